Background: an optimization exercise with open tools, aiming at small area, a short achievable clock period and few clock cycles per item. Do not read the settings as production practice. RTL that was checked went through simulation tests only; none was proved equivalent to the original. Order is by start time. A run may have started before the one above it ended, and the first run may already hold edits. Some runs may be left out. An edit can pass the tests and still lose a function that they never use. The RTL of runs 3 to 10, 12 to 17 and 22 was laid out without a check of its function. Power is estimated from default activity; no workload was simulated.

<file path="flow/run.sh">
#!/bin/bash
# synth_recipe.tcl (not shown) runs the flow's synth.tcl, then flattens the netlist and writes it again
# the make line also repeats each setting of config.mk as NAME=value (left out here)
make -C /OpenROAD-flow-scripts/flow DESIGN_CONFIG=/design/flow/config.mk WORK_HOME=/design/flow/orfs CLKGATE_MAP_FILE= SYNTH_SCRIPT=/design/flow/synth_recipe.tcl finish
</file>
<file path="flow/config.mk">
export PLATFORM = sky130hd
export DESIGN_NAME = bls_alu
export DESIGN_NICKNAME = bls_alu
export VERILOG_FILES = /design/flow/design.v
export SDC_FILE = /design/flow/constraint.sdc
export NUM_CORES = 4
export LEC_CHECK = 0
export CAP_MARGIN = 20
export CORE_MARGIN = 2
export CORE_UTILIZATION = 40
export SLEW_MARGIN = 20
</file>
<file path="flow/constraint.sdc">
create_clock -name core_clock -period 10.0 [get_ports {clk}]
set_input_delay 2.0000 -clock core_clock [delete_from_list [all_inputs] [get_ports {clk}]]
set_output_delay 2.0000 -clock core_clock [all_outputs]
set_load 0.01 [all_outputs]
</file>
<file path="flow/design.v">
module bls_alu #(
    parameter integer N = 32
) (
    input  wire           clk,
    input  wire           rst,       
    input  wire           start,     
    input  wire [2*N+6:0] iw,        
    output wire           ready,
    output reg            done,
    output reg  [N-1:0]   res,
    output reg  [4:0]     flags,     
    output reg  [1:0]     evt,       
    output reg  [7:0]     fault,     
    output reg  [7:0]     finfo
);
    localparam [3:0] OP_ADD = 4'd0, OP_SUB = 4'd1, OP_MUL = 4'd2, OP_DIV = 4'd3,
                     OP_AND = 4'd4, OP_OR  = 4'd5, OP_XOR = 4'd6, OP_NOT = 4'd7,
                     OP_SHL = 4'd8, OP_SHR = 4'd9, OP_ROL = 4'd10, OP_ROR = 4'd11;
    localparam [1:0] S_IDLE = 2'd0, S_EXEC = 2'd1, S_MUL = 2'd2, S_DIV = 2'd3;
    wire         vop = iw[2*N+6];
    wire         va  = iw[2*N+5];
    wire         vb  = iw[2*N+4];
    wire [3:0]   op  = iw[2*N+3:2*N];
    wire [N-1:0] fa  = iw[2*N-1:N];
    wire [N-1:0] fb  = iw[N-1:0];
    reg  [1:0]     state;
    reg  [3:0]     op_r;
    reg  [N-1:0]   a_r;
    reg  [N-1:0]   b_r;
    reg  [2*N-1:0] acc;      
    reg  [2*N-1:0] wa;       
    reg  [N-1:0]   mb;       
    reg  [N-1:0]   dacc;     
    reg  [N-1:0]   dq;       
    reg  [$clog2(N+1)-1:0] cnt;
    assign ready = (state == S_IDLE);
    wire [N:0]   add_full = {1'b0, a_r} + {1'b0, b_r};
    wire [N-1:0] neg_b    = ~b_r + {{(N-1){1'b0}}, 1'b1};
    wire [N:0]   sub_full = {1'b0, a_r} + {1'b0, neg_b};
    wire [N-1:0] sub_d    = sub_full[N-1:0];
    wire         sub_ov   = (a_r[N-1] ^ b_r[N-1]) & ~(sub_d[N-1] ^ b_r[N-1]);
    reg [N-1:0] e_res;
    reg         e_c;
    reg         e_v;
    reg [1:0]   e_evt;
    always @(*) begin
        e_res = {N{1'b0}};
        e_c   = 1'b0;
        e_v   = 1'b0;
        e_evt = 2'd0;
        case (op_r)
            OP_ADD: begin e_res = add_full[N-1:0]; e_c = add_full[N]; end
            OP_SUB: begin e_res = sub_d; e_c = ~sub_full[N]; e_v = sub_ov; end
            OP_AND: e_res = a_r & b_r;
            OP_OR:  e_res = a_r | b_r;
            OP_XOR: e_res = a_r ^ b_r;
            OP_NOT: e_res = ~a_r;
            OP_SHL: begin e_res = {a_r[N-2:0], 1'b0};     e_c = a_r[N-1]; end
            OP_SHR: begin e_res = {1'b0, a_r[N-1:1]};     e_c = a_r[0];   end
            OP_ROL: begin e_res = {a_r[N-2:0], a_r[N-1]}; e_c = a_r[N-1]; end
            OP_ROR: begin e_res = {a_r[0], a_r[N-1:1]};   e_c = a_r[0];   end
            default: e_evt = 2'd1;    
        endcase
    end
    wire [N-1:0] d_shift = {dacc[N-2:0], dq[N-1]};
    wire [N-1:0] d_diff  = d_shift - b_r;
    wire [2*N-1:0] m_sum = acc + wa;
    function [4:0] mkflags(input [N-1:0] r, input c, input v);
        mkflags = {^r, r[N-1], v, c, ~|r};
    endfunction
    always @(posedge clk) begin
        if (rst) begin
            state <= S_IDLE;
            done  <= 1'b0;
            res   <= {N{1'b0}};
            flags <= 5'd0;
            evt   <= 2'd0;
            fault <= 8'd0;
            finfo <= 8'd0;
        end else begin
            done <= 1'b0;
            case (state)
                S_IDLE: begin
                    if (start) begin
                        op_r <= op;
                        a_r  <= fa;
                        b_r  <= (op < OP_NOT) ? fb : {N{1'b0}};
                        if (!vop || !va) begin
                            fault <= 8'h01;
                            finfo <= {6'd0, ~va, ~vop};
                            done  <= 1'b1;
                        end else if (op < OP_NOT && !vb) begin
                            fault <= 8'h02;
                            finfo <= {4'd0, op};
                            done  <= 1'b1;
                        end else if (op == OP_MUL) begin
                            acc   <= {2*N{1'b0}};
                            wa    <= {{N{1'b0}}, fa};
                            mb    <= fb;
                            cnt   <= 0;
                            state <= S_MUL;
                        end else if (op == OP_DIV) begin
                            if (fb == {N{1'b0}}) begin
                                res   <= {N{1'b0}};
                                flags <= 5'b00001;
                                evt   <= 2'd2;
                                fault <= 8'h00;
                                finfo <= 8'h00;
                                done  <= 1'b1;
                            end else begin
                                dacc  <= {N{1'b0}};
                                dq    <= fa;
                                cnt   <= 0;
                                state <= S_DIV;
                            end
                        end else begin
                            state <= S_EXEC;
                        end
                    end
                end
                S_EXEC: begin
                    res   <= e_res;
                    flags <= mkflags(e_res, e_c, e_v);
                    evt   <= e_evt;
                    fault <= 8'h00;
                    finfo <= 8'h00;
                    done  <= 1'b1;
                    state <= S_IDLE;
                end
                S_MUL: begin
                    if (cnt == N) begin
                        res   <= acc[N-1:0];
                        flags <= mkflags(acc[N-1:0], 1'b0, |acc[2*N-1:N]);
                        evt   <= 2'd0;
                        fault <= 8'h00;
                        finfo <= 8'h00;
                        done  <= 1'b1;
                        state <= S_IDLE;
                    end else begin
                        if (mb[0]) acc <= m_sum;
                        wa  <= {wa[2*N-2:0], 1'b0};
                        mb  <= {1'b0, mb[N-1:1]};
                        cnt <= cnt + 1'b1;
                    end
                end
                S_DIV: begin
                    if (cnt == N) begin
                        res   <= dq;
                        flags <= mkflags(dq, 1'b0, 1'b0);
                        evt   <= 2'd0;
                        fault <= 8'h00;
                        finfo <= 8'h00;
                        done  <= 1'b1;
                        state <= S_IDLE;
                    end else begin
                        if (d_diff[N-1]) begin
                            dacc <= d_shift;
                            dq   <= {dq[N-2:0], 1'b0};
                        end else begin
                            dacc <= d_diff;
                            dq   <= {dq[N-2:0], 1'b1};
                        end
                        cnt <= cnt + 1'b1;
                    end
                end
                default: state <= S_IDLE;
            endcase
        end
    end
endmodule
</file>
==> flow_metrics.py, run 1 <==
metrics = {
    "die": {
        "die_y_microns": 264.8,
        "initial_utilization_pct": 40.43,
        "die_w_microns": 264.8,
        "dieArea_sq_um": 70110,
        "core-area_sq_um": 67280,
        "num_io_pins": 131,
        "rows": 95,
    },
    "synthesis": {
        "ys_async_sr_fraction_pct": 0,
        "ys_seq_area_share_pct": 36.25,
        "synth_top_cell_by_area": "edfxtp_1",
        "synth_seq_cells": 344,
        "synth_ff_type": "edfxtp_1",
        "ys_types": 98,
        "ys_top_cells_by_area": "edfxtp_1 33%, ha_1 12%, xnor2_1 4.4%",
        "synthCells": 2951,
        "synth_edf_count": 297,
        "syn_avg_cell_area_sq_um": 9.218,
        "synth_top_area_share_pct": 32.79,
        "ys_warn_count": 1,
        "synthesis.area_sq_um": 27200,
    },
    "sta": {
        "skew_ns": 0.01983,
        "timing.final.crit_share_pct": 65.45,
        "slew_headroom_pct": 26.62,
        "fin_setup_tns_ns": 0,
        "max_freq_mhz": 152.8,
        "final.min_clock_period_ns": 6.545,
        "rsz0062_at_grt": "no",
        "fin_ws_ns": 3.455,
        "drv_slew": 0,
        "worstMarginPinSlew_ns": 1.101,
        "setup_violations": 0,
        "hold_slack_ns": 0.4555,
        "final_hold_viol_count": 0,
    },
    "setup_path": {
        "cp-end-kind": "flop",
        "startpoint_type": "flop",
        "r2r_slack_ns": 3.45,
        "path_delay_family": "simple AND/OR/NAND/NOR gates",
        "path_common_cell": "xnor2_1",
        "critical_path_class": "reg -> reg",
        "critPathArrivalTime_ns": 7.02,
        "crit_buf_inv": 1,
        "cpMaxStageDelayCell": "nor4_1",
        "crit-reg2reg-launch": "b_r[3]",
        "required_ns": 10.48,
        "reg2reg_depth": 28,
        "cpPeakStageDelay_ns": 0.54,
        "regToRegEndpoint": "flags[4]",
        "path_max_fanout": 6,
    },
    "clock_tree": {
        "post_cts_buffers": 0,
        "path_clk_slew_ns": 0.06,
        "numCtsBuffers": 44,
        "clock_latency_ns": 0.61,
        "holdBufCountCts": 0,
        "htree_levels": 2,
        "clock_path_buffers": 3,
        "cts_tree": "done",
        "cts-root-buf": "clkbuf_16",
        "cts_resized": 0,
        "cts.sinks": 344,
    },
    "power_and_ir_drop": {
        "ir_drop_uv": 133.5,
        "seqPwrFrac_pct": 32.7,
        "internal-power_mw": 3.571,
        "leakagePower_nw": 12.17,
        "p_sw_mw": 2.224,
        "clkPwrFrac_pct": 27.9,
        "switching_share_pct": 38.37,
        "comb_power_share_pct": 39.4,
        "total_power_mw": 5.795,
        "power_density_nw_per_um2": 188.8,
    },
    "placement": {
        "io_buffers": 120,
        "place_ws_ns": 3.560,
        "dp_hpwl_microns": 72360,
        "place_inst": 3842,
        "place_congestion": 0.9523,
        "dpl_cell_area_sq_um": 29240,
    },
    "detailed_routing": {
        "post-route-drc-count": 0,
        "via_count": 23250,
        "first_pass_iters": 8,
        "post_drt_via_cell_ratio": 5.925,
        "route.antenna.remaining_nets": 0,
        "drtIter0Drc": 2590,
        "post_drt_wl_per_cell_microns": 24.05,
        "finalWirelength_microns": 94350,
    },
    "global_routing": {
        "grt_usage_pct": 26.26,
        "grt_pass1_wl_microns": 140800,
        "antenna_found_initial": 4,
        "grt_pass1_vias": 22350,
        "grt_max_degree": 69,
        "grt-ovfl-total": 0,
    },
    "layout": {
        "fin_util_pct": 45.61,
        "fin_cells": 3924,
        "layout-drive-gt1-share_pct": 8.033,
        "nNetsFinal": 3346,
        "final_area_sq_um": 30690,
        "synthToLayoutAreaGrowth_pct": 12.82,
    },
    "worst_hold_path": {
        "hold_start": "fault[1]",
        "hold_path_end": "fault[1]",
        "min_path_type": "reg -> reg",
        "hold_path_depth": 2,
    },
    "run": {
        "drv_cap": 0,
    },
    "outcome": {
        "status": "no timing/DRC/antenna violations",
    },
}
-- power groups by stage --
stage	registers (mW)	clock network [mW]	logic, mW
after floorplan	1.88	0	1.57
after global placement	1.92	0	2.22
after detailed placement	1.92	0	2.24
after CTS	1.89	1.65	2.26
after global routing	1.91	1.70	2.47
final	1.90	1.62	2.28
-- routing by layer --
| layer | wire length (microns) | vias up | track usage, % |
|---|---|---|---|
| li1 | - | 10960 | - |
| met1 | 41630 | 11220 | 36.14 |
| met2 | 42640 | 920 | 42.14 |
| met3 | 7079 | 144 | 4.403 |
| met4 | 2991 | 2 | 8.215 |
| met5 | 12 | - | 0 |
-- cell families (layout without fill, tap and decap cells) --
| kind of cell | count (synthesis) | after routing | synth area share (%) |
|---|---|---|---|
| simple gates | 852 | 852 | 14.78 |
| fa+ha+maj | 257 | 257 | 11.93 |
| other cells | 1 | 11 | 0.01379 |
| buf+inv | 348 | 438 | 5.110 |
| compound gates | 836 | 836 | 20.80 |
| xor+xnor | 196 | 196 | 6.389 |
| flops | 344 | 344 | 36.25 |
| mux | 117 | 117 | 4.719 |
-- cell type report --
type	count	area [sq um]
Fill cell	6436	36590
Antenna cell	1	2.502
Timing Repair Buffer	156	1466
Tap cell	873	1092
Multi-Input combinational cell	2268	16070
Sequential cell	344	9859
Inverter	201	754.5
Clock inverter	21	211.5
Clock buffer	60	1232
-- synthesized netlist by cell type (14+ instances only) --
master,instances
nor2b_1,16
ha_1,253
mux2i_1,36
inv_1,199
o22ai_1,19
xor2_1,57
and3_1,18
nor2_1,207
dfxtp_1,47
o21ai_0,173
buf_2,16
a22o_1,17
buf_1,14
o21a_1,18
mux2_2,80
a22oi_1,34
edfxtp_1,297
o31ai_1,14
and2_1,79
o21bai_1,35
a21o_1,108
a21oi_1,203
nand2_1,278
a222oi_1,19
clkbuf_1,102
a31oi_1,20
a221oi_1,16
nand3_1,56
xnor2_1,137
nor4_1,33
a211oi_1,22
o211ai_1,14
nand2b_1,20
nand4_1,44
a221o_1,14
nor3_1,56
-- layout by cell type, fill, tap and decap left out, types with 34 or more instances in the layout --
| master | n |
|---|---|
| nand4_1 | 44 |
| clkdlybuf4s50_1 | 119 |
| nor2_1 | 205 |
| mux2i_1 | 36 |
| inv_1 | 198 |
| xor2_1 | 57 |
| nor3_1 | 56 |
| buf_4 | 36 |
| mux2_2 | 80 |
| nand3_1 | 56 |
| a21o_1 | 108 |
| o21ai_0 | 173 |
| o21bai_1 | 35 |
| dfxtp_1 | 47 |
| clkbuf_16 | 45 |
| edfxtp_1 | 297 |
| xnor2_1 | 136 |
| nand2_1 | 278 |
| and2_1 | 79 |
| a21oi_1 | 203 |
| ha_1 | 251 |
| a22oi_1 | 34 |
-- worst register-to-register path: cells and delay by family (launching register included) --
family	cells	cell delay [ns]
flip-flops	1	0.46
AND/OR/NAND/NOR	10	2.26
XOR/XNOR	6	0.89
adder cells (fa/ha/maj)	2	0.63
AO/OA/AOI/OAI	9	2.06
buffers and inverters	1	0.11
-- worst max-delay path by stage --
stage / start / to / slack (ns) / cells past startpoint
floorplan: iw[64] / acc[0] / 1.04 / 6
global placement: b_r[3] / flags[4] / 3.60 / 25
detailed placement: b_r[3] / flags[4] / 3.56 / 25
CTS: b_r[3] / flags[4] / 3.50 / 25
global route: b_r[3] / flags[4] / 3.00 / 28
finish: b_r[3] / flags[4] / 3.45 / 28
-- flip-flops by register name, summed over array words and instances (netlist names), 31 cells and up --
name / count
acc: 64
wa: 64
a_r: 32
b_r: 32
dq: 32
mb: 32
dacc: 31
res: 31
Testbench counts, summed over its fixed seeds: cycles 11,699, instrs 1,600.
==> run 2: changes to the inputs <==
==> flow/design.v (replaced) <==
module bls_alu #(
    parameter integer N = 32
) (
    input  wire           clk,
    input  wire           rst,       
    input  wire           start,     
    input  wire [2*N+6:0] iw,        
    output wire           ready,
    output reg            done,
    output reg  [N-1:0]   res,
    output wire [4:0]     flags,     
    output reg  [1:0]     evt,       
    output wire [7:0]     fault,     
    output wire [7:0]     finfo
);
    localparam [3:0] OP_ADD = 4'd0, OP_SUB = 4'd1, OP_MUL = 4'd2, OP_DIV = 4'd3,
                     OP_AND = 4'd4, OP_OR  = 4'd5, OP_XOR = 4'd6, OP_NOT = 4'd7,
                     OP_SHL = 4'd8, OP_SHR = 4'd9, OP_ROL = 4'd10, OP_ROR = 4'd11;
    localparam integer NSTEP = N / 2;    
    wire         vop = iw[2*N+6];
    wire         va  = iw[2*N+5];
    wire         vb  = iw[2*N+4];
    wire [3:0]   op  = iw[2*N+3:2*N];
    wire [N-1:0] fa  = iw[2*N-1:N];
    wire [N-1:0] fb  = iw[N-1:0];
    reg          busy;       
    reg          mode_mul;   
    reg  [3:0]   cnt;
    reg  [N-1:0] acc;        
    reg          c_r, v_r, vsel, zen;
    reg  [1:0]   f_r;
    reg  [3:0]   fi_r;
    assign ready = ~busy;
    assign fault = {6'd0, f_r};
    assign finfo = {4'd0, fi_r};
    assign flags = {^res, res[N-1], v_r | (vsel & |acc), c_r, zen & ~|res};
    wire go     = start & ~busy;
    wire bad1   = ~vop | ~va;
    wire bad2   = (op < OP_NOT) & ~vb;
    wire b_zero = ~|fb;
    wire         is_sub   = (op == OP_SUB);
    wire [N:0]   as_full  = {1'b0, fa} + {1'b0, is_sub ? ~fb : fb} + {{N{1'b0}}, is_sub};
    wire [N-1:0] as_res   = as_full[N-1:0];
    reg [N-1:0] e_res;
    reg         e_c;
    reg         e_v;
    reg [1:0]   e_evt;
    always @(*) begin
        e_res = {N{1'b0}};
        e_c   = 1'b0;
        e_v   = 1'b0;
        e_evt = 2'd0;
        case (op)
            OP_ADD: begin e_res = as_res; e_c = as_full[N]; end
            OP_SUB: begin
                e_res = as_res;
                e_c   = ~as_full[N] | b_zero;
                e_v   = (fa[N-1] ^ fb[N-1]) & ~(as_res[N-1] ^ fb[N-1]);
            end
            OP_MUL: ;
            OP_DIV: e_evt = 2'd2;       
            OP_AND: e_res = fa & fb;
            OP_OR:  e_res = fa | fb;
            OP_XOR: e_res = fa ^ fb;
            OP_NOT: e_res = ~fa;
            OP_SHL: begin e_res = {fa[N-2:0], 1'b0};    e_c = fa[N-1]; end
            OP_SHR: begin e_res = {1'b0, fa[N-1:1]};    e_c = fa[0];   end
            OP_ROL: begin e_res = {fa[N-2:0], fa[N-1]}; e_c = fa[N-1]; end
            OP_ROR: begin e_res = {fa[0], fa[N-1:1]};   e_c = fa[0];   end
            default: e_evt = 2'd1;      
        endcase
    end
    wire [N-1:0] hi_in = go ? {N{1'b0}} : acc;
    wire [N-1:0] lo_in = go ? ((op == OP_MUL) ? fb : fa) : res;
    wire         smul  = go ? (op == OP_MUL) : mode_mul;
    wire [N+1:0] m_t = {2'b00, hi_in}
                     + {2'b00, lo_in[0] ? fa : {N{1'b0}}}
                     + {1'b0, lo_in[1] ? fa : {N{1'b0}}, 1'b0};
    wire [N-1:0] m_hi = m_t[N+1:2];
    wire [N-1:0] m_lo = {m_t[1:0], lo_in[N-1:2]};
    wire [N-1:0] d_s1 = {hi_in[N-2:0], lo_in[N-1]};
    wire [N-1:0] d_d1 = d_s1 - fb;
    wire         d_q1 = ~d_d1[N-1];
    wire [N-1:0] d_a1 = d_q1 ? d_d1 : d_s1;
    wire [N-1:0] d_s2 = {d_a1[N-2:0], lo_in[N-2]};
    wire [N-1:0] d_d2 = d_s2 - fb;
    wire         d_q2 = ~d_d2[N-1];
    wire [N-1:0] d_a2 = d_q2 ? d_d2 : d_s2;
    wire [N-1:0] d_lo = {lo_in[N-3:0], d_q1, d_q2};
    wire [N-1:0] st_hi = smul ? m_hi : d_a2;
    wire [N-1:0] st_lo = smul ? m_lo : d_lo;
    wire iter_start = (op == OP_MUL) | ((op == OP_DIV) & ~b_zero);
    wire last       = (cnt == NSTEP - 2);
    always @(posedge clk) begin
        if (rst) begin
            busy  <= 1'b0;
            done  <= 1'b0;
            res   <= {N{1'b0}};
            c_r   <= 1'b0;
            v_r   <= 1'b0;
            vsel  <= 1'b0;
            zen   <= 1'b0;
            evt   <= 2'd0;
            f_r   <= 2'd0;
            fi_r  <= 4'd0;
        end else begin
            done <= 1'b0;
            if (go) begin
                if (bad1) begin
                    f_r  <= 2'd1;
                    fi_r <= {2'd0, ~va, ~vop};
                    done <= 1'b1;
                end else if (bad2) begin
                    f_r  <= 2'd2;
                    fi_r <= op;
                    done <= 1'b1;
                end else if (iter_start) begin
                    acc      <= st_hi;
                    res      <= st_lo;
                    mode_mul <= (op == OP_MUL);
                    cnt      <= 4'd0;
                    busy     <= 1'b1;
                end else begin
                    res  <= e_res;
                    c_r  <= e_c;
                    v_r  <= e_v;
                    vsel <= 1'b0;
                    zen  <= 1'b1;
                    evt  <= e_evt;
                    f_r  <= 2'd0;
                    fi_r <= 4'd0;
                    done <= 1'b1;
                end
            end else if (busy) begin
                acc <= st_hi;
                res <= st_lo;
                cnt <= cnt + 1'b1;
                if (last) begin
                    busy <= 1'b0;
                    done <= 1'b1;
                    c_r  <= 1'b0;
                    v_r  <= 1'b0;
                    vsel <= mode_mul;
                    zen  <= 1'b1;
                    evt  <= 2'd0;
                    f_r  <= 2'd0;
                    fi_r <= 4'd0;
                end
            end
        end
    end
endmodule
==> flow_metrics.py, run 2 <==
metrics = {
    "outcome": {
        "status": "no timing/DRC/antenna violations",
    },
    "synthesis": {
        "ys_top_cells_by_area": "ha_1 16%, edfxtp_1 6.8%, a21oi_1 6.1%",
        "ys_seq_area_share_pct": 12.47,
        "ys_async_sr_fraction_pct": 0,
        "synthCells": 2220,
        "ys_types": 80,
        "synth_edf_count": 37,
        "yosysMostFrequentCell": "ha_1",
        "synth_top_cell_by_area": "ha_1",
        "syn_avg_cell_area_sq_um": 7.341,
        "ys_warn_count": 1,
        "synth_seq_cells": 83,
        "synth_ff_type": "dfxtp_1",
        "synth_common_cells": "207 x ha_1, 199 x a21oi_1, 186 x nand2_1",
        "synth_top_area_share_pct": 15.89,
        "synthesis.area_sq_um": 16300,
    },
    "global_routing": {
        "antenna_found_initial": 0,
        "grt_max_degree": 84,
        "grt_pass1_wl_microns": 101400,
        "grt_usage_pct": 31.37,
        "grt-ovfl-total": 0,
        "grt_pass1_vias": 16870,
    },
    "placement": {
        "dp_hpwl_microns": 52990,
        "io_buffers": 120,
        "place_congestion": 0.9803,
        "place_inst": 2784,
    },
    "layout": {
        "final_common_cell": "ha_1",
        "nNetsFinal": 2586,
        "fillers": 4123,
        "n_antenna_cell": 0,
        "mostFrequentLayoutCells": "207 x ha_1, 196 x a21oi_1, 183 x nand2_1",
        "fin_util_pct": 45.87,
        "layout-drive-gt1-share_pct": 4.350,
        "fin_cells": 2801,
        "reg_top3": "acc x32, res x32",
        "synthToLayoutAreaGrowth_pct": 12.61,
    },
    "clock_tree": {
        "path_clk_slew_ns": 0.07,
        "post_cts_buffers": 0,
        "clock_latency_ns": 0.38,
        "clock_path_buffers": 2,
        "cts.sinks": 83,
        "htree_levels": 3,
        "cts-root-buf": "clkbuf_16",
        "numCtsBuffers": 9,
        "cts_tree": "done",
    },
    "die": {
        "die_y_microns": 205.8,
        "dieArea_sq_um": 42370,
        "rows": 73,
        "core-area_sq_um": 40010,
        "num_io_pins": 131,
        "initial_utilization_pct": 40.74,
        "die_w_microns": 205.8,
    },
    "detailed_routing": {
        "drtIter0Drc": 2166,
        "finalWirelength_microns": 67510,
        "post_drt_via_cell_ratio": 6.337,
        "route.antenna.remaining_nets": 0,
        "via_count": 17750,
        "post_drt_wl_per_cell_microns": 24.10,
        "first_pass_iters": 6,
        "post-route-drc-count": 0,
    },
    "sta": {
        "timing.final.crit_share_pct": 95.99,
        "max_freq_mhz": 104.2,
        "final.min_clock_period_ns": 9.599,
        "slew_headroom_pct": 25.30,
        "worstMarginPinSlew_ns": 1.092,
        "setup_violations": 0,
        "final_hold_viol_count": 0,
        "rsz0062_at_grt": "no",
        "drv_slew": 0,
        "skew_ns": 0.01647,
    },
    "run": {
        "drv_cap": 0,
    },
    "power_and_ir_drop": {
        "total_power_mw": 2.072,
        "power_density_nw_per_um2": 112.9,
        "ir_drop_uv": 70.47,
        "leakagePower_nw": 7.608,
    },
    "setup_path": {
        "path_max_fanout": 22,
        "required_ns": 10.16,
        "cp-end-kind": "flop",
        "critical_path_class": "in -> reg",
        "startpoint_type": "primary input",
        "critPathArrivalTime_ns": 9.76,
    },
    "worst_hold_path": {
        "min_path_type": "reg -> reg",
    },
}
[run 2: cell types whose count changed after synthesis, moves of 25 or more]
cell | before | now
a211oi_1 | 22 | 50
a221oi_1 | 16 | 45
xnor2_1 | 137 | 112
o21ai_0 | 173 | 137
ha_1 | 253 | 207
edfxtp_1 | 297 | 37
o211ai_1 | 14 | 48
mux2_2 | 80 | 1
fa_1 | 4 | 34
a21o_1 | 108 | 53
inv_1 | 199 | 159
nor2_1 | 207 | 168
nand2_1 | 278 | 186
[run 2: cell families after synthesis]
kind of cell,after synthesis,synth area share (%)
mux,18,1.113
other cells,1,0.02301
fa+ha+maj,241,20.07
xor+xnor,150,8.061
simple gates,684,20.33
compound gates,753,30.89
flops,83,12.47
buf+inv,290,7.040
[run 2: area by class of cell]
class	instances	area, sq um	share of cell area (%)
multi-input cells	1856	13220	72.03
flip-flops and latches	83	2032	11.07
repair buffers	162	1531	8.345
well taps	525	656.9	3.579
inverters	159	596.8	3.252
clock buffers	12	289.0	1.575
clock inverters	4	27.53	0.1500
[run 2: path summary, 6_finish.rpt]
| path | endpoint | cells past startpoint | slack (ns) | startpoint |
|---|---|---|---|---|
| worst min-delay path | v_r | 2 | 0.45 | v_r |
| worst min register to register | v_r | 2 | 0.45 | v_r |
| worst max register to register | acc[18] | 22 | 2.14 | busy |
| worst max-delay path | acc[18] | 23 | 0.40 | start |
[run 2: routing by layer]
metal  wire length (microns)  part of all wire, %  vias to the layer above  GRT usage (%)
met5                       0                    0                        -              0
met4                    2739                  4.1                        0          12.98
met3                    6025                  8.9                      149          4.324
met2                   29560                   44                      935          49.33
met1                   29190                   43                     8423          43.00
li1                        -                    -                     8243              -
[run 2: repair_timing]
| item | in CTS | in global routing |
|---|---|---|
| resized for setup | 0 | 4 |
| endpoints found under the setup margin | 0 | 21 |
| hold buffers | 0 | 0 |
[run 2: where the power goes]
part | total (mW) | internal [mW] | leakage [nW] | switching, mW
logic | 1.30 | 0.510 | 6.74 | 0.792
registers | 0.392 | 0.381 | 0.710 | 0.0110
clock network | 0.377 | 0.206 | 0.155 | 0.171
[run 2: metrics by stage]
step	hold WS, ns	setup TNS, ns	setup slack [ns]	instance area, sq um
floorplan	0.4267	0	1.593	16330
global placement	0.4400	-0.1263	-0.02884	18000
finish	0.4522	0	0.4005	18350
detailed placement	0.4441	-1.782	-0.2462	18000
CTS	0.4563	0	0.06410	18320
global route	0.4804	0	0.008704	18350
[run 2: worst max-delay path, cell delays in order]
cell	delay, ns
clkdlybuf4s50_1	0.70
nand2b_2	0.37
buf_4	0.31
and2_1	0.21
ha_1	0.33
a21o_1	0.18
a211o_1	0.31
a2111oi_0	0.48
a21oi_1	0.18
or3_1	0.44
and2_2	0.40
o31ai_1	0.59
ha_1	0.40
o31a_1	0.30
o32a_1	0.26
o2111a_1	0.32
o21ai_0	0.35
xnor2_1	0.32
inv_1	0.11
nand3_1	0.18
buf_4	0.30
nand2_2	0.22
o311ai_0	0.45
Testbench counts for the RTL of run 2, summed over its fixed seeds: cycles 5,590, instrs 1,600.
==> run 3: changes to the inputs <==
--- a/flow/design.v
+++ b/flow/design.v
@@ -17,5 +17,5 @@
                      OP_AND = 4'd4, OP_OR  = 4'd5, OP_XOR = 4'd6, OP_NOT = 4'd7,
                      OP_SHL = 4'd8, OP_SHR = 4'd9, OP_ROL = 4'd10, OP_ROR = 4'd11;
-    localparam integer NSTEP = N / 2;    
+    localparam integer NSTEP = N;        
     wire         vop = iw[2*N+6];
     wire         va  = iw[2*N+5];
@@ -26,5 +26,5 @@
     reg          busy;       
     reg          mode_mul;   
-    reg  [3:0]   cnt;
+    reg  [4:0]   cnt;
     reg  [N-1:0] acc;        
     reg          c_r, v_r, vsel, zen;
@@ -39,7 +39,15 @@
     wire bad2   = (op < OP_NOT) & ~vb;
     wire b_zero = ~|fb;
-    wire         is_sub   = (op == OP_SUB);
-    wire [N:0]   as_full  = {1'b0, fa} + {1'b0, is_sub ? ~fb : fb} + {{N{1'b0}}, is_sub};
-    wire [N-1:0] as_res   = as_full[N-1:0];
+    wire         smul   = go ? (op == OP_MUL) : mode_mul;
+    wire         sdiv   = go ? (op == OP_DIV) : ~mode_mul;
+    wire         is_sub = go ? (op == OP_SUB) : 1'b0;
+    wire [N-1:0] hi_in  = go ? {N{1'b0}} : acc;
+    wire [N-1:0] lo_in  = go ? ((op == OP_MUL) ? fb : fa) : res;
+    wire [N-1:0] d_s    = {hi_in[N-2:0], lo_in[N-1]};
+    wire         dsub   = (go & is_sub) | (~go & ~mode_mul) | (go & (op == OP_DIV));
+    wire [N-1:0] ad_x = (go & ~smul & ~sdiv) ? fa : (smul ? hi_in : d_s);
+    wire [N-1:0] ad_y = smul ? (lo_in[0] ? fa : {N{1'b0}}) : (dsub ? ~fb : fb);
+    wire [N:0]   ad   = {1'b0, ad_x} + {1'b0, ad_y} + {{N{1'b0}}, dsub};
+    wire [N-1:0] as_res = ad[N-1:0];
     reg [N-1:0] e_res;
     reg         e_c;
@@ -52,8 +60,8 @@
         e_evt = 2'd0;
         case (op)
-            OP_ADD: begin e_res = as_res; e_c = as_full[N]; end
+            OP_ADD: begin e_res = as_res; e_c = ad[N]; end
             OP_SUB: begin
                 e_res = as_res;
-                e_c   = ~as_full[N] | b_zero;
+                e_c   = ~ad[N] | b_zero;
                 e_v   = (fa[N-1] ^ fb[N-1]) & ~(as_res[N-1] ^ fb[N-1]);
             end
@@ -71,22 +79,10 @@
         endcase
     end
-    wire [N-1:0] hi_in = go ? {N{1'b0}} : acc;
-    wire [N-1:0] lo_in = go ? ((op == OP_MUL) ? fb : fa) : res;
-    wire         smul  = go ? (op == OP_MUL) : mode_mul;
-    wire [N+1:0] m_t = {2'b00, hi_in}
-                     + {2'b00, lo_in[0] ? fa : {N{1'b0}}}
-                     + {1'b0, lo_in[1] ? fa : {N{1'b0}}, 1'b0};
-    wire [N-1:0] m_hi = m_t[N+1:2];
-    wire [N-1:0] m_lo = {m_t[1:0], lo_in[N-1:2]};
-    wire [N-1:0] d_s1 = {hi_in[N-2:0], lo_in[N-1]};
-    wire [N-1:0] d_d1 = d_s1 - fb;
-    wire         d_q1 = ~d_d1[N-1];
-    wire [N-1:0] d_a1 = d_q1 ? d_d1 : d_s1;
-    wire [N-1:0] d_s2 = {d_a1[N-2:0], lo_in[N-2]};
-    wire [N-1:0] d_d2 = d_s2 - fb;
-    wire         d_q2 = ~d_d2[N-1];
-    wire [N-1:0] d_a2 = d_q2 ? d_d2 : d_s2;
-    wire [N-1:0] d_lo = {lo_in[N-3:0], d_q1, d_q2};
-    wire [N-1:0] st_hi = smul ? m_hi : d_a2;
+    wire [N-1:0] m_hi = ad[N:1];
+    wire [N-1:0] m_lo = {ad[0], lo_in[N-1:1]};
+    wire         d_q  = ~ad[N-1];
+    wire [N-1:0] d_hi = d_q ? ad[N-1:0] : d_s;
+    wire [N-1:0] d_lo = {lo_in[N-2:0], d_q};
+    wire [N-1:0] st_hi = smul ? m_hi : d_hi;
     wire [N-1:0] st_lo = smul ? m_lo : d_lo;
     wire iter_start = (op == OP_MUL) | ((op == OP_DIV) & ~b_zero);
@@ -119,5 +115,5 @@
                     res      <= st_lo;
                     mode_mul <= (op == OP_MUL);
-                    cnt      <= 4'd0;
+                    cnt      <= 5'd0;
                     busy     <= 1'b1;
                 end else begin
==> flow_metrics.py, run 3 <==
metrics = {
    "outcome": {
        "status": "no timing/DRC/antenna violations",
    },
    "global_routing": {
        "antenna_found_initial": 0,
        "grt_usage_pct": 30.02,
        "grt-ovfl-total": 0,
        "grt_pass1_vias": 11240,
        "grt_pass1_wl_microns": 70200,
        "grt_max_degree": 93,
    },
    "layout": {
        "reg_top3": "acc x32, res x32, cnt x5",
        "mostFrequentLayoutCells": "142 x nor2_1, 124 x nand2_1, 119 x clkdlybuf4s50_1",
        "layout-drive-gt1-share_pct": 5.440,
        "multiInputGateArea_sq_um": 8467,
        "fin_cells": 1959,
        "n_antenna_cell": 0,
        "fillers": 2846,
        "synthToLayoutAreaGrowth_pct": 15.24,
        "final_common_cell": "nor2_1",
        "regArea_sq_um": 2062,
        "nNetsFinal": 1765,
    },
    "sta": {
        "timing.final.crit_share_pct": 82.87,
        "max_freq_mhz": 120.7,
        "setup_violations": 0,
        "slew_headroom_pct": 35.37,
        "drv_slew": 0,
        "worstMarginPinSlew_ns": 0.9672,
        "fin_setup_tns_ns": 0,
        "skew_ns": 0.01256,
        "final.min_clock_period_ns": 8.287,
        "final_hold_viol_count": 0,
        "hold_slack_ns": 0.4540,
        "rsz0062_at_grt": "no",
    },
    "synthesis": {
        "synth_top_cell_by_area": "ha_1",
        "synth-compound-area-share_pct": 29.94,
        "synth_top_area_share_pct": 12.41,
        "synth_mux_area_share_pct": 5.402,
        "synth_seq_cells": 84,
        "synth_ff_type": "dfxtp_1",
        "synthCells": 1539,
        "ys_top_cells_by_area": "ha_1 12%, edfxtp_1 10%, dfxtp_1 8.1%",
        "yosysMostFrequentCell": "nor2_1",
        "ys_types": 91,
        "synth_xor_area_share_pct": 5.457,
        "syn_avg_cell_area_sq_um": 7.405,
        "synth_common_cells": "142 x nor2_1, 125 x nand2_1, 118 x a21oi_1",
        "post_synth_and_or_nand_nor_area_fraction_pct": 19.64,
        "ys_seq_area_share_pct": 18.09,
        "synth-adder-area-share_pct": 12.76,
        "synthesis.area_sq_um": 11400,
        "synth_edf_count": 38,
        "ys_async_sr_fraction_pct": 0,
        "ys_warn_count": 1,
        "synth_comb_area_leader": "compound AO/OA/AOI/OAI gates",
    },
    "setup_path": {
        "required_ns": 10.20,
        "path_common_cell": "buf_4",
        "crit_chain": "clkdlybuf4s50_1, or4b_1, inv_2, buf_4, nand2_1, o211ai_1, o21ai_2, buf_4, o22ai_1, ha_1, and3_1, o21ai_2, a311oi_4, mux2i_1, o41ai_4, nor2_4, buf_4, a31oi_1, a21oi_1",
        "startpoint_type": "primary input",
        "cp-end-kind": "flop",
        "reg2reg_depth": 16,
        "critPathArrivalTime_ns": 8.49,
        "cpMaxStageDelayCell": "or4b_1",
        "critical_path_class": "in -> reg",
        "path_max_fanout": 53,
        "cpPeakStageDelay_ns": 0.94,
    },
    "power_and_ir_drop": {
        "power_density_nw_per_um2": 126.9,
        "p_sw_uw": 729.5,
        "clkPwrFrac_pct": 22.6,
        "total_power_mw": 1.667,
        "internal-power_uw": 937.6,
        "comb_power_share_pct": 53.1,
        "seqPwrFrac_pct": 24.3,
        "switching_share_pct": 43.76,
        "leakagePower_nw": 4.971,
        "ir_drop_uv": 70.58,
    },
    "die": {
        "num_io_pins": 131,
        "initial_utilization_pct": 40.80,
        "die_y_microns": 172.8,
        "core-area_sq_um": 27930,
        "die_w_microns": 172.8,
        "dieArea_sq_um": 29860,
        "rows": 61,
    },
    "placement": {
        "io_buffers": 120,
        "place_inst": 1943,
        "dp_hpwl_microns": 34150,
        "place_congestion": 0.9494,
    },
    "clock_tree": {
        "post_cts_buffers": 0,
        "cts.sinks": 84,
        "htree_levels": 3,
        "cts_resized": 0,
        "path_clk_slew_ns": 0.07,
        "clock_latency_ns": 0.37,
        "cts-root-buf": "clkbuf_16",
        "cts_tree": "done",
        "numCtsBuffers": 9,
        "clock_path_buffers": 2,
        "holdBufCountCts": 0,
    },
    "detailed_routing": {
        "first_pass_iters": 10,
        "drtIter0Drc": 1737,
        "post-route-drc-count": 0,
        "via_count": 12320,
        "post_drt_via_cell_ratio": 6.291,
        "post_drt_wl_per_cell_microns": 23.64,
        "route.antenna.remaining_nets": 0,
        "finalWirelength_microns": 46310,
    },
    "worst_hold_path": {
        "min_path_type": "reg -> reg",
        "hold_path_depth": 2,
    },
    "run": {
        "drv_cap": 0,
    },
}
==> run 3: cell count changes in the layout (fill, tap and decap cells not counted), sizes merged, moves of 27 or more <==
cell   change
o21ai     -38
fa        -32
a21oi     -78
nand2     -60
ha        -94
a21o      -39
inv       -46
xor2      -27
mux2i     +37
xnor2     -52
and2      -83
==> run 3: final cells by class <==
type,count,area share (%)
sequential,84,15.70
timing repair buffer,145,10.63
clock buffer,10,1.905
clock inverter,6,0.5145
inverter,111,3.173
multi-input combinational,1225,64.47
tap,378,3.601
==> run 3: through the flow <==
| step | worst slack [ns] | util (%) | area, sq um |
|---|---|---|---|
| after floorplan | 3.746 | - | 11430 |
| after global placement | 1.727 | 45.87 | 12810 |
| after detailed placement | 1.474 | 45.87 | 12810 |
| after CTS | 1.847 | 47.01 | 13130 |
| after global routing | 1.350 | 47.01 | 13130 |
| final | 1.713 | 47.01 | 13130 |
==> run 3: final timing paths <==
kind	to	slack [ns]	start
worst max-delay path	acc[25]	1.71	iw[64]
worst min-delay path	zen	0.45	zen
worst max register to register	acc[25]	4.17	busy
worst min register to register	zen	0.45	zen
==> run 3: kinds of logic after synthesis <==
group                      count (synthesis)
AOI/OAI and AO/OA                        499
other                                      1
muxes                                     60
DFF                                       84
and+or+nand+nor                          470
xor gates and xnor gates                  71
buffers and inverters                    239
adders and majority gates                115
==> run 3: power by group through the flow <==
| stage | Combinational, mW | Clock, mW | Sequential [mW] |
|---|---|---|---|
| after CTS | 0.860 | 0.377 | 0.406 |
| final | 0.885 | 0.376 | 0.406 |
| after floorplan | 0.568 | 0 | 0.413 |
| after detailed placement | 0.857 | 0 | 0.413 |
| after global placement | 0.845 | 0 | 0.413 |
| after global routing | 0.947 | 0.386 | 0.408 |
==> run 3: layer usage <==
| metal | track usage (%) | part of all wire, % |
|---|---|---|
| met5 | 0 | 0 |
| met1 | 44.54 | 45 |
| met2 | 43.34 | 42 |
| met3 | 5.079 | 10 |
| met4 | 10.66 | 3.3 |
==> run 3: worst max-delay path: cells and delay by family <==
family	cells	cell delay (ns)
buffers and inverters	5	2.01
AO/OA/AOI/OAI	8	1.60
adder cells (fa/ha/maj)	1	0.28
multiplexers	1	0.36
AND/OR/NAND/NOR	4	2.16
==> run 4: changes to the inputs <==
--- a/flow/config.mk
+++ b/flow/config.mk
@@ -9,3 +9,4 @@
 export CORE_MARGIN = 2
 export CORE_UTILIZATION = 40
+export SETUP_SLACK_MARGIN = 3.5
 export SLEW_MARGIN = 20
==> flow_metrics.py, run 4 <==
metrics = {
    "setup_path": {
        "reg2reg_depth": 19,
        "r2r_slack_ns": 4.83,
        "crit-reg2reg-launch": "mode_mul",
        "critPathArrivalTime_ns": 6.52,
        "required_ns": 10.09,
        "setup.worst_path.start": "iw[67]",
        "cpMaxStageDelayCell": "or4b_4",
        "path_delay_family": "compound AO/OA/AOI/OAI gates",
        "path_max_fanout": 27,
        "cp-end-kind": "flop",
        "regToRegEndpoint": "acc[29]",
        "startpoint_type": "primary input",
        "cpPeakStageDelay_ns": 0.60,
        "critical_path_class": "in -> reg",
        "crit_chain": "clkbuf_2, or4b_4, inv_2, buf_12, nand2_1, o211ai_1, buf_4, o21ai_4, o22ai_1, ha_1, a21o_1, nor2b_2, o311ai_4, a21boi_2, o41ai_4, buf_6, nor2_4, buf_4, buf_4, a31oi_1, a22oi_1",
        "crit_buf_inv": 7,
        "path_common_cell": "buf_4",
    },
    "synthesis": {
        "synth-adder-area-share_pct": 12.76,
        "yosysMostFrequentCell": "nor2_1",
        "ys_warn_count": 1,
        "synth_top_cell_by_area": "ha_1",
        "synth_xor_area_share_pct": 5.457,
        "syn_avg_cell_area_sq_um": 7.405,
        "synth_comb_area_leader": "compound AO/OA/AOI/OAI gates",
        "ys_top_cells_by_area": "ha_1 12%, edfxtp_1 10%, dfxtp_1 8.1%",
        "ys_types": 91,
        "synthesis.area_sq_um": 11400,
        "synth_mux_area_share_pct": 5.402,
        "synth_top_area_share_pct": 12.41,
        "post_synth_and_or_nand_nor_area_fraction_pct": 19.64,
        "synth-compound-area-share_pct": 29.94,
        "ys_seq_area_share_pct": 18.09,
        "synth_common_cells": "142 x nor2_1, 125 x nand2_1, 118 x a21oi_1",
        "synthCells": 1539,
        "synth_edf_count": 38,
        "ys_async_sr_fraction_pct": 0,
        "synth_seq_cells": 84,
        "synth_ff_type": "dfxtp_1",
    },
    "layout": {
        "mostFrequentLayoutCells": "140 x nor2_1, 124 x nand2_1, 114 x clkdlybuf4s50_1",
        "fillers": 2808,
        "reg_top3": "acc x32, res x32, cnt x5",
        "layout-drive-gt1-share_pct": 9.385,
        "synthToLayoutAreaGrowth_pct": 20.04,
        "final_common_cell": "nor2_1",
        "nNetsFinal": 1793,
        "fin_cells": 1987,
        "n_antenna_cell": 0,
    },
    "worst_hold_path": {
        "hold_path_end": "zen",
        "hold_start": "zen",
        "min_path_type": "reg -> reg",
        "hold_path_depth": 2,
    },
    "die": {
        "die_w_microns": 172.8,
        "dieArea_sq_um": 29860,
        "die_y_microns": 172.8,
        "num_io_pins": 131,
        "rows": 61,
        "core-area_sq_um": 27930,
        "initial_utilization_pct": 40.80,
    },
    "sta": {
        "worstMarginPinSlew_ns": 0.8777,
        "skew_ns": 0.01226,
        "final_hold_viol_count": 0,
        "final.min_clock_period_ns": 6.435,
        "max_freq_mhz": 155.4,
        "setup_violations": 0,
        "rsz0062_at_grt": "yes",
        "timing.final.crit_share_pct": 64.35,
        "drv_slew": 0,
        "fin_setup_tns_ns": 0,
        "hold_slack_ns": 0.4515,
        "fin_ws_ns": 3.565,
        "slew_headroom_pct": 41.48,
    },
    "clock_tree": {
        "path_clk_slew_ns": 0.07,
        "clock_path_buffers": 2,
        "cts_tree": "done",
        "numCtsBuffers": 9,
        "cts.sinks": 84,
        "htree_levels": 3,
        "cts-root-buf": "clkbuf_16",
        "clock_latency_ns": 0.36,
        "holdBufCountCts": 0,
    },
    "global_routing": {
        "grt_max_degree": 93,
        "use_met2_pct": 44.65,
        "use_met1_pct": 44.63,
        "grt_usage_pct": 30.62,
        "grt.busiest_layer": "met2",
        "antenna_found_initial": 0,
        "globalRouteMet3Util_pct": 5.673,
        "grt_pass1_wl_microns": 71600,
        "grt_pass1_vias": 11500,
        "grt-ovfl-total": 0,
    },
    "placement": {
        "place_inst": 1943,
        "place_congestion": 0.9494,
        "dp_hpwl_microns": 34150,
        "place_ws_ns": 1.474,
        "io_buffers": 120,
    },
    "power_and_ir_drop": {
        "power_density_nw_per_um2": 128.2,
        "total_power_mw": 1.753,
        "leakagePower_nw": 5.193,
        "ir_drop_uv": 72.12,
    },
    "detailed_routing": {
        "post_drt_wl_per_cell_microns": 24.12,
        "finalWirelength_microns": 47940,
        "via_count": 12680,
        "first_pass_iters": 7,
        "post-route-drc-count": 0,
        "drtIter0Drc": 1821,
        "route.antenna.remaining_nets": 0,
        "post_drt_via_cell_ratio": 6.383,
    },
    "run": {
        "drv_cap": 0,
    },
    "outcome": {
        "status": "no timing/DRC/antenna violations",
    },
}
## run 4: cell counts after synthesis
Identical to the previous run, type by type.
## run 4: worst register-to-register path, cell delays in order (launching register included)
cell and delay, ns:
edfxtp_1 0.38, buf_4 0.28, buf_4 0.55, inv_1 0.21
nor2_2 0.32, a31oi_1 0.07, o21ai_0 0.33, fa_2 0.32
inv_1 0.07, fa_1 0.45, nor2b_1 0.22, o2111ai_2 0.18
a21oi_2 0.24, o21ai_1 0.10, buf_4 0.17, a2111oi_4 0.43
nor4_2 0.12, nor3_1 0.22, buf_4 0.16, a22oi_1 0.08
## run 4: layer usage
metal	vias up	routed length [microns]
met5	-	0
met4	0	1700
met3	96	5365
met2	803	20120
met1	5970	20750
li1	5815	-
## run 4: worst max path at each step
stage / endpoint / depth (start not counted)
after global routing: acc[27] / 21
after CTS: res[27] / 19
final: acc[29] / 21
after floorplan: acc[12] / 17
after global placement: acc[29] / 19
after detailed placement: acc[23] / 19
## run 4: logic make-up after synthesis
logic type | after synthesis
mux | 60
compound gates | 499
xor+xnor | 71
buf+inv | 239
flops | 84
other cells | 1
simple gates | 470
fa+ha+maj | 115
## run 4: per-stage QoR
step | utilization, % | cell area, sq um
floorplan | - | 11430
global placement | 45.87 | 12810
detailed placement | 45.87 | 12810
CTS | 48.30 | 13490
global route | 48.97 | 13680
finish | 48.97 | 13680
## run 4: timing repair
action | CTS | global route
gates resized for setup | 41 | 39
pin swaps | 5 | 7
endpoints found under the setup margin | 65 | 56
gates cloned | 2 | 3
setup buffers | 18 | 5
## run 4: power breakdown
part           total, mW  internal [mW]  switching [mW]
logic              0.971          0.388           0.583
clock network      0.376          0.211           0.165
registers          0.406          0.392          0.0147
## run 4: final cells by class
type | count | area [sq um] | share of cell area (%)
clock buffers | 10 | 250.2 | 1.829
clock inverters | 6 | 67.56 | 0.4939
inverters | 111 | 416.7 | 3.046
multi-input cells | 1227 | 8698 | 63.59
flip-flops and latches | 84 | 2062 | 15.07
well taps | 378 | 473.0 | 3.457
repair buffers | 171 | 1712 | 12.51
==> run 5: changes to the inputs <==
--- a/flow/config.mk
+++ b/flow/config.mk
@@ -6,4 +6,5 @@
 export NUM_CORES = 4
 export LEC_CHECK = 0
+export ABC_CLOCK_PERIOD_IN_PS = 5000
 export CAP_MARGIN = 20
 export CORE_MARGIN = 2
==> flow_metrics.py, run 5 <==
metrics = {
    "setup_path": {
        "crit_buf_inv": 7,
        "path_delay_family": "compound AO/OA/AOI/OAI gates",
        "startpoint_type": "primary input",
        "critPathArrivalTime_ns": 6.52,
        "required_ns": 10.09,
        "cp-end-kind": "flop",
        "critical_path_class": "in -> reg",
        "cpPeakStageDelay_ns": 0.60,
        "path_max_fanout": 27,
        "path_common_cell": "buf_4",
        "crit_chain": "clkbuf_2, or4b_4, inv_2, buf_12, nand2_1, o211ai_1, buf_4, o21ai_4, o22ai_1, ha_1, a21o_1, nor2b_2, o311ai_4, a21boi_2, o41ai_4, buf_6, nor2_4, buf_4, buf_4, a31oi_1, a22oi_1",
        "cpMaxStageDelayCell": "or4b_4",
    },
    "layout": {
        "fin_cells": 1987,
        "synthToLayoutAreaGrowth_pct": 20.04,
        "regArea_sq_um": 2062,
        "reg_top3": "acc x32, res x32, cnt x5",
        "nNetsFinal": 1793,
        "final_common_cell": "nor2_1",
        "mostFrequentLayoutCells": "140 x nor2_1, 124 x nand2_1, 114 x clkdlybuf4s50_1",
        "fin_util_pct": 48.97,
        "layout-drive-gt1-share_pct": 9.385,
        "fillers": 2808,
        "n_antenna_cell": 0,
        "multiInputGateArea_sq_um": 8698,
    },
    "global_routing": {
        "grt-ovfl-total": 0,
        "grt_pass1_vias": 11500,
        "grt_usage_pct": 30.62,
        "antenna_found_initial": 0,
        "grt_pass1_wl_microns": 71600,
        "grt_max_degree": 93,
    },
    "clock_tree": {
        "clock_latency_ns": 0.36,
        "path_clk_slew_ns": 0.07,
        "cts_tree": "done",
        "holdBufCountCts": 0,
        "htree_levels": 3,
        "cts-root-buf": "clkbuf_16",
        "cts.sinks": 84,
        "numCtsBuffers": 9,
        "clock_path_buffers": 2,
    },
    "synthesis": {
        "ys_types": 91,
        "ys_seq_area_share_pct": 18.09,
        "synthesis.area_sq_um": 11400,
        "synth_mux_area_share_pct": 5.402,
        "synth_top_area_share_pct": 12.41,
        "synth_comb_area_leader": "compound AO/OA/AOI/OAI gates",
        "ys_warn_count": 1,
        "ys_async_sr_fraction_pct": 0,
        "synth_common_cells": "142 x nor2_1, 125 x nand2_1, 118 x a21oi_1",
        "synth_seq_cells": 84,
        "synth_xor_area_share_pct": 5.457,
        "synth-adder-area-share_pct": 12.76,
        "synth_ff_type": "dfxtp_1",
        "syn_avg_cell_area_sq_um": 7.405,
        "synth_top_cell_by_area": "ha_1",
        "synth-compound-area-share_pct": 29.94,
        "yosysMostFrequentCell": "nor2_1",
        "synthCells": 1539,
        "synth_edf_count": 38,
        "post_synth_and_or_nand_nor_area_fraction_pct": 19.64,
        "ys_top_cells_by_area": "ha_1 12%, edfxtp_1 10%, dfxtp_1 8.1%",
    },
    "sta": {
        "timing.final.crit_share_pct": 64.35,
        "max_freq_mhz": 155.4,
        "worstMarginPinSlew_ns": 0.8777,
        "final.min_clock_period_ns": 6.435,
        "slew_headroom_pct": 41.48,
        "fin_ws_ns": 3.565,
        "setup_violations": 0,
        "final_hold_viol_count": 0,
        "skew_ns": 0.01226,
        "fin_setup_tns_ns": 0,
        "rsz0062_at_grt": "yes",
        "drv_slew": 0,
    },
    "detailed_routing": {
        "route.antenna.remaining_nets": 0,
        "via_count": 12680,
        "post_drt_wl_per_cell_microns": 24.12,
        "post-route-drc-count": 0,
        "first_pass_iters": 7,
        "finalWirelength_microns": 47940,
        "drtIter0Drc": 1821,
        "post_drt_via_cell_ratio": 6.383,
    },
    "run": {
        "drv_cap": 0,
    },
    "die": {
        "initial_utilization_pct": 40.80,
        "rows": 61,
        "die_y_microns": 172.8,
        "core-area_sq_um": 27930,
        "num_io_pins": 131,
        "dieArea_sq_um": 29860,
        "die_w_microns": 172.8,
    },
    "placement": {
        "place_inst": 1943,
        "place_ws_ns": 1.474,
        "dp_hpwl_microns": 34150,
        "place_congestion": 0.9494,
        "io_buffers": 120,
    },
    "outcome": {
        "status": "no timing/DRC/antenna violations",
    },
    "power_and_ir_drop": {
        "power_density_nw_per_um2": 128.2,
        "leakagePower_nw": 5.193,
        "total_power_mw": 1.753,
        "ir_drop_uv": 72.12,
    },
    "worst_hold_path": {
        "min_path_type": "reg -> reg",
    },
}
run 5: kinds of logic (layout without fill, tap and decap cells):
family,count (synthesis),count (layout)
XOR/XNOR,71,71
buffers and inverters,239,298
AND/OR/NAND/NOR,470,471
adder cells (fa/ha/maj),115,115
multiplexers,60,60
flip-flops,84,84
other,1,10
AO/OA/AOI/OAI,499,500
run 5: worst reg2reg max path, stage by stage, from the launching register on:
cell and delay [ns]:
edfxtp_1 0.38, buf_4 0.28, buf_4 0.55, inv_1 0.21, nor2_2 0.32, a31oi_1 0.07, o21ai_0 0.33, fa_2 0.32
inv_1 0.07, fa_1 0.45, nor2b_1 0.22, o2111ai_2 0.18, a21oi_2 0.24, o21ai_1 0.10, buf_4 0.17, a2111oi_4 0.43
nor4_2 0.12, nor3_1 0.22, buf_4 0.16, a22oi_1 0.08
run 5: cell type report:
type	count	area share, %
inverters	111	3.046
clock buffers	10	1.829
multi-input cells	1227	63.59
well taps	378	3.457
flip-flops and latches	84	15.07
clock inverters	6	0.4939
repair buffers	171	12.51
run 5: what timing repair did:
action                     4_1_cts  5_1_grt
gates resized for setup         41       39
gates cloned                     2        3
pin swaps                        5        7
setup buffers                   18        5
setup endpoints to repair       65       56
run 5: report_power, final:
part           internal [mW]  switching, mW
sequential             0.392         0.0147
clock                  0.211          0.165
combinational          0.388          0.583
run 5: path summary, 6_finish.rpt:
| check | start | to | slack, ns | depth (start not counted) |
|---|---|---|---|---|
| setup / recovery | iw[67] | acc[29] | 3.57 | 21 |
| hold / removal | zen | zen | 0.45 | 2 |
| setup reg to reg | mode_mul | acc[29] | 4.83 | 19 |
| hold reg to reg | zen | zen | 0.45 | 2 |
run 5: layer usage:
layer  global-route usage [%]  share of wire, %  vias up
li1                         -                 -     5815
met1                    44.63                43     5970
met2                    44.65                42      803
met3                    5.673                11       96
met4                    11.23               3.5        0
met5                        0                 0        -
run 5: through the flow:
| stage | area, sq um | hold WS (ns) |
|---|---|---|
| 6_report | 13680 | 0.4515 |
| 5_1_grt | 13680 | 0.4645 |
| 4_1_cts | 13490 | 0.4523 |
| 3_5_place_dp | 12810 | 0.4434 |
| 3_3_place_gp | 12810 | 0.4344 |
| 2_1_floorplan | 11430 | 0.4258 |
==> run 6: changes to the inputs <==
--- a/flow/config.mk
+++ b/flow/config.mk
@@ -6,8 +6,7 @@
 export NUM_CORES = 4
 export LEC_CHECK = 0
-export ABC_CLOCK_PERIOD_IN_PS = 5000
 export CAP_MARGIN = 20
 export CORE_MARGIN = 2
-export CORE_UTILIZATION = 40
-export SETUP_SLACK_MARGIN = 3.5
+export CORE_UTILIZATION = 60
+export SETUP_SLACK_MARGIN = 5
 export SLEW_MARGIN = 20
==> flow_metrics.py, run 6 <==
metrics = {
    "outcome": {
        "status": "aborted with a tool error",
        "stop_stage": "global routing",
        "error_message": "[ERROR GRT-0232] Routing congestion too high. Check the congestion heatmap in the GUI.",
    },
    "die": {
        "die_w_microns": 141.8,
        "rows": 50,
        "initial_utilization_pct": 61.13,
        "die_y_microns": 141.8,
        "num_io_pins": 131,
    },
    "synthesis": {
        "synth_top_cell_by_area": "ha_1",
        "ys_seq_area_share_pct": 18.09,
        "synth_top_area_share_pct": 12.41,
        "yosysMostFrequentCell": "nor2_1",
        "synthCells": 1539,
        "ys_async_sr_fraction_pct": 0,
        "ys_types": 91,
        "synth_ff_type": "dfxtp_1",
        "synthesis.area_sq_um": 11400,
        "ys_warn_count": 1,
        "synth_edf_count": 38,
        "synth_seq_cells": 84,
        "syn_avg_cell_area_sq_um": 7.405,
        "synth_common_cells": "142 x nor2_1, 125 x nand2_1, 118 x a21oi_1",
        "ys_top_cells_by_area": "ha_1 12%, edfxtp_1 10%, dfxtp_1 8.1%",
    },
    "global_routing": {
        "grt_usage_pct": 80.63,
        "grt_max_degree": 52,
        "grt-ovfl-total": 7,
        "antenna_found_initial": 6,
    },
    "clock_tree": {
        "clock_path_buffers": 2,
        "cts.sinks": 84,
        "cts-root-buf": "clkbuf_16",
        "numCtsBuffers": 9,
        "htree_levels": 3,
    },
    "placement": {
        "place_congestion": 0.9685,
        "dp_hpwl_microns": 31840,
        "io_buffers": 120,
        "place_inst": 1796,
    },
    "sta": {
        "worstEndpointGrtRepair": "acc[18]$_DFFE_PP_/D",
        "worst-ep-kind": "register input",
    },
}
[run 6: cell counts after synthesis]
Identical to the previous run, type by type.
[run 6: per-stage QoR]
stage / util [%] / hold slack, ns / setup WS, ns / cell area (sq um)
4_1_cts: 83.15 / 0.4598 / 4.260 / 15500
3_3_place_gp: 68.75 / 0.4379 / 1.840 / 12820
3_5_place_dp: 68.75 / 0.4464 / 1.754 / 12820
2_1_floorplan: - / 0.4258 / 4.226 / 11790
[run 6: what timing repair did]
action / 4_1_cts
setup endpoints to repair: 98
endpoints found under the hold margin: 0
setup buffers: 105
pin swaps: 131
cloned: 15
hold buffers: 0
gates resized for setup: 272
[run 6: layer usage]
metal,global-route usage (%),overflow
met3,69.36,0
met4,76.79,1
met2,92.05,5
met1,81.92,1
met5,55.14,0
[run 6: worst min path at each step]
stage / to / slack, ns / from / depth (start not counted)
after CTS: zen / 0.46 / zen / 2
after detailed placement: zen / 0.45 / zen / 2
after global placement: zen / 0.44 / zen / 2
after floorplan: zen / 0.43 / zen / 2
[run 6: power by group through the flow]
stage | clock network [mW] | registers (mW) | logic, mW
after CTS | 0.401 | 0.406 | 1.17
after detailed placement | 0 | 0.414 | 0.854
after global placement | 0 | 0.413 | 0.838
after floorplan | 0 | 0.413 | 0.604
[run 6: cells by family after synthesis]
group                      Yosys count  share of synthesized area [%]
AOI/OAI and AO/OA                  499                          29.94
and+or+nand+nor                    470                          19.64
buffers and inverters              239                          8.674
adders and majority gates          115                          12.76
DFF                                 84                          18.09
xor gates and xnor gates            71                          5.457
muxes                               60                          5.402
other                                1                        0.03291
==> run 7: changes to the inputs <==
--- a/flow/design.v
+++ b/flow/design.v
@@ -17,5 +17,5 @@
                      OP_AND = 4'd4, OP_OR  = 4'd5, OP_XOR = 4'd6, OP_NOT = 4'd7,
                      OP_SHL = 4'd8, OP_SHR = 4'd9, OP_ROL = 4'd10, OP_ROR = 4'd11;
-    localparam integer NSTEP = N;        
+    localparam integer W = N + 4;    
     wire         vop = iw[2*N+6];
     wire         va  = iw[2*N+5];
@@ -26,6 +26,7 @@
     reg          busy;       
     reg          mode_mul;   
-    reg  [4:0]   cnt;
+    reg  [3:0]   cnt;
     reg  [N-1:0] acc;        
+    reg  [N-1:0] opr;        
     reg          c_r, v_r, vsel, zen;
     reg  [1:0]   f_r;
@@ -39,15 +40,38 @@
     wire bad2   = (op < OP_NOT) & ~vb;
     wire b_zero = ~|fb;
-    wire         smul   = go ? (op == OP_MUL) : mode_mul;
-    wire         sdiv   = go ? (op == OP_DIV) : ~mode_mul;
-    wire         is_sub = go ? (op == OP_SUB) : 1'b0;
-    wire [N-1:0] hi_in  = go ? {N{1'b0}} : acc;
-    wire [N-1:0] lo_in  = go ? ((op == OP_MUL) ? fb : fa) : res;
-    wire [N-1:0] d_s    = {hi_in[N-2:0], lo_in[N-1]};
-    wire         dsub   = (go & is_sub) | (~go & ~mode_mul) | (go & (op == OP_DIV));
-    wire [N-1:0] ad_x = (go & ~smul & ~sdiv) ? fa : (smul ? hi_in : d_s);
-    wire [N-1:0] ad_y = smul ? (lo_in[0] ? fa : {N{1'b0}}) : (dsub ? ~fb : fb);
-    wire [N:0]   ad   = {1'b0, ad_x} + {1'b0, ad_y} + {{N{1'b0}}, dsub};
-    wire [N-1:0] as_res = ad[N-1:0];
+    wire op_mul = (op == OP_MUL);
+    wire op_div = (op == OP_DIV);
+    wire op_sub = (op == OP_SUB);
+    wire [W-1:0] m_p0 = {4'd0, res[0] ? opr : {N{1'b0}}};
+    wire [W-1:0] m_p1 = {3'd0, res[1] ? opr : {N{1'b0}}, 1'b0};
+    wire [W-1:0] m_p2 = {2'd0, res[2] ? opr : {N{1'b0}}, 2'b0};
+    wire [W-1:0] m_p3 = {1'd0, res[3] ? opr : {N{1'b0}}, 3'b0};
+    wire [W-1:0] m_p4 = {4'd0, acc};
+    wire [W-1:0] cs1_s = m_p0 ^ m_p1 ^ m_p4;
+    wire [W-1:0] cs1_c = {(m_p0[W-2:0] & m_p1[W-2:0]) | (m_p0[W-2:0] & m_p4[W-2:0]) | (m_p1[W-2:0] & m_p4[W-2:0]), 1'b0};
+    wire [W-1:0] cs2_s = cs1_s ^ cs1_c ^ m_p2;
+    wire [W-1:0] cs2_c = {(cs1_s[W-2:0] & cs1_c[W-2:0]) | (cs1_s[W-2:0] & m_p2[W-2:0]) | (cs1_c[W-2:0] & m_p2[W-2:0]), 1'b0};
+    wire [W-1:0] cs3_s = cs2_s ^ cs2_c ^ m_p3;
+    wire [W-1:0] cs3_c = {(cs2_s[W-2:0] & cs2_c[W-2:0]) | (cs2_s[W-2:0] & m_p3[W-2:0]) | (cs2_c[W-2:0] & m_p3[W-2:0]), 1'b0};
+    wire [N-1:0] d_s1 = {acc[N-2:0], res[N-1]};
+    wire [N-1:0] d_d1;
+    wire         d_co1;
+    bls_alu_add #(.N(N), .L(5)) u_sub (.x(d_s1), .y(~opr), .ci(1'b1), .s(d_d1), .co(d_co1));
+    wire         d_q1 = ~d_d1[N-1];
+    wire [N-1:0] d_a1 = d_q1 ? d_d1 : d_s1;
+    wire [N-1:0] d_s2 = {d_a1[N-2:0], res[N-2]};
+    wire         inv  = busy ? ~mode_mul : op_sub;
+    wire [W-1:0] ad_x = busy ? (mode_mul ? cs3_s : {4'd0, d_s2})
+                             : {4'd0, fa};
+    wire [W-1:0] ad_y = busy ? (mode_mul ? cs3_c : {4'd0, ~opr})
+                             : {4'd0, op_sub ? ~fb : fb};
+    wire [W-1:0] ad;
+    wire         ad_co;
+    bls_alu_add #(.N(W), .L(6)) u_add (.x(ad_x), .y(ad_y), .ci(inv), .s(ad), .co(ad_co));
+    wire         d_q2 = ~ad[N-1];
+    wire [N-1:0] d_a2 = d_q2 ? ad[N-1:0] : d_s2;
+    wire [N-1:0] st_hi = mode_mul ? ad[W-1:4] : d_a2;
+    wire [N-1:0] st_lo = mode_mul ? {ad[3:0], res[N-1:4]} : {res[N-3:0], d_q1, d_q2};
+    wire [N:0]  as_full = {ad[N], ad[N-1:0]};
     reg [N-1:0] e_res;
     reg         e_c;
@@ -60,9 +84,9 @@
         e_evt = 2'd0;
         case (op)
-            OP_ADD: begin e_res = as_res; e_c = ad[N]; end
+            OP_ADD: begin e_res = as_full[N-1:0]; e_c = as_full[N]; end
             OP_SUB: begin
-                e_res = as_res;
-                e_c   = ~ad[N] | b_zero;
-                e_v   = (fa[N-1] ^ fb[N-1]) & ~(as_res[N-1] ^ fb[N-1]);
+                e_res = as_full[N-1:0];
+                e_c   = ~as_full[N] | b_zero;
+                e_v   = (fa[N-1] ^ fb[N-1]) & ~(as_full[N-1] ^ fb[N-1]);
             end
             OP_MUL: ;
@@ -79,13 +103,23 @@
         endcase
     end
-    wire [N-1:0] m_hi = ad[N:1];
-    wire [N-1:0] m_lo = {ad[0], lo_in[N-1:1]};
-    wire         d_q  = ~ad[N-1];
-    wire [N-1:0] d_hi = d_q ? ad[N-1:0] : d_s;
-    wire [N-1:0] d_lo = {lo_in[N-2:0], d_q};
-    wire [N-1:0] st_hi = smul ? m_hi : d_hi;
-    wire [N-1:0] st_lo = smul ? m_lo : d_lo;
-    wire iter_start = (op == OP_MUL) | ((op == OP_DIV) & ~b_zero);
-    wire last       = (cnt == NSTEP - 2);
+    wire iter_start = op_mul | (op_div & ~b_zero);
+    wire d_exact = ~fb[N-1] | ~|fb[N-2:0];
+    wire sk24 = d_exact & ((|fb[N-1:24]) | ~|fa[N-1:8]);
+    wire sk16 = d_exact & ((|fb[N-1:16]) | ~|fa[N-1:16]);
+    wire sk8  = d_exact & ((|fb[N-1:8])  | ~|fa[N-1:24]);
+    reg [N-1:0] d_acc0, d_res0;
+    reg [3:0]   d_cnt0;
+    always @(*) begin
+        if (sk24) begin
+            d_acc0 = {8'd0, fa[N-1:8]};   d_res0 = {fa[7:0], 24'd0};  d_cnt0 = 4'd12;
+        end else if (sk16) begin
+            d_acc0 = {16'd0, fa[N-1:16]}; d_res0 = {fa[15:0], 16'd0}; d_cnt0 = 4'd8;
+        end else if (sk8) begin
+            d_acc0 = {24'd0, fa[N-1:24]}; d_res0 = {fa[23:0], 8'd0};  d_cnt0 = 4'd4;
+        end else begin
+            d_acc0 = {N{1'b0}};           d_res0 = fa;                d_cnt0 = 4'd0;
+        end
+    end
+    wire last       = mode_mul ? (cnt == 4'd7) : (cnt == 4'd15);
     always @(posedge clk) begin
         if (rst) begin
@@ -112,8 +146,9 @@
                     done <= 1'b1;
                 end else if (iter_start) begin
-                    acc      <= st_hi;
-                    res      <= st_lo;
-                    mode_mul <= (op == OP_MUL);
-                    cnt      <= 5'd0;
+                    acc      <= op_mul ? {N{1'b0}} : d_acc0;
+                    opr      <= op_mul ? fa : fb;
+                    res      <= op_mul ? fb : d_res0;
+                    mode_mul <= op_mul;
+                    cnt      <= op_mul ? 4'd0 : d_cnt0;
                     busy     <= 1'b1;
                 end else begin
@@ -147,2 +182,36 @@
     end
 endmodule
+module bls_alu_add #(
+    parameter integer N = 32,
+    parameter integer L = 5       
+) (
+    input  wire [N-1:0] x,
+    input  wire [N-1:0] y,
+    input  wire         ci,
+    output wire [N-1:0] s,
+    output wire         co
+);
+    wire [N-1:0] p = x ^ y;
+    wire [N-1:0] g = x & y;
+    wire [N-1:0] gl [0:L];
+    wire [N-1:0] pl [0:L];
+    assign gl[0] = {g[N-1:1], g[0] | (p[0] & ci)};
+    assign pl[0] = p;
+    genvar l, i;
+    generate
+        for (l = 0; l < L; l = l + 1) begin : lv
+            for (i = 0; i < N; i = i + 1) begin : bt
+                if ((i >> l) & 1) begin : cmb
+                    localparam integer J = ((i >> l) << l) - 1;
+                    assign gl[l+1][i] = gl[l][i] | (pl[l][i] & gl[l][J]);
+                    assign pl[l+1][i] = pl[l][i] & pl[l][J];
+                end else begin : pas
+                    assign gl[l+1][i] = gl[l][i];
+                    assign pl[l+1][i] = pl[l][i];
+                end
+            end
+        end
+    endgenerate
+    assign s  = p ^ {gl[L][N-2:0], ci};
+    assign co = gl[L][N-1];
+endmodule
--- a/flow/config.mk
+++ b/flow/config.mk
@@ -8,5 +8,5 @@
 export CAP_MARGIN = 20
 export CORE_MARGIN = 2
-export CORE_UTILIZATION = 60
-export SETUP_SLACK_MARGIN = 5
+export CORE_UTILIZATION = 40
+export SETUP_SLACK_MARGIN = 4
 export SLEW_MARGIN = 20
==> flow_metrics.py, run 7 <==
metrics = {
    "sta": {
        "rsz0062_at_grt": "yes",
        "final.min_clock_period_ns": 6.516,
        "max_freq_mhz": 153.5,
        "fin_ws_ns": 3.484,
        "slew_headroom_pct": 19.11,
        "drv_slew": 0,
        "worstMarginPinSlew_ns": 1.205,
        "final_hold_viol_count": 0,
        "fin_setup_tns_ns": 0,
        "hold_slack_ns": 0.4676,
        "timing.final.crit_share_pct": 65.16,
        "skew_ns": 0.01388,
        "setup_violations": 0,
    },
    "layout": {
        "final_area_sq_um": 21650,
        "synthToLayoutAreaGrowth_pct": 24.27,
        "layout-drive-gt1-share_pct": 14.79,
        "reg_top3": "acc x32, opr x32, res x32",
        "mostFrequentLayoutCells": "297 x nand2_1, 221 x inv_1, 184 x o21ai_0",
        "fin_util_pct": 50.36,
        "nNetsFinal": 2705,
        "fin_cells": 2973,
        "final_common_cell": "nand2_1",
    },
    "detailed_routing": {
        "post-route-drc-count": 0,
        "drtIter0Drc": 3121,
        "wl_met1_microns": 32170,
        "finalWirelength_microns": 84880,
        "wl_met3_microns": 10180,
        "first_pass_iters": 9,
        "post_drt_wl_per_cell_microns": 28.55,
        "route.antenna.remaining_nets": 0,
        "via_count": 19370,
        "wl_met2_microns": 36510,
        "highest_layer": "met5",
        "post_drt_via_cell_ratio": 6.517,
    },
    "clock_tree": {
        "path_clk_slew_ns": 0.07,
        "cts.sinks": 115,
        "clock_latency_ns": 0.47,
        "holdBufCountCts": 0,
        "cts-root-buf": "clkbuf_16",
        "numCtsBuffers": 17,
        "clock_path_buffers": 2,
        "htree_levels": 4,
        "cts_tree": "done",
    },
    "setup_path": {
        "required_ns": 10.20,
        "crit_buf_inv": 6,
        "cpPeakStageDelay_ns": 0.50,
        "path_common_cell": "o211ai_1",
        "crit-reg2reg-launch": "acc[3]",
        "path_max_fanout": 7,
        "critical_path_class": "reg -> reg",
        "cp-end-kind": "flop",
        "setup.worst_path.start": "acc[3]",
        "critPathArrivalTime_ns": 6.71,
        "path_delay_family": "compound AO/OA/AOI/OAI gates",
        "crit_chain": "ha_1, o211ai_1, o211ai_1, nand3_2, a211o_4, a21o_1, a311oi_4, buf_6, buf_16, buf_4, mux2i_2, o221ai_1, ha_2, o2111ai_4, a2111oi_4, buf_4, o211ai_1, a211oi_2, o21bai_4, and2_4, buf_4, buf_6, a22oi_2, o211ai_1",
        "startpoint_type": "flop",
        "cpMaxStageDelayCell": "edfxtp_1",
    },
    "power_and_ir_drop": {
        "total_power_mw": 2.184,
        "power_density_nw_per_um2": 100.9,
        "ir_drop_uv": 117.6,
        "leakagePower_nw": 8.824,
    },
    "synthesis": {
        "synth_top_cell_by_area": "fa_1",
        "yosysMostFrequentCell": "nand2_1",
        "syn_avg_cell_area_sq_um": 7.752,
        "synth_ff_type": "edfxtp_1",
        "synth_edf_count": 69,
        "synth_common_cells": "302 x nand2_1, 227 x inv_1, 215 x o21ai_0",
        "ys_async_sr_fraction_pct": 0,
        "synthCells": 2247,
        "ys_top_cells_by_area": "fa_1 12%, edfxtp_1 12%, ha_1 11%",
        "synth_top_area_share_pct": 12.07,
        "ys_seq_area_share_pct": 17.18,
        "ys_types": 81,
        "synth_seq_cells": 115,
        "synthesis.area_sq_um": 17420,
        "ys_warn_count": 3,
    },
    "placement": {
        "place_inst": 2837,
        "dpl_cell_area_sq_um": 19080,
        "io_buffers": 120,
        "place_ws_ns": 2.078,
        "dp_hpwl_microns": 59750,
        "place_congestion": 1.011,
    },
    "die": {
        "die_y_microns": 212.7,
        "die_w_microns": 212.7,
        "core-area_sq_um": 42980,
        "dieArea_sq_um": 45230,
        "initial_utilization_pct": 40.52,
        "num_io_pins": 131,
        "rows": 76,
    },
    "worst_hold_path": {
        "min_path_type": "reg -> reg",
        "hold_start": "v_r",
    },
    "global_routing": {
        "antenna_found_initial": 3,
        "grt-ovfl-total": 0,
        "grt_pass1_vias": 18600,
        "grt_pass1_wl_microns": 122500,
        "grt_usage_pct": 37.16,
        "grt_max_degree": 102,
    },
    "outcome": {
        "status": "no timing/DRC/antenna violations",
    },
    "run": {
        "drv_cap": 0,
    },
}
-- run 7: path summary, 6_finish.rpt --
path / endpoint / slack [ns] / cells after the start
setup / recovery: acc[23] / 3.48 / 24
hold / removal: v_r / 0.47 / 2
setup reg to reg: acc[23] / 3.48 / 24
hold reg to reg: v_r / 0.47 / 2
-- run 7: kinds of logic after synthesis --
| group | count (synthesis) | synth area share [%] |
|---|---|---|
| buf+inv | 395 | 9.094 |
| flops | 115 | 17.18 |
| other cells | 1 | 0.02153 |
| mux | 83 | 4.777 |
| xor+xnor | 96 | 4.827 |
| compound gates | 662 | 25.10 |
| simple gates | 638 | 16.01 |
| fa+ha+maj | 257 | 22.99 |
-- run 7: metal layers --
layer,vias up,GRT usage (%)
met5,-,0
met4,2,20.93
met3,400,9.193
met2,1449,56.87
met1,9301,47.89
li1,8222,-
-- run 7: worst min-delay path: cells and delay by family, from the launching register on --
family / cells / cell delay, ns
flops: 1 / 0.30
simple gates: 1 / 0.06
compound gates: 1 / 0.06
-- run 7: area by class of cell --
type | count | area (sq um)
clock buffer | 19 | 432.9
sequential | 115 | 2998
tap | 585 | 732.0
inverter | 232 | 875.8
clock inverter | 13 | 185.2
multi-input combinational | 1752 | 14010
fill | 4169 | 21340
antenna | 1 | 2.502
timing repair buffer | 256 | 2414
-- run 7: repair_timing --
| action | CTS | global route |
|---|---|---|
| cloned | 9 | 0 |
| endpoints found under the setup margin | 64 | 62 |
| resized for setup | 163 | 70 |
| setup buffers | 70 | 23 |
| pin swaps | 87 | 61 |
-- run 7: power by group --
group	switching, mW	internal [mW]	leakage (nW)
Combinational	0.579	0.388	7.53
Sequential	0.0143	0.518	0.998
Clock	0.269	0.416	0.297
==> run 8: changes to the inputs <==
--- a/flow/design.v
+++ b/flow/design.v
@@ -73,35 +73,26 @@
     wire [N-1:0] st_hi = mode_mul ? ad[W-1:4] : d_a2;
     wire [N-1:0] st_lo = mode_mul ? {ad[3:0], res[N-1:4]} : {res[N-3:0], d_q1, d_q2};
-    wire [N:0]  as_full = {ad[N], ad[N-1:0]};
-    reg [N-1:0] e_res;
-    reg         e_c;
-    reg         e_v;
-    reg [1:0]   e_evt;
-    always @(*) begin
-        e_res = {N{1'b0}};
-        e_c   = 1'b0;
-        e_v   = 1'b0;
-        e_evt = 2'd0;
-        case (op)
-            OP_ADD: begin e_res = as_full[N-1:0]; e_c = as_full[N]; end
-            OP_SUB: begin
-                e_res = as_full[N-1:0];
-                e_c   = ~as_full[N] | b_zero;
-                e_v   = (fa[N-1] ^ fb[N-1]) & ~(as_full[N-1] ^ fb[N-1]);
-            end
-            OP_MUL: ;
-            OP_DIV: e_evt = 2'd2;       
-            OP_AND: e_res = fa & fb;
-            OP_OR:  e_res = fa | fb;
-            OP_XOR: e_res = fa ^ fb;
-            OP_NOT: e_res = ~fa;
-            OP_SHL: begin e_res = {fa[N-2:0], 1'b0};    e_c = fa[N-1]; end
-            OP_SHR: begin e_res = {1'b0, fa[N-1:1]};    e_c = fa[0];   end
-            OP_ROL: begin e_res = {fa[N-2:0], fa[N-1]}; e_c = fa[N-1]; end
-            OP_ROR: begin e_res = {fa[0], fa[N-1:1]};   e_c = fa[0];   end
-            default: e_evt = 2'd1;      
-        endcase
-    end
-    wire iter_start = op_mul | (op_div & ~b_zero);
+    wire [N:0]   as_full = {ad[N], ad[N-1:0]};
+    wire s_as  = (op[3:1] == 3'd0);                  
+    wire s_and = (op == OP_AND), s_or = (op == OP_OR), s_xor = (op == OP_XOR);
+    wire s_not = (op == OP_NOT);
+    wire s_shl = (op == OP_SHL) | (op == OP_ROL);
+    wire s_shr = (op == OP_SHR) | (op == OP_ROR);
+    wire [N-1:0] sh_l = {fa[N-2:0], (op == OP_ROL) & fa[N-1]};
+    wire [N-1:0] sh_r = {(op == OP_ROR) & fa[0], fa[N-1:1]};
+    wire [N-1:0] e_res = ({N{s_as}}         & as_full[N-1:0])
+                       | ({N{s_and | s_or}} & (fa & fb))
+                       | ({N{s_or | s_xor}} & (fa ^ fb))
+                       | ({N{s_not}}        & ~fa)
+                       | ({N{s_shl}}        & sh_l)
+                       | ({N{s_shr}}        & sh_r);
+    wire e_c = ((op == OP_ADD) & as_full[N])
+             | (op_sub & (~as_full[N] | b_zero))
+             | (s_shl & fa[N-1])
+             | (s_shr & fa[0]);
+    wire e_v = op_sub & (fa[N-1] ^ fb[N-1]) & ~(as_full[N-1] ^ fb[N-1]);
+    wire [1:0] e_evt = {op_div, op[3] & op[2]};      
+    wire a_zero = ~|fa;
+    wire iter_start = (op_mul & ~a_zero & ~b_zero) | (op_div & ~b_zero);
     wire d_exact = ~fb[N-1] | ~|fb[N-2:0];
     wire sk24 = d_exact & ((|fb[N-1:24]) | ~|fa[N-1:8]);
--- a/flow/config.mk
+++ b/flow/config.mk
@@ -9,4 +9,4 @@
 export CORE_MARGIN = 2
 export CORE_UTILIZATION = 40
-export SETUP_SLACK_MARGIN = 4
+export SETUP_SLACK_MARGIN = 4.5
 export SLEW_MARGIN = 20
==> flow_metrics.py, run 8 <==
metrics = {
    "sta": {
        "timing.final.crit_share_pct": 68.22,
        "final_hold_viol_count": 0,
        "fin_setup_tns_ns": 0,
        "rsz0062_at_grt": "yes",
        "slew_headroom_pct": 16.12,
        "worstMarginPinSlew_ns": 1.254,
        "final.min_clock_period_ns": 6.822,
        "drv_slew": 0,
        "max_freq_mhz": 146.6,
        "setup_violations": 0,
        "skew_ns": 0.01282,
    },
    "global_routing": {
        "grt-ovfl-total": 0,
        "grt.busiest_layer": "met2",
        "grt_pass1_vias": 18090,
        "grt_pass1_wl_microns": 114800,
        "grt_max_degree": 160,
        "use_met1_pct": 46.72,
        "use_met2_pct": 53.16,
        "antenna_found_initial": 1,
        "grt_usage_pct": 35.11,
        "globalRouteMet3Util_pct": 6.186,
    },
    "layout": {
        "nNetsFinal": 2589,
        "layout-drive-gt1-share_pct": 18.76,
        "fin_util_pct": 52.50,
        "synthToLayoutAreaGrowth_pct": 29.62,
        "final_common_cell": "nand2_1",
        "final_area_sq_um": 21390,
        "reg_top3": "acc x32, opr x32, res x32",
        "mostFrequentLayoutCells": "289 x nand2_1, 190 x nor2_1, 177 x inv_1",
        "fin_cells": 2841,
    },
    "placement": {
        "place_inst": 2668,
        "dpl_cell_area_sq_um": 18160,
        "dp_hpwl_microns": 53170,
        "place_congestion": 1.018,
        "io_buffers": 120,
    },
    "clock_tree": {
        "cts.sinks": 115,
        "clock_path_buffers": 2,
        "path_clk_slew_ns": 0.06,
        "numCtsBuffers": 17,
        "htree_levels": 4,
        "clock_latency_ns": 0.46,
        "holdBufCountCts": 0,
        "cts_tree": "done",
        "cts-root-buf": "clkbuf_16",
    },
    "detailed_routing": {
        "route.antenna.remaining_nets": 0,
        "first_pass_iters": 9,
        "drtIter0Drc": 2415,
        "post_drt_via_cell_ratio": 6.541,
        "via_count": 18580,
        "post-route-drc-count": 0,
        "finalWirelength_microns": 78420,
        "post_drt_wl_per_cell_microns": 27.60,
    },
    "outcome": {
        "status": "no timing/DRC/antenna violations",
    },
    "synthesis": {
        "synthCells": 2142,
        "synth_common_cells": "295 x nand2_1, 205 x nor2_1, 186 x o21ai_0",
        "syn_avg_cell_area_sq_um": 7.703,
        "synth_ff_type": "edfxtp_1",
        "synth_edf_count": 69,
        "ys_warn_count": 3,
        "ys_top_cells_by_area": "fa_1 13%, edfxtp_1 13%, ha_1 8.7%",
        "ys_async_sr_fraction_pct": 0,
        "synth_seq_cells": 115,
        "synthesis.area_sq_um": 16500,
        "yosysMostFrequentCell": "nand2_1",
        "ys_types": 78,
        "synth_top_cell_by_area": "fa_1",
        "ys_seq_area_share_pct": 18.14,
        "synth_top_area_share_pct": 12.74,
    },
    "die": {
        "dieArea_sq_um": 42890,
        "die_w_microns": 207.1,
        "die_y_microns": 207.1,
        "rows": 74,
        "initial_utilization_pct": 40.50,
        "core-area_sq_um": 40740,
        "num_io_pins": 131,
    },
    "setup_path": {
        "cpPeakStageDelay_ns": 0.62,
        "cpMaxStageDelayCell": "fa_2",
        "startpoint_type": "flop",
        "path_max_fanout": 6,
        "critical_path_class": "reg -> reg",
        "critPathArrivalTime_ns": 7.14,
        "required_ns": 10.32,
        "r2r_slack_ns": 3.18,
        "cp-end-kind": "flop",
        "reg2reg_depth": 32,
        "regToRegEndpoint": "c_r",
        "crit-reg2reg-launch": "res[31]",
    },
    "run": {
        "drv_cap": 0,
    },
    "power_and_ir_drop": {
        "power_density_nw_per_um2": 101.6,
        "total_power_mw": 2.173,
        "leakagePower_nw": 8.482,
        "ir_drop_uv": 86.43,
    },
    "worst_hold_path": {
        "hold_path_end": "zen",
        "hold_path_depth": 2,
        "min_path_type": "reg -> reg",
        "hold_start": "zen",
    },
}
==> run 8: through the flow <==
step | setup WS [ns] | hold slack, ns
3_3_place_gp | 2.142 | 0.4400
5_1_grt | 3.030 | 0.4893
3_5_place_dp | 2.167 | 0.4465
6_report | 3.178 | 0.4618
4_1_cts | 3.283 | 0.4556
2_1_floorplan | 3.876 | 0.4258
==> run 8: layout make-up <==
class | instances | area (sq um)
Multi-Input combinational cell | 1684 | 13620
Inverter | 181 | 683.2
Clock inverter | 10 | 65.06
Antenna cell | 1 | 2.502
Timing Repair Buffer | 296 | 2845
Sequential cell | 115 | 3002
Clock buffer | 22 | 506.7
Fill cell | 3791 | 19350
Tap cell | 532 | 665.6
==> run 8: how the worst max path moves through the flow <==
stage	depth (start not counted)	end	slack (ns)	startpoint
after floorplan	31	c_r	3.88	opr[0]
after global placement	24	c_r	2.14	iw[65]
after detailed placement	24	c_r	2.17	iw[66]
after CTS	32	c_r	3.28	res[31]
after global routing	33	c_r	3.03	res[31]
final	32	c_r	3.18	res[31]
==> run 8: cell families (layout without fill, tap and decap cells) <==
| group | after synthesis | after routing | synth area share, % |
|---|---|---|---|
| xor gates and xnor gates | 97 | 97 | 5.149 |
| adders and majority gates | 220 | 220 | 21.46 |
| other | 1 | 11 | 0.02273 |
| and+or+nand+nor | 669 | 672 | 17.52 |
| DFF | 115 | 115 | 18.14 |
| muxes | 76 | 76 | 4.770 |
| AOI/OAI and AO/OA | 609 | 609 | 24.30 |
| buffers and inverters | 355 | 509 | 8.637 |
==> run 8: what timing repair did <==
action / CTS / global route
gates cloned: 4 / 0
setup buffers: 81 / 55
endpoints found under the setup margin: 70 / 103
hold endpoints to repair: 0 / 0
pin swaps: 83 / 120
gates resized for setup: 160 / 121
==> run 8: power breakdown <==
group | internal, mW | switching, mW
Clock | 0.360 | 0.265
Combinational | 0.442 | 0.573
Sequential | 0.518 | 0.0151
==> run 8: critical path, delay by kind of cell, from the launching register on <==
family / cells / cell delay, ns
simple gates: 8 / 1.24
compound gates: 15 / 2.86
flops: 1 / 0.36
mux: 2 / 0.54
fa+ha+maj: 4 / 1.29
buf+inv: 3 / 0.38
==> run 8: routing by layer <==
metal	up-vias	routed length, microns
met2	1330	33840
met3	327	8318
li1	7898	-
met1	9028	30480
met5	-	0
met4	0	5788
==> run 9: changes to the inputs <==
--- a/flow/design.v
+++ b/flow/design.v
@@ -29,4 +29,5 @@
     reg  [N-1:0] acc;        
     reg  [N-1:0] opr;        
+    reg          dq;         
     reg          c_r, v_r, vsel, zen;
     reg  [1:0]   f_r;
@@ -54,15 +55,14 @@
     wire [W-1:0] cs3_s = cs2_s ^ cs2_c ^ m_p3;
     wire [W-1:0] cs3_c = {(cs2_s[W-2:0] & cs2_c[W-2:0]) | (cs2_s[W-2:0] & m_p3[W-2:0]) | (cs2_c[W-2:0] & m_p3[W-2:0]), 1'b0};
-    wire [N-1:0] d_s1 = {acc[N-2:0], res[N-1]};
+    wire [N-1:0] d_x1 = {acc[N-2:0], res[N-1]};
     wire [N-1:0] d_d1;
     wire         d_co1;
-    bls_alu_add #(.N(N), .L(5)) u_sub (.x(d_s1), .y(~opr), .ci(1'b1), .s(d_d1), .co(d_co1));
+    bls_alu_add #(.N(N), .L(5)) u_sub (.x(d_x1), .y(dq ? ~opr : opr), .ci(dq), .s(d_d1), .co(d_co1));
     wire         d_q1 = ~d_d1[N-1];
-    wire [N-1:0] d_a1 = d_q1 ? d_d1 : d_s1;
-    wire [N-1:0] d_s2 = {d_a1[N-2:0], res[N-2]};
-    wire         inv  = busy ? ~mode_mul : op_sub;
-    wire [W-1:0] ad_x = busy ? (mode_mul ? cs3_s : {4'd0, d_s2})
+    wire [N-1:0] d_x2 = {d_d1[N-2:0], res[N-2]};
+    wire         inv  = busy ? (~mode_mul & d_q1) : op_sub;
+    wire [W-1:0] ad_x = busy ? (mode_mul ? cs3_s : {4'd0, d_x2})
                              : {4'd0, fa};
-    wire [W-1:0] ad_y = busy ? (mode_mul ? cs3_c : {4'd0, ~opr})
+    wire [W-1:0] ad_y = busy ? (mode_mul ? cs3_c : {4'd0, d_q1 ? ~opr : opr})
                              : {4'd0, op_sub ? ~fb : fb};
     wire [W-1:0] ad;
@@ -70,5 +70,5 @@
     bls_alu_add #(.N(W), .L(6)) u_add (.x(ad_x), .y(ad_y), .ci(inv), .s(ad), .co(ad_co));
     wire         d_q2 = ~ad[N-1];
-    wire [N-1:0] d_a2 = d_q2 ? ad[N-1:0] : d_s2;
+    wire [N-1:0] d_a2 = ad[N-1:0];
     wire [N-1:0] st_hi = mode_mul ? ad[W-1:4] : d_a2;
     wire [N-1:0] st_lo = mode_mul ? {ad[3:0], res[N-1:4]} : {res[N-3:0], d_q1, d_q2};
@@ -96,21 +96,9 @@
     wire iter_start = (op_mul & ~a_zero & ~b_zero) | (op_div & ~b_zero);
     wire d_exact = ~fb[N-1] | ~|fb[N-2:0];
-    wire sk24 = d_exact & ((|fb[N-1:24]) | ~|fa[N-1:8]);
-    wire sk16 = d_exact & ((|fb[N-1:16]) | ~|fa[N-1:16]);
-    wire sk8  = d_exact & ((|fb[N-1:8])  | ~|fa[N-1:24]);
-    reg [N-1:0] d_acc0, d_res0;
-    reg [3:0]   d_cnt0;
-    always @(*) begin
-        if (sk24) begin
-            d_acc0 = {8'd0, fa[N-1:8]};   d_res0 = {fa[7:0], 24'd0};  d_cnt0 = 4'd12;
-        end else if (sk16) begin
-            d_acc0 = {16'd0, fa[N-1:16]}; d_res0 = {fa[15:0], 16'd0}; d_cnt0 = 4'd8;
-        end else if (sk8) begin
-            d_acc0 = {24'd0, fa[N-1:24]}; d_res0 = {fa[23:0], 8'd0};  d_cnt0 = 4'd4;
-        end else begin
-            d_acc0 = {N{1'b0}};           d_res0 = fa;                d_cnt0 = 4'd0;
-        end
-    end
-    wire last       = mode_mul ? (cnt == 4'd7) : (cnt == 4'd15);
+    wire d_skip  = d_exact & ((|fb[N-1:26]) | ~|fa[N-1:6]);
+    wire [N-1:0] d_acc0 = d_skip ? {6'd0, fa[N-1:6]} : {N{1'b0}};
+    wire [N-1:0] d_res0 = d_skip ? {fa[5:0], 26'd0} : fa;
+    wire [3:0]   d_cnt0 = d_skip ? 4'd13 : 4'd0;
+    wire last = mode_mul ? (cnt == 4'd7) : (cnt == 4'd15);
     always @(posedge clk) begin
         if (rst) begin
@@ -142,4 +130,5 @@
                     mode_mul <= op_mul;
                     cnt      <= op_mul ? 4'd0 : d_cnt0;
+                    dq       <= 1'b1;
                     busy     <= 1'b1;
                 end else begin
@@ -157,4 +146,5 @@
                 acc <= st_hi;
                 res <= st_lo;
+                dq  <= d_q2;
                 cnt <= cnt + 1'b1;
                 if (last) begin
==> flow_metrics.py, run 9 <==
metrics = {
    "die": {
        "die_w_microns": 209.1,
        "num_io_pins": 131,
        "dieArea_sq_um": 43730,
        "die_y_microns": 209.1,
        "rows": 75,
        "core-area_sq_um": 41760,
        "initial_utilization_pct": 40.30,
    },
    "synthesis": {
        "synth_edf_count": 70,
        "synthCells": 2053,
        "ys_seq_area_share_pct": 17.96,
        "synth_top_area_share_pct": 12.49,
        "synth_ff_type": "edfxtp_1",
        "ys_warn_count": 3,
        "ys_async_sr_fraction_pct": 0,
        "synth_top_cell_by_area": "edfxtp_1",
        "ys_types": 94,
        "yosysMostFrequentCell": "nand2_1",
        "ys_top_cells_by_area": "edfxtp_1 12%, fa_1 12%, ha_1 8.5%",
        "synthesis.area_sq_um": 16830,
        "synth_seq_cells": 116,
        "synth_common_cells": "314 x nand2_1, 167 x a21oi_1, 151 x inv_1",
        "syn_avg_cell_area_sq_um": 8.198,
    },
    "clock_tree": {
        "path_clk_slew_ns": 0.06,
        "cts-root-buf": "clkbuf_16",
        "clock_path_buffers": 2,
        "cts_tree": "done",
        "cts.sinks": 116,
        "holdBufCountCts": 0,
        "htree_levels": 4,
        "clock_latency_ns": 0.46,
        "numCtsBuffers": 17,
    },
    "setup_path": {
        "cpMaxStageDelayCell": "fa_2",
        "setup.worst_path.start": "dq",
        "path_common_cell": "fa_2",
        "critPathArrivalTime_ns": 7.24,
        "crit-reg2reg-launch": "dq",
        "required_ns": 10.39,
        "path_max_fanout": 7,
        "startpoint_type": "flop",
        "cp-end-kind": "flop",
        "critical_path_class": "reg -> reg",
        "cpPeakStageDelay_ns": 0.57,
    },
    "worst_hold_path": {
        "hold_start": "evt[0]",
        "min_path_type": "reg -> reg",
    },
    "sta": {
        "setup_violations": 0,
        "rsz0062_at_grt": "yes",
        "drv_slew": 0,
        "fin_setup_tns_ns": 0,
        "worstMarginPinSlew_ns": 1.246,
        "final.min_clock_period_ns": 6.851,
        "timing.final.crit_share_pct": 68.51,
        "final_hold_viol_count": 0,
        "skew_ns": 0.01062,
        "slew_headroom_pct": 16.95,
        "max_freq_mhz": 146.0,
        "fin_ws_ns": 3.149,
    },
    "layout": {
        "layout-drive-gt1-share_pct": 14.99,
        "synthToLayoutAreaGrowth_pct": 22.58,
        "final_common_cell": "nand2_1",
        "n_antenna_cell": 0,
        "reg_top3": "acc x32, opr x32, res x32",
        "final_area_sq_um": 20630,
        "fin_util_pct": 49.40,
        "nNetsFinal": 2441,
        "mostFrequentLayoutCells": "310 x nand2_1, 149 x inv_1, 145 x a21oi_1",
    },
    "global_routing": {
        "antenna_found_initial": 0,
        "grt_pass1_vias": 16160,
        "grt_pass1_wl_microns": 100700,
        "grt-ovfl-total": 0,
        "grt_usage_pct": 30.37,
        "grt_max_degree": 183,
    },
    "placement": {
        "dp_hpwl_microns": 47430,
        "io_buffers": 120,
        "dpl_cell_area_sq_um": 18430,
        "place_ws_ns": 1.766,
        "place_congestion": 0.9853,
    },
    "detailed_routing": {
        "post-route-drc-count": 0,
        "via_count": 16580,
        "post_drt_via_cell_ratio": 6.140,
        "route.antenna.remaining_nets": 0,
        "first_pass_iters": 5,
        "finalWirelength_microns": 67110,
        "drtIter0Drc": 2020,
        "post_drt_wl_per_cell_microns": 24.86,
    },
    "power_and_ir_drop": {
        "leakagePower_nw": 8.418,
        "power_density_nw_per_um2": 110.0,
        "ir_drop_uv": 142.4,
    },
    "outcome": {
        "status": "no timing/DRC/antenna violations",
    },
    "run": {
        "drv_cap": 0,
    },
}
==> run 9: layout make-up <==
| cell class | instances | area (sq um) |
|---|---|---|
| multi-input combinational | 1629 | 13510 |
| clock inverter | 10 | 160.2 |
| clock buffer | 22 | 518.0 |
| inverter | 153 | 574.3 |
| tap | 539 | 674.4 |
| sequential | 116 | 3032 |
| fill | 3917 | 21130 |
| timing repair buffer | 231 | 2165 |
==> run 9: repair_timing <==
action                                  4_1_cts  5_1_grt
gates resized for setup                     101      110
setup buffers                                48       29
endpoints found under the setup margin       67       67
hold endpoints to repair                      0        0
pin swaps                                    57       77
==> run 9: logic make-up after synthesis <==
kind of cell	share of synthesized area (%)
flops	17.96
xor+xnor	10.68
other cells	0.02228
buf+inv	7.583
compound gates	20.44
simple gates	17.90
mux	4.438
fa+ha+maj	20.97
==> run 9: critical path, delay by kind of cell, from the launching register on <==
family,cells,cell delay (ns)
AND/OR/NAND/NOR,4,0.59
XOR/XNOR,3,0.45
AO/OA/AOI/OAI,17,3.27
flip-flops,1,0.46
adder cells (fa/ha/maj),4,1.53
buffers and inverters,4,0.48
==> run 9: metrics by stage <==
step	power (mW)	cells	hold WS, ns
floorplan	1.068	2062	0.4258
global placement	1.349	2591	0.4426
detailed placement	1.357	2591	0.4506
CTS	2.161	2671	0.4634
global route	2.359	2700	0.4720
finish	2.269	2700	0.4584
==> run 9: where the power goes <==
| part | leakage [nW] | internal [mW] | switching, mW |
|---|---|---|---|
| Sequential | 1.01 | 0.528 | 0.0314 |
| Combinational | 7.07 | 0.435 | 0.561 |
| Clock | 0.333 | 0.468 | 0.246 |
| Total | 8.42 | 1.43 | 0.838 |
==> run 9: worst paths after layout <==
kind	depth (start not counted)	endpoint	slack, ns
min reg2reg	2	evt[0]	0.46
min	2	evt[0]	0.46
max	32	c_r	3.15
max reg2reg	32	c_r	3.15
==> run 9: routing by layer <==
layer  share of wire (%)  wire, microns  global-route usage [%]  vias up
met5                   0              0                       0        -
met4                 5.5           3661                   16.77        0
met3                 9.3           6258                   4.073      224
met2                  44          29530                   46.10      994
met1                  41          27660                   41.87     8013
li1                    -              -                       -     7346
==> run 10: changes to the inputs <==
==> flow/flow/run.sh (new file) <==
#!/bin/bash
# The standard layout (standard.sh, standard synthesis included), with
# plain buf_2 cells as the input and output port buffers instead of the
# clock-delay buffers that buffer_ports picks on its own.
set -euo pipefail
cd "$(dirname "${BASH_SOURCE[0]}")/.."
export BUFFER_PORTS_ARGS="-buffer_cell sky130_fd_sc_hd__buf_2"
bash standard.sh > standard_flow.log 2>&1
==> flow/standard.sh (new file) <==
#!/bin/bash
# synth_recipe.tcl (not shown) runs the flow's synth.tcl, then flattens the netlist and writes it again
# the make line also repeats each setting of config.mk as NAME=value (left out here)
make -C /OpenROAD-flow-scripts/flow DESIGN_CONFIG=/design/flow/config.mk WORK_HOME=/design/flow/orfs CLKGATE_MAP_FILE= SYNTH_SCRIPT=/design/flow/synth_recipe.tcl "${@:-finish}"
removed: flow/run.sh
==> flow_metrics.py, run 10 <==
metrics = {
    "power_and_ir_drop": {
        "comb_power_share_pct": 44.1,
        "internal-power_mw": 1.373,
        "power_density_nw_per_um2": 110.7,
        "leakagePower_nw": 8.498,
        "ir_drop_uv": 131.0,
        "clkPwrFrac_pct": 30.8,
        "total_power_mw": 2.213,
        "p_sw_uw": 840.0,
        "seqPwrFrac_pct": 25.1,
        "switching_share_pct": 37.96,
    },
    "worst_hold_path": {
        "hold_path_depth": 2,
        "min_path_type": "reg -> reg",
    },
    "synthesis": {
        "synth_top_area_share_pct": 12.49,
        "syn_avg_cell_area_sq_um": 8.198,
        "ys_warn_count": 3,
        "synthCells": 2053,
        "ys_seq_area_share_pct": 17.96,
        "yosysMostFrequentCell": "nand2_1",
        "synth_seq_cells": 116,
        "synth_top_cell_by_area": "edfxtp_1",
        "ys_types": 94,
        "synthesis.area_sq_um": 16830,
        "ys_top_cells_by_area": "edfxtp_1 12%, fa_1 12%, ha_1 8.5%",
        "synth_common_cells": "314 x nand2_1, 167 x a21oi_1, 151 x inv_1",
        "ys_async_sr_fraction_pct": 0,
        "synth_edf_count": 70,
        "synth_ff_type": "edfxtp_1",
    },
    "die": {
        "die_y_microns": 209.1,
        "core-area_sq_um": 41760,
        "rows": 75,
        "num_io_pins": 131,
        "die_w_microns": 209.1,
        "dieArea_sq_um": 43730,
        "initial_utilization_pct": 40.30,
    },
    "layout": {
        "n_antenna_cell": 0,
        "multiInputGateArea_sq_um": 13510,
        "final_common_cell": "nand2_1",
        "layout-drive-gt1-share_pct": 19.86,
        "nNetsFinal": 2435,
        "final_area_sq_um": 19990,
        "fillers": 3905,
        "reg_top3": "acc x32, opr x32, res x32",
        "fin_util_pct": 47.87,
        "synthToLayoutAreaGrowth_pct": 18.78,
        "regArea_sq_um": 3032,
        "mostFrequentLayoutCells": "311 x nand2_1, 148 x a21oi_1, 148 x inv_1",
    },
    "sta": {
        "hold_slack_ns": 0.4555,
        "slew_headroom_pct": 25.56,
        "skew_ns": 0.01051,
        "setup_violations": 0,
        "timing.final.crit_share_pct": 69.57,
        "worstMarginPinSlew_ns": 1.113,
        "fin_setup_tns_ns": 0,
        "rsz0062_at_grt": "yes",
        "final_hold_viol_count": 0,
        "final.min_clock_period_ns": 6.957,
        "max_freq_mhz": 143.7,
        "drv_slew": 0,
    },
    "placement": {
        "io_buffers": 120,
        "place_congestion": 0.9630,
        "dp_hpwl_microns": 47450,
        "dpl_cell_area_sq_um": 17820,
    },
    "detailed_routing": {
        "drtIter0Drc": 1959,
        "post_drt_via_cell_ratio": 6.201,
        "post_drt_wl_per_cell_microns": 24.88,
        "first_pass_iters": 6,
        "post-route-drc-count": 0,
        "via_count": 16710,
        "finalWirelength_microns": 67020,
        "route.antenna.remaining_nets": 0,
    },
    "clock_tree": {
        "numCtsBuffers": 17,
        "holdBufCountCts": 0,
        "cts_tree": "done",
        "clock_latency_ns": 0.45,
        "cts.sinks": 116,
        "cts-root-buf": "clkbuf_16",
        "htree_levels": 4,
        "clock_path_buffers": 2,
        "path_clk_slew_ns": 0.06,
    },
    "setup_path": {
        "required_ns": 10.38,
        "critPathArrivalTime_ns": 7.34,
        "cpPeakStageDelay_ns": 0.60,
        "cpMaxStageDelayCell": "fa_2",
        "path_max_fanout": 6,
        "cp-end-kind": "flop",
        "startpoint_type": "flop",
        "critical_path_class": "reg -> reg",
        "reg2reg_depth": 33,
    },
    "global_routing": {
        "antenna_found_initial": 0,
        "grt_pass1_vias": 16560,
        "grt_pass1_wl_microns": 100800,
        "grt_usage_pct": 30.35,
        "grt_max_degree": 142,
        "grt-ovfl-total": 0,
    },
    "run": {
        "drv_cap": 0,
    },
    "outcome": {
        "status": "no timing/DRC/antenna violations",
    },
}
run 10: cell counts after synthesis:
No cell type changed its count.
run 10: logic make-up (layout without fill, tap and decap cells):
logic type	count (synthesis)	after routing	synth area share, %
compound gates	514	514	20.44
mux	74	74	4.438
fa+ha+maj	219	219	20.97
xor+xnor	158	158	10.68
flops	116	116	17.96
other cells	1	10	0.02228
buf+inv	317	410	7.583
simple gates	654	654	17.90
run 10: final cells by class:
class | instances | share of cell area, %
multi-input combinational | 1629 | 67.58
sequential | 116 | 15.17
timing repair buffer | 225 | 7.893
tap | 539 | 3.374
inverter | 153 | 2.873
clock buffer | 20 | 2.184
clock inverter | 12 | 0.9263
run 10: path summary, 6_finish.rpt:
check | start | to | slack (ns)
worst min register to register | evt[0] | evt[0] | 0.46
worst max-delay path | dq | c_r | 3.04
worst min-delay path | evt[0] | evt[0] | 0.46
worst max register to register | dq | c_r | 3.04
run 10: worst max-delay path: cells and delay by family (launching register included):
family	cells	cell delay (ns)
fa+ha+maj	3	1.28
compound gates	17	3.33
xor+xnor	2	0.35
buf+inv	7	0.88
simple gates	4	0.61
flops	1	0.43
run 10: repair_timing:
item                       in CTS  in global routing
setup endpoints to repair      67                 67
setup buffers                  51                 20
cloned                          2                  0
resized for setup             122                 83
pin swaps                      54                 81
run 10: power by group through the flow:
stage | clock (mW) | combinational (mW) | sequential, mW
detailed placement | 0 | 0.754 | 0.564
finish | 0.682 | 0.976 | 0.555
global placement | 0 | 0.744 | 0.564
floorplan | 0 | 0.514 | 0.553
CTS | 0.681 | 0.875 | 0.554
global route | 0.698 | 1.04 | 0.556
run 10: routing by layer:
layer | track usage (%) | vias up | wire (microns)
li1 | - | 7323 | -
met5 | 0 | - | 0
met4 | 17.98 | 0 | 4098
met3 | 4.974 | 263 | 6457
met2 | 47.74 | 1017 | 30020
met1 | 39.42 | 8103 | 26440
run 10: per-stage QoR:
stage	setup WS (ns)	std cells
finish	3.043	2694
global route	2.834	2694
CTS	3.179	2674
detailed placement	2.224	2589
global placement	2.406	2589
floorplan	3.407	2062
==> run 11: changes to the inputs <==
--- a/flow/design.v
+++ b/flow/design.v
@@ -58,20 +58,22 @@
     wire [N-1:0] d_d1;
     wire         d_co1;
-    bls_alu_add #(.N(N), .L(5)) u_sub (.x(d_x1), .y(dq ? ~opr : opr), .ci(dq), .s(d_d1), .co(d_co1));
+    bls_alu_add #(.N(N), .L(5)) u_sub (.x(d_x1), .y(dq ? ~opr : opr), .ci(dq), .s(d_d1), .co(d_co1), .c());
     wire         d_q1 = ~d_d1[N-1];
     wire [N-1:0] d_x2 = {d_d1[N-2:0], res[N-2]};
-    wire         inv  = busy ? (~mode_mul & d_q1) : op_sub;
-    wire [W-1:0] ad_x = busy ? (mode_mul ? cs3_s : {4'd0, d_x2})
-                             : {4'd0, fa};
-    wire [W-1:0] ad_y = busy ? (mode_mul ? cs3_c : {4'd0, d_q1 ? ~opr : opr})
-                             : {4'd0, op_sub ? ~fb : fb};
+    wire         s_div = busy & ~mode_mul;
+    wire [W-1:0] ad_x = s_div ? {4'd0, d_x2}
+                              : (busy ? cs3_s : {4'd0, fa});
+    wire [W-1:0] ad_y = s_div ? {4'd0, opr ^ {N{d_q1}}}
+                              : (busy ? cs3_c : {4'd0, op_sub ? ~fb : fb});
+    wire         inv  = s_div ? d_q1 : (~busy & op_sub);
     wire [W-1:0] ad;
     wire         ad_co;
-    bls_alu_add #(.N(W), .L(6)) u_add (.x(ad_x), .y(ad_y), .ci(inv), .s(ad), .co(ad_co));
+    wire [W:0]   ad_c;
+    bls_alu_add #(.N(W), .L(6)) u_add (.x(ad_x), .y(ad_y), .ci(inv), .s(ad), .co(ad_co), .c(ad_c));
     wire         d_q2 = ~ad[N-1];
     wire [N-1:0] d_a2 = ad[N-1:0];
     wire [N-1:0] st_hi = mode_mul ? ad[W-1:4] : d_a2;
     wire [N-1:0] st_lo = mode_mul ? {ad[3:0], res[N-1:4]} : {res[N-3:0], d_q1, d_q2};
-    wire [N:0]   as_full = {ad[N], ad[N-1:0]};
+    wire [N:0]   as_full = {ad_c[N], ad[N-1:0]};    
     wire s_as  = (op[3:1] == 3'd0);                  
     wire s_and = (op == OP_AND), s_or = (op == OP_OR), s_xor = (op == OP_XOR);
@@ -171,5 +173,6 @@
     input  wire         ci,
     output wire [N-1:0] s,
-    output wire         co
+    output wire         co,
+    output wire [N:0]   c         
 );
     wire [N-1:0] p = x ^ y;
@@ -194,5 +197,6 @@
         end
     endgenerate
-    assign s  = p ^ {gl[L][N-2:0], ci};
-    assign co = gl[L][N-1];
+    assign c  = {gl[L], ci};
+    assign s  = p ^ c[N-1:0];
+    assign co = c[N];
 endmodule
==> flow/run.sh (new file) <==
#!/bin/bash
# synth_recipe.tcl (not shown) runs the flow's synth.tcl, then flattens the netlist and writes it again
# the make line also repeats each setting of config.mk as NAME=value (left out here)
make -C /OpenROAD-flow-scripts/flow DESIGN_CONFIG=/design/flow/config.mk WORK_HOME=/design/flow/orfs CLKGATE_MAP_FILE= SYNTH_SCRIPT=/design/flow/synth_recipe.tcl finish
removed: flow/flow/run.sh
removed: flow/standard.sh
==> flow_metrics.py, run 11 <==
metrics = {
    "outcome": {
        "status": "no timing/DRC/antenna violations",
    },
    "synthesis": {
        "synth_top_area_share_pct": 13.16,
        "synthesis.area_sq_um": 15970,
        "synth_edf_count": 70,
        "ys_seq_area_share_pct": 18.93,
        "syn_avg_cell_area_sq_um": 7.915,
        "ys_async_sr_fraction_pct": 0,
        "ys_types": 74,
        "synthCells": 2018,
        "ys_warn_count": 3,
        "yosysMostFrequentCell": "nand2_1",
        "synth_seq_cells": 116,
        "synth_ff_type": "edfxtp_1",
        "synth_common_cells": "296 x nand2_1, 169 x nor2_1, 153 x inv_1",
        "ys_top_cells_by_area": "edfxtp_1 13%, fa_1 13%, ha_1 8.9%",
        "synth_top_cell_by_area": "edfxtp_1",
    },
    "die": {
        "num_io_pins": 131,
        "die_y_microns": 203.8,
        "initial_utilization_pct": 40.38,
        "die_w_microns": 203.8,
        "dieArea_sq_um": 41540,
        "core-area_sq_um": 39550,
        "rows": 73,
    },
    "placement": {
        "dp_hpwl_microns": 46520,
        "io_buffers": 120,
        "place_congestion": 0.9218,
        "place_inst": 2549,
        "place_ws_ns": 1.792,
    },
    "layout": {
        "reg_top3": "acc x32, opr x32, res x32",
        "nNetsFinal": 2408,
        "mostFrequentLayoutCells": "295 x nand2_1, 159 x nor2_1, 152 x inv_1",
        "synthToLayoutAreaGrowth_pct": 23.46,
        "fin_cells": 2653,
        "layout-drive-gt1-share_pct": 13.53,
        "final_common_cell": "nand2_1",
        "n_antenna_cell": 0,
    },
    "clock_tree": {
        "clock_latency_ns": 0.46,
        "cts.sinks": 116,
        "cts-root-buf": "clkbuf_16",
        "clock_path_buffers": 2,
        "numCtsBuffers": 17,
        "htree_levels": 4,
        "holdBufCountCts": 0,
        "path_clk_slew_ns": 0.06,
        "cts_tree": "done",
    },
    "setup_path": {
        "required_ns": 10.28,
        "critPathArrivalTime_ns": 7.27,
        "critical_path_class": "in -> reg",
        "startpoint_type": "primary input",
        "cp-end-kind": "flop",
        "reg2reg_depth": 25,
        "path_max_fanout": 16,
    },
    "detailed_routing": {
        "post_drt_wl_per_cell_microns": 25.28,
        "drtIter0Drc": 2121,
        "post_drt_via_cell_ratio": 6.245,
        "route.antenna.remaining_nets": 0,
        "post-route-drc-count": 0,
        "finalWirelength_microns": 67080,
        "via_count": 16570,
        "first_pass_iters": 7,
    },
    "sta": {
        "drv_slew": 0,
        "worstMarginPinSlew_ns": 1.165,
        "skew_ns": 0.01130,
        "max_freq_mhz": 143.2,
        "final.min_clock_period_ns": 6.986,
        "slew_headroom_pct": 22.17,
        "final_hold_viol_count": 0,
        "rsz0062_at_grt": "yes",
        "fin_setup_tns_ns": 0,
        "setup_violations": 0,
        "hold_slack_ns": 0.4958,
        "fin_ws_ns": 3.014,
        "timing.final.crit_share_pct": 69.86,
    },
    "global_routing": {
        "grt_max_degree": 70,
        "grt.busiest_layer": "met2",
        "grt_usage_pct": 32.41,
        "grt_pass1_wl_microns": 101300,
        "use_met2_pct": 49.64,
        "grt_pass1_vias": 16240,
        "grt-ovfl-total": 0,
        "antenna_found_initial": 0,
        "use_met1_pct": 43.89,
        "globalRouteMet3Util_pct": 6.872,
    },
    "worst_hold_path": {
        "min_path_type": "reg -> reg",
        "hold_path_depth": 2,
    },
    "power_and_ir_drop": {
        "power_density_nw_per_um2": 111.2,
        "ir_drop_uv": 153.2,
        "leakagePower_nw": 8.028,
    },
    "run": {
        "drv_cap": 0,
    },
}
[run 11: cell types whose count changed after synthesis, moves of 27 or more]
| cell | change |
|---|---|
| nor2_1 | +54 |
| a21oi_1 | -34 |
| o211ai_1 | -30 |
| xnor3_1 | -29 |
| a211oi_1 | +28 |
| a21boi_0 | -27 |
[run 11: worst paths after layout]
path                              start      end  slack [ns]
worst max register to register       dq  acc[28]        3.06
worst min register to register  fi_r[0]  fi_r[0]        0.50
worst min-delay path            fi_r[0]  fi_r[0]        0.50
worst max-delay path             iw[64]  acc[28]        3.01
[run 11: cells by family after synthesis]
logic type      Yosys count  synth area share, %
simple gates            670                18.89
compound gates          496                20.75
buf+inv                 318                7.881
fa+ha+maj               219                22.09
xor+xnor                140                7.771
flops                   116                18.93
mux                      58                3.666
other cells               1              0.02348
[run 11: critical path, stage by stage]
cell and delay [ns]:
clkdlybuf4s50_1 0.95, nand2_4 0.36, buf_6 0.30, xnor2_1 0.15
o22ai_1 0.10, a211oi_1 0.28, ha_1 0.31, o21ai_0 0.26
o21bai_1 0.17, a221o_1 0.42, and4bb_4 0.41, o31ai_4 0.08
a31o_4 0.24, a221o_1 0.34, a21oi_2 0.19, fa_2 0.48
a211oi_2 0.21
[run 11: repair_timing]
action | in CTS | in global routing
gates cloned | 3 | 3
endpoints found under the setup margin | 67 | 68
pin swaps | 86 | 19
resized for setup | 123 | 27
setup buffers | 54 | 12
[run 11: final cells by class]
cell class	instances	area, sq um
fill	3733	19830
clock inverter	12	116.4
timing repair buffer	227	2106
clock buffer	20	479.2
tap	525	656.9
multi-input combinational	1597	12740
sequential	116	3029
inverter	156	585.6
[run 11: per-stage QoR]
step,utilization (%),power (mW),instance area (sq um)
4_1_cts,49.13,2.146,19430
6_report,49.86,2.192,19720
2_1_floorplan,-,1.061,16140
3_3_place_gp,44.60,1.338,17640
5_1_grt,49.86,2.286,19720
3_5_place_dp,44.60,1.344,17640
[run 11: per-layer routing]
metal | vias up | routed length [microns]
met2 | 1087 | 29560
li1 | 7232 | -
met5 | - | 0
met3 | 232 | 7140
met1 | 8018 | 27160
met4 | 0 | 3218
[run 11: power by group]
| part | leakage (nW) | internal, mW | switching, mW |
|---|---|---|---|
| combinational | 6.72 | 0.435 | 0.559 |
| sequential | 1.02 | 0.529 | 0.0274 |
| clock | 0.293 | 0.375 | 0.266 |
Testbench counts for the RTL of run 11, summed over its fixed seeds: cycles 3,967, instrs 1,600.
==> run 12: changes to the inputs <==
--- a/flow/design.v
+++ b/flow/design.v
@@ -44,4 +44,5 @@
     wire op_div = (op == OP_DIV);
     wire op_sub = (op == OP_SUB);
+    wire op_sb  = op_sub | op_div;       
     wire [W-1:0] m_p0 = {4'd0, res[0] ? opr : {N{1'b0}}};
     wire [W-1:0] m_p1 = {3'd0, res[1] ? opr : {N{1'b0}}, 1'b0};
@@ -65,6 +66,6 @@
                               : (busy ? cs3_s : {4'd0, fa});
     wire [W-1:0] ad_y = s_div ? {4'd0, opr ^ {N{d_q1}}}
-                              : (busy ? cs3_c : {4'd0, op_sub ? ~fb : fb});
-    wire         inv  = s_div ? d_q1 : (~busy & op_sub);
+                              : (busy ? cs3_c : {4'd0, op_sb ? ~fb : fb});
+    wire         inv  = s_div ? d_q1 : (~busy & op_sb);
     wire [W-1:0] ad;
     wire         ad_co;
@@ -94,7 +95,6 @@
              | (s_shr & fa[0]);
     wire e_v = op_sub & (fa[N-1] ^ fb[N-1]) & ~(as_full[N-1] ^ fb[N-1]);
-    wire [1:0] e_evt = {op_div, op[3] & op[2]};      
+    wire [1:0] e_evt = {op_div & b_zero, op[3] & op[2]};
     wire a_zero = ~|fa;
-    wire iter_start = (op_mul & ~a_zero & ~b_zero) | (op_div & ~b_zero);
     wire d_exact = ~fb[N-1] | ~|fb[N-2:0];
     wire d_skip  = d_exact & ((|fb[N-1:26]) | ~|fa[N-1:6]);
@@ -102,4 +102,6 @@
     wire [N-1:0] d_res0 = d_skip ? {fa[5:0], 26'd0} : fa;
     wire [3:0]   d_cnt0 = d_skip ? 4'd13 : 4'd0;
+    wire d_a_lt_b = ~as_full[N];
+    wire iter_start = (op_mul & ~a_zero & ~b_zero) | (op_div & ~b_zero & ~(d_exact & d_a_lt_b));
     wire last = mode_mul ? (cnt == 4'd7) : (cnt == 4'd15);
     always @(posedge clk) begin
@@ -126,22 +128,24 @@
                     fi_r <= op;
                     done <= 1'b1;
-                end else if (iter_start) begin
+                end else begin
                     acc      <= op_mul ? {N{1'b0}} : d_acc0;
                     opr      <= op_mul ? fa : fb;
-                    res      <= op_mul ? fb : d_res0;
                     mode_mul <= op_mul;
                     cnt      <= op_mul ? 4'd0 : d_cnt0;
                     dq       <= 1'b1;
-                    busy     <= 1'b1;
-                end else begin
-                    res  <= e_res;
-                    c_r  <= e_c;
-                    v_r  <= e_v;
-                    vsel <= 1'b0;
-                    zen  <= 1'b1;
-                    evt  <= e_evt;
-                    f_r  <= 2'd0;
-                    fi_r <= 4'd0;
-                    done <= 1'b1;
+                    if (iter_start) begin
+                        res  <= op_mul ? fb : d_res0;
+                        busy <= 1'b1;
+                    end else begin
+                        res  <= e_res;
+                        c_r  <= e_c;
+                        v_r  <= e_v;
+                        vsel <= 1'b0;
+                        zen  <= 1'b1;
+                        evt  <= e_evt;
+                        f_r  <= 2'd0;
+                        fi_r <= 4'd0;
+                        done <= 1'b1;
+                    end
                 end
             end else if (busy) begin
==> flow/flow/run.sh (new file) <==
#!/bin/bash
# The standard layout (standard.sh, standard synthesis included), with
# plain buf_2 cells as the input and output port buffers instead of the
# clock-delay buffers that buffer_ports picks on its own.
set -euo pipefail
cd "$(dirname "${BASH_SOURCE[0]}")/.."
export BUFFER_PORTS_ARGS="-buffer_cell sky130_fd_sc_hd__buf_2"
bash standard.sh > standard_flow.log 2>&1
==> flow/standard.sh (new file) <==
#!/bin/bash
# synth_recipe.tcl (not shown) runs the flow's synth.tcl, then flattens the netlist and writes it again
# the make line also repeats each setting of config.mk as NAME=value (left out here)
make -C /OpenROAD-flow-scripts/flow DESIGN_CONFIG=/design/flow/config.mk WORK_HOME=/design/flow/orfs CLKGATE_MAP_FILE= SYNTH_SCRIPT=/design/flow/synth_recipe.tcl "${@:-finish}"
--- a/flow/config.mk
+++ b/flow/config.mk
@@ -9,4 +9,4 @@
 export CORE_MARGIN = 2
 export CORE_UTILIZATION = 40
-export SETUP_SLACK_MARGIN = 4.5
+export SETUP_SLACK_MARGIN = 3.0
 export SLEW_MARGIN = 20
removed: flow/run.sh
==> flow_metrics.py, run 12 <==
metrics = {
    "die": {
        "initial_utilization_pct": 40.68,
        "die_w_microns": 210.8,
        "core-area_sq_um": 42040,
        "num_io_pins": 131,
        "dieArea_sq_um": 44430,
        "die_y_microns": 210.8,
        "rows": 75,
    },
    "detailed_routing": {
        "drtIter0Drc": 2284,
        "post_drt_via_cell_ratio": 6.323,
        "route.antenna.remaining_nets": 0,
        "finalWirelength_microns": 69150,
        "post_drt_wl_per_cell_microns": 25.59,
        "post-route-drc-count": 0,
        "via_count": 17080,
        "first_pass_iters": 7,
    },
    "global_routing": {
        "grt_pass1_vias": 16510,
        "grt-ovfl-total": 0,
        "grt_usage_pct": 30.65,
        "grt_max_degree": 80,
        "antenna_found_initial": 0,
        "grt_pass1_wl_microns": 102600,
    },
    "setup_path": {
        "path_delay_family": "compound AO/OA/AOI/OAI gates",
        "r2r_slack_ns": 3.21,
        "regToRegEndpoint": "acc[29]",
        "crit_buf_inv": 4,
        "required_ns": 10.28,
        "startpoint_type": "flop",
        "reg2reg_depth": 28,
        "critPathArrivalTime_ns": 7.06,
        "crit-reg2reg-launch": "dq",
        "path_max_fanout": 16,
        "cp-end-kind": "flop",
        "critical_path_class": "reg -> reg",
        "cpPeakStageDelay_ns": 0.46,
        "setup.worst_path.start": "dq",
        "cpMaxStageDelayCell": "fa_1",
    },
    "worst_hold_path": {
        "hold_path_end": "f_r[1]",
        "min_path_type": "reg -> reg",
        "hold_path_depth": 1,
        "hold_start": "f_r[1]",
    },
    "synthesis": {
        "syn_avg_cell_area_sq_um": 8.011,
        "synth_top_cell_by_area": "edfxtp_1",
        "ys_top_cells_by_area": "edfxtp_1 12%, fa_1 12%, ha_1 8.3%",
        "ys_types": 96,
        "synth_edf_count": 70,
        "ys_async_sr_fraction_pct": 0,
        "synth_top_area_share_pct": 12.29,
        "ys_warn_count": 3,
        "synth_common_cells": "365 x nand2_1, 175 x a21oi_1, 153 x inv_1",
        "synth_seq_cells": 116,
        "synthesis.area_sq_um": 17100,
        "yosysMostFrequentCell": "nand2_1",
        "ys_seq_area_share_pct": 17.67,
        "synthCells": 2135,
        "synth_ff_type": "edfxtp_1",
    },
    "placement": {
        "dp_hpwl_microns": 49620,
        "io_buffers": 120,
        "place_ws_ns": 2.320,
        "place_congestion": 0.9969,
    },
    "power_and_ir_drop": {
        "leakagePower_nw": 7.970,
        "total_power_mw": 1.954,
        "ir_drop_uv": 107.8,
        "power_density_nw_per_um2": 104.4,
    },
    "layout": {
        "n_antenna_cell": 0,
        "multiInputGateArea_sq_um": 12910,
        "mostFrequentLayoutCells": "363 x nand2_1, 175 x a21oi_1, 152 x inv_1",
        "regArea_sq_um": 3027,
        "final_common_cell": "nand2_1",
        "layout-drive-gt1-share_pct": 12.30,
        "nNetsFinal": 2443,
        "reg_top3": "acc x32, opr x32, res x32",
        "fillers": 4245,
        "synthToLayoutAreaGrowth_pct": 9.473,
    },
    "clock_tree": {
        "clock_latency_ns": 0.45,
        "numCtsBuffers": 17,
        "cts-root-buf": "clkbuf_16",
        "holdBufCountCts": 0,
        "clock_path_buffers": 2,
        "cts.sinks": 116,
        "htree_levels": 4,
        "path_clk_slew_ns": 0.06,
        "cts_tree": "done",
    },
    "sta": {
        "skew_ns": 0.007288,
        "fin_setup_tns_ns": 0,
        "drv_slew": 0,
        "final.min_clock_period_ns": 6.789,
        "timing.final.crit_share_pct": 67.89,
        "final_hold_viol_count": 0,
        "setup_violations": 0,
        "rsz0062_at_grt": "no",
        "slew_headroom_pct": 19.63,
        "fin_ws_ns": 3.211,
        "worstMarginPinSlew_ns": 1.201,
        "max_freq_mhz": 147.3,
    },
    "outcome": {
        "status": "no timing/DRC/antenna violations",
    },
    "run": {
        "drv_cap": 0,
    },
}
## run 12: changes by cell type after synthesis, sizes merged, moves of 19 or more
cell and delta:
a211oi -41, o21ai +22, a21oi +50, o22ai -30, nor2 -54, buf +19, nand2 +69, xnor3 +27
nand3 +29, a221o -21
## run 12: final cells by class
cell class / instances / share of cell area [%]
multi-input combinational: 1699 / 68.96
sequential: 116 / 16.16
timing repair buffer: 161 / 5.172
tap: 539 / 3.602
inverter: 155 / 3.107
clock buffer: 18 / 2.345
clock inverter: 14 / 0.6482
## run 12: kinds of logic (layout without fill, tap and decap cells)
group | after synthesis | after routing | synth area share (%)
AOI/OAI and AO/OA | 537 | 537 | 21.27
muxes | 48 | 48 | 2.838
buffers and inverters | 329 | 348 | 7.930
other | 1 | 10 | 0.02192
adders and majority gates | 219 | 219 | 20.63
and+or+nand+nor | 731 | 731 | 19.45
xor gates and xnor gates | 154 | 154 | 10.18
DFF | 116 | 116 | 17.67
## run 12: repair_timing
| item | CTS | global route |
|---|---|---|
| pin swaps | 2 | 17 |
| setup endpoints to repair | 67 | 59 |
| cloned | 0 | 2 |
| setup buffers | 0 | 9 |
| gates resized for setup | 18 | 17 |
## run 12: per-layer routing
| layer | part of all wire [%] | vias up | track usage (%) | routed length [microns] |
|---|---|---|---|---|
| li1 | - | 7484 | - | - |
| met1 | 40 | 8246 | 41.44 | 27850 |
| met2 | 45 | 1143 | 48.33 | 30880 |
| met3 | 11 | 211 | 5.025 | 7374 |
| met4 | 4.4 | 0 | 13.55 | 3054 |
| met5 | 0 | - | 0 | 0 |
## run 12: stage by stage
stage | instance area (sq um) | utilization (%) | hold slack, ns | instances
after floorplan | 17140 | - | 0.4484 | 2144
after global placement | 17900 | 42.58 | 0.4544 | 2659
after detailed placement | 17900 | 42.58 | 0.4618 | 2659
after CTS | 18540 | 44.10 | 0.4798 | 2691
after global routing | 18720 | 44.54 | 0.4947 | 2702
final | 18720 | 44.54 | 0.4756 | 2702
## run 12: worst max-delay path by stage
stage,slack [ns],endpoint,depth (start not counted)
after floorplan,3.21,res[17],24
after global placement,2.47,res[17],29
after detailed placement,2.32,res[22],25
after CTS,3.00,acc[29],27
after global routing,2.99,res[16],28
final,3.21,acc[29],28
## run 12: report_power, final
group          internal, mW  total, mW  switching (mW)
Clock                 0.350      0.619           0.269
Sequential            0.528      0.550          0.0225
Combinational         0.290      0.785           0.495
## run 12: worst reg2reg max path: cells and delay by family, from the launching register on
kind                     cells  cell delay (ns)
AO/OA/AOI/OAI               11             2.62
XOR/XNOR                     4             0.67
adder cells (fa/ha/maj)      4             1.44
AND/OR/NAND/NOR              5             0.85
flip-flops                   1             0.43
buffers and inverters        4             0.60
==> run 13: changes to the inputs <==
--- a/flow/design.v
+++ b/flow/design.v
@@ -45,9 +45,11 @@
     wire op_sub = (op == OP_SUB);
     wire op_sb  = op_sub | op_div;       
-    wire [W-1:0] m_p0 = {4'd0, res[0] ? opr : {N{1'b0}}};
-    wire [W-1:0] m_p1 = {3'd0, res[1] ? opr : {N{1'b0}}, 1'b0};
-    wire [W-1:0] m_p2 = {2'd0, res[2] ? opr : {N{1'b0}}, 2'b0};
-    wire [W-1:0] m_p3 = {1'd0, res[3] ? opr : {N{1'b0}}, 3'b0};
-    wire [W-1:0] m_p4 = {4'd0, acc};
+    wire [N-1:0] m_a  = busy ? opr : fa;
+    wire [3:0]   m_b  = busy ? res[3:0] : fb[3:0];
+    wire [W-1:0] m_p0 = {4'd0, m_b[0] ? m_a : {N{1'b0}}};
+    wire [W-1:0] m_p1 = {3'd0, m_b[1] ? m_a : {N{1'b0}}, 1'b0};
+    wire [W-1:0] m_p2 = {2'd0, m_b[2] ? m_a : {N{1'b0}}, 2'b0};
+    wire [W-1:0] m_p3 = {1'd0, m_b[3] ? m_a : {N{1'b0}}, 3'b0};
+    wire [W-1:0] m_p4 = {4'd0, busy ? acc : {N{1'b0}}};
     wire [W-1:0] cs1_s = m_p0 ^ m_p1 ^ m_p4;
     wire [W-1:0] cs1_c = {(m_p0[W-2:0] & m_p1[W-2:0]) | (m_p0[W-2:0] & m_p4[W-2:0]) | (m_p1[W-2:0] & m_p4[W-2:0]), 1'b0};
@@ -63,9 +65,10 @@
     wire [N-1:0] d_x2 = {d_d1[N-2:0], res[N-2]};
     wire         s_div = busy & ~mode_mul;
+    wire         s_csa = busy ? mode_mul : op_mul;
     wire [W-1:0] ad_x = s_div ? {4'd0, d_x2}
-                              : (busy ? cs3_s : {4'd0, fa});
+                              : (s_csa ? cs3_s : {4'd0, fa});
     wire [W-1:0] ad_y = s_div ? {4'd0, opr ^ {N{d_q1}}}
-                              : (busy ? cs3_c : {4'd0, op_sb ? ~fb : fb});
-    wire         inv  = s_div ? d_q1 : (~busy & op_sb);
+                              : (s_csa ? cs3_c : {4'd0, op_sb ? ~fb : fb});
+    wire         inv  = s_div ? d_q1 : (~busy & op_sb & ~op_mul);
     wire [W-1:0] ad;
     wire         ad_co;
@@ -129,11 +132,11 @@
                     done <= 1'b1;
                 end else begin
-                    acc      <= op_mul ? {N{1'b0}} : d_acc0;
+                    acc      <= op_mul ? ad[W-1:4] : d_acc0;
                     opr      <= op_mul ? fa : fb;
                     mode_mul <= op_mul;
-                    cnt      <= op_mul ? 4'd0 : d_cnt0;
+                    cnt      <= op_mul ? 4'd1 : d_cnt0;
                     dq       <= 1'b1;
                     if (iter_start) begin
-                        res  <= op_mul ? fb : d_res0;
+                        res  <= op_mul ? {ad[3:0], fb[N-1:4]} : d_res0;
                         busy <= 1'b1;
                     end else begin
--- a/flow/config.mk
+++ b/flow/config.mk
@@ -9,4 +9,4 @@
 export CORE_MARGIN = 2
 export CORE_UTILIZATION = 40
-export SETUP_SLACK_MARGIN = 3.0
+export SETUP_SLACK_MARGIN = 4.0
 export SLEW_MARGIN = 20
==> flow_metrics.py, run 13 <==
metrics = {
    "outcome": {
        "status": "no timing/DRC/antenna violations",
    },
    "power_and_ir_drop": {
        "ir_drop_uv": 167.5,
        "p_sw_mw": 1.499,
        "leakagePower_nw": 8.131,
        "switching_share_pct": 45.33,
        "internal-power_mw": 1.807,
        "seqPwrFrac_pct": 18.3,
        "clkPwrFrac_pct": 19.4,
        "comb_power_share_pct": 62.3,
        "power_density_nw_per_um2": 164.7,
    },
    "sta": {
        "max_freq_mhz": 146.2,
        "worstMarginPinSlew_ns": 1.109,
        "final.min_clock_period_ns": 6.839,
        "slew_headroom_pct": 25.81,
        "skew_ns": 0.01327,
        "setup_violations": 0,
        "final_hold_viol_count": 0,
        "timing.final.crit_share_pct": 68.39,
        "hold_slack_ns": 0.4717,
        "drv_slew": 0,
        "rsz0062_at_grt": "yes",
        "fin_ws_ns": 3.161,
        "fin_setup_tns_ns": 0,
    },
    "die": {
        "initial_utilization_pct": 40.56,
        "num_io_pins": 131,
        "dieArea_sq_um": 41910,
        "rows": 73,
        "core-area_sq_um": 39730,
        "die_y_microns": 204.7,
        "die_w_microns": 204.7,
    },
    "synthesis": {
        "synth_xor_area_share_pct": 8.533,
        "synthCells": 2001,
        "ys_seq_area_share_pct": 18.76,
        "ys_warn_count": 3,
        "synth_comb_area_leader": "adder cells",
        "post_synth_and_or_nand_nor_area_fraction_pct": 18.93,
        "ys_async_sr_fraction_pct": 0,
        "synth_seq_cells": 116,
        "synth_edf_count": 70,
        "synth-adder-area-share_pct": 21.90,
        "synthesis.area_sq_um": 16110,
        "synth_top_area_share_pct": 13.04,
        "synth_mux_area_share_pct": 4.255,
        "ys_top_cells_by_area": "edfxtp_1 13%, fa_1 13%, ha_1 8.9%",
        "synth_common_cells": "292 x nand2_1, 218 x nor2_1, 138 x clkbuf_1",
        "syn_avg_cell_area_sq_um": 8.053,
        "synth_ff_type": "edfxtp_1",
        "synth-compound-area-share_pct": 21.64,
        "ys_types": 74,
        "yosysMostFrequentCell": "nand2_1",
        "synth_top_cell_by_area": "edfxtp_1",
    },
    "layout": {
        "layout-drive-gt1-share_pct": 25.31,
        "synthToLayoutAreaGrowth_pct": 24.58,
        "mostFrequentLayoutCells": "279 x nand2_1, 194 x nor2_1, 116 x buf_2",
        "multiInputGateArea_sq_um": 13600,
        "nNetsFinal": 2402,
        "reg_top3": "acc x32, opr x32, res x32",
        "final_common_cell": "nand2_1",
        "fin_util_pct": 50.52,
        "regArea_sq_um": 3027,
        "fillers": 3774,
    },
    "placement": {
        "io_buffers": 120,
        "dp_hpwl_microns": 49590,
        "place_ws_ns": 1.882,
        "place_congestion": 0.9594,
    },
    "detailed_routing": {
        "route.antenna.remaining_nets": 0,
        "first_pass_iters": 5,
        "via_count": 17040,
        "post_drt_wl_per_cell_microns": 26.80,
        "post-route-drc-count": 0,
        "drtIter0Drc": 2311,
        "post_drt_via_cell_ratio": 6.434,
        "finalWirelength_microns": 70990,
    },
    "setup_path": {
        "path_max_fanout": 7,
        "required_ns": 10.39,
        "critPathArrivalTime_ns": 7.22,
        "critical_path_class": "in -> reg",
        "cpMaxStageDelayCell": "fa_1",
        "reg2reg_depth": 27,
        "crit_chain": "buf_6, mux2i_4, buf_12, buf_4, nor2_2, fa_1, fa_1, fa_1, o221a_2, ha_1, a21o_1, a21o_1, a31oi_2, o21ai_2, and2_4, o31a_1, or3_4, o311a_4, o2111a_1, a21oi_2",
        "path_common_cell": "fa_1",
        "crit-reg2reg-launch": "dq",
        "cp-end-kind": "flop",
        "setup.worst_path.start": "iw[1]",
        "startpoint_type": "primary input",
        "cpPeakStageDelay_ns": 0.54,
    },
    "global_routing": {
        "grt_usage_pct": 33.81,
        "grt_pass1_vias": 16940,
        "grt_max_degree": 81,
        "use_met2_pct": 52.61,
        "antenna_found_initial": 2,
        "globalRouteMet3Util_pct": 7.731,
        "grt_pass1_wl_microns": 106500,
        "grt.busiest_layer": "met2",
        "use_met1_pct": 44.12,
        "grt-ovfl-total": 0,
    },
    "clock_tree": {
        "clock_path_buffers": 2,
        "numCtsBuffers": 17,
        "clock_latency_ns": 0.46,
        "path_clk_slew_ns": 0.06,
        "holdBufCountCts": 0,
        "cts-root-buf": "clkbuf_16",
        "cts_tree": "done",
        "htree_levels": 4,
        "cts.sinks": 116,
    },
    "worst_hold_path": {
        "min_path_type": "reg -> reg",
        "hold_start": "c_r",
        "hold_path_depth": 2,
    },
    "run": {
        "drv_cap": 0,
    },
}
run 13: worst paths after layout:
| path | endpoint | slack, ns |
|---|---|---|
| hold reg to reg | c_r | 0.47 |
| hold / removal | c_r | 0.47 |
| setup reg to reg | res[29] | 3.28 |
| setup / recovery | res[29] | 3.16 |
run 13: area by class of cell:
type,count,share of cell area [%]
Sequential cell,116,15.08
Antenna cell,2,0.02493
Inverter,65,1.215
Tap cell,525,3.272
Clock buffer,23,2.668
Clock inverter,9,0.2992
Timing Repair Buffer,253,9.692
Multi-Input combinational cell,1656,67.75
run 13: metrics by stage:
stage                     instances  power [mW]  instance area, sq um
after detailed placement       2518       2.133                 17420
after floorplan                2010       1.649                 16590
after CTS                      2617       3.048                 19330
final                          2649       3.306                 20070
after global placement         2517       2.124                 17390
after global routing           2647       3.451                 20070
run 13: power by group through the flow:
stage	sequential, mW	combinational, mW	clock (mW)
floorplan	0.592	1.06	0
global placement	0.612	1.51	0
detailed placement	0.612	1.52	0
CTS	0.602	1.81	0.640
global route	0.606	2.19	0.658
finish	0.604	2.06	0.642
run 13: cells by family after synthesis:
group / count (synthesis)
buf+inv: 239
fa+ha+maj: 219
xor+xnor: 157
mux: 68
simple gates: 692
other cells: 1
flops: 116
compound gates: 509
run 13: timing repair:
item                       CTS  global route
pin swaps                   68            67
setup endpoints to repair   79            77
resized for setup          141           116
gates cloned                 5             0
setup buffers               62            30
run 13: routing by layer:
metal	wire (microns)	up-vias	share of wire, %
met5	12	-	0.017
met4	3472	2	4.9
met3	8094	252	11
met2	31620	1161	45
met1	27800	8290	39
li1	-	7339	-
run 13: worst max-delay path: cells and delay by family:
kind	cells	cell delay, ns
AND/OR/NAND/NOR	3	0.65
AO/OA/AOI/OAI	9	2.15
buffers and inverters	3	0.47
adder cells (fa/ha/maj)	4	1.78
multiplexers	1	0.17
==> run 14: changes to the inputs <==
--- a/flow/config.mk
+++ b/flow/config.mk
@@ -9,4 +9,4 @@
 export CORE_MARGIN = 2
 export CORE_UTILIZATION = 40
-export SETUP_SLACK_MARGIN = 4.0
+export SETUP_SLACK_MARGIN = 2.5
 export SLEW_MARGIN = 20
==> flow_metrics.py, run 14 <==
metrics = {
    "outcome": {
        "status": "no timing/DRC/antenna violations",
    },
    "synthesis": {
        "yosysMostFrequentCell": "nand2_1",
        "synth_common_cells": "292 x nand2_1, 218 x nor2_1, 138 x clkbuf_1",
        "synth_ff_type": "edfxtp_1",
        "ys_top_cells_by_area": "edfxtp_1 13%, fa_1 13%, ha_1 8.9%",
        "synthesis.area_sq_um": 16110,
        "ys_warn_count": 3,
        "ys_seq_area_share_pct": 18.76,
        "ys_types": 74,
        "syn_avg_cell_area_sq_um": 8.053,
        "synth_top_cell_by_area": "edfxtp_1",
        "synth_seq_cells": 116,
        "ys_async_sr_fraction_pct": 0,
        "synth_edf_count": 70,
        "synthCells": 2001,
        "synth_top_area_share_pct": 13.04,
    },
    "clock_tree": {
        "clock_latency_ns": 0.45,
        "cts_tree": "done",
        "htree_levels": 4,
        "cts-root-buf": "clkbuf_16",
        "numCtsBuffers": 17,
        "cts.sinks": 116,
        "holdBufCountCts": 0,
        "path_clk_slew_ns": 0.06,
        "clock_path_buffers": 2,
    },
    "detailed_routing": {
        "highest_layer": "met5",
        "post-route-drc-count": 0,
        "via_count": 16400,
        "post_drt_wl_per_cell_microns": 26.30,
        "wl_met1_microns": 27690,
        "finalWirelength_microns": 67600,
        "drtIter0Drc": 1916,
        "wl_met2_microns": 29840,
        "first_pass_iters": 6,
        "post_drt_via_cell_ratio": 6.382,
        "route.antenna.remaining_nets": 0,
        "wl_met3_microns": 7273,
    },
    "worst_hold_path": {
        "hold_start": "fi_r[3]",
        "min_path_type": "reg -> reg",
        "hold_path_end": "fi_r[3]",
        "hold_path_depth": 1,
    },
    "run": {
        "drv_cap": 0,
    },
    "sta": {
        "skew_ns": 0.01313,
        "final_hold_viol_count": 0,
        "worstMarginPinSlew_ns": 1.191,
        "drv_slew": 0,
        "slew_headroom_pct": 20.59,
        "final.min_clock_period_ns": 7.263,
        "rsz0062_at_grt": "no",
        "max_freq_mhz": 137.7,
        "fin_setup_tns_ns": 0,
        "setup_violations": 0,
        "timing.final.crit_share_pct": 72.63,
    },
    "power_and_ir_drop": {
        "power_density_nw_per_um2": 156.3,
        "leakagePower_nw": 7.338,
        "total_power_mw": 2.807,
        "ir_drop_uv": 133.8,
    },
    "setup_path": {
        "r2r_slack_ns": 2.85,
        "reg2reg_depth": 27,
        "path_max_fanout": 18,
        "startpoint_type": "primary input",
        "crit-reg2reg-launch": "dq",
        "critical_path_class": "in -> reg",
        "regToRegEndpoint": "acc[29]",
        "critPathArrivalTime_ns": 7.63,
        "required_ns": 10.36,
        "cp-end-kind": "flop",
    },
    "placement": {
        "place_congestion": 0.9687,
        "dp_hpwl_microns": 48400,
        "dpl_cell_area_sq_um": 17100,
        "io_buffers": 120,
    },
    "die": {
        "num_io_pins": 131,
        "initial_utilization_pct": 40.56,
        "die_w_microns": 204.7,
        "rows": 73,
        "core-area_sq_um": 39730,
        "dieArea_sq_um": 41910,
        "die_y_microns": 204.7,
    },
    "global_routing": {
        "grt_usage_pct": 32.06,
        "grt-ovfl-total": 0,
        "grt_max_degree": 70,
        "grt_pass1_wl_microns": 100900,
        "grt_pass1_vias": 15970,
        "antenna_found_initial": 3,
    },
    "layout": {
        "mostFrequentLayoutCells": "291 x nand2_1, 210 x nor2_1, 120 x buf_2",
        "layout-drive-gt1-share_pct": 12.87,
        "reg_top3": "acc x32, opr x32, res x32",
        "final_common_cell": "nand2_1",
        "nNetsFinal": 2323,
        "final_area_sq_um": 17950,
        "synthToLayoutAreaGrowth_pct": 11.41,
    },
}
## run 14: changes by cell type in the layout (fill, tap and decap cells not counted), sizes merged
cell / before / now
buf: 250 / 173
mux2i: 65 / 66
bufinv: 0 / 2
inv: 68 / 72
bufbuf: 1 / 0
clkbuf: 25 / 17
## run 14: report_power, final
part	switching [mW]	internal (mW)	total (mW)
combinational	0.972	0.581	1.55
clock	0.276	0.373	0.650
sequential	0.0487	0.556	0.604
## run 14: kinds of logic after synthesis
group / after synthesis / share of synthesized area [%]
simple gates: 692 / 18.93
compound gates: 509 / 21.64
buf+inv: 239 / 5.963
fa+ha+maj: 219 / 21.90
xor+xnor: 157 / 8.533
flops: 116 / 18.76
mux: 68 / 4.255
other cells: 1 / 0.02327
## run 14: area by class of cell
cell class,instances,area [sq um]
Fill cell,3973,21780
Multi-Input combinational cell,1657,12380
Sequential cell,116,3027
Timing Repair Buffer,173,1049
Tap cell,525,656.9
Clock buffer,17,425.4
Inverter,65,244.0
Clock inverter,15,167.7
Antenna cell,2,5.005
## run 14: per-layer routing
layer | global-route usage, % | vias up
li1 | - | 7184
met1 | 43.70 | 8011
met4 | 13.41 | 2
met3 | 6.904 | 167
met2 | 49.01 | 1039
met5 | 0 | -
## run 14: stage by stage
stage	hold WS (ns)	setup slack, ns	cells	util [%]
finish	0.4602	2.737	2570	45.18
global route	0.5060	2.482	2568	45.17
CTS	0.4677	2.541	2561	44.86
detailed placement	0.4470	1.696	2517	43.03
global placement	0.4541	1.665	2517	43.03
floorplan	0.4399	3.090	2010	-
## run 14: how the worst max path moves through the flow
stage / start / end / slack (ns) / depth (start not counted)
finish: iw[0] / res[1] / 2.74 / 23
global route: dq / res[18] / 2.48 / 26
CTS: dq / res[18] / 2.54 / 26
detailed placement: iw[1] / res[1] / 1.70 / 21
global placement: iw[1] / res[1] / 1.66 / 21
floorplan: iw[1] / res[17] / 3.09 / 22
## run 14: timing repair
item                                    4_1_cts  5_1_grt
endpoints found under the setup margin       63       63
resized for setup                             2        8
setup buffers                                12        5
pin swaps                                     1        1
gates cloned                                  0        2
hold endpoints to repair                      0        0
## run 14: critical path: stages
cell and delay [ns]:
buf_2 0.16, mux2i_4 0.22, buf_4 0.31, buf_4 0.23, nor2_1 0.07, fa_1 0.43, fa_1 0.43, fa_1 0.46
nand2_1 0.07, a21oi_1 0.08, a31o_2 0.26, ha_1 0.43, nand2_1 0.19, nor3b_1 0.51, nand4_1 0.16, a21oi_1 0.36
nor4_4 0.11, nor3_4 0.19, buf_4 0.18, buf_4 0.27, nand3_1 0.11, o2111a_1 0.18, a211oi_1 0.20
==> run 15: changes to the inputs <==
--- a/flow/config.mk
+++ b/flow/config.mk
@@ -9,4 +9,4 @@
 export CORE_MARGIN = 2
 export CORE_UTILIZATION = 40
-export SETUP_SLACK_MARGIN = 2.5
+export SETUP_SLACK_MARGIN = 2.0
 export SLEW_MARGIN = 20
==> flow_metrics.py, run 15 <==
metrics = {
    "detailed_routing": {
        "drtIter0Drc": 2015,
        "post_drt_wl_per_cell_microns": 26.04,
        "post-route-drc-count": 0,
        "route.antenna.remaining_nets": 0,
        "via_count": 16350,
        "post_drt_via_cell_ratio": 6.383,
        "first_pass_iters": 7,
        "finalWirelength_microns": 66680,
    },
    "setup_path": {
        "path_max_fanout": 18,
        "critical_path_class": "reg -> reg",
        "cp-end-kind": "flop",
        "startpoint_type": "flop",
        "required_ns": 10.34,
        "critPathArrivalTime_ns": 7.94,
    },
    "global_routing": {
        "grt_max_degree": 70,
        "grt-ovfl-total": 0,
        "antenna_found_initial": 4,
        "grt_usage_pct": 32.02,
        "grt_pass1_vias": 15920,
        "grt_pass1_wl_microns": 100800,
    },
    "clock_tree": {
        "cts_tree": "done",
        "numCtsBuffers": 17,
        "htree_levels": 4,
        "cts-root-buf": "clkbuf_16",
        "clock_path_buffers": 2,
        "cts.sinks": 116,
        "path_clk_slew_ns": 0.06,
        "clock_latency_ns": 0.45,
    },
    "synthesis": {
        "synth_edf_count": 70,
        "ys_types": 74,
        "ys_async_sr_fraction_pct": 0,
        "ys_seq_area_share_pct": 18.76,
        "ys_top_cells_by_area": "edfxtp_1 13%, fa_1 13%, ha_1 8.9%",
        "synthCells": 2001,
        "synth_top_cell_by_area": "edfxtp_1",
        "synthesis.area_sq_um": 16110,
        "synth_ff_type": "edfxtp_1",
        "syn_avg_cell_area_sq_um": 8.053,
        "synth_top_area_share_pct": 13.04,
        "synth_common_cells": "292 x nand2_1, 218 x nor2_1, 138 x clkbuf_1",
        "ys_warn_count": 3,
        "synth_seq_cells": 116,
        "yosysMostFrequentCell": "nand2_1",
    },
    "die": {
        "num_io_pins": 131,
        "die_y_microns": 204.7,
        "rows": 73,
        "core-area_sq_um": 39730,
        "die_w_microns": 204.7,
        "initial_utilization_pct": 40.56,
        "dieArea_sq_um": 41910,
    },
    "power_and_ir_drop": {
        "leakagePower_nw": 7.285,
        "ir_drop_uv": 133.5,
        "total_power_mw": 2.773,
        "power_density_nw_per_um2": 155.7,
    },
    "sta": {
        "slew_headroom_pct": 20.52,
        "worstMarginPinSlew_ns": 1.180,
        "final_hold_viol_count": 0,
        "timing.final.crit_share_pct": 75.97,
        "final.min_clock_period_ns": 7.597,
        "max_freq_mhz": 131.6,
        "setup_violations": 0,
        "rsz0062_at_grt": "yes",
        "drv_slew": 0,
        "fin_setup_tns_ns": 0,
        "skew_ns": 0.01175,
    },
    "layout": {
        "synthToLayoutAreaGrowth_pct": 10.50,
        "layout-drive-gt1-share_pct": 12.38,
        "nNetsFinal": 2315,
        "final_common_cell": "nand2_1",
        "mostFrequentLayoutCells": "291 x nand2_1, 210 x nor2_1, 120 x buf_2",
        "reg_top3": "acc x32, opr x32, res x32",
        "fillers": 3996,
    },
    "run": {
        "drv_cap": 0,
    },
    "outcome": {
        "status": "no timing/DRC/antenna violations",
    },
    "placement": {
        "place_congestion": 0.9687,
        "dp_hpwl_microns": 48400,
        "io_buffers": 120,
    },
    "worst_hold_path": {
        "min_path_type": "reg -> reg",
    },
}
## run 15: cell counts after synthesis
No cell type changed its count.
## run 15: worst max-delay path, cell delays in order, from the launching register on
cell	delay, ns
edfxtp_1	0.39
buf_4	0.20
mux2_2	0.28
fa_1	0.46
a211oi_1	0.28
o211ai_1	0.21
nand4_1	0.19
a21oi_1	0.14
nor2_1	0.29
o21ai_1	0.20
a211oi_2	0.45
xor2_4	0.50
buf_4	0.36
xor2_1	0.17
o21ai_0	0.10
ha_1	0.39
a21oi_1	0.15
o21ai_0	0.17
a221oi_1	0.67
a21oi_1	0.30
nor4_4	0.41
nor3_4	0.08
buf_12	0.16
buf_4	0.21
a221oi_1	0.29
o21ai_0	0.21
o211a_1	0.18
## run 15: cells by family (layout without fill, tap and decap cells)
logic type / after synthesis / after routing / share of synthesized area [%]
AOI/OAI and AO/OA: 509 / 509 / 21.64
adders and majority gates: 219 / 219 / 21.90
DFF: 116 / 116 / 18.76
xor gates and xnor gates: 157 / 157 / 8.533
muxes: 68 / 68 / 4.255
buffers and inverters: 239 / 264 / 5.963
other: 1 / 11 / 0.02327
and+or+nand+nor: 692 / 692 / 18.93
## run 15: layer usage
metal	track usage [%]	wire length, microns
met3	6.888	6844
met1	43.75	27740
met2	49.07	29430
met4	12.91	2617
met5	0	37
## run 15: final cells by class
cell class	count	area [sq um]	area share, %
multi-input cells	1655	12300	69.10
clock inverters	15	167.7	0.9416
diodes	1	2.502	0.01405
inverters	65	244.0	1.370
clock buffers	17	425.4	2.389
flip-flops and latches	116	3027	17.00
repair buffers	167	978.4	5.495
well taps	525	656.9	3.689
## run 15: timing repair
item | CTS | global route
setup buffers | 4 | 7
resized for setup | 0 | 3
pin swaps | 0 | 1
hold buffers | 0 | 0
setup endpoints to repair | 4 | 30
## run 15: final timing paths
path	from	cells past startpoint	endpoint	slack [ns]
worst max register to register	dq	26	res[18]	2.40
worst min register to register	fi_r[3]	1	fi_r[3]	0.46
worst min-delay path	fi_r[3]	1	fi_r[3]	0.46
worst max-delay path	dq	26	res[18]	2.40
## run 15: report_power, final
group	switching, mW	internal (mW)
clock network	0.275	0.373
registers	0.0464	0.556
logic	0.957	0.566
## run 15: stage by stage
step           setup WS [ns]  hold WS [ns]  utilization (%)  cell area, sq um  instances
2_1_floorplan          3.090        0.4399                -             16150       2010
3_3_place_gp           1.665        0.4541            43.03             17100       2517
3_5_place_dp           1.696        0.4470            43.03             17100       2517
4_1_cts                2.133        0.4677            44.63             17730       2553
5_1_grt                1.997        0.5060            44.81             17800       2560
6_report               2.403        0.4626            44.82             17810       2561
==> run 16: changes to the inputs <==
--- a/flow/design.v
+++ b/flow/design.v
@@ -45,5 +45,5 @@
     wire op_sub = (op == OP_SUB);
     wire op_sb  = op_sub | op_div;       
-    wire [N-1:0] m_a  = busy ? opr : fa;
+    wire [N-1:0] m_a  = fa;
     wire [3:0]   m_b  = busy ? res[3:0] : fb[3:0];
     wire [W-1:0] m_p0 = {4'd0, m_b[0] ? m_a : {N{1'b0}}};
@@ -133,22 +133,18 @@
                 end else begin
                     acc      <= op_mul ? ad[W-1:4] : d_acc0;
-                    opr      <= op_mul ? fa : fb;
+                    opr      <= fb;
                     mode_mul <= op_mul;
                     cnt      <= op_mul ? 4'd1 : d_cnt0;
                     dq       <= 1'b1;
-                    if (iter_start) begin
-                        res  <= op_mul ? {ad[3:0], fb[N-1:4]} : d_res0;
-                        busy <= 1'b1;
-                    end else begin
-                        res  <= e_res;
-                        c_r  <= e_c;
-                        v_r  <= e_v;
-                        vsel <= 1'b0;
-                        zen  <= 1'b1;
-                        evt  <= e_evt;
-                        f_r  <= 2'd0;
-                        fi_r <= 4'd0;
-                        done <= 1'b1;
-                    end
+                    c_r  <= e_c;
+                    v_r  <= e_v;
+                    vsel <= 1'b0;
+                    zen  <= 1'b1;
+                    evt  <= e_evt;
+                    f_r  <= 2'd0;
+                    fi_r <= 4'd0;
+                    res  <= iter_start ? (op_mul ? {ad[3:0], fb[N-1:4]} : d_res0) : e_res;
+                    busy <= iter_start;
+                    done <= ~iter_start;
                 end
             end else if (busy) begin
--- a/flow/config.mk
+++ b/flow/config.mk
@@ -9,4 +9,4 @@
 export CORE_MARGIN = 2
 export CORE_UTILIZATION = 40
-export SETUP_SLACK_MARGIN = 2.0
+export SETUP_SLACK_MARGIN = 3.0
 export SLEW_MARGIN = 20
==> flow_metrics.py, run 16 <==
metrics = {
    "clock_tree": {
        "cts_tree": "done",
        "htree_levels": 4,
        "path_clk_slew_ns": 0.06,
        "numCtsBuffers": 17,
        "clock_latency_ns": 0.44,
        "clock_path_buffers": 2,
        "cts.sinks": 116,
        "holdBufCountCts": 0,
        "cts-root-buf": "clkbuf_16",
    },
    "sta": {
        "final_hold_viol_count": 0,
        "fin_ws_ns": 2.803,
        "fin_setup_tns_ns": 0,
        "slew_headroom_pct": 23.60,
        "skew_ns": 0.009626,
        "worstMarginPinSlew_ns": 1.142,
        "drv_slew": 0,
        "rsz0062_at_grt": "yes",
        "max_freq_mhz": 138.9,
        "final.min_clock_period_ns": 7.197,
        "setup_violations": 0,
        "timing.final.crit_share_pct": 71.97,
    },
    "power_and_ir_drop": {
        "leakagePower_nw": 7.871,
        "power_density_nw_per_um2": 120.7,
        "ir_drop_uv": 122.0,
        "total_power_mw": 2.327,
    },
    "worst_hold_path": {
        "hold_path_depth": 2,
        "hold_path_end": "v_r",
        "hold_start": "v_r",
        "min_path_type": "reg -> reg",
    },
    "setup_path": {
        "path_max_fanout": 6,
        "cpMaxStageDelayCell": "fa_1",
        "cp-end-kind": "flop",
        "critical_path_class": "in -> reg",
        "crit-reg2reg-launch": "opr[0]",
        "startpoint_type": "primary input",
        "critPathArrivalTime_ns": 7.51,
        "r2r_slack_ns": 2.89,
        "crit_chain": "buf_6, mux2i_4, buf_6, buf_4, nor2b_1, fa_1, inv_2, fa_1, inv_2, fa_1, o22ai_1, a21oi_1, ha_1, nor3_1, or4b_4, a31oi_4, o21ai_4, a2111oi_4, buf_4, o31ai_4, a21o_4, or3_4, a311oi_2, a211oi_2",
        "reg2reg_depth": 26,
        "regToRegEndpoint": "res[28]",
        "cpPeakStageDelay_ns": 0.57,
        "required_ns": 10.31,
        "path_common_cell": "fa_1",
    },
    "synthesis": {
        "syn_avg_cell_area_sq_um": 8.253,
        "synth_edf_count": 70,
        "ys_top_cells_by_area": "edfxtp_1 13%, fa_1 13%, ha_1 8.8%",
        "ys_warn_count": 3,
        "synth-adder-area-share_pct": 21.88,
        "yosysMostFrequentCell": "nand2_1",
        "synth_ff_type": "edfxtp_1",
        "synth_comb_area_leader": "adder cells",
        "ys_seq_area_share_pct": 18.75,
        "synth_common_cells": "188 x nand2_1, 172 x inv_1, 138 x clkbuf_1",
        "ys_types": 78,
        "synthesis.area_sq_um": 16130,
        "post_synth_and_or_nand_nor_area_fraction_pct": 17.52,
        "synth_seq_cells": 116,
        "synth_mux_area_share_pct": 2.312,
        "synthCells": 1954,
        "synth_top_cell_by_area": "edfxtp_1",
        "synth_xor_area_share_pct": 9.769,
        "ys_async_sr_fraction_pct": 0,
        "synth-compound-area-share_pct": 21.42,
        "synth_top_area_share_pct": 13.04,
    },
    "die": {
        "die_w_microns": 204.8,
        "rows": 73,
        "initial_utilization_pct": 40.59,
        "num_io_pins": 131,
        "core-area_sq_um": 39730,
        "dieArea_sq_um": 41930,
        "die_y_microns": 204.8,
    },
    "global_routing": {
        "grt_max_degree": 73,
        "grt_pass1_wl_microns": 100300,
        "grt-ovfl-total": 0,
        "grt_pass1_vias": 16370,
        "antenna_found_initial": 2,
        "grt_usage_pct": 31.70,
    },
    "placement": {
        "io_buffers": 120,
        "dp_hpwl_microns": 46570,
        "place_congestion": 0.9703,
        "place_ws_ns": 0.9629,
    },
    "outcome": {
        "status": "no timing/DRC/antenna violations",
    },
    "layout": {
        "layout-drive-gt1-share_pct": 19.16,
        "fillers": 3819,
        "regArea_sq_um": 3024,
        "synthToLayoutAreaGrowth_pct": 19.53,
        "nNetsFinal": 2336,
        "reg_top3": "acc x32, opr x32, res x32",
        "mostFrequentLayoutCells": "184 x nand2_1, 167 x inv_1, 122 x a21oi_1",
        "final_common_cell": "nand2_1",
        "multiInputGateArea_sq_um": 12810,
    },
    "detailed_routing": {
        "first_pass_iters": 7,
        "post-route-drc-count": 0,
        "post_drt_wl_per_cell_microns": 26.06,
        "via_count": 16380,
        "route.antenna.remaining_nets": 0,
        "finalWirelength_microns": 67300,
        "post_drt_via_cell_ratio": 6.345,
        "drtIter0Drc": 2206,
    },
    "run": {
        "drv_cap": 0,
    },
}
[run 16: area by class of cell]
type	instances	share of cell area [%]
tap	525	3.408
multi-input combinational	1516	66.45
clock buffer	26	2.928
clock inverter	6	0.2986
antenna	1	0.01298
timing repair buffer	218	7.822
inverter	174	3.389
sequential	116	15.69
[run 16: logic make-up (layout without fill, tap and decap cells)]
logic type	after synthesis	after routing
buf+inv	339	424
xor+xnor	176	176
simple gates	570	570
fa+ha+maj	219	219
other cells	1	11
compound gates	496	503
mux	37	38
flops	116	116
[run 16: report_power, final]
part	switching [mW]	internal, mW
Clock	0.249	0.413
Combinational	0.687	0.425
Sequential	0.0213	0.531
Total	0.957	1.37
[run 16: timing repair]
action	in CTS	in global routing
setup endpoints to repair	69	59
setup buffers	35	28
pin swaps	30	57
gates resized for setup	69	102
cloned	5	3
[run 16: per-layer routing]
metal,wire length [microns],vias to the layer above,global-route usage [%]
met2,29320,1043,49.36
li1,-,7059,-
met1,26190,7973,41.08
met4,4091,2,16.46
met5,13,-,0
met3,7686,305,7.031
[run 16: metrics by stage]
step           util, %  instance area (sq um)  cells  hold WS [ns]
2_1_floorplan        -                  16230   1963        0.4258
3_3_place_gp     42.98                  17080   2476        0.4598
3_5_place_dp     42.98                  17080   2476        0.4642
4_1_cts          46.43                  18450   2548        0.4777
5_1_grt          48.51                  19270   2581        0.4989
6_report         48.51                  19270   2582        0.4778
[run 16: worst max-delay path, delay by kind of cell]
family / cells / cell delay (ns)
fa+ha+maj: 4 / 1.89
compound gates: 9 / 1.67
simple gates: 4 / 1.05
buf+inv: 6 / 0.70
mux: 1 / 0.17
[run 16: how the worst max path moves through the flow]
stage	startpoint	end	slack [ns]
finish	iw[0]	res[28]	2.80
global route	iw[1]	res[28]	2.63
CTS	iw[1]	res[28]	2.84
detailed placement	dq	res[19]	0.96
global placement	dq	res[19]	1.05
floorplan	iw[1]	res[27]	3.04
==> run 17: changes to the inputs <==
--- a/flow/config.mk
+++ b/flow/config.mk
@@ -8,5 +8,5 @@
 export CAP_MARGIN = 20
 export CORE_MARGIN = 2
-export CORE_UTILIZATION = 40
+export CORE_UTILIZATION = 50
 export SETUP_SLACK_MARGIN = 3.0
 export SLEW_MARGIN = 20
==> flow_metrics.py, run 17 <==
metrics = {
    "layout": {
        "reg_top3": "acc x32, opr x32, res x32",
        "fillers": 2771,
        "synthToLayoutAreaGrowth_pct": 20.66,
        "nNetsFinal": 2357,
        "mostFrequentLayoutCells": "182 x nand2_1, 170 x inv_1, 118 x buf_2",
        "final_common_cell": "nand2_1",
        "layout-drive-gt1-share_pct": 21.38,
    },
    "clock_tree": {
        "path_clk_slew_ns": 0.07,
        "holdBufCountCts": 0,
        "htree_levels": 4,
        "clock_latency_ns": 0.46,
        "cts_tree": "done",
        "clock_path_buffers": 2,
        "cts-root-buf": "clkbuf_16",
        "numCtsBuffers": 17,
        "cts.sinks": 116,
    },
    "detailed_routing": {
        "wl_met1_microns": 26730,
        "wl_met2_microns": 29370,
        "wl_met3_microns": 8493,
        "post-route-drc-count": 0,
        "route.antenna.remaining_nets": 0,
        "post_drt_wl_per_cell_microns": 27.30,
        "finalWirelength_microns": 67710,
        "highest_layer": "met5",
        "post_drt_via_cell_ratio": 6.731,
        "via_count": 16690,
        "first_pass_iters": 8,
        "drtIter0Drc": 2462,
    },
    "global_routing": {
        "grt-ovfl-total": 0,
        "grt_max_degree": 65,
        "grt_usage_pct": 40.07,
        "grt_pass1_vias": 16220,
        "antenna_found_initial": 2,
        "grt_pass1_wl_microns": 101100,
    },
    "setup_path": {
        "required_ns": 10.29,
        "critPathArrivalTime_ns": 7.48,
        "regToRegEndpoint": "res[29]",
        "cp-end-kind": "flop",
        "crit-reg2reg-launch": "opr[0]",
        "reg2reg_depth": 29,
        "startpoint_type": "primary input",
        "path_max_fanout": 8,
        "critical_path_class": "in -> reg",
        "r2r_slack_ns": 2.90,
    },
    "worst_hold_path": {
        "min_path_type": "reg -> reg",
        "hold_path_depth": 2,
        "hold_path_end": "vsel",
        "hold_start": "vsel",
    },
    "synthesis": {
        "synth_top_cell_by_area": "edfxtp_1",
        "ys_types": 78,
        "synth_common_cells": "188 x nand2_1, 172 x inv_1, 138 x clkbuf_1",
        "ys_seq_area_share_pct": 18.75,
        "synthesis.area_sq_um": 16130,
        "synth_edf_count": 70,
        "ys_warn_count": 3,
        "ys_top_cells_by_area": "edfxtp_1 13%, fa_1 13%, ha_1 8.8%",
        "synthCells": 1954,
        "synth_top_area_share_pct": 13.04,
        "yosysMostFrequentCell": "nand2_1",
        "synth_ff_type": "edfxtp_1",
        "syn_avg_cell_area_sq_um": 8.253,
        "ys_async_sr_fraction_pct": 0,
        "synth_seq_cells": 116,
    },
    "power_and_ir_drop": {
        "internal-power_mw": 1.349,
        "power_density_nw_per_um2": 121.0,
        "leakagePower_nw": 8.039,
        "comb_power_share_pct": 49.6,
        "switching_share_pct": 42.72,
        "total_power_mw": 2.355,
        "ir_drop_uv": 138.5,
        "seqPwrFrac_pct": 23.5,
        "p_sw_mw": 1.006,
        "clkPwrFrac_pct": 26.9,
    },
    "sta": {
        "slew_headroom_pct": 23.58,
        "worstMarginPinSlew_ns": 1.146,
        "timing.final.crit_share_pct": 71.88,
        "skew_ns": 0.01908,
        "final.min_clock_period_ns": 7.188,
        "fin_setup_tns_ns": 0,
        "rsz0062_at_grt": "yes",
        "max_freq_mhz": 139.1,
        "drv_slew": 0,
        "setup_violations": 0,
        "final_hold_viol_count": 0,
    },
    "die": {
        "die_w_microns": 183.6,
        "num_io_pins": 131,
        "die_y_microns": 183.6,
        "initial_utilization_pct": 50.97,
        "dieArea_sq_um": 33700,
        "core-area_sq_um": 31640,
        "rows": 65,
    },
    "outcome": {
        "status": "no timing/DRC/antenna violations",
    },
    "placement": {
        "io_buffers": 120,
        "dp_hpwl_microns": 46110,
        "place_congestion": 1.023,
    },
    "run": {
        "drv_cap": 0,
    },
}
[run 17: layout make-up]
| class | instances | area (sq um) | area share, % |
|---|---|---|---|
| clock inverters | 9 | 62.56 | 0.3215 |
| diodes | 1 | 2.502 | 0.01286 |
| multi-input cells | 1514 | 13000 | 66.82 |
| well taps | 402 | 503.0 | 2.585 |
| repair buffers | 241 | 1699 | 8.733 |
| clock buffers | 23 | 510.5 | 2.624 |
| inverters | 174 | 653.1 | 3.357 |
| flip-flops and latches | 116 | 3025 | 15.55 |
[run 17: metal layers]
layer  global-route usage, %  up-vias
li1                        -     7105
met1                   54.76     8102
met2                   61.34     1236
met3                   9.390      246
met4                   15.74        4
met5                       0        -
[run 17: worst max-delay path, cell delays in order]
cell and delay (ns):
buf_12 0.12, mux2i_4 0.16, buf_12 0.17, buf_12 0.12, nor2b_4 0.04, fa_1 0.51, inv_2 0.04, fa_1 0.48
inv_1 0.05, fa_1 0.47, nand2_1 0.05, and3_4 0.20, a21oi_4 0.15, ha_4 0.22, buf_6 0.11, a21o_1 0.15
a21o_1 0.18, a221o_1 0.41, o21ai_4 0.28, a2111oi_4 0.11, buf_4 0.18, o31ai_4 0.33, a21o_4 0.27, buf_4 0.14
buf_6 0.10, a311oi_2 0.05, o31ai_2 0.27, a211oi_1 0.11
[run 17: logic make-up (layout without fill, tap and decap cells)]
group | after synthesis | count (layout) | share of synthesized area [%]
and+or+nand+nor | 570 | 570 | 17.52
other | 1 | 11 | 0.02326
muxes | 37 | 39 | 2.312
AOI/OAI and AO/OA | 496 | 499 | 21.42
buffers and inverters | 339 | 447 | 8.333
xor gates and xnor gates | 176 | 177 | 9.769
adders and majority gates | 219 | 219 | 21.88
DFF | 116 | 116 | 18.75
[run 17: how the worst max path moves through the flow]
stage,start,end,cells after the start
after floorplan,iw[1],res[27],23
after global placement,iw[0],res[14],23
after detailed placement,iw[0],res[14],23
after CTS,iw[0],res[28],25
after global routing,dq,res[29],30
final,iw[1],res[29],28
[run 17: power by group through the flow]
stage | Sequential (mW) | Clock [mW] | Combinational [mW]
2_1_floorplan | 0.555 | 0 | 0.623
3_3_place_gp | 0.561 | 0 | 0.909
3_5_place_dp | 0.561 | 0 | 0.916
4_1_cts | 0.551 | 0.632 | 1.03
5_1_grt | 0.554 | 0.648 | 1.24
6_report | 0.552 | 0.634 | 1.17
[run 17: what timing repair did]
action                     in CTS  in global routing
pin swaps                      50                 61
resized for setup              97                127
gates cloned                    6                  0
setup buffers                  57                 28
setup endpoints to repair      68                 59
[run 17: through the flow]
step | cell area, sq um | worst slack [ns] | cells | hold WS [ns] | utilization [%]
after CTS | 18540 | 2.902 | 2451 | 0.4578 | 58.61
after global placement | 16950 | 1.326 | 2356 | 0.4426 | 53.57
after detailed placement | 16950 | 1.305 | 2356 | 0.4468 | 53.57
after floorplan | 16230 | 3.041 | 1963 | 0.4258 | -
after global routing | 19450 | 2.674 | 2479 | 0.4856 | 61.49
final | 19460 | 2.812 | 2480 | 0.4547 | 61.50
==> run 18: changes to the inputs <==
--- a/flow/design.v
+++ b/flow/design.v
@@ -45,5 +45,5 @@
     wire op_sub = (op == OP_SUB);
     wire op_sb  = op_sub | op_div;       
-    wire [N-1:0] m_a  = fa;
+    wire [N-1:0] m_a  = busy ? opr : fa;
     wire [3:0]   m_b  = busy ? res[3:0] : fb[3:0];
     wire [W-1:0] m_p0 = {4'd0, m_b[0] ? m_a : {N{1'b0}}};
@@ -133,5 +133,5 @@
                 end else begin
                     acc      <= op_mul ? ad[W-1:4] : d_acc0;
-                    opr      <= fb;
+                    opr      <= op_mul ? fa : fb;
                     mode_mul <= op_mul;
                     cnt      <= op_mul ? 4'd1 : d_cnt0;
--- a/flow/config.mk
+++ b/flow/config.mk
@@ -8,5 +8,5 @@
 export CAP_MARGIN = 20
 export CORE_MARGIN = 2
-export CORE_UTILIZATION = 50
+export CORE_UTILIZATION = 40
 export SETUP_SLACK_MARGIN = 3.0
 export SLEW_MARGIN = 20
==> flow_metrics.py, run 18 <==
metrics = {
    "outcome": {
        "status": "no timing/DRC/antenna violations",
    },
    "detailed_routing": {
        "finalWirelength_microns": 69910,
        "via_count": 16900,
        "post_drt_wl_per_cell_microns": 26.41,
        "drtIter0Drc": 2099,
        "post_drt_via_cell_ratio": 6.385,
        "post-route-drc-count": 0,
        "route.antenna.remaining_nets": 0,
        "first_pass_iters": 7,
    },
    "global_routing": {
        "grt-ovfl-total": 0,
        "grt_max_degree": 58,
        "grt_pass1_vias": 16730,
        "antenna_found_initial": 0,
        "grt_pass1_wl_microns": 102600,
        "grt_usage_pct": 31.72,
    },
    "layout": {
        "nNetsFinal": 2394,
        "fin_util_pct": 46.62,
        "synthToLayoutAreaGrowth_pct": 15.27,
        "layout-drive-gt1-share_pct": 16.37,
        "final_area_sq_um": 18990,
        "mostFrequentLayoutCells": "283 x nand2_1, 191 x nor2_1, 139 x o21ai_0",
        "final_common_cell": "nand2_1",
        "reg_top3": "acc x32, opr x32, res x32",
    },
    "setup_path": {
        "regToRegEndpoint": "acc[30]",
        "startpoint_type": "primary input",
        "r2r_slack_ns": 3.30,
        "path_common_cell": "fa_1",
        "required_ns": 10.18,
        "cpMaxStageDelayCell": "fa_1",
        "path_max_fanout": 16,
        "critPathArrivalTime_ns": 7.10,
        "crit_chain": "buf_6, mux2i_4, buf_12, clkbuf_16, nor2_1, fa_1, fa_1, fa_1, o221a_2, ha_1, and2_4, nor3b_2, a221oi_2, o221ai_4, a311o_2, buf_6, buf_4, a31o_2, a21o_1, xnor2_1, o21ai_1",
        "reg2reg_depth": 27,
        "cpPeakStageDelay_ns": 0.52,
        "cp-end-kind": "flop",
        "critical_path_class": "in -> reg",
        "crit-reg2reg-launch": "dq",
    },
    "sta": {
        "final_hold_viol_count": 0,
        "fin_setup_tns_ns": 0,
        "skew_ns": 0.01586,
        "setup_violations": 0,
        "max_freq_mhz": 144.6,
        "drv_slew": 0,
        "final.min_clock_period_ns": 6.914,
        "rsz0062_at_grt": "yes",
        "slew_headroom_pct": 12.33,
        "timing.final.crit_share_pct": 69.14,
        "worstMarginPinSlew_ns": 1.305,
    },
    "synthesis": {
        "syn_avg_cell_area_sq_um": 8.064,
        "ys_seq_area_share_pct": 18.35,
        "ys_warn_count": 3,
        "ys_async_sr_fraction_pct": 0,
        "synthesis.area_sq_um": 16470,
        "synth_edf_count": 70,
        "synth_top_cell_by_area": "edfxtp_1",
        "synth_common_cells": "283 x nand2_1, 198 x nor2_1, 147 x o21ai_0",
        "synth_ff_type": "edfxtp_1",
        "ys_types": 78,
        "yosysMostFrequentCell": "nand2_1",
        "synth_seq_cells": 116,
        "synthCells": 2043,
        "ys_top_cells_by_area": "edfxtp_1 13%, fa_1 13%, ha_1 8.7%",
        "synth_top_area_share_pct": 12.76,
    },
    "clock_tree": {
        "cts_tree": "done",
        "clock_path_buffers": 2,
        "holdBufCountCts": 0,
        "cts.sinks": 116,
        "htree_levels": 4,
        "cts-root-buf": "clkbuf_16",
        "clock_latency_ns": 0.45,
        "path_clk_slew_ns": 0.06,
        "numCtsBuffers": 17,
    },
    "die": {
        "num_io_pins": 131,
        "rows": 74,
        "initial_utilization_pct": 40.44,
        "die_y_microns": 206.9,
        "dieArea_sq_um": 42830,
        "die_w_microns": 206.9,
        "core-area_sq_um": 40740,
    },
    "worst_hold_path": {
        "hold_start": "fi_r[1]",
        "hold_path_end": "fi_r[1]",
        "min_path_type": "reg -> reg",
        "hold_path_depth": 2,
    },
    "placement": {
        "dpl_cell_area_sq_um": 17490,
        "dp_hpwl_microns": 48230,
        "io_buffers": 120,
        "place_congestion": 0.9466,
    },
    "power_and_ir_drop": {
        "power_density_nw_per_um2": 122.7,
        "ir_drop_uv": 108.6,
        "leakagePower_nw": 7.861,
    },
    "run": {
        "drv_cap": 0,
    },
}
==> run 18: cell count changes after synthesis, sizes merged, moves of 39 or more <==
| cell | before | now |
|---|---|---|
| nor2 | 93 | 199 |
| nand2 | 188 | 283 |
| mux2i | 35 | 74 |
| nor2b | 96 | 14 |
| inv | 173 | 65 |
| o21ai | 72 | 153 |
==> run 18: routing by layer <==
metal  global-route usage, %  share of wire (%)
met2                   50.43                 45
met3                   5.746                 10
met4                   15.12                5.4
met1                   41.68                 40
met5                       0                  0
==> run 18: cell families (layout without fill, tap and decap cells) <==
logic type,after synthesis,after routing,share of synthesized area (%)
XOR/XNOR,193,193,10.26
flip-flops,116,116,18.35
other,1,11,0.02276
buffers and inverters,241,300,5.901
AND/OR/NAND/NOR,659,660,17.66
AO/OA/AOI/OAI,537,539,21.69
adder cells (fa/ha/maj),219,219,21.42
multiplexers,77,77,4.701
==> run 18: area by class of cell <==
class                           count  area [sq um]
Clock inverter                     12         116.4
Clock buffer                       20         483.0
Timing Repair Buffer              203          1414
Inverter                           65         244.0
Sequential cell                   116          3027
Fill cell                        4035         21750
Multi-Input combinational cell   1698         13040
Antenna cell                        1         2.502
Tap cell                          532         665.6
==> run 18: what timing repair did <==
action	4_1_cts	5_1_grt
setup buffers	8	34
pin swaps	2	43
cloned	1	7
endpoints found under the hold margin	0	0
endpoints found under the setup margin	60	50
resized for setup	16	81
==> run 18: worst max-delay path by stage <==
stage	from	end	slack (ns)	depth (start not counted)
6_report	iw[1]	acc[30]	3.09	21
5_1_grt	iw[65]	res[9]	2.92	23
4_1_cts	iw[0]	res[4]	3.00	21
3_5_place_dp	iw[0]	res[8]	1.71	19
3_3_place_gp	iw[0]	res[4]	1.82	19
2_1_floorplan	iw[1]	acc[28]	3.15	17
==> run 18: worst max-delay path, delay by kind of cell <==
family / cells / cell delay [ns]
AO/OA/AOI/OAI: 7 / 1.72
XOR/XNOR: 1 / 0.21
adder cells (fa/ha/maj): 4 / 1.81
buffers and inverters: 5 / 0.74
multiplexers: 1 / 0.16
AND/OR/NAND/NOR: 3 / 0.43
==> run 18: stage by stage <==
stage                     power [mW]  hold WS [ns]  worst slack (ns)  cells
after floorplan                1.211        0.4364             3.154   2052
after global placement         1.524        0.4713             1.821   2564
after detailed placement       1.534        0.4815             1.707   2564
after CTS                      2.204        0.4964             3.001   2605
after global routing           2.427        0.5160             2.923   2646
final                          2.330        0.4909             3.086   2647
==> run 18: power breakdown <==
group	leakage, nW	switching (mW)	internal, mW	total [mW]
logic	6.56	0.678	0.439	1.12
registers	1.01	0.0264	0.534	0.560
clock network	0.292	0.274	0.378	0.652
total	7.86	0.979	1.35	2.33
Testbench counts for the RTL of run 18, summed over its fixed seeds: cycles 3,785, instrs 1,600.
==> run 19: changes to the inputs <==
--- a/flow/config.mk
+++ b/flow/config.mk
@@ -6,4 +6,5 @@
 export NUM_CORES = 4
 export LEC_CHECK = 0
+export ABC_AREA = 1
 export CAP_MARGIN = 20
 export CORE_MARGIN = 2
==> flow_metrics.py, run 19 <==
metrics = {
    "synthesis": {
        "synthCells": 2550,
        "synth_seq_cells": 116,
        "synth_xor_area_share_pct": 5.066,
        "synthesis.area_sq_um": 17270,
        "synth-adder-area-share_pct": 20.44,
        "synth_common_cells": "565 x nand2_1, 325 x inv_1, 273 x nor2_1",
        "ys_top_cells_by_area": "nand2_1 12%, edfxtp_1 12%, fa_1 12%",
        "yosysMostFrequentCell": "nand2_1",
        "syn_avg_cell_area_sq_um": 6.771,
        "ys_seq_area_share_pct": 17.51,
        "synth_comb_area_leader": "simple AND/OR/NAND/NOR gates",
        "ys_types": 60,
        "synth-compound-area-share_pct": 17.94,
        "synth_top_area_share_pct": 12.28,
        "post_synth_and_or_nand_nor_area_fraction_pct": 27.53,
        "synth_edf_count": 70,
        "synth_mux_area_share_pct": 0.1739,
        "ys_warn_count": 3,
        "ys_async_sr_fraction_pct": 0,
        "synth_top_cell_by_area": "nand2_1",
        "synth_ff_type": "edfxtp_1",
    },
    "clock_tree": {
        "cts.sinks": 116,
        "cts_tree": "done",
        "cts-root-buf": "clkbuf_16",
        "htree_levels": 4,
        "clock_path_buffers": 2,
        "holdBufCountCts": 0,
        "clock_latency_ns": 0.47,
        "numCtsBuffers": 17,
        "path_clk_slew_ns": 0.06,
    },
    "layout": {
        "final_common_cell": "nand2_1",
        "mostFrequentLayoutCells": "564 x nand2_1, 322 x inv_1, 264 x nor2_1",
        "reg_top3": "acc x32, opr x32, res x32",
        "nNetsFinal": 2885,
        "synthToLayoutAreaGrowth_pct": 9.327,
        "layout-drive-gt1-share_pct": 9.942,
        "fin_cells": 3152,
    },
    "detailed_routing": {
        "drtIter0Drc": 2251,
        "finalWirelength_microns": 74080,
        "post_drt_via_cell_ratio": 5.938,
        "post_drt_wl_per_cell_microns": 23.50,
        "post-route-drc-count": 0,
        "via_count": 18720,
        "first_pass_iters": 6,
        "route.antenna.remaining_nets": 0,
    },
    "sta": {
        "rsz0062_at_grt": "no",
        "final.min_clock_period_ns": 6.833,
        "fin_setup_tns_ns": 0,
        "final_hold_viol_count": 0,
        "timing.final.crit_share_pct": 68.33,
        "slew_headroom_pct": 31.19,
        "setup_violations": 0,
        "worstMarginPinSlew_ns": 1.030,
        "max_freq_mhz": 146.4,
        "skew_ns": 0.01471,
        "drv_slew": 0,
    },
    "setup_path": {
        "crit_buf_inv": 3,
        "cpMaxStageDelayCell": "fa_1",
        "path_max_fanout": 17,
        "crit_chain": "buf_2, o21ai_1, nor2_1, fa_1, fa_1, fa_1, nor2_1, a221oi_2, ha_1, nand2_1, inv_1, a21oi_1, nand2_2, nand2_1, nand2_4, fa_1, xor2_1, nand2_1, o2111ai_1, nand4_1, nand3_1, nand2_1, inv_1",
        "cpPeakStageDelay_ns": 0.55,
        "cp-end-kind": "flop",
        "startpoint_type": "primary input",
        "critical_path_class": "in -> reg",
        "setup.worst_path.start": "iw[38]",
        "required_ns": 10.41,
        "path_delay_family": "adder cells",
        "crit-reg2reg-launch": "dq",
        "critPathArrivalTime_ns": 7.24,
    },
    "power_and_ir_drop": {
        "comb_power_share_pct": 49.6,
        "switching_share_pct": 46.36,
        "seqPwrFrac_pct": 24.8,
        "p_sw_mw": 1.086,
        "clkPwrFrac_pct": 25.6,
        "ir_drop_uv": 127.0,
        "power_density_nw_per_um2": 124.1,
        "internal-power_mw": 1.257,
        "leakagePower_nw": 8.986,
    },
    "global_routing": {
        "grt_pass1_vias": 17770,
        "grt_usage_pct": 32.90,
        "grt_max_degree": 59,
        "antenna_found_initial": 1,
        "grt-ovfl-total": 0,
        "grt_pass1_wl_microns": 109600,
    },
    "die": {
        "die_w_microns": 211.8,
        "initial_utilization_pct": 40.35,
        "core-area_sq_um": 42790,
        "rows": 76,
        "num_io_pins": 131,
        "dieArea_sq_um": 44840,
        "die_y_microns": 211.8,
    },
    "placement": {
        "io_buffers": 120,
        "place_inst": 3112,
        "place_congestion": 0.9846,
        "dp_hpwl_microns": 55980,
    },
    "outcome": {
        "status": "no timing/DRC/antenna violations",
    },
    "worst_hold_path": {
        "min_path_type": "reg -> reg",
        "hold_start": "fi_r[3]",
    },
    "run": {
        "drv_cap": 0,
    },
}
## run 19: worst register-to-register path, delay by kind of cell, from the launching register on
kind	cells	cell delay (ns)
xor+xnor	1	0.26
buf+inv	4	0.82
simple gates	22	2.93
compound gates	3	0.52
flops	1	0.47
fa+ha+maj	4	1.62
## run 19: path summary, 6_finish.rpt
path	slack, ns	cells after the start	end
max	3.17	23	res[17]
max reg2reg	3.34	34	res[17]
min	0.45	2	fi_r[3]
min reg2reg	0.45	2	fi_r[3]
## run 19: final cells by class
class | count | area (sq um)
fill | 4569 | 23920
multi-input combinational | 1966 | 12440
sequential | 116 | 3027
inverter | 335 | 1272
timing repair buffer | 156 | 917.1
tap | 546 | 683.2
clock buffer | 18 | 429.2
clock inverter | 14 | 105.1
antenna | 1 | 2.502
## run 19: repair_timing
item / 4_1_cts / 5_1_grt
pin swaps: 1 / 3
setup endpoints to repair: 43 / 36
gates resized for setup: 5 / 18
setup buffers: 3 / 3
cloned: 0 / 1
## run 19: logic make-up after synthesis
kind of cell	Yosys count
adders and majority gates	219
muxes	3
xor gates and xnor gates	99
buffers and inverters	477
AOI/OAI and AO/OA	509
other	1
and+or+nand+nor	1126
DFF	116
## run 19: per-layer routing
metal	vias up	part of all wire [%]	GRT usage (%)
li1	8529	-	-
met1	8860	41	43.81
met2	1143	44	50.95
met3	181	11	7.536
met4	2	3.9	14.42
met5	-	0.015	0
## run 19: power groups by stage
stage | Clock [mW] | Combinational (mW) | Sequential [mW]
detailed placement | 0 | 1.12 | 0.592
CTS | 0.598 | 1.13 | 0.581
global route | 0.619 | 1.27 | 0.583
finish | 0.599 | 1.16 | 0.581
floorplan | 0 | 0.765 | 0.579
global placement | 0 | 1.11 | 0.592
## run 19: per-stage QoR
step / cell area, sq um / util [%] / hold WS [ns] / total power, mW / setup WS, ns
global route: 18870 / 44.11 / 0.4654 / 2.475 / 2.995
floorplan: 17300 / - / 0.4365 / 1.344 / 3.468
finish: 18880 / 44.11 / 0.4452 / 2.342 / 3.167
global placement: 18180 / 42.48 / 0.4295 / 1.698 / 2.246
CTS: 18770 / 43.85 / 0.4474 / 2.310 / 3.019
detailed placement: 18180 / 42.48 / 0.4349 / 1.707 / 2.196
==> run 20: changes to the inputs <==
--- a/flow/config.mk
+++ b/flow/config.mk
@@ -6,8 +6,8 @@
 export NUM_CORES = 4
 export LEC_CHECK = 0
-export ABC_AREA = 1
 export CAP_MARGIN = 20
 export CORE_MARGIN = 2
 export CORE_UTILIZATION = 40
+export CTS_BUF_LIST = sky130_fd_sc_hd__clkbuf_4 sky130_fd_sc_hd__clkbuf_8
 export SETUP_SLACK_MARGIN = 3.0
 export SLEW_MARGIN = 20
==> flow_metrics.py, run 20 <==
metrics = {
    "outcome": {
        "status": "failed layout checks",
        "violations": "max-capacitance violations, max-slew violations",
    },
    "setup_path": {
        "path_max_fanout": 16,
        "required_ns": 10.37,
        "regToRegEndpoint": "res[31]",
        "path_delay_family": "adder cells",
        "cpMaxStageDelayCell": "fa_1",
        "path_common_cell": "fa_1",
        "cpPeakStageDelay_ns": 0.54,
        "startpoint_type": "primary input",
        "crit-reg2reg-launch": "dq",
        "critPathArrivalTime_ns": 7.34,
        "reg2reg_depth": 26,
        "crit_chain": "buf_4, mux2i_4, buf_6, clkbuf_16, nor2_1, fa_1, fa_1, fa_1, a221o_1, ha_1, and3_1, o211a_4, a21oi_4, o221ai_4, a311o_2, o21ai_4, nor3_4, clkbuf_16, a21oi_1, a221oi_1",
        "cp-end-kind": "flop",
        "crit_buf_inv": 4,
        "critical_path_class": "in -> reg",
        "r2r_slack_ns": 3.27,
    },
    "global_routing": {
        "grt-ovfl-total": 0,
        "grt_pass1_vias": 16700,
        "grt_pass1_wl_microns": 102300,
        "antenna_found_initial": 0,
        "grt_max_degree": 58,
        "grt_usage_pct": 31.61,
    },
    "synthesis": {
        "synth_top_cell_by_area": "edfxtp_1",
        "synthesis.area_sq_um": 16470,
        "synth-compound-area-share_pct": 21.69,
        "ys_warn_count": 3,
        "ys_seq_area_share_pct": 18.35,
        "synthCells": 2043,
        "synth_seq_cells": 116,
        "synth-adder-area-share_pct": 21.42,
        "synth_top_area_share_pct": 12.76,
        "yosysMostFrequentCell": "nand2_1",
        "ys_async_sr_fraction_pct": 0,
        "synth_xor_area_share_pct": 10.26,
        "synth_ff_type": "edfxtp_1",
        "post_synth_and_or_nand_nor_area_fraction_pct": 17.66,
        "synth_mux_area_share_pct": 4.701,
        "syn_avg_cell_area_sq_um": 8.064,
        "ys_top_cells_by_area": "edfxtp_1 13%, fa_1 13%, ha_1 8.7%",
        "ys_types": 78,
        "synth_common_cells": "283 x nand2_1, 198 x nor2_1, 147 x o21ai_0",
        "synth_edf_count": 70,
        "synth_comb_area_leader": "compound AO/OA/AOI/OAI gates",
    },
    "die": {
        "rows": 74,
        "num_io_pins": 131,
        "initial_utilization_pct": 40.44,
        "core-area_sq_um": 40740,
        "dieArea_sq_um": 42830,
        "die_w_microns": 206.9,
        "die_y_microns": 206.9,
    },
    "power_and_ir_drop": {
        "ir_drop_uv": 116.5,
        "power_density_nw_per_um2": 115.6,
        "leakagePower_nw": 7.741,
    },
    "detailed_routing": {
        "post_drt_via_cell_ratio": 6.452,
        "first_pass_iters": 7,
        "drtIter0Drc": 1942,
        "finalWirelength_microns": 69690,
        "post-route-drc-count": 0,
        "post_drt_wl_per_cell_microns": 26.36,
        "route.antenna.remaining_nets": 0,
        "via_count": 17060,
    },
    "layout": {
        "mostFrequentLayoutCells": "282 x nand2_1, 191 x nor2_1, 140 x o21ai_0",
        "reg_top3": "acc x32, opr x32, res x32",
        "fillers": 4086,
        "synthToLayoutAreaGrowth_pct": 13.91,
        "layout-drive-gt1-share_pct": 16.29,
        "nNetsFinal": 2392,
        "final_area_sq_um": 18770,
        "final_common_cell": "nand2_1",
        "n_antenna_cell": 0,
    },
    "placement": {
        "place_congestion": 0.9466,
        "dp_hpwl_microns": 48230,
        "dpl_cell_area_sq_um": 17490,
        "io_buffers": 120,
    },
    "clock_tree": {
        "htree_levels": 4,
        "numCtsBuffers": 17,
        "cts_tree": "done",
        "cts.sinks": 116,
        "clock_path_buffers": 2,
        "holdBufCountCts": 0,
        "path_clk_slew_ns": 0.08,
        "clock_latency_ns": 0.49,
        "cts-root-buf": "clkbuf_8",
    },
    "run": {
        "drv_cap": 1,
    },
    "worst_hold_path": {
        "hold_path_depth": 2,
        "hold_path_end": "fi_r[1]",
        "hold_start": "fi_r[1]",
        "min_path_type": "reg -> reg",
    },
    "sta": {
        "fin_setup_tns_ns": 0,
        "rsz0062_at_grt": "yes",
        "timing.final.crit_share_pct": 69.67,
        "final_hold_viol_count": 0,
        "skew_ns": 0.02117,
        "setup_violations": 0,
        "final.min_clock_period_ns": 6.967,
        "slew_headroom_pct": -2.692,
        "worstMarginPinSlew_ns": 1.529,
        "drv_slew": 8,
        "max_freq_mhz": 143.5,
    },
}
-- run 20: cells by family (layout without fill, tap and decap cells) --
logic type | Yosys count | after routing
AOI/OAI and AO/OA | 537 | 540
xor gates and xnor gates | 193 | 193
adders and majority gates | 219 | 219
buffers and inverters | 241 | 297
DFF | 116 | 116
muxes | 77 | 77
other | 1 | 10
and+or+nand+nor | 659 | 660
-- run 20: tightest hold or removal path, cell delays in order, from the launching register on --
cell	delay, ns
dfxtp_1	0.33
a21oi_1	0.06
nor2_1	0.07
-- run 20: power by group --
part	total (mW)	switching, mW	internal (mW)
clock	0.504	0.252	0.252
sequential	0.560	0.0263	0.533
combinational	1.11	0.674	0.431
total	2.17	0.953	1.22
-- run 20: cell type report --
cell class                      instances  area (sq um)  share of cell area [%]
Sequential cell                       116          3027                   16.13
Timing Repair Buffer                  200          1393                   7.421
Clock buffer                           18         241.5                   1.287
Inverter                               65         244.0                   1.300
Tap cell                              532         665.6                   3.547
Clock inverter                         14         176.4                  0.9401
Multi-Input combinational cell       1699         13020                   69.38
-- run 20: metrics by stage --
stage,instances,worst slack [ns],hold slack [ns],power (mW),util [%]
final,2644,3.033,0.4958,2.169,46.06
after global routing,2644,2.939,0.5197,2.265,46.06
after CTS,2604,3.002,0.5002,2.049,44.27
after detailed placement,2564,1.707,0.4815,1.534,42.94
after global placement,2564,1.821,0.4713,1.524,42.94
after floorplan,2052,3.154,0.4364,1.211,-
-- run 20: worst max path at each step --
stage,start,to,slack [ns],cells after the start
6_report,iw[1],res[10],3.03,20
3_3_place_gp,iw[0],res[4],1.82,19
2_1_floorplan,iw[1],acc[28],3.15,17
3_5_place_dp,iw[0],res[8],1.71,19
4_1_cts,iw[0],res[15],3.00,19
5_1_grt,iw[0],acc[28],2.94,21
-- run 20: layer usage --
| layer | share of wire (%) | track usage [%] | vias up |
|---|---|---|---|
| li1 | - | - | 7356 |
| met1 | 40 | 41.96 | 8318 |
| met2 | 44 | 50.24 | 1127 |
| met3 | 10 | 5.165 | 257 |
| met4 | 5.7 | 14.94 | 0 |
| met5 | 0 | 0 | - |
-- run 20: timing repair --
item | 4_1_cts | 5_1_grt
gates resized for setup | 13 | 78
endpoints found under the setup margin | 60 | 49
pin swaps | 1 | 44
cloned | 1 | 10
setup buffers | 7 | 30
==> run 21: changes to the inputs <==
--- a/flow/config.mk
+++ b/flow/config.mk
@@ -6,8 +6,9 @@
 export NUM_CORES = 4
 export LEC_CHECK = 0
+export ABC_AREA = 1
 export CAP_MARGIN = 20
 export CORE_MARGIN = 2
 export CORE_UTILIZATION = 40
-export CTS_BUF_LIST = sky130_fd_sc_hd__clkbuf_4 sky130_fd_sc_hd__clkbuf_8
+export PLACE_DENSITY = 0.75
 export SETUP_SLACK_MARGIN = 3.0
 export SLEW_MARGIN = 20
==> flow_metrics.py, run 21 <==
metrics = {
    "layout": {
        "reg_top3": "acc x32, opr x32, res x32",
        "final_common_cell": "nand2_1",
        "mostFrequentLayoutCells": "564 x nand2_1, 325 x inv_1, 265 x nor2_1",
        "synthToLayoutAreaGrowth_pct": 9.008,
        "layout-drive-gt1-share_pct": 9.581,
        "fin_cells": 3145,
        "nNetsFinal": 2879,
        "n_antenna_cell": 0,
    },
    "synthesis": {
        "synth_seq_cells": 116,
        "ys_seq_area_share_pct": 17.51,
        "syn_avg_cell_area_sq_um": 6.771,
        "synthesis.area_sq_um": 17270,
        "ys_types": 60,
        "synthCells": 2550,
        "synth_ff_type": "edfxtp_1",
        "synth_edf_count": 70,
        "ys_top_cells_by_area": "nand2_1 12%, edfxtp_1 12%, fa_1 12%",
        "synth_top_area_share_pct": 12.28,
        "ys_warn_count": 3,
        "ys_async_sr_fraction_pct": 0,
        "synth_common_cells": "565 x nand2_1, 325 x inv_1, 273 x nor2_1",
        "yosysMostFrequentCell": "nand2_1",
        "synth_top_cell_by_area": "nand2_1",
    },
    "global_routing": {
        "grt_usage_pct": 29.49,
        "antenna_found_initial": 1,
        "grt_pass1_vias": 17460,
        "grt_max_degree": 70,
        "grt_pass1_wl_microns": 101000,
        "grt-ovfl-total": 0,
    },
    "clock_tree": {
        "cts_tree": "done",
        "cts.sinks": 116,
        "htree_levels": 4,
        "clock_latency_ns": 0.46,
        "numCtsBuffers": 17,
        "clock_path_buffers": 2,
        "cts-root-buf": "clkbuf_16",
        "path_clk_slew_ns": 0.06,
    },
    "sta": {
        "rsz0062_at_grt": "no",
        "setup_violations": 0,
        "fin_ws_ns": 3.318,
        "final_hold_viol_count": 0,
        "fin_setup_tns_ns": 0,
        "drv_slew": 0,
        "slew_headroom_pct": 29.41,
        "timing.final.crit_share_pct": 66.82,
        "skew_ns": 0.01875,
        "max_freq_mhz": 149.7,
        "final.min_clock_period_ns": 6.682,
        "worstMarginPinSlew_ns": 1.058,
    },
    "setup_path": {
        "reg2reg_depth": 28,
        "setup.worst_path.start": "iw[0]",
        "crit-reg2reg-launch": "busy",
        "critical_path_class": "in -> reg",
        "required_ns": 10.40,
        "r2r_slack_ns": 3.43,
        "path_max_fanout": 30,
        "cp-end-kind": "flop",
        "critPathArrivalTime_ns": 7.08,
        "regToRegEndpoint": "res[16]",
        "endpoint": "res[16]",
        "startpoint_type": "primary input",
    },
    "detailed_routing": {
        "first_pass_iters": 8,
        "post_drt_wl_per_cell_microns": 21.00,
        "route.antenna.remaining_nets": 0,
        "via_count": 18650,
        "finalWirelength_microns": 66030,
        "post-route-drc-count": 0,
        "drtIter0Drc": 2111,
        "post_drt_via_cell_ratio": 5.931,
    },
    "power_and_ir_drop": {
        "leakagePower_nw": 8.984,
        "total_power_mw": 2.313,
        "power_density_nw_per_um2": 122.9,
        "ir_drop_uv": 175.1,
    },
    "worst_hold_path": {
        "min_path_type": "reg -> reg",
    },
    "die": {
        "die_w_microns": 211.8,
        "rows": 76,
        "core-area_sq_um": 42790,
        "dieArea_sq_um": 44840,
        "initial_utilization_pct": 40.35,
        "die_y_microns": 211.8,
        "num_io_pins": 131,
    },
    "placement": {
        "dp_hpwl_microns": 48690,
        "place_congestion": 1.028,
        "place_inst": 3109,
        "io_buffers": 120,
        "place_ws_ns": 2.312,
    },
    "run": {
        "drv_cap": 0,
    },
    "outcome": {
        "status": "no timing/DRC/antenna violations",
    },
}
[run 21: cell count changes after synthesis, moves of 30 or more]
cell,delta
and2_1,-31
clkbuf_1,-62
inv_1,+261
mux2i_1,-71
nand2_1,+282
nand3_1,+178
nor2_1,+75
o211ai_1,-30
o21ai_0,+38
xnor2_1,-66
[run 21: logic make-up (layout without fill, tap and decap cells)]
logic type / after synthesis / in the layout / share of synthesized area (%)
other: 1 / 10 / 0.02172
AOI/OAI and AO/OA: 509 / 509 / 17.94
adders and majority gates: 219 / 219 / 20.44
xor gates and xnor gates: 99 / 99 / 5.066
buffers and inverters: 477 / 517 / 11.32
and+or+nand+nor: 1126 / 1126 / 27.53
muxes: 3 / 3 / 0.1739
DFF: 116 / 116 / 17.51
[run 21: where the power goes]
group          total, mW  switching, mW  internal (mW)
clock              0.608          0.264          0.343
sequential         0.579         0.0351          0.544
combinational       1.13          0.737          0.389
total               2.31           1.04           1.28
[run 21: critical path: stages]
cell and delay, ns:
buf_2 0.14, o21ai_2 0.13, clkbuf_8 0.36, nor2_1 0.11, fa_1 0.51, fa_1 0.45
fa_1 0.45, a21oi_1 0.14, o21ai_0 0.12, nand2_1 0.10, inv_1 0.04, ha_1 0.30
nand2_1 0.10, inv_1 0.05, a21oi_1 0.17, nand2_2 0.16, nand2_1 0.13, nand2_4 0.15
fa_1 0.62, inv_1 0.07, o22ai_1 0.16, a21oi_1 0.07, o211ai_1 0.17, nand4_1 0.14
nand3_1 0.12, nand2_1 0.05, inv_1 0.05
[run 21: final cells by class]
type	count	area, sq um
clock buffers	18	429.2
clock inverters	14	126.4
fillers	4413	23970
inverters	335	1267
multi-input cells	1966	12430
flip-flops and latches	116	3027
well taps	546	683.2
repair buffers	150	857.1
[run 21: what timing repair did]
item	4_1_cts	5_1_grt
setup endpoints to repair	35	40
pin swaps	0	1
hold buffers	0	0
gates cloned	0	0
setup buffers	0	4
resized for setup	2	15
[run 21: worst min-delay path by stage]
| stage | start | end | slack, ns | cells after the start |
|---|---|---|---|---|
| finish | fi_r[3] | fi_r[3] | 0.44 | 2 |
| global placement | fi_r[3] | fi_r[3] | 0.43 | 2 |
| detailed placement | fi_r[3] | fi_r[3] | 0.43 | 2 |
| global route | fi_r[3] | fi_r[3] | 0.47 | 2 |
| floorplan | vsel | vsel | 0.44 | 2 |
| CTS | fi_r[3] | fi_r[3] | 0.45 | 2 |
[run 21: metrics by stage]
stage | instance area (sq um) | util, % | hold WS, ns
floorplan | 17300 | - | 0.4365
global placement | 18150 | 42.43 | 0.4270
detailed placement | 18150 | 42.43 | 0.4338
CTS | 18720 | 43.75 | 0.4451
global route | 18820 | 43.98 | 0.4706
finish | 18820 | 43.98 | 0.4398
[run 21: per-layer routing]
layer | vias to the layer above | track usage [%] | wire length (microns)
li1 | 8503 | - | -
met1 | 8470 | 38.54 | 25800
met2 | 1371 | 44.04 | 27410
met3 | 307 | 7.002 | 8335
met4 | 2 | 17.92 | 4470
met5 | - | 0 | 11
==> run 22: changes to the inputs <==
--- a/flow/design.v
+++ b/flow/design.v
@@ -65,10 +65,7 @@
     wire [N-1:0] d_x2 = {d_d1[N-2:0], res[N-2]};
     wire         s_div = busy & ~mode_mul;
-    wire         s_csa = busy ? mode_mul : op_mul;
-    wire [W-1:0] ad_x = s_div ? {4'd0, d_x2}
-                              : (s_csa ? cs3_s : {4'd0, fa});
-    wire [W-1:0] ad_y = s_div ? {4'd0, opr ^ {N{d_q1}}}
-                              : (s_csa ? cs3_c : {4'd0, op_sb ? ~fb : fb});
-    wire         inv  = s_div ? d_q1 : (~busy & op_sb & ~op_mul);
+    wire [W-1:0] ad_x = s_div ? {4'd0, d_x2} : cs3_s;
+    wire [W-1:0] ad_y = s_div ? {4'd0, opr ^ {N{d_q1}}} : cs3_c;
+    wire         inv  = s_div & d_q1;
     wire [W-1:0] ad;
     wire         ad_co;
@@ -79,5 +76,9 @@
     wire [N-1:0] st_hi = mode_mul ? ad[W-1:4] : d_a2;
     wire [N-1:0] st_lo = mode_mul ? {ad[3:0], res[N-1:4]} : {res[N-3:0], d_q1, d_q2};
-    wire [N:0]   as_full = {ad_c[N], ad[N-1:0]};    
+    wire [N-1:0] as_s;
+    wire         as_co;
+    wire [N:0]   as_c;
+    bls_alu_add #(.N(N), .L(5)) u_as (.x(fa), .y(op_sb ? ~fb : fb), .ci(op_sb), .s(as_s), .co(as_co), .c(as_c));
+    wire [N:0]   as_full = {as_co, as_s};
     wire s_as  = (op[3:1] == 3'd0);                  
     wire s_and = (op == OP_AND), s_or = (op == OP_OR), s_xor = (op == OP_XOR);
==> flow_metrics.py, run 22 <==
metrics = {
    "clock_tree": {
        "cts.sinks": 116,
        "clock_latency_ns": 0.45,
        "clock_path_buffers": 2,
        "post_cts_buffers": 0,
        "cts_tree": "done",
        "numCtsBuffers": 17,
        "htree_levels": 4,
        "path_clk_slew_ns": 0.06,
        "cts-root-buf": "clkbuf_16",
    },
    "layout": {
        "final_common_cell": "nand2_1",
        "fin_util_pct": 44.33,
        "layout-drive-gt1-share_pct": 8.406,
        "n_antenna_cell": 0,
        "fin_cells": 3352,
        "mostFrequentLayoutCells": "695 x nand2_1, 358 x inv_1, 250 x nor2_1",
        "reg_top3": "acc x32, opr x32, res x32",
        "nNetsFinal": 3075,
        "synthToLayoutAreaGrowth_pct": 9.018,
        "final_area_sq_um": 19650,
    },
    "synthesis": {
        "ys_async_sr_fraction_pct": 0,
        "synth_top_cell_by_area": "nand2_1",
        "synth_seq_cells": 116,
        "ys_seq_area_share_pct": 16.77,
        "synth_top_area_share_pct": 14.52,
        "ys_warn_count": 3,
        "synth_edf_count": 70,
        "ys_types": 55,
        "synth_ff_type": "edfxtp_1",
        "synth_common_cells": "697 x nand2_1, 358 x inv_1, 255 x nor2_1",
        "synthesis.area_sq_um": 18020,
        "synthCells": 2707,
        "ys_top_cells_by_area": "nand2_1 15%, fa_1 12%, edfxtp_1 12%",
        "syn_avg_cell_area_sq_um": 6.658,
        "yosysMostFrequentCell": "nand2_1",
    },
    "sta": {
        "worstMarginPinSlew_ns": 1.199,
        "skew_ns": 0.01479,
        "timing.final.crit_share_pct": 66.25,
        "fin_setup_tns_ns": 0,
        "rsz0062_at_grt": "no",
        "final_hold_viol_count": 0,
        "max_freq_mhz": 150.9,
        "final.min_clock_period_ns": 6.625,
        "slew_headroom_pct": 19.78,
        "drv_slew": 0,
        "setup_violations": 0,
    },
    "setup_path": {
        "startpoint_type": "primary input",
        "required_ns": 10.19,
        "cp-end-kind": "flop",
        "cpPeakStageDelay_ns": 0.54,
        "path_common_cell": "nand2_1",
        "cpMaxStageDelayCell": "fa_1",
        "critPathArrivalTime_ns": 6.81,
        "path_max_fanout": 32,
        "critical_path_class": "in -> reg",
    },
    "placement": {
        "dpl_cell_area_sq_um": 19000,
        "dp_hpwl_microns": 49950,
        "place_inst": 3319,
        "place_congestion": 1.031,
        "io_buffers": 120,
    },
    "detailed_routing": {
        "finalWirelength_microns": 66860,
        "post-route-drc-count": 0,
        "drtIter0Drc": 2462,
        "route.antenna.remaining_nets": 0,
        "post_drt_via_cell_ratio": 5.720,
        "post_drt_wl_per_cell_microns": 19.95,
        "via_count": 19170,
        "first_pass_iters": 6,
    },
    "power_and_ir_drop": {
        "ir_drop_uv": 131.3,
        "leakagePower_nw": 9.802,
        "total_power_mw": 2.717,
        "power_density_nw_per_um2": 138.3,
    },
    "run": {
        "drv_cap": 0,
    },
    "global_routing": {
        "antenna_found_initial": 0,
        "grt_pass1_wl_microns": 102800,
        "grt-ovfl-total": 0,
        "grt_max_degree": 87,
        "grt_pass1_vias": 17990,
        "grt_usage_pct": 28.39,
    },
    "outcome": {
        "status": "no timing/DRC/antenna violations",
    },
    "die": {
        "core-area_sq_um": 44320,
        "die_w_microns": 216.3,
        "num_io_pins": 131,
        "initial_utilization_pct": 40.67,
        "dieArea_sq_um": 46770,
        "rows": 77,
        "die_y_microns": 216.3,
    },
    "worst_hold_path": {
        "min_path_type": "reg -> reg",
    },
}
[run 22: cell count changes in the layout (fill, tap and decap cells not counted), moves of 7 or more]
cell	change
o22ai_1	-11
o221ai_1	-14
a21oi_1	-9
buf_4	-7
nand3_1	+21
xor2_1	+9
or2_2	+8
inv_1	+33
o21ai_1	+9
nand2_1	+131
a221oi_2	-7
ha_1	+30
nor2_1	-15
[run 22: cell families (layout without fill, tap and decap cells)]
logic type | Yosys count | count (layout) | synth area share, %
simple gates | 1273 | 1273 | 29.80
buf+inv | 498 | 542 | 11.14
compound gates | 453 | 453 | 14.61
fa+ha+maj | 254 | 254 | 22.22
flops | 116 | 116 | 16.77
xor+xnor | 112 | 112 | 5.443
other cells | 1 | 10 | 0.02081
[run 22: path summary, 6_finish.rpt]
check	startpoint	endpoint	slack, ns	cells after the start
worst min register to register	fi_r[3]	fi_r[3]	0.45	2
worst max-delay path	iw[0]	acc[29]	3.38	25
worst min-delay path	fi_r[3]	fi_r[3]	0.45	2
worst max register to register	dq	acc[29]	3.50	34
[run 22: worst max-delay path: cells and delay by family]
kind | cells | cell delay (ns)
adders and majority gates | 5 | 2.17
and+or+nand+nor | 12 | 1.50
buffers and inverters | 5 | 0.75
AOI/OAI and AO/OA | 2 | 0.19
xor gates and xnor gates | 1 | 0.16
[run 22: final cells by class]
| class | instances | area, sq um |
|---|---|---|
| timing repair buffer | 142 | 782.0 |
| clock buffer | 25 | 560.5 |
| fill | 4613 | 24670 |
| inverter | 368 | 1384 |
| sequential | 116 | 3027 |
| multi-input combinational | 2102 | 13100 |
| clock inverter | 7 | 52.55 |
| tap | 592 | 740.7 |
[run 22: repair_timing]
| item | CTS | global route |
|---|---|---|
| setup endpoints to repair | 0 | 2 |
| hold buffers | 0 | 0 |
| resized for setup | 0 | 2 |
[run 22: metal layers]
metal | wire (microns) | track usage (%) | part of all wire, %
met3 | 7639 | 6.498 | 11
met4 | 4520 | 17.12 | 6.8
met1 | 25250 | 35.68 | 38
met2 | 29450 | 44.38 | 44
met5 | 0 | 0 | 0
[run 22: per-stage QoR]
| step | hold slack (ns) | setup slack [ns] |
|---|---|---|
| after floorplan | 0.4424 | 3.557 |
| after global placement | 0.4268 | 2.727 |
| after detailed placement | 0.4425 | 2.693 |
| after CTS | 0.4499 | 3.115 |
| after global routing | 0.4777 | 3.013 |
| final | 0.4532 | 3.375 |
[run 22: power breakdown]
| part | total, mW | switching [mW] | internal, mW |
|---|---|---|---|
| combinational | 1.48 | 0.952 | 0.527 |
| clock | 0.640 | 0.249 | 0.391 |
| sequential | 0.597 | 0.0416 | 0.556 |
| total | 2.72 | 1.24 | 1.47 |
==> run 23: changes to the inputs <==
--- a/flow/design.v
+++ b/flow/design.v
@@ -65,7 +65,10 @@
     wire [N-1:0] d_x2 = {d_d1[N-2:0], res[N-2]};
     wire         s_div = busy & ~mode_mul;
-    wire [W-1:0] ad_x = s_div ? {4'd0, d_x2} : cs3_s;
-    wire [W-1:0] ad_y = s_div ? {4'd0, opr ^ {N{d_q1}}} : cs3_c;
-    wire         inv  = s_div & d_q1;
+    wire         s_csa = busy ? mode_mul : op_mul;
+    wire [W-1:0] ad_x = s_div ? {4'd0, d_x2}
+                              : (s_csa ? cs3_s : {4'd0, fa});
+    wire [W-1:0] ad_y = s_div ? {4'd0, opr ^ {N{d_q1}}}
+                              : (s_csa ? cs3_c : {4'd0, op_sb ? ~fb : fb});
+    wire         inv  = s_div ? d_q1 : (~busy & op_sb & ~op_mul);
     wire [W-1:0] ad;
     wire         ad_co;
@@ -76,9 +79,5 @@
     wire [N-1:0] st_hi = mode_mul ? ad[W-1:4] : d_a2;
     wire [N-1:0] st_lo = mode_mul ? {ad[3:0], res[N-1:4]} : {res[N-3:0], d_q1, d_q2};
-    wire [N-1:0] as_s;
-    wire         as_co;
-    wire [N:0]   as_c;
-    bls_alu_add #(.N(N), .L(5)) u_as (.x(fa), .y(op_sb ? ~fb : fb), .ci(op_sb), .s(as_s), .co(as_co), .c(as_c));
-    wire [N:0]   as_full = {as_co, as_s};
+    wire [N:0]   as_full = {ad_c[N], ad[N-1:0]};    
     wire s_as  = (op[3:1] == 3'd0);                  
     wire s_and = (op == OP_AND), s_or = (op == OP_OR), s_xor = (op == OP_XOR);
--- a/flow/config.mk
+++ b/flow/config.mk
@@ -10,5 +10,5 @@
 export CORE_MARGIN = 2
 export CORE_UTILIZATION = 40
-export PLACE_DENSITY = 0.75
+export PLACE_DENSITY = 0.85
 export SETUP_SLACK_MARGIN = 3.0
 export SLEW_MARGIN = 20
==> flow_metrics.py, run 23 <==
metrics = {
    "placement": {
        "place_congestion": 1.039,
        "io_buffers": 120,
        "dp_hpwl_microns": 49160,
        "place_inst": 3110,
        "dpl_cell_area_sq_um": 18160,
    },
    "global_routing": {
        "grt_pass1_wl_microns": 101300,
        "grt-ovfl-total": 0,
        "grt_max_degree": 61,
        "grt_pass1_vias": 17640,
        "grt_usage_pct": 29.54,
        "antenna_found_initial": 2,
    },
    "setup_path": {
        "critical_path_class": "in -> reg",
        "path_common_cell": "nand2_1",
        "critPathArrivalTime_ns": 7.19,
        "path_max_fanout": 45,
        "cp-end-kind": "flop",
        "cpMaxStageDelayCell": "inv_2",
        "required_ns": 10.41,
        "path_delay_family": "simple AND/OR/NAND/NOR gates",
        "crit_buf_inv": 6,
        "startpoint_type": "primary input",
        "cpPeakStageDelay_ns": 0.74,
    },
    "run": {
        "drv_cap": 0,
    },
    "synthesis": {
        "syn_avg_cell_area_sq_um": 6.771,
        "synth_edf_count": 70,
        "synthesis.area_sq_um": 17270,
        "synth_top_cell_by_area": "nand2_1",
        "ys_seq_area_share_pct": 17.51,
        "ys_types": 60,
        "ys_async_sr_fraction_pct": 0,
        "synth_common_cells": "565 x nand2_1, 325 x inv_1, 273 x nor2_1",
        "synth_top_area_share_pct": 12.28,
        "synth_ff_type": "edfxtp_1",
        "synthCells": 2550,
        "ys_warn_count": 3,
        "yosysMostFrequentCell": "nand2_1",
        "ys_top_cells_by_area": "nand2_1 12%, edfxtp_1 12%, fa_1 12%",
        "synth_seq_cells": 116,
    },
    "clock_tree": {
        "cts.sinks": 116,
        "holdBufCountCts": 0,
        "path_clk_slew_ns": 0.07,
        "cts-root-buf": "clkbuf_16",
        "cts_tree": "done",
        "htree_levels": 4,
        "clock_path_buffers": 2,
        "clock_latency_ns": 0.46,
        "numCtsBuffers": 17,
    },
    "die": {
        "core-area_sq_um": 42790,
        "dieArea_sq_um": 44840,
        "rows": 76,
        "die_w_microns": 211.8,
        "initial_utilization_pct": 40.35,
        "num_io_pins": 131,
        "die_y_microns": 211.8,
    },
    "detailed_routing": {
        "first_pass_iters": 9,
        "finalWirelength_microns": 66780,
        "post-route-drc-count": 0,
        "drtIter0Drc": 2699,
        "route.antenna.remaining_nets": 0,
        "post_drt_wl_per_cell_microns": 21.24,
        "via_count": 19140,
        "post_drt_via_cell_ratio": 6.088,
    },
    "layout": {
        "fillers": 4326,
        "final_common_cell": "nand2_1",
        "nNetsFinal": 2877,
        "fin_util_pct": 43.86,
        "final_area_sq_um": 18770,
        "synthToLayoutAreaGrowth_pct": 8.704,
        "fin_cells": 3144,
        "layout-drive-gt1-share_pct": 9.472,
        "reg_top3": "acc x32, opr x32, res x32",
        "mostFrequentLayoutCells": "564 x nand2_1, 324 x inv_1, 266 x nor2_1",
    },
    "sta": {
        "slew_headroom_pct": 32.20,
        "timing.final.crit_share_pct": 67.80,
        "max_freq_mhz": 147.5,
        "setup_violations": 0,
        "drv_slew": 0,
        "rsz0062_at_grt": "no",
        "final_hold_viol_count": 0,
        "worstMarginPinSlew_ns": 1.016,
        "fin_setup_tns_ns": 0,
        "final.min_clock_period_ns": 6.780,
        "skew_ns": 0.01571,
    },
    "power_and_ir_drop": {
        "ir_drop_uv": 145.2,
        "leakagePower_nw": 8.960,
        "power_density_nw_per_um2": 123.7,
    },
    "outcome": {
        "status": "no timing/DRC/antenna violations",
    },
    "worst_hold_path": {
        "min_path_type": "reg -> reg",
    },
}
run 23: layout make-up:
cell class                 count  area (sq um)  area share (%)
clock buffer                  22         496.7           2.647
multi-input combinational   1966         12410           66.11
inverter                     335          1264           6.733
sequential                   116          3027           16.13
antenna                        1         2.502         0.01333
tap                          546         683.2           3.640
timing repair buffer         148         818.3           4.360
clock inverter                10         68.82          0.3667
run 23: metrics by stage:
stage	hold WS (ns)	setup WS [ns]	total power, mW
final	0.4466	3.220	2.321
after global routing	0.4642	3.009	2.439
after CTS	0.4517	3.117	2.271
after detailed placement	0.4405	2.751	1.668
after global placement	0.4273	2.788	1.652
after floorplan	0.4365	3.468	1.344
run 23: power by group:
part	switching, mW	leakage (nW)	internal, mW	total [mW]
Clock	0.254	0.285	0.352	0.606
Combinational	0.749	7.65	0.387	1.14
Sequential	0.0361	1.03	0.544	0.580
Total	1.04	8.96	1.28	2.32
run 23: what timing repair did:
action	CTS	global route
endpoints found under the setup margin	0	40
gates resized for setup	0	11
setup buffers	0	1
run 23: worst reg2reg max path, delay by kind of cell (launching register included):
kind,cells,cell delay [ns]
AO/OA/AOI/OAI,5,0.82
adder cells (fa/ha/maj),4,1.73
buffers and inverters,5,1.13
flip-flops,1,0.76
AND/OR/NAND/NOR,12,2.02
run 23: kinds of logic (layout without fill, tap and decap cells):
logic type / Yosys count / count (layout) / synth area share [%]
AO/OA/AOI/OAI: 509 / 509 / 17.94
multiplexers: 3 / 3 / 0.1739
other: 1 / 11 / 0.02172
flip-flops: 116 / 116 / 17.51
buffers and inverters: 477 / 515 / 11.32
adder cells (fa/ha/maj): 219 / 219 / 20.44
XOR/XNOR: 99 / 99 / 5.066
AND/OR/NAND/NOR: 1126 / 1126 / 27.53
run 23: per-layer routing:
layer	GRT usage (%)	up-vias	share of wire (%)
met1	37.24	8631	36
li1	-	8496	-
met5	0	-	0
met3	8.307	435	15
met4	19.67	0	8.1
met2	44.00	1580	41
run 23: worst paths after layout:
path                              start       to  slack [ns]  cells after the start
worst min-delay path            fi_r[3]  fi_r[3]        0.45                      2
worst max-delay path             iw[65]  res[17]        3.22                     27
worst max register to register     busy  res[11]        3.48                     26
worst min register to register  fi_r[3]  fi_r[3]        0.45                      2
Testbench counts for the RTL of run 23, summed over its fixed seeds: cycles 3,785, instrs 1,600.
==> run 24: changes to the inputs <==
--- a/flow/config.mk
+++ b/flow/config.mk
@@ -10,5 +10,5 @@
 export CORE_MARGIN = 2
 export CORE_UTILIZATION = 40
-export PLACE_DENSITY = 0.85
-export SETUP_SLACK_MARGIN = 3.0
+export PLACE_DENSITY = 0.75
+export SETUP_SLACK_MARGIN = 3.5
 export SLEW_MARGIN = 20
==> flow_metrics.py, run 24 <==
metrics = {
    "clock_tree": {
        "cts.sinks": 116,
        "clock_latency_ns": 0.47,
        "numCtsBuffers": 17,
        "htree_levels": 4,
        "holdBufCountCts": 0,
        "cts_tree": "done",
        "clock_path_buffers": 2,
        "cts-root-buf": "clkbuf_16",
        "path_clk_slew_ns": 0.07,
    },
    "detailed_routing": {
        "route.antenna.remaining_nets": 0,
        "post_drt_via_cell_ratio": 6.014,
        "via_count": 19000,
        "post_drt_wl_per_cell_microns": 21.83,
        "finalWirelength_microns": 68970,
        "first_pass_iters": 8,
        "drtIter0Drc": 2561,
        "post-route-drc-count": 0,
    },
    "layout": {
        "mostFrequentLayoutCells": "549 x nand2_1, 318 x inv_1, 259 x nor2_1",
        "n_antenna_cell": 0,
        "reg_top3": "acc x32, opr x32, res x32",
        "synthToLayoutAreaGrowth_pct": 11.85,
        "fin_util_pct": 45.13,
        "nNetsFinal": 2893,
        "fin_cells": 3159,
        "fillers": 4314,
        "final_common_cell": "nand2_1",
        "layout-drive-gt1-share_pct": 12.25,
    },
    "synthesis": {
        "synth_top_area_share_pct": 12.28,
        "ys_async_sr_fraction_pct": 0,
        "yosysMostFrequentCell": "nand2_1",
        "synth_edf_count": 70,
        "synth_top_cell_by_area": "nand2_1",
        "ys_types": 60,
        "synth_seq_cells": 116,
        "syn_avg_cell_area_sq_um": 6.771,
        "synthesis.area_sq_um": 17270,
        "ys_seq_area_share_pct": 17.51,
        "ys_warn_count": 3,
        "synthCells": 2550,
        "synth_ff_type": "edfxtp_1",
        "synth_common_cells": "565 x nand2_1, 325 x inv_1, 273 x nor2_1",
        "ys_top_cells_by_area": "nand2_1 12%, edfxtp_1 12%, fa_1 12%",
    },
    "setup_path": {
        "cp-end-kind": "flop",
        "crit_chain": "buf_6, o21ai_4, buf_12, clkbuf_16, buf_4, nor2_1, fa_1, fa_1, fa_1, a2bb2oi_1, o21ai_0, inv_1, ha_1, nand2_1, nor2_1, nand2_1, nor2_2, nand2_4, nand2_2, inv_2, fa_2, o22ai_1",
        "crit_buf_inv": 6,
        "startpoint_type": "primary input",
        "path_delay_family": "adder cells",
        "r2r_slack_ns": 3.72,
        "required_ns": 10.17,
        "critPathArrivalTime_ns": 6.60,
        "path_common_cell": "fa_1",
        "path_max_fanout": 12,
        "cpPeakStageDelay_ns": 0.58,
        "critical_path_class": "in -> reg",
        "cpMaxStageDelayCell": "fa_2",
    },
    "die": {
        "dieArea_sq_um": 44840,
        "core-area_sq_um": 42790,
        "die_y_microns": 211.8,
        "rows": 76,
        "die_w_microns": 211.8,
        "num_io_pins": 131,
        "initial_utilization_pct": 40.35,
    },
    "sta": {
        "worstMarginPinSlew_ns": 1.074,
        "fin_ws_ns": 3.578,
        "hold_slack_ns": 0.4390,
        "setup_violations": 0,
        "drv_slew": 0,
        "skew_ns": 0.01689,
        "rsz0062_at_grt": "yes",
        "final.min_clock_period_ns": 6.422,
        "final_hold_viol_count": 0,
        "timing.final.crit_share_pct": 64.22,
        "slew_headroom_pct": 28.22,
        "max_freq_mhz": 155.7,
        "fin_setup_tns_ns": 0,
    },
    "global_routing": {
        "antenna_found_initial": 1,
        "grt-ovfl-total": 0,
        "grt_pass1_vias": 17530,
        "grt_pass1_wl_microns": 102400,
        "grt_max_degree": 61,
        "grt_usage_pct": 29.90,
    },
    "power_and_ir_drop": {
        "power_density_nw_per_um2": 124.6,
        "internal-power_mw": 1.313,
        "clkPwrFrac_pct": 25.6,
        "seqPwrFrac_pct": 24.1,
        "ir_drop_uv": 142.2,
        "comb_power_share_pct": 50.3,
        "leakagePower_nw": 9.091,
        "p_sw_mw": 1.093,
        "switching_share_pct": 45.44,
    },
    "outcome": {
        "status": "no timing/DRC/antenna violations",
    },
    "placement": {
        "place_inst": 3107,
        "place_ws_ns": 2.532,
        "place_congestion": 1.031,
        "io_buffers": 120,
        "dp_hpwl_microns": 49730,
    },
    "run": {
        "drv_cap": 0,
    },
    "worst_hold_path": {
        "min_path_type": "reg -> reg",
    },
}
run 24: metal layers:
metal  track usage, %  vias up  wire [microns]
met5                0        -              13
met3            8.263      313            9336
met1            38.32     8695           25860
met2            45.22     1452           29200
li1                 -     8536               -
met4            17.00        2            4563
run 24: path summary, 6_finish.rpt:
| kind | to | cells past startpoint | start |
|---|---|---|---|
| max | acc[28] | 22 | iw[1] |
| min | fi_r[3] | 2 | fi_r[3] |
| max reg2reg | acc[28] | 23 | busy |
| min reg2reg | fi_r[3] | 2 | fi_r[3] |
run 24: worst min-delay path: stages, from the launching register on:
cell and delay, ns:
dfxtp_1 0.31, nand2_1 0.06, nor2_1 0.03
run 24: area by class of cell:
cell class	instances	area [sq um]	area share (%)
Timing Repair Buffer	162	1039	5.378
Multi-Input combinational cell	1968	12730	65.93
Tap cell	546	683.2	3.538
Clock inverter	15	133.9	0.6933
Sequential cell	116	3027	15.67
Inverter	335	1271	6.583
Clock buffer	17	425.4	2.203
run 24: cell families after synthesis:
group / Yosys count / share of synthesized area, %
fa+ha+maj: 219 / 20.44
other cells: 1 / 0.02172
flops: 116 / 17.51
compound gates: 509 / 17.94
xor+xnor: 99 / 5.066
simple gates: 1126 / 27.53
mux: 3 / 0.1739
buf+inv: 477 / 11.32
run 24: repair_timing:
item | CTS | global route
gates resized for setup | 17 | 83
gates cloned | 0 | 4
pin swaps | 1 | 29
endpoints found under the setup margin | 44 | 55
setup buffers | 3 | 13
run 24: stage by stage:
| step | total power, mW | instance area [sq um] |
|---|---|---|
| 4_1_cts | 2.297 | 18790 |
| 3_5_place_dp | 1.674 | 18140 |
| 2_1_floorplan | 1.344 | 17300 |
| 6_report | 2.407 | 19310 |
| 5_1_grt | 2.519 | 19310 |
| 3_3_place_gp | 1.672 | 18140 |
run 24: power by group through the flow:
stage / combinational (mW) / sequential [mW] / clock [mW]
2_1_floorplan: 0.765 / 0.579 / 0
3_3_place_gp: 1.08 / 0.590 / 0
3_5_place_dp: 1.09 / 0.588 / 0
4_1_cts: 1.11 / 0.577 / 0.609
5_1_grt: 1.31 / 0.580 / 0.627
6_report: 1.21 / 0.579 / 0.617
==> run 25: changes to the inputs <==
--- a/flow/config.mk
+++ b/flow/config.mk
@@ -11,4 +11,4 @@
 export CORE_UTILIZATION = 40
 export PLACE_DENSITY = 0.75
-export SETUP_SLACK_MARGIN = 3.5
+export SETUP_SLACK_MARGIN = 2.5
 export SLEW_MARGIN = 20
==> flow_metrics.py, run 25 <==
metrics = {
    "outcome": {
        "status": "no timing/DRC/antenna violations",
    },
    "detailed_routing": {
        "first_pass_iters": 6,
        "drtIter0Drc": 2256,
        "finalWirelength_microns": 65910,
        "wl_met2_microns": 27540,
        "highest_layer": "met5",
        "wl_met1_microns": 25480,
        "post_drt_wl_per_cell_microns": 20.97,
        "wl_met3_microns": 8579,
        "post-route-drc-count": 0,
        "route.antenna.remaining_nets": 0,
        "via_count": 18610,
        "post_drt_via_cell_ratio": 5.922,
    },
    "synthesis": {
        "synthCells": 2550,
        "syn_avg_cell_area_sq_um": 6.771,
        "synth_top_cell_by_area": "nand2_1",
        "ys_seq_area_share_pct": 17.51,
        "ys_async_sr_fraction_pct": 0,
        "yosysMostFrequentCell": "nand2_1",
        "synthesis.area_sq_um": 17270,
        "ys_warn_count": 3,
        "synth_edf_count": 70,
        "synth_seq_cells": 116,
        "synth_ff_type": "edfxtp_1",
        "synth_top_area_share_pct": 12.28,
        "synth_common_cells": "565 x nand2_1, 325 x inv_1, 273 x nor2_1",
        "ys_types": 60,
        "ys_top_cells_by_area": "nand2_1 12%, edfxtp_1 12%, fa_1 12%",
    },
    "sta": {
        "timing.final.crit_share_pct": 71.15,
        "slew_headroom_pct": 29.16,
        "fin_setup_tns_ns": 0,
        "worstMarginPinSlew_ns": 1.061,
        "final.min_clock_period_ns": 7.115,
        "skew_ns": 0.01844,
        "rsz0062_at_grt": "no",
        "drv_slew": 0,
        "setup_violations": 0,
        "max_freq_mhz": 140.5,
        "final_hold_viol_count": 0,
    },
    "layout": {
        "synthToLayoutAreaGrowth_pct": 8.515,
        "nNetsFinal": 2877,
        "layout-drive-gt1-share_pct": 9.395,
        "n_antenna_cell": 0,
        "reg_top3": "acc x32, opr x32, res x32",
        "fin_cells": 3143,
        "mostFrequentLayoutCells": "564 x nand2_1, 325 x inv_1, 265 x nor2_1",
        "final_common_cell": "nand2_1",
    },
    "die": {
        "dieArea_sq_um": 44840,
        "die_y_microns": 211.8,
        "die_w_microns": 211.8,
        "core-area_sq_um": 42790,
        "num_io_pins": 131,
        "initial_utilization_pct": 40.35,
        "rows": 76,
    },
    "power_and_ir_drop": {
        "power_density_nw_per_um2": 123.0,
        "leakagePower_nw": 8.951,
        "ir_drop_uv": 175.2,
    },
    "setup_path": {
        "cp-end-kind": "flop",
        "critPathArrivalTime_ns": 7.51,
        "required_ns": 10.40,
        "path_max_fanout": 34,
        "critical_path_class": "in -> reg",
        "startpoint_type": "primary input",
    },
    "clock_tree": {
        "clock_latency_ns": 0.46,
        "path_clk_slew_ns": 0.06,
        "clock_path_buffers": 2,
        "numCtsBuffers": 17,
        "cts_tree": "done",
        "cts.sinks": 116,
        "htree_levels": 4,
        "cts-root-buf": "clkbuf_16",
    },
    "global_routing": {
        "grt_pass1_vias": 17450,
        "grt_pass1_wl_microns": 100900,
        "grt-ovfl-total": 0,
        "grt_usage_pct": 29.49,
        "antenna_found_initial": 1,
        "grt_max_degree": 70,
    },
    "placement": {
        "io_buffers": 120,
        "place_inst": 3109,
        "place_congestion": 1.028,
        "dp_hpwl_microns": 48690,
    },
    "run": {
        "drv_cap": 0,
    },
    "worst_hold_path": {
        "min_path_type": "reg -> reg",
    },
}
-- run 25: cell counts after synthesis --
No cell type changed its count.
-- run 25: per-stage QoR --
stage               hold WS [ns]  area [sq um]  util, %  setup WS [ns]  total power, mW
floorplan                 0.4365         17300        -          3.468            1.344
global placement          0.4270         18150    42.43          2.378            1.663
detailed placement        0.4338         18150    42.43          2.312            1.664
CTS                       0.4451         18710    43.73          2.750            2.272
global route              0.4706         18740    43.78          2.516            2.440
finish                    0.4388         18740    43.78          2.885            2.304
-- run 25: critical path: stages --
cell	delay, ns
buf_2	0.15
o21ai_4	0.56
buf_4	0.36
nor2_1	0.10
fa_1	0.54
fa_1	0.45
fa_1	0.50
nor2_1	0.05
a311oi_1	0.23
ha_1	0.32
nand2_1	0.12
inv_1	0.05
nand2_1	0.07
nand2_2	0.09
nand2_1	0.07
nand2_1	0.25
a21oi_2	0.23
nand3_1	0.11
nand2_2	0.32
nand2_4	0.34
nor2_4	0.29
nand2_1	0.09
nand3_1	0.09
nand2_1	0.05
inv_1	0.04
-- run 25: cell families (layout without fill, tap and decap cells) --
logic type	after synthesis	after routing	synth area share (%)
and+or+nand+nor	1126	1126	27.53
AOI/OAI and AO/OA	509	509	17.94
buffers and inverters	477	515	11.32
adders and majority gates	219	219	20.44
DFF	116	116	17.51
xor gates and xnor gates	99	99	5.066
muxes	3	3	0.1739
other	1	10	0.02172
-- run 25: layer usage --
metal | vias to the layer above | GRT usage [%]
met4 | 2 | 17.78
met1 | 8480 | 38.47
met3 | 291 | 7.106
met2 | 1340 | 44.10
met5 | - | 0
li1 | 8500 | -
-- run 25: what timing repair did --
action	4_1_cts	5_1_grt
gates resized for setup	0	3
setup endpoints to repair	0	34
setup buffers	0	2
hold buffers	0	0
-- run 25: final cells by class --
cell class                 count  area, sq um
timing repair buffer         148        810.8
clock inverter                14        126.4
clock buffer                  18        429.2
inverter                     335         1262
fill                        4422        24060
multi-input combinational   1966        12400
sequential                   116         3027
tap                          546        683.2
-- run 25: where the power goes --
group	switching, mW	internal [mW]
Sequential	0.0350	0.544
Clock	0.264	0.343
Combinational	0.733	0.385
Total	1.03	1.27
-- run 25: final timing paths --
path	cells past startpoint	slack, ns	to	from
hold reg to reg	2	0.44	fi_r[3]	fi_r[3]
hold / removal	2	0.44	fi_r[3]	fi_r[3]
setup / recovery	25	2.89	res[10]	iw[1]
setup reg to reg	28	3.18	res[10]	busy
==> run 26: changes to the inputs <==
--- a/flow/config.mk
+++ b/flow/config.mk
@@ -11,4 +11,4 @@
 export CORE_UTILIZATION = 40
 export PLACE_DENSITY = 0.75
-export SETUP_SLACK_MARGIN = 2.5
+export SETUP_SLACK_MARGIN = 4.0
 export SLEW_MARGIN = 20
==> flow_metrics.py, run 26 <==
metrics = {
    "detailed_routing": {
        "drtIter0Drc": 2805,
        "post_drt_wl_per_cell_microns": 22.85,
        "first_pass_iters": 8,
        "route.antenna.remaining_nets": 0,
        "post_drt_via_cell_ratio": 6.169,
        "finalWirelength_microns": 73940,
        "via_count": 19960,
        "post-route-drc-count": 0,
    },
    "die": {
        "num_io_pins": 131,
        "dieArea_sq_um": 44840,
        "rows": 76,
        "die_w_microns": 211.8,
        "core-area_sq_um": 42790,
        "die_y_microns": 211.8,
        "initial_utilization_pct": 40.35,
    },
    "clock_tree": {
        "cts-root-buf": "clkbuf_16",
        "cts_tree": "done",
        "path_clk_slew_ns": 0.06,
        "clock_latency_ns": 0.45,
        "holdBufCountCts": 0,
        "htree_levels": 4,
        "cts.sinks": 116,
        "clock_path_buffers": 2,
        "numCtsBuffers": 17,
    },
    "synthesis": {
        "yosysMostFrequentCell": "nand2_1",
        "synth_top_area_share_pct": 12.28,
        "ys_warn_count": 3,
        "ys_top_cells_by_area": "nand2_1 12%, edfxtp_1 12%, fa_1 12%",
        "synth_seq_cells": 116,
        "ys_types": 60,
        "synth_ff_type": "edfxtp_1",
        "synth_top_cell_by_area": "nand2_1",
        "synth_common_cells": "565 x nand2_1, 325 x inv_1, 273 x nor2_1",
        "ys_seq_area_share_pct": 17.51,
        "synthCells": 2550,
        "synthesis.area_sq_um": 17270,
        "synth_edf_count": 70,
        "ys_async_sr_fraction_pct": 0,
        "syn_avg_cell_area_sq_um": 6.771,
    },
    "sta": {
        "hold_slack_ns": 0.4431,
        "skew_ns": 0.01953,
        "setup_violations": 0,
        "max_freq_mhz": 157.2,
        "fin_setup_tns_ns": 0,
        "drv_slew": 0,
        "timing.final.crit_share_pct": 63.63,
        "worstMarginPinSlew_ns": 1.284,
        "final_hold_viol_count": 0,
        "slew_headroom_pct": 14.16,
        "final.min_clock_period_ns": 6.363,
        "rsz0062_at_grt": "yes",
    },
    "power_and_ir_drop": {
        "internal-power_mw": 1.542,
        "switching_share_pct": 43.70,
        "total_power_mw": 2.738,
        "clkPwrFrac_pct": 26.0,
        "power_density_nw_per_um2": 129.3,
        "leakagePower_nw": 9.759,
        "seqPwrFrac_pct": 21.2,
        "comb_power_share_pct": 52.8,
        "ir_drop_uv": 137.5,
        "p_sw_mw": 1.197,
    },
    "layout": {
        "synthToLayoutAreaGrowth_pct": 22.64,
        "mostFrequentLayoutCells": "511 x nand2_1, 308 x inv_1, 242 x nor2_1",
        "fin_cells": 3236,
        "final_common_cell": "nand2_1",
        "fin_util_pct": 49.48,
        "nNetsFinal": 2969,
        "layout-drive-gt1-share_pct": 21.12,
        "reg_top3": "acc x32, opr x32, res x32",
        "fillers": 4115,
    },
    "global_routing": {
        "grt_max_degree": 62,
        "grt_pass1_vias": 18470,
        "grt-ovfl-total": 0,
        "antenna_found_initial": 0,
        "grt_pass1_wl_microns": 109000,
        "grt_usage_pct": 31.83,
    },
    "placement": {
        "place_congestion": 1.021,
        "place_inst": 3109,
        "io_buffers": 120,
        "dp_hpwl_microns": 50440,
    },
    "setup_path": {
        "cp-end-kind": "flop",
        "critPathArrivalTime_ns": 6.50,
        "required_ns": 10.14,
        "startpoint_type": "primary input",
        "critical_path_class": "in -> reg",
        "path_max_fanout": 5,
    },
    "worst_hold_path": {
        "min_path_type": "reg -> reg",
    },
    "run": {
        "drv_cap": 0,
    },
    "outcome": {
        "status": "no timing/DRC/antenna violations",
    },
}
run 26: cell count changes in the layout (fill, tap and decap cells not counted), sizes merged:
cell / change
nand2: +4
clkbuf: +1
buf: +85
bufinv: +5
clkinvlp: +2
inv: -6
nand3: +1
diode: +1
run 26: power groups by stage:
stage	combinational, mW	clock [mW]	sequential [mW]
floorplan	0.769	0	0.579
global placement	1.08	0	0.591
detailed placement	1.09	0	0.590
CTS	1.23	0.707	0.578
global route	1.54	0.725	0.582
finish	1.44	0.713	0.581
run 26: per-stage QoR:
stage	setup slack, ns	area [sq um]
5_1_grt	3.572	21170
4_1_cts	3.860	19930
6_report	3.637	21170
3_5_place_dp	2.451	18180
3_3_place_gp	2.600	18180
2_1_floorplan	3.817	17360
run 26: cell families after synthesis:
kind of cell	count (synthesis)	synth area share (%)
other	1	0.02172
AO/OA/AOI/OAI	509	17.94
flip-flops	116	17.51
buffers and inverters	477	11.32
XOR/XNOR	99	5.066
multiplexers	3	0.1739
adder cells (fa/ha/maj)	219	20.44
AND/OR/NAND/NOR	1126	27.53
run 26: layout make-up:
type / count / area, sq um / area share [%]
diodes: 1 / 2.502 / 0.01182
clock buffers: 17 / 425.4 / 2.009
clock inverters: 15 / 224.0 / 1.058
inverters: 335 / 1295 / 6.116
multi-input cells: 1971 / 13660 / 64.52
flip-flops and latches: 116 / 3027 / 14.29
well taps: 546 / 683.2 / 3.226
repair buffers: 235 / 1856 / 8.763
run 26: final timing paths:
check                             start      end  slack [ns]  cells after the start
worst min-delay path            fi_r[3]  fi_r[3]        0.44                      2
worst max register to register     busy  acc[28]        3.69                     25
worst max-delay path              iw[1]  acc[28]        3.64                     25
worst min register to register  fi_r[3]  fi_r[3]        0.44                      2
run 26: critical path, cell delays in order:
cell	delay [ns]
buf_12	0.11
o21ai_4	0.17
buf_6	0.13
buf_12	0.11
buf_16	0.12
buf_12	0.11
nor2_1	0.05
fa_1	0.53
fa_1	0.43
fa_1	0.49
a22oi_1	0.21
o21ai_1	0.11
ha_1	0.37
nand2_2	0.08
inv_1	0.18
nand2_4	0.11
inv_1	0.10
nand2_2	0.09
inv_2	0.08
a21oi_4	0.06
buf_6	0.12
nand2_4	0.06
inv_2	0.05
fa_2	0.55
o22ai_1	0.08
run 26: repair_timing:
action / 4_1_cts / 5_1_grt
setup buffers: 36 / 46
endpoints found under the hold margin: 0 / 0
pin swaps: 59 / 78
resized for setup: 148 / 207
endpoints found under the setup margin: 69 / 61
cloned: 9 / 3
run 26: metal layers:
layer,track usage [%],share of wire (%),up-vias
met3,8.752,15,429
met2,46.85,41,1642
li1,-,-,8697
met1,41.08,36,9196
met5,0,0,-
met4,20.28,8.0,0
==> run 27: changes to the inputs <==
--- a/flow/design.v
+++ b/flow/design.v
@@ -45,11 +45,11 @@
     wire op_sub = (op == OP_SUB);
     wire op_sb  = op_sub | op_div;       
-    wire [N-1:0] m_a  = busy ? opr : fa;
-    wire [3:0]   m_b  = busy ? res[3:0] : fb[3:0];
+    wire [N-1:0] m_a  = opr;
+    wire [3:0]   m_b  = res[3:0];
     wire [W-1:0] m_p0 = {4'd0, m_b[0] ? m_a : {N{1'b0}}};
     wire [W-1:0] m_p1 = {3'd0, m_b[1] ? m_a : {N{1'b0}}, 1'b0};
     wire [W-1:0] m_p2 = {2'd0, m_b[2] ? m_a : {N{1'b0}}, 2'b0};
     wire [W-1:0] m_p3 = {1'd0, m_b[3] ? m_a : {N{1'b0}}, 3'b0};
-    wire [W-1:0] m_p4 = {4'd0, busy ? acc : {N{1'b0}}};
+    wire [W-1:0] m_p4 = {4'd0, acc};
     wire [W-1:0] cs1_s = m_p0 ^ m_p1 ^ m_p4;
     wire [W-1:0] cs1_c = {(m_p0[W-2:0] & m_p1[W-2:0]) | (m_p0[W-2:0] & m_p4[W-2:0]) | (m_p1[W-2:0] & m_p4[W-2:0]), 1'b0};
@@ -65,10 +65,10 @@
     wire [N-1:0] d_x2 = {d_d1[N-2:0], res[N-2]};
     wire         s_div = busy & ~mode_mul;
-    wire         s_csa = busy ? mode_mul : op_mul;
+    wire         s_csa = busy & mode_mul;
     wire [W-1:0] ad_x = s_div ? {4'd0, d_x2}
                               : (s_csa ? cs3_s : {4'd0, fa});
     wire [W-1:0] ad_y = s_div ? {4'd0, opr ^ {N{d_q1}}}
                               : (s_csa ? cs3_c : {4'd0, op_sb ? ~fb : fb});
-    wire         inv  = s_div ? d_q1 : (~busy & op_sb & ~op_mul);
+    wire         inv  = s_div ? d_q1 : (~busy & op_sb);
     wire [W-1:0] ad;
     wire         ad_co;
@@ -132,8 +132,8 @@
                     done <= 1'b1;
                 end else begin
-                    acc      <= op_mul ? ad[W-1:4] : d_acc0;
+                    acc      <= op_mul ? {N{1'b0}} : d_acc0;
                     opr      <= op_mul ? fa : fb;
                     mode_mul <= op_mul;
-                    cnt      <= op_mul ? 4'd1 : d_cnt0;
+                    cnt      <= op_mul ? 4'd0 : d_cnt0;
                     dq       <= 1'b1;
                     c_r  <= e_c;
@@ -144,5 +144,5 @@
                     f_r  <= 2'd0;
                     fi_r <= 4'd0;
-                    res  <= iter_start ? (op_mul ? {ad[3:0], fb[N-1:4]} : d_res0) : e_res;
+                    res  <= iter_start ? (op_mul ? fb : d_res0) : e_res;
                     busy <= iter_start;
                     done <= ~iter_start;
--- a/flow/config.mk
+++ b/flow/config.mk
@@ -11,4 +11,4 @@
 export CORE_UTILIZATION = 40
 export PLACE_DENSITY = 0.75
-export SETUP_SLACK_MARGIN = 4.0
+export SETUP_SLACK_MARGIN = 3.5
 export SLEW_MARGIN = 20
==> flow_metrics.py, run 27 <==
metrics = {
    "synthesis": {
        "ys_async_sr_fraction_pct": 0,
        "synthCells": 2597,
        "ys_types": 57,
        "synth_common_cells": "636 x nand2_1, 445 x inv_1, 210 x nand3_1",
        "syn_avg_cell_area_sq_um": 6.681,
        "synth_top_cell_by_area": "nand2_1",
        "ys_seq_area_share_pct": 17.42,
        "ys_warn_count": 3,
        "synth_top_area_share_pct": 13.76,
        "synth_ff_type": "edfxtp_1",
        "synth_seq_cells": 116,
        "ys_top_cells_by_area": "nand2_1 14%, edfxtp_1 12%, fa_1 12%",
        "synthesis.area_sq_um": 17350,
        "synth_edf_count": 70,
        "yosysMostFrequentCell": "nand2_1",
    },
    "clock_tree": {
        "clock_path_buffers": 2,
        "cts_tree": "done",
        "htree_levels": 4,
        "numCtsBuffers": 17,
        "cts.sinks": 116,
        "clock_latency_ns": 0.44,
        "cts-root-buf": "clkbuf_16",
        "path_clk_slew_ns": 0.06,
        "holdBufCountCts": 0,
    },
    "sta": {
        "fin_setup_tns_ns": 0,
        "timing.final.crit_share_pct": 62.46,
        "fin_ws_ns": 3.754,
        "drv_slew": 0,
        "skew_ns": 0.01042,
        "worstMarginPinSlew_ns": 1.115,
        "hold_slack_ns": 0.4510,
        "slew_headroom_pct": 25.57,
        "rsz0062_at_grt": "no",
        "max_freq_mhz": 160.1,
        "setup_violations": 0,
        "final.min_clock_period_ns": 6.246,
        "final_hold_viol_count": 0,
    },
    "detailed_routing": {
        "route.antenna.remaining_nets": 0,
        "finalWirelength_microns": 64030,
        "drtIter0Drc": 2701,
        "post_drt_wl_per_cell_microns": 19.85,
        "first_pass_iters": 7,
        "via_count": 18470,
        "post_drt_via_cell_ratio": 5.727,
        "post-route-drc-count": 0,
    },
    "layout": {
        "fin_cells": 3225,
        "reg_top3": "acc x32, opr x32, res x32",
        "multiInputGateArea_sq_um": 12000,
        "mostFrequentLayoutCells": "634 x nand2_1, 442 x inv_1, 210 x nand3_1",
        "final_area_sq_um": 18800,
        "layout-drive-gt1-share_pct": 9.401,
        "final_common_cell": "nand2_1",
        "fillers": 4531,
        "nNetsFinal": 2918,
        "fin_util_pct": 43.74,
        "synthToLayoutAreaGrowth_pct": 8.336,
        "regArea_sq_um": 3024,
    },
    "placement": {
        "dp_hpwl_microns": 48120,
        "io_buffers": 120,
        "place_congestion": 1.029,
        "dpl_cell_area_sq_um": 18180,
        "place_ws_ns": 2.966,
        "place_inst": 3187,
    },
    "outcome": {
        "status": "no timing/DRC/antenna violations",
    },
    "setup_path": {
        "cpPeakStageDelay_ns": 0.47,
        "r2r_slack_ns": 3.99,
        "critPathArrivalTime_ns": 6.58,
        "critical_path_class": "in -> reg",
        "cpMaxStageDelayCell": "fa_1",
        "path_max_fanout": 30,
        "startpoint_type": "primary input",
        "path_delay_family": "simple AND/OR/NAND/NOR gates",
        "required_ns": 10.33,
        "crit_buf_inv": 7,
        "cp-end-kind": "flop",
    },
    "power_and_ir_drop": {
        "leakagePower_nw": 9.500,
        "power_density_nw_per_um2": 113.3,
        "total_power_mw": 2.130,
        "ir_drop_uv": 139.8,
    },
    "die": {
        "dieArea_sq_um": 45060,
        "die_y_microns": 212.3,
        "die_w_microns": 212.3,
        "num_io_pins": 131,
        "initial_utilization_pct": 40.37,
        "rows": 76,
        "core-area_sq_um": 42980,
    },
    "run": {
        "drv_cap": 0,
    },
    "global_routing": {
        "grt_max_degree": 81,
        "grt-ovfl-total": 0,
        "grt_pass1_vias": 17200,
        "grt_usage_pct": 28.40,
        "grt_pass1_wl_microns": 98920,
        "antenna_found_initial": 3,
    },
    "worst_hold_path": {
        "min_path_type": "reg -> reg",
    },
}
## run 27: worst paths after layout
check	startpoint	to	depth (start not counted)
worst max-delay path	iw[67]	res[17]	28
worst min-delay path	fi_r[3]	fi_r[3]	2
worst max register to register	dq	res[17]	35
worst min register to register	fi_r[3]	fi_r[3]	2
## run 27: tightest hold or removal path, stage by stage, from the launching register on
cell and delay, ns:
dfxtp_1 0.31, nand2_1 0.06, nor2_1 0.04
## run 27: cells by family (layout without fill, tap and decap cells)
family                   after synthesis  after routing  synth area share [%]
other                                  1             12               0.02161
flip-flops                           116            116                 17.42
XOR/XNOR                              67             67                 3.382
AND/OR/NAND/NOR                     1127           1127                 28.45
buffers and inverters                594            626                 14.01
AO/OA/AOI/OAI                        473            473                 16.38
adder cells (fa/ha/maj)              219            219                 20.33
## run 27: what timing repair did
| action | in CTS | in global routing |
|---|---|---|
| endpoints found under the setup margin | 2 | 29 |
| pin swaps | 0 | 1 |
| setup buffers | 1 | 3 |
| cloned | 0 | 0 |
| resized for setup | 1 | 5 |
## run 27: final cells by class
| class | instances | area share [%] |
|---|---|---|
| repair buffers | 144 | 4.173 |
| inverters | 450 | 9.006 |
| multi-input cells | 1896 | 63.82 |
| well taps | 585 | 3.894 |
| diodes | 2 | 0.02662 |
| clock buffers | 18 | 2.396 |
| flip-flops and latches | 116 | 16.09 |
| clock inverters | 14 | 0.5924 |
## run 27: power by group
part           leakage, nW  internal (mW)  switching, mW
Clock                0.277          0.338          0.274
Combinational         8.20          0.329          0.605
Sequential            1.02          0.540         0.0442
## run 27: layer usage
| layer | GRT usage (%) | vias up | wire length [microns] |
|---|---|---|---|
| li1 | - | 8487 | - |
| met1 | 39.17 | 8442 | 25860 |
| met2 | 42.57 | 1302 | 26880 |
| met3 | 6.027 | 237 | 8135 |
| met4 | 12.93 | 2 | 3139 |
| met5 | 0 | - | 13 |
Testbench counts for the RTL of run 27, summed over its fixed seeds: cycles 3,901, instrs 1,600.
==> run 28: changes to the inputs <==
--- a/flow/design.v
+++ b/flow/design.v
@@ -183,5 +183,5 @@
     wire [N-1:0] gl [0:L];
     wire [N-1:0] pl [0:L];
-    assign gl[0] = {g[N-1:1], g[0] | (p[0] & ci)};
+    assign gl[0] = g;
     assign pl[0] = p;
     genvar l, i;
@@ -200,5 +200,5 @@
         end
     endgenerate
-    assign c  = {gl[L], ci};
+    assign c  = {gl[L] | (pl[L] & {N{ci}}), ci};
     assign s  = p ^ c[N-1:0];
     assign co = c[N];
==> flow_metrics.py, run 28 <==
metrics = {
    "detailed_routing": {
        "via_count": 18780,
        "post_drt_wl_per_cell_microns": 21.29,
        "post_drt_via_cell_ratio": 5.981,
        "route.antenna.remaining_nets": 0,
        "finalWirelength_microns": 66840,
        "wl_met1_microns": 25840,
        "first_pass_iters": 6,
        "post-route-drc-count": 0,
        "highest_layer": "met5",
        "wl_met3_microns": 7926,
        "wl_met2_microns": 28510,
        "drtIter0Drc": 2790,
    },
    "synthesis": {
        "synth_common_cells": "550 x nand2_1, 423 x inv_1, 183 x a21oi_1",
        "ys_async_sr_fraction_pct": 0,
        "synth_top_cell_by_area": "edfxtp_1",
        "ys_seq_area_share_pct": 17.60,
        "ys_types": 54,
        "ys_top_cells_by_area": "edfxtp_1 12%, nand2_1 12%, fa_1 11%",
        "synth_top_area_share_pct": 12.24,
        "synthCells": 2552,
        "ys_warn_count": 3,
        "synth_edf_count": 70,
        "synthesis.area_sq_um": 17180,
        "synth_ff_type": "edfxtp_1",
        "syn_avg_cell_area_sq_um": 6.731,
        "synth_seq_cells": 116,
        "yosysMostFrequentCell": "nand2_1",
    },
    "sta": {
        "final_hold_viol_count": 0,
        "setup_violations": 0,
        "rsz0062_at_grt": "no",
        "fin_setup_tns_ns": 0,
        "skew_ns": 0.01368,
        "timing.final.crit_share_pct": 61.19,
        "drv_slew": 0,
        "max_freq_mhz": 163.4,
        "worstMarginPinSlew_ns": 0.9580,
        "final.min_clock_period_ns": 6.119,
        "slew_headroom_pct": 36.06,
    },
    "setup_path": {
        "required_ns": 10.34,
        "path_max_fanout": 61,
        "critical_path_class": "reg -> reg",
        "startpoint_type": "flop",
        "regToRegEndpoint": "res[10]",
        "critPathArrivalTime_ns": 6.46,
        "r2r_slack_ns": 3.88,
        "crit-reg2reg-launch": "dq",
        "path_common_cell": "nand2_1",
        "cpMaxStageDelayCell": "edfxtp_1",
        "cpPeakStageDelay_ns": 0.40,
        "reg2reg_depth": 32,
        "cp-end-kind": "flop",
    },
    "power_and_ir_drop": {
        "internal-power_mw": 1.145,
        "comb_power_share_pct": 39.7,
        "seqPwrFrac_pct": 28.8,
        "leakagePower_nw": 9.212,
        "ir_drop_uv": 131.3,
        "power_density_nw_per_um2": 104.1,
        "clkPwrFrac_pct": 31.5,
        "switching_share_pct": 41.25,
        "p_sw_uw": 804.0,
    },
    "global_routing": {
        "grt_pass1_wl_microns": 102000,
        "antenna_found_initial": 4,
        "grt_usage_pct": 29.68,
        "grt_pass1_vias": 17340,
        "grt-ovfl-total": 0,
        "grt_max_degree": 90,
    },
    "die": {
        "die_y_microns": 211.2,
        "rows": 75,
        "dieArea_sq_um": 44610,
        "core-area_sq_um": 42130,
        "num_io_pins": 131,
        "initial_utilization_pct": 40.77,
        "die_w_microns": 211.2,
    },
    "clock_tree": {
        "numCtsBuffers": 17,
        "holdBufCountCts": 0,
        "cts_tree": "done",
        "cts.sinks": 116,
        "htree_levels": 4,
        "post_cts_buffers": 0,
        "clock_latency_ns": 0.44,
        "clock_path_buffers": 2,
        "cts-root-buf": "clkbuf_16",
        "path_clk_slew_ns": 0.06,
    },
    "placement": {
        "io_buffers": 120,
        "place_congestion": 1.066,
        "dp_hpwl_microns": 49880,
        "dpl_cell_area_sq_um": 18120,
    },
    "layout": {
        "final_common_cell": "nand2_1",
        "final_area_sq_um": 18720,
        "nNetsFinal": 2872,
        "layout-drive-gt1-share_pct": 9.465,
        "fillers": 4283,
        "synthToLayoutAreaGrowth_pct": 8.982,
        "mostFrequentLayoutCells": "547 x nand2_1, 423 x inv_1, 183 x a21oi_1",
        "reg_top3": "acc x32, opr x32, res x32",
    },
    "worst_hold_path": {
        "min_path_type": "reg -> reg",
        "hold_path_end": "fi_r[3]",
        "hold_start": "fi_r[3]",
        "hold_path_depth": 2,
    },
    "outcome": {
        "status": "no timing/DRC/antenna violations",
    },
    "run": {
        "drv_cap": 0,
    },
}
[run 28: cell count changes in the layout (fill, tap and decap cells not counted), sizes merged, moves of 11 or more]
cell and delta:
a211oi +22, or2 -36, o21ai +38, a221oi +16
nor2 +14, fa -11, inv -16, nand3 -38
nand2 -90, o221ai +13
[run 28: critical path: cells and delay by family (launching register included)]
| kind | cells | cell delay (ns) |
|---|---|---|
| buf+inv | 3 | 0.45 |
| simple gates | 21 | 3.09 |
| fa+ha+maj | 2 | 0.74 |
| xor+xnor | 1 | 0.27 |
| compound gates | 5 | 0.86 |
| flops | 1 | 0.40 |
[run 28: layer usage]
metal	vias up	global-route usage, %
met5	-	0
met4	2	16.51
met3	291	5.367
met2	1302	45.36
met1	8620	39.60
li1	8566	-
[run 28: logic make-up after synthesis]
logic type               count (synthesis)  share of synthesized area (%)
AO/OA/AOI/OAI                          570                          20.56
flip-flops                             116                          17.60
XOR/XNOR                                75                          3.868
buffers and inverters                  579                          13.27
AND/OR/NAND/NOR                        999                          25.13
other                                    1                        0.02183
adder cells (fa/ha/maj)                212                          19.55
[run 28: layout make-up]
class / instances / area (sq um) / area share, %
Multi-Input combinational cell: 1866 / 12010 / 64.15
Sequential cell: 116 / 3024 / 16.16
Inverter: 440 / 1652 / 8.823
Timing Repair Buffer: 145 / 794.5 / 4.244
Tap cell: 539 / 674.4 / 3.603
Clock buffer: 22 / 490.5 / 2.620
Clock inverter: 10 / 70.07 / 0.3743
Antenna cell: 2 / 5.005 / 0.02674
[run 28: stage by stage]
| step | hold WS (ns) | setup WS [ns] | power, mW | cells | util (%) |
|---|---|---|---|---|---|
| 6_report | 0.4498 | 3.881 | 1.949 | 3140 | 44.43 |
| 5_1_grt | 0.4670 | 3.522 | 2.039 | 3140 | 44.43 |
| 4_1_cts | 0.4491 | 3.657 | 1.917 | 3138 | 44.35 |
| 3_5_place_dp | 0.4386 | 3.274 | 1.311 | 3106 | 43.01 |
| 3_3_place_gp | 0.4388 | 3.482 | 1.307 | 3106 | 43.01 |
| 2_1_floorplan | 0.4393 | 4.810 | 1.080 | 2561 | - |
[run 28: how the worst max path moves through the flow]
stage          startpoint      end  slack [ns]  cells after the start
6_report               dq  res[10]        3.88                     32
2_1_floorplan      iw[67]  acc[19]        4.81                     24
3_3_place_gp       iw[67]  res[22]        3.48                     26
4_1_cts                dq  res[25]        3.66                     31
3_5_place_dp       iw[67]  res[21]        3.27                     26
5_1_grt            iw[67]  res[21]        3.52                     26
[run 28: what timing repair did]
item	CTS	global route
setup endpoints to repair	3	59
pin swaps	0	0
gates cloned	0	0
gates resized for setup	1	5
[run 28: power by group through the flow]
stage	sequential [mW]	clock, mW	combinational (mW)
finish	0.561	0.614	0.774
global route	0.561	0.629	0.849
detailed placement	0.568	0	0.743
floorplan	0.557	0	0.523
global placement	0.569	0	0.739
CTS	0.558	0.608	0.751
Testbench counts for the RTL of run 28, summed over its fixed seeds: cycles 3,901, instrs 1,600.
==> run 29: changes to the inputs <==
--- a/flow/config.mk
+++ b/flow/config.mk
@@ -11,4 +11,4 @@
 export CORE_UTILIZATION = 40
 export PLACE_DENSITY = 0.75
-export SETUP_SLACK_MARGIN = 3.5
+export SETUP_SLACK_MARGIN = 4.5
 export SLEW_MARGIN = 20
==> flow_metrics.py, run 29 <==
metrics = {
    "outcome": {
        "status": "failed layout checks",
        "violations": "max-capacitance violations, max-slew violations",
    },
    "setup_path": {
        "crit-reg2reg-launch": "dq",
        "cpMaxStageDelayCell": "edfxtp_1",
        "crit_buf_inv": 5,
        "critical_path_class": "reg -> reg",
        "path_max_fanout": 8,
        "required_ns": 10.33,
        "cp-end-kind": "flop",
        "path_common_cell": "nand2_2",
        "cpPeakStageDelay_ns": 0.49,
        "critPathArrivalTime_ns": 5.87,
        "path_delay_family": "simple AND/OR/NAND/NOR gates",
        "startpoint_type": "flop",
        "setup.worst_path.start": "dq",
    },
    "sta": {
        "final_hold_viol_count": 0,
        "worstMarginPinSlew_ns": 1.734,
        "final.min_clock_period_ns": 5.545,
        "drv_slew": 13,
        "timing.final.crit_share_pct": 55.45,
        "slew_headroom_pct": -16.02,
        "hold_slack_ns": 0.4502,
        "skew_ns": 0.01625,
        "rsz0062_at_grt": "yes",
        "setup_violations": 0,
        "fin_setup_tns_ns": 0,
        "max_freq_mhz": 180.3,
    },
    "power_and_ir_drop": {
        "power_density_nw_per_um2": 102.6,
        "switching_share_pct": 42.15,
        "seqPwrFrac_pct": 26.6,
        "ir_drop_uv": 133.3,
        "comb_power_share_pct": 44.2,
        "internal-power_mw": 1.221,
        "clkPwrFrac_pct": 29.2,
        "p_sw_uw": 889.4,
        "leakagePower_nw": 9.993,
    },
    "global_routing": {
        "grt-ovfl-total": 0,
        "grt_usage_pct": 30.75,
        "grt_pass1_wl_microns": 104900,
        "grt_pass1_vias": 17630,
        "antenna_found_initial": 4,
        "grt_max_degree": 90,
    },
    "die": {
        "num_io_pins": 131,
        "die_w_microns": 211.2,
        "rows": 75,
        "die_y_microns": 211.2,
        "core-area_sq_um": 42130,
        "dieArea_sq_um": 44610,
        "initial_utilization_pct": 40.77,
    },
    "synthesis": {
        "yosysMostFrequentCell": "nand2_1",
        "synth_seq_cells": 116,
        "synth_common_cells": "550 x nand2_1, 423 x inv_1, 183 x a21oi_1",
        "synth_mux_area_share_pct": 0,
        "synth_top_cell_by_area": "edfxtp_1",
        "post_synth_and_or_nand_nor_area_fraction_pct": 25.13,
        "ys_top_cells_by_area": "edfxtp_1 12%, nand2_1 12%, fa_1 11%",
        "synth-compound-area-share_pct": 20.56,
        "ys_types": 54,
        "ys_seq_area_share_pct": 17.60,
        "synthesis.area_sq_um": 17180,
        "ys_warn_count": 3,
        "synth_comb_area_leader": "simple AND/OR/NAND/NOR gates",
        "synth-adder-area-share_pct": 19.55,
        "syn_avg_cell_area_sq_um": 6.731,
        "ys_async_sr_fraction_pct": 0,
        "synth_ff_type": "edfxtp_1",
        "synth_xor_area_share_pct": 3.868,
        "synth_top_area_share_pct": 12.24,
        "synth_edf_count": 70,
        "synthCells": 2552,
    },
    "placement": {
        "io_buffers": 120,
        "place_inst": 3106,
        "place_congestion": 1.066,
        "dp_hpwl_microns": 49880,
    },
    "detailed_routing": {
        "wl_met1_microns": 26880,
        "highest_layer": "met5",
        "drtIter0Drc": 3273,
        "route.antenna.remaining_nets": 0,
        "wl_met2_microns": 31010,
        "post_drt_via_cell_ratio": 6.190,
        "wl_met3_microns": 9903,
        "via_count": 20110,
        "post-route-drc-count": 0,
        "finalWirelength_microns": 74320,
        "first_pass_iters": 10,
        "post_drt_wl_per_cell_microns": 22.87,
    },
    "worst_hold_path": {
        "hold_start": "fi_r[3]",
        "min_path_type": "reg -> reg",
    },
    "clock_tree": {
        "cts.sinks": 116,
        "numCtsBuffers": 17,
        "holdBufCountCts": 0,
        "htree_levels": 4,
        "cts_tree": "done",
        "path_clk_slew_ns": 0.06,
        "clock_latency_ns": 0.44,
        "cts-root-buf": "clkbuf_16",
        "clock_path_buffers": 2,
    },
    "layout": {
        "layout-drive-gt1-share_pct": 17.58,
        "synthToLayoutAreaGrowth_pct": 19.71,
        "fin_cells": 3249,
        "nNetsFinal": 2980,
        "mostFrequentLayoutCells": "519 x nand2_1, 418 x inv_1, 164 x nand3_1",
        "reg_top3": "acc x32, opr x32, res x32",
        "final_common_cell": "nand2_1",
    },
    "run": {
        "drv_cap": 1,
    },
}
[run 29: area by class of cell]
class	count	area, sq um
antenna	3	7.507
clock buffer	22	490.5
clock inverter	10	70.07
fill	4022	21570
inverter	440	1667
multi-input combinational	1883	12930
sequential	116	3028
tap	539	674.4
timing repair buffer	236	1692
[run 29: kinds of logic after synthesis]
logic type | count (synthesis)
simple gates | 999
buf+inv | 579
compound gates | 570
fa+ha+maj | 212
flops | 116
xor+xnor | 75
other cells | 1
[run 29: power groups by stage]
stage	registers (mW)	clock network (mW)	logic (mW)
after CTS	0.558	0.608	0.774
after global placement	0.569	0	0.739
after floorplan	0.557	0	0.523
final	0.561	0.617	0.933
after global routing	0.561	0.628	1.00
after detailed placement	0.568	0	0.743
[run 29: worst register-to-register path, delay by kind of cell, from the launching register on]
family	cells	cell delay, ns
adders and majority gates	2	0.68
DFF	1	0.49
xor gates and xnor gates	1	0.15
and+or+nand+nor	22	2.61
AOI/OAI and AO/OA	5	0.69
buffers and inverters	5	0.83
[run 29: path summary, 6_finish.rpt]
check	endpoint	cells past startpoint	slack [ns]
worst min register to register	fi_r[3]	2	0.45
worst min-delay path	fi_r[3]	2	0.45
worst max-delay path	res[12]	35	4.45
worst max register to register	res[12]	35	4.45
[run 29: timing repair]
item	CTS	global route
gates resized for setup	31	174
endpoints found under the setup margin	65	63
gates cloned	7	15
endpoints found under the hold margin	0	0
pin swaps	6	63
setup buffers	6	80
[run 29: routing by layer]
metal | GRT usage (%) | up-vias
li1 | - | 8822
met1 | 39.95 | 9150
met2 | 47.04 | 1679
met3 | 6.750 | 457
met4 | 17.82 | 4
met5 | 0 | -
[run 29: per-stage QoR]
step | utilization, % | setup slack [ns] | power [mW] | area (sq um)
6_report | 48.80 | 4.455 | 2.110 | 20560
5_1_grt | 48.79 | 4.269 | 2.189 | 20560
4_1_cts | 45.03 | 4.499 | 1.941 | 18970
3_5_place_dp | 43.01 | 3.274 | 1.311 | 18120
3_3_place_gp | 43.01 | 3.482 | 1.307 | 18120
2_1_floorplan | - | 4.810 | 1.080 | 17210
==> run 30: changes to the inputs <==
--- a/flow/config.mk
+++ b/flow/config.mk
@@ -11,4 +11,4 @@
 export CORE_UTILIZATION = 40
 export PLACE_DENSITY = 0.75
-export SETUP_SLACK_MARGIN = 4.5
+export SETUP_SLACK_MARGIN = 4.0
 export SLEW_MARGIN = 20
==> flow_metrics.py, run 30 <==
metrics = {
    "outcome": {
        "status": "no timing/DRC/antenna violations",
    },
    "global_routing": {
        "grt_pass1_wl_microns": 102000,
        "grt_pass1_vias": 17310,
        "antenna_found_initial": 5,
        "grt_max_degree": 90,
        "grt-ovfl-total": 0,
        "grt_usage_pct": 29.71,
    },
    "layout": {
        "nNetsFinal": 2879,
        "mostFrequentLayoutCells": "546 x nand2_1, 423 x inv_1, 181 x a21oi_1",
        "fin_util_pct": 44.85,
        "synthToLayoutAreaGrowth_pct": 10.02,
        "layout-drive-gt1-share_pct": 10.05,
        "final_common_cell": "nand2_1",
        "reg_top3": "acc x32, opr x32, res x32",
        "fin_cells": 3150,
        "fillers": 4257,
    },
    "die": {
        "initial_utilization_pct": 40.77,
        "rows": 75,
        "core-area_sq_um": 42130,
        "num_io_pins": 131,
        "dieArea_sq_um": 44610,
        "die_w_microns": 211.2,
        "die_y_microns": 211.2,
    },
    "sta": {
        "drv_slew": 0,
        "fin_setup_tns_ns": 0,
        "skew_ns": 0.01354,
        "final_hold_viol_count": 0,
        "max_freq_mhz": 171.0,
        "setup_violations": 0,
        "timing.final.crit_share_pct": 58.49,
        "rsz0062_at_grt": "yes",
        "final.min_clock_period_ns": 5.849,
        "worstMarginPinSlew_ns": 0.9898,
        "slew_headroom_pct": 33.94,
    },
    "synthesis": {
        "ys_seq_area_share_pct": 17.60,
        "ys_warn_count": 3,
        "synth_top_cell_by_area": "edfxtp_1",
        "synth_ff_type": "edfxtp_1",
        "yosysMostFrequentCell": "nand2_1",
        "ys_types": 54,
        "synth_seq_cells": 116,
        "syn_avg_cell_area_sq_um": 6.731,
        "synth_top_area_share_pct": 12.24,
        "ys_top_cells_by_area": "edfxtp_1 12%, nand2_1 12%, fa_1 11%",
        "ys_async_sr_fraction_pct": 0,
        "synth_common_cells": "550 x nand2_1, 423 x inv_1, 183 x a21oi_1",
        "synthesis.area_sq_um": 17180,
        "synthCells": 2552,
        "synth_edf_count": 70,
    },
    "setup_path": {
        "endpoint": "res[26]",
        "setup.worst_path.start": "dq",
        "startpoint_type": "flop",
        "regToRegEndpoint": "res[26]",
        "critPathArrivalTime_ns": 6.22,
        "reg2reg_depth": 29,
        "crit-reg2reg-launch": "dq",
        "critical_path_class": "reg -> reg",
        "path_common_cell": "nand2_4",
        "cpMaxStageDelayCell": "edfxtp_1",
        "cpPeakStageDelay_ns": 0.43,
        "required_ns": 10.37,
        "r2r_slack_ns": 4.15,
        "cp-end-kind": "flop",
        "path_max_fanout": 41,
    },
    "placement": {
        "io_buffers": 120,
        "dp_hpwl_microns": 49880,
        "place_congestion": 1.066,
        "place_inst": 3106,
    },
    "power_and_ir_drop": {
        "power_density_nw_per_um2": 104.4,
        "ir_drop_uv": 132.8,
        "total_power_mw": 1.974,
        "leakagePower_nw": 9.267,
    },
    "detailed_routing": {
        "wl_met3_microns": 8544,
        "wl_met1_microns": 26090,
        "post-route-drc-count": 0,
        "highest_layer": "met5",
        "post_drt_wl_per_cell_microns": 21.88,
        "drtIter0Drc": 3078,
        "via_count": 19110,
        "wl_met2_microns": 29530,
        "route.antenna.remaining_nets": 0,
        "first_pass_iters": 7,
        "finalWirelength_microns": 68930,
        "post_drt_via_cell_ratio": 6.068,
    },
    "clock_tree": {
        "cts.sinks": 116,
        "numCtsBuffers": 17,
        "clock_path_buffers": 2,
        "holdBufCountCts": 0,
        "path_clk_slew_ns": 0.06,
        "cts_tree": "done",
        "htree_levels": 4,
        "cts-root-buf": "clkbuf_16",
        "clock_latency_ns": 0.44,
    },
    "run": {
        "drv_cap": 0,
    },
    "worst_hold_path": {
        "min_path_type": "reg -> reg",
    },
}
## run 30: worst min path at each step
stage	start	to	slack, ns	cells past startpoint
finish	fi_r[3]	fi_r[3]	0.45	2
global route	fi_r[3]	fi_r[3]	0.47	2
CTS	fi_r[3]	fi_r[3]	0.45	2
detailed placement	fi_r[3]	fi_r[3]	0.44	2
global placement	fi_r[3]	fi_r[3]	0.44	2
floorplan	v_r	v_r	0.44	2
## run 30: cells by family after synthesis
family	Yosys count	synth area share, %
buf+inv	579	13.27
compound gates	570	20.56
fa+ha+maj	212	19.55
simple gates	999	25.13
other cells	1	0.02183
xor+xnor	75	3.868
flops	116	17.60
## run 30: power by group
group          switching [mW]  total, mW  internal (mW)
Clock                   0.268      0.618          0.351
Sequential             0.0304      0.561          0.530
Combinational           0.527      0.795          0.268
## run 30: layer usage
| metal | track usage, % | up-vias |
|---|---|---|
| met5 | 0 | - |
| met4 | 16.10 | 4 |
| met3 | 5.233 | 324 |
| met2 | 45.79 | 1446 |
| met1 | 39.57 | 8752 |
| li1 | - | 8588 |
## run 30: worst max-delay path: cells and delay by family (launching register included)
kind	cells	cell delay, ns
buffers and inverters	1	0.20
AND/OR/NAND/NOR	22	3.72
flip-flops	1	0.43
adder cells (fa/ha/maj)	2	0.68
AO/OA/AOI/OAI	3	0.35
XOR/XNOR	1	0.23
## run 30: through the flow
step / setup WS [ns] / cell area, sq um / hold slack [ns]
after detailed placement: 3.274 / 18120 / 0.4386
after CTS: 4.028 / 18710 / 0.4491
after global placement: 3.482 / 18120 / 0.4388
after global routing: 3.976 / 18890 / 0.4670
final: 4.151 / 18900 / 0.4506
after floorplan: 4.810 / 17210 / 0.4393
## run 30: area by class of cell
| type | count | area, sq um | area share (%) |
|---|---|---|---|
| antenna | 5 | 12.51 | 0.06621 |
| clock buffer | 22 | 490.5 | 2.595 |
| clock inverter | 10 | 70.07 | 0.3708 |
| inverter | 440 | 1652 | 8.739 |
| multi-input combinational | 1872 | 12150 | 64.31 |
| sequential | 116 | 3025 | 16.01 |
| tap | 539 | 674.4 | 3.569 |
| timing repair buffer | 146 | 820.8 | 4.343 |
## run 30: repair_timing
item,CTS,global route
pin swaps,0,3
gates cloned,0,6
gates resized for setup,4,25
setup buffers,0,1
endpoints found under the setup margin,60,62
==> run 31: changes to the inputs <==
--- a/flow/config.mk
+++ b/flow/config.mk
@@ -10,5 +10,5 @@
 export CORE_MARGIN = 2
 export CORE_UTILIZATION = 40
-export PLACE_DENSITY = 0.75
+export PLACE_DENSITY = 0.85
 export SETUP_SLACK_MARGIN = 4.0
 export SLEW_MARGIN = 20
==> flow_metrics.py, run 31 <==
metrics = {
    "layout": {
        "layout-drive-gt1-share_pct": 9.939,
        "multiInputGateArea_sq_um": 12070,
        "regArea_sq_um": 3027,
        "fillers": 4226,
        "n_antenna_cell": 0,
        "nNetsFinal": 2879,
        "mostFrequentLayoutCells": "547 x nand2_1, 422 x inv_1, 182 x a21oi_1",
        "fin_util_pct": 44.79,
        "final_common_cell": "nand2_1",
        "synthToLayoutAreaGrowth_pct": 9.863,
        "reg_top3": "acc x32, opr x32, res x32",
    },
    "power_and_ir_drop": {
        "ir_drop_uv": 133.2,
        "leakagePower_nw": 9.282,
        "power_density_nw_per_um2": 105.8,
    },
    "die": {
        "die_w_microns": 211.2,
        "dieArea_sq_um": 44610,
        "rows": 75,
        "num_io_pins": 131,
        "die_y_microns": 211.2,
        "initial_utilization_pct": 40.77,
        "core-area_sq_um": 42130,
    },
    "sta": {
        "timing.final.crit_share_pct": 57.20,
        "max_freq_mhz": 174.8,
        "setup_violations": 0,
        "slew_headroom_pct": 25.00,
        "drv_slew": 0,
        "final.min_clock_period_ns": 5.720,
        "rsz0062_at_grt": "no",
        "skew_ns": 0.01315,
        "final_hold_viol_count": 0,
        "fin_setup_tns_ns": 0,
        "worstMarginPinSlew_ns": 1.115,
    },
    "detailed_routing": {
        "first_pass_iters": 9,
        "post_drt_wl_per_cell_microns": 21.78,
        "via_count": 19190,
        "route.antenna.remaining_nets": 0,
        "finalWirelength_microns": 68500,
        "post_drt_via_cell_ratio": 6.102,
        "drtIter0Drc": 3027,
        "post-route-drc-count": 0,
    },
    "clock_tree": {
        "clock_path_buffers": 2,
        "clock_latency_ns": 0.45,
        "numCtsBuffers": 17,
        "cts_tree": "done",
        "cts-root-buf": "clkbuf_16",
        "holdBufCountCts": 0,
        "path_clk_slew_ns": 0.07,
        "cts.sinks": 116,
        "htree_levels": 4,
    },
    "synthesis": {
        "ys_warn_count": 3,
        "synth_common_cells": "550 x nand2_1, 423 x inv_1, 183 x a21oi_1",
        "ys_async_sr_fraction_pct": 0,
        "ys_seq_area_share_pct": 17.60,
        "synthesis.area_sq_um": 17180,
        "synthCells": 2552,
        "ys_types": 54,
        "yosysMostFrequentCell": "nand2_1",
        "synth_edf_count": 70,
        "synth_ff_type": "edfxtp_1",
        "synth_top_area_share_pct": 12.24,
        "synth_top_cell_by_area": "edfxtp_1",
        "synth_seq_cells": 116,
        "syn_avg_cell_area_sq_um": 6.731,
        "ys_top_cells_by_area": "edfxtp_1 12%, nand2_1 12%, fa_1 11%",
    },
    "setup_path": {
        "startpoint_type": "flop",
        "critical_path_class": "reg -> reg",
        "critPathArrivalTime_ns": 6.07,
        "path_max_fanout": 59,
        "cp-end-kind": "flop",
        "required_ns": 10.35,
    },
    "global_routing": {
        "grt_max_degree": 110,
        "antenna_found_initial": 0,
        "grt-ovfl-total": 0,
        "grt_pass1_vias": 17820,
        "grt_usage_pct": 30.08,
        "grt_pass1_wl_microns": 103100,
    },
    "placement": {
        "io_buffers": 120,
        "place_congestion": 1.065,
        "dp_hpwl_microns": 50060,
    },
    "run": {
        "drv_cap": 0,
    },
    "worst_hold_path": {
        "min_path_type": "reg -> reg",
    },
    "outcome": {
        "status": "no timing/DRC/antenna violations",
    },
}
[run 31: area by class of cell]
| type | instances | area share [%] |
|---|---|---|
| timing repair buffer | 149 | 4.502 |
| tap | 539 | 3.574 |
| multi-input combinational | 1869 | 63.96 |
| inverter | 440 | 8.772 |
| sequential | 116 | 16.04 |
| clock buffer | 21 | 2.725 |
| clock inverter | 11 | 0.4310 |
[run 31: routing by layer]
layer	global-route usage, %	up-vias	share of wire, %
met1	38.86	8707	37
met5	0	-	0
met3	7.211	367	13
met2	45.42	1542	41
li1	-	8575	-
met4	18.29	0	8.1
[run 31: final timing paths]
| check | start | end | slack [ns] | depth (start not counted) |
|---|---|---|---|---|
| setup reg to reg | busy | res[24] | 4.28 | 24 |
| hold reg to reg | fi_r[3] | fi_r[3] | 0.46 | 2 |
| hold / removal | fi_r[3] | fi_r[3] | 0.46 | 2 |
| setup / recovery | busy | res[24] | 4.28 | 24 |
[run 31: metrics by stage]
step,cells,power [mW],instance area [sq um],hold WS [ns],setup slack [ns]
after global placement,3105,1.310,18120,0.4331,3.251
after detailed placement,3105,1.316,18120,0.4416,3.053
after floorplan,2561,1.080,17210,0.4393,4.810
after CTS,3140,1.952,18760,0.4562,4.016
final,3145,1.996,18870,0.4597,4.280
after global routing,3145,2.076,18870,0.4890,4.006
[run 31: logic make-up after synthesis]
group / Yosys count / synth area share [%]
AOI/OAI and AO/OA: 570 / 20.56
xor gates and xnor gates: 75 / 3.868
adders and majority gates: 212 / 19.55
buffers and inverters: 579 / 13.27
DFF: 116 / 17.60
other: 1 / 0.02183
and+or+nand+nor: 999 / 25.13
[run 31: where the power goes]
group / total (mW) / leakage [nW] / switching (mW) / internal [mW]
sequential: 0.557 / 1.02 / 0.0274 / 0.530
clock: 0.643 / 0.301 / 0.272 / 0.371
combinational: 0.795 / 7.96 / 0.528 / 0.268
total: 2.00 / 9.28 / 0.827 / 1.17
[run 31: critical path, stage by stage (launching register included)]
cell,delay [ns]
dfxtp_4,0.65
clkinv_1,0.48
nor2_4,0.17
buf_4,0.55
inv_1,0.49
a21oi_1,0.22
o21ai_0,0.18
o221ai_1,0.11
inv_1,0.07
ha_1,0.35
nand2_1,0.14
nor3_1,0.25
inv_1,0.12
o21ai_2,0.36
nand2_1,0.17
nand2_4,0.23
a21oi_1,0.14
nand3_2,0.12
nand2_4,0.10
nand2_8,0.24
nor2_4,0.11
nand2_1,0.08
nand3_1,0.08
nand2_1,0.08
inv_1,0.04
[run 31: repair_timing]
action / CTS / global route
setup endpoints to repair: 63 / 60
setup buffers: 3 / 2
pin swaps: 0 / 3
gates cloned: 0 / 3
resized for setup: 3 / 16
==> run 32: changes to the inputs <==
--- a/flow/config.mk
+++ b/flow/config.mk
@@ -10,5 +10,5 @@
 export CORE_MARGIN = 2
 export CORE_UTILIZATION = 40
-export PLACE_DENSITY = 0.85
-export SETUP_SLACK_MARGIN = 4.0
+export PLACE_DENSITY = 0.75
+export SETUP_SLACK_MARGIN = 4.25
 export SLEW_MARGIN = 20
==> flow_metrics.py, run 32 <==
metrics = {
    "outcome": {
        "status": "no timing/DRC/antenna violations",
    },
    "clock_tree": {
        "clock_path_buffers": 2,
        "holdBufCountCts": 0,
        "htree_levels": 4,
        "cts.sinks": 116,
        "clock_latency_ns": 0.45,
        "cts-root-buf": "clkbuf_16",
        "path_clk_slew_ns": 0.07,
        "numCtsBuffers": 17,
        "cts_tree": "done",
    },
    "setup_path": {
        "path_delay_family": "simple AND/OR/NAND/NOR gates",
        "required_ns": 10.38,
        "endpoint": "res[11]",
        "path_max_fanout": 10,
        "crit-reg2reg-launch": "dq",
        "regToRegEndpoint": "res[11]",
        "critPathArrivalTime_ns": 6.02,
        "setup.worst_path.start": "dq",
        "path_common_cell": "nand2_1",
        "critical_path_class": "reg -> reg",
        "r2r_slack_ns": 4.36,
        "cp-end-kind": "flop",
        "startpoint_type": "flop",
        "cp.depth": 33,
        "cpMaxStageDelayCell": "edfxtp_1",
        "reg2reg_depth": 33,
        "cpPeakStageDelay_ns": 0.46,
        "crit_buf_inv": 4,
    },
    "layout": {
        "final_area_sq_um": 19340,
        "final_common_cell": "nand2_1",
        "nNetsFinal": 2905,
        "layout-drive-gt1-share_pct": 11.78,
        "mostFrequentLayoutCells": "537 x nand2_1, 423 x inv_1, 180 x nand3_1",
        "reg_top3": "acc x32, opr x32, res x32",
        "fillers": 4209,
        "synthToLayoutAreaGrowth_pct": 12.59,
        "fin_util_pct": 45.90,
    },
    "synthesis": {
        "synth_ff_type": "edfxtp_1",
        "synth_top_area_share_pct": 12.24,
        "ys_types": 54,
        "ys_async_sr_fraction_pct": 0,
        "synth_edf_count": 70,
        "syn_avg_cell_area_sq_um": 6.731,
        "ys_top_cells_by_area": "edfxtp_1 12%, nand2_1 12%, fa_1 11%",
        "synth_top_cell_by_area": "edfxtp_1",
        "synthCells": 2552,
        "synthesis.area_sq_um": 17180,
        "ys_warn_count": 3,
        "ys_seq_area_share_pct": 17.60,
        "yosysMostFrequentCell": "nand2_1",
        "synth_seq_cells": 116,
        "synth_common_cells": "550 x nand2_1, 423 x inv_1, 183 x a21oi_1",
    },
    "power_and_ir_drop": {
        "leakagePower_nw": 9.460,
        "ir_drop_uv": 134.7,
        "total_power_mw": 2.014,
        "power_density_nw_per_um2": 104.1,
    },
    "detailed_routing": {
        "via_count": 19370,
        "post_drt_via_cell_ratio": 6.105,
        "finalWirelength_microns": 71440,
        "post-route-drc-count": 0,
        "drtIter0Drc": 3063,
        "route.antenna.remaining_nets": 0,
        "first_pass_iters": 9,
        "post_drt_wl_per_cell_microns": 22.51,
    },
    "global_routing": {
        "use_met1_pct": 39.60,
        "grt_usage_pct": 30.21,
        "antenna_found_initial": 4,
        "grt-ovfl-total": 0,
        "grt_pass1_vias": 17410,
        "grt.busiest_layer": "met2",
        "grt_pass1_wl_microns": 103300,
        "grt_max_degree": 90,
        "use_met2_pct": 46.27,
        "globalRouteMet3Util_pct": 6.274,
    },
    "die": {
        "die_y_microns": 211.2,
        "core-area_sq_um": 42130,
        "die_w_microns": 211.2,
        "dieArea_sq_um": 44610,
        "initial_utilization_pct": 40.77,
        "num_io_pins": 131,
        "rows": 75,
    },
    "sta": {
        "skew_ns": 0.01621,
        "final.min_clock_period_ns": 5.641,
        "rsz0062_at_grt": "yes",
        "setup_violations": 0,
        "timing.final.crit_share_pct": 56.41,
        "final_hold_viol_count": 0,
        "worstMarginPinSlew_ns": 1.328,
        "max_freq_mhz": 177.3,
        "drv_slew": 0,
        "slew_headroom_pct": 11.16,
        "hold_slack_ns": 0.4516,
        "fin_setup_tns_ns": 0,
    },
    "worst_hold_path": {
        "min_path_type": "reg -> reg",
    },
    "placement": {
        "place_congestion": 1.066,
        "dpl_cell_area_sq_um": 18120,
        "io_buffers": 120,
        "dp_hpwl_microns": 49880,
    },
    "run": {
        "drv_cap": 0,
    },
}
run 32: cell counts after synthesis:
No cell type changed its count.
run 32: cells by family (layout without fill, tap and decap cells):
kind of cell	count (synthesis)	in the layout	synth area share, %
DFF	116	116	17.60
adders and majority gates	212	212	19.55
other	1	12	0.02183
and+or+nand+nor	999	1009	25.13
AOI/OAI and AO/OA	570	570	20.56
buffers and inverters	579	640	13.27
xor gates and xnor gates	75	75	3.868
run 32: layer usage:
layer	wire, microns	vias up	part of all wire (%)
li1	-	8642	-
met1	26210	8866	37
met2	30290	1512	42
met3	9872	348	14
met4	5046	4	7.1
met5	23	-	0.032
run 32: where the power goes:
| part | total [mW] | internal (mW) | switching [mW] |
|---|---|---|---|
| combinational | 0.833 | 0.284 | 0.549 |
| clock | 0.619 | 0.351 | 0.269 |
| sequential | 0.561 | 0.530 | 0.0309 |
run 32: area by class of cell:
type,count,area (sq um),area share [%]
Tap cell,539,674.4,3.487
Sequential cell,116,3025,15.64
Clock buffer,22,490.5,2.536
Multi-Input combinational cell,1876,12370,63.99
Antenna cell,2,5.005,0.02588
Clock inverter,10,70.07,0.3623
Timing Repair Buffer,168,1045,5.402
Inverter,440,1654,8.553
run 32: worst min path at each step:
stage | from | endpoint | slack [ns] | depth (start not counted)
global route | fi_r[3] | fi_r[3] | 0.47 | 2
CTS | fi_r[3] | fi_r[3] | 0.45 | 2
finish | fi_r[3] | fi_r[3] | 0.45 | 2
global placement | fi_r[3] | fi_r[3] | 0.44 | 2
detailed placement | fi_r[3] | fi_r[3] | 0.44 | 2
floorplan | v_r | v_r | 0.44 | 2
run 32: worst register-to-register path: cells and delay by family, from the launching register on:
| family | cells | cell delay (ns) |
|---|---|---|
| AO/OA/AOI/OAI | 9 | 1.53 |
| XOR/XNOR | 1 | 0.18 |
| adder cells (fa/ha/maj) | 2 | 0.66 |
| buffers and inverters | 4 | 0.62 |
| flip-flops | 1 | 0.46 |
| AND/OR/NAND/NOR | 17 | 2.13 |
run 32: what timing repair did:
| item | CTS | global route |
|---|---|---|
| setup buffers | 0 | 20 |
| pin swaps | 2 | 13 |
| gates cloned | 3 | 10 |
| gates resized for setup | 16 | 55 |
| setup endpoints to repair | 62 | 62 |
run 32: metrics by stage:
step,std cells,setup WS [ns]
finish,3173,4.359
global route,3172,4.154
CTS,3141,4.284
detailed placement,3106,3.274
global placement,3106,3.482
floorplan,2561,4.810

[what the ideal ports hide]
The results above use ideal ports. As a check the final layouts listed here were re-extracted and re-timed, cells and wires unchanged. Step 1 (the two cells are an assumption about what drives the block):
set clk [get_ports {clk}]
set_driving_cell -lib_cell sky130_fd_sc_hd__clkbuf_16 $clk
set_driving_cell -lib_cell sky130_fd_sc_hd__buf_2 [delete_from_list [all_inputs] $clk]
Step 2, shift: input delay + t, output delay - t, t = (earliest + latest rising clock arrival at the registers) / 2. This alone moves slack from input paths to output paths. Three values: ideal ports, drivers, drivers and shift; two values: the first two.
run	shift t [ns]	setup WS [ns]	worst setup path at the end	slew at the worst register clock pin (ns)
run 1	0.667	3.455 / 3.455 / 3.455	register to register	0.06 / 0.06
run 2	0.427	0.401 / 0.427 / -0.001	input to register	0.08 / 0.08
run 3	0.409	1.713 / 1.714 / 1.305	input to register	0.07 / 0.07
run 4	0.405	3.565 / 3.584 / 3.178	input to register	0.07 / 0.07
run 5	0.405	3.565 / 3.584 / 3.178	input to register	0.07 / 0.07
run 7	0.513	3.484 / 3.484 / 3.260	input to register	0.07 / 0.07
run 8	0.504	3.178 / 3.178 / 2.748	input to register	0.07 / 0.07
run 9	0.502	3.149 / 3.149 / 2.839	input to register	0.06 / 0.06
run 10	0.500	3.043 / 3.043 / 3.024	input to register	0.06 / 0.06
run 11	0.508	3.014 / 3.041 / 2.534	input to register	0.07 / 0.07
run 12	0.504	3.211 / 3.211 / 2.844	input to register	0.06 / 0.06
run 13	0.504	3.161 / 3.162 / 2.657	input to register	0.07 / 0.07
run 14	0.497	2.737 / 2.757 / 2.259	input to register	0.07 / 0.07
run 15	0.501	2.403 / 2.403 / 1.987	input to register	0.07 / 0.07
run 16	0.487	2.803 / 2.793 / 2.306	input to register	0.06 / 0.06
run 17	0.508	2.812 / 2.799 / 2.292	input to register	0.07 / 0.07
run 18	0.493	3.086 / 3.083 / 2.590	input to register	0.07 / 0.07
run 19	0.512	3.167 / 3.194 / 2.681	input to register	0.07 / 0.07
run 20	0.526	3.033 / 3.032 / 2.506	input to register	0.10 / 0.10
run 21	0.503	3.318 / 3.310 / 2.807	input to register	0.07 / 0.07
run 22	0.491	3.375 / 3.404 / 2.913	input to register	0.07 / 0.07
run 23	0.508	3.220 / 3.251 / 2.743	input to register	0.07 / 0.07
run 24	0.508	3.578 / 3.560 / 3.053	input to register	0.07 / 0.07
run 25	0.502	2.885 / 2.896 / 2.394	input to register	0.08 / 0.08
run 26	0.495	3.637 / 3.586 / 3.091	input to register	0.08 / 0.08
run 27	0.484	3.754 / 3.786 / 3.302	input to register	0.07 / 0.07
run 28	0.480	3.881 / 3.881 / 3.438	input to register	0.07 / 0.07
run 29	0.483	4.455 / 4.455 / 4.055	input to register	0.07 / 0.07
run 30	0.484	4.151 / 4.151 / 3.806	input to register	0.07 / 0.07
run 31	0.493	4.280 / 4.280 / 3.833	input to register	0.07 / 0.07
run 32	0.485	4.359 / 4.359 / 3.991	input to register	0.07 / 0.07
With both steps, setup timing fails in run 2, where it was met with ideal ports. For run 26, which loses most, drivers alone change the setup slack by -0.051 ns; drivers and shift together by -0.546 ns.
